What follows belongs to an exercise in optimizing a design on an open flow for small area, a short achievable clock period and few clock cycles per item; a production flow would make more cautious choices. RTL that was checked went through simulation tests only; none was proved equivalent to the original. The runs stand in the order in which they began. Some may have run side by side, so a run need not build on the results above it, and the first need not be the original design. Not every run is shown, and edits may drop behaviour that the tests do not exercise. For runs 4 to 7, only the layout was checked, not whether the RTL still works. No activity file was given, so power comes from the tool's default toggle rates.

`design/flow/run.sh`:
```
#!/bin/bash
# synth_recipe.tcl (not shown) runs the flow's synth.tcl, then flattens the netlist and writes it again
# the make line also repeats each setting of config.mk as NAME=value (left out here)
make -C /OpenROAD-flow-scripts/flow DESIGN_CONFIG=/design/flow/config.mk WORK_HOME=/design/flow/orfs CLKGATE_MAP_FILE= SYNTH_SCRIPT=/design/flow/synth_recipe.tcl finish
```
`design/flow/config.mk`:
```
export PLATFORM = sky130hd
export DESIGN_NAME = p521_fau
export DESIGN_NICKNAME = p521_fau
export VERILOG_FILES = /design/flow/design.v
export SDC_FILE = /design/flow/constraint.sdc
export NUM_CORES = 8
export LEC_CHECK = 0
export CAP_MARGIN = 40
export CELL_PAD_IN_SITES_DETAIL_PLACEMENT = 1
export CELL_PAD_IN_SITES_GLOBAL_PLACEMENT = 2
export CORE_MARGIN = 2
export CORE_UTILIZATION = 20
export GPL_ROUTABILITY_DRIVEN = 1
export SLEW_MARGIN = 40
```
`design/flow/constraint.sdc`:
```
create_clock -name core_clock -period 22.0 [get_ports {clk}]
set_input_delay 4.4000 -clock core_clock [delete_from_list [all_inputs] [get_ports {clk}]]
set_output_delay 4.4000 -clock core_clock [all_outputs]
set_load 0.01 [all_outputs]
```
`design/flow/design.v`:
```
module p521_fau (
    input  wire         clk,
    input  wire         rst,       
    input  wire         start,
    input  wire [2:0]   op,
    input  wire [520:0] a,
    input  wire [520:0] b,
    output wire         ready,
    output reg          done,
    output wire [520:0] y
);
    localparam [2:0] OP_ADD = 3'd0;
    localparam [2:0] OP_SUB = 3'd1;
    localparam [2:0] OP_NEG = 3'd2;
    localparam [2:0] OP_MUL = 3'd3;
    localparam [2:0] OP_SQR = 3'd4;
    localparam [1:0] S_IDLE = 2'd0;
    localparam [1:0] S_ADD  = 2'd1;   
    localparam [1:0] S_MUL  = 2'd2;   
    reg [1:0]   state;
    reg [2:0]   op_r;
    reg [520:0] a_r;
    reg [520:0] b_r;       
    reg [520:0] acc;
    reg [9:0]   cnt;
    reg [520:0] add_x;
    reg [520:0] add_z;
    wire [521:0] sum    = {1'b0, add_x} + {1'b0, add_z};
    wire [520:0] folded = sum[520:0] + {520'd0, sum[521]};
    wire [520:0] add_r  = (&folded) ? 521'd0 : folded;
    always @(*) begin
        case (state)
            S_MUL: begin
                add_x = {acc[519:0], acc[520]};            
                add_z = b_r[520] ? a_r : 521'd0;
            end
            default: begin
                case (op_r)
                    OP_SUB:  begin add_x = a_r;    add_z = ~b_r; end  
                    OP_NEG:  begin add_x = 521'd0; add_z = ~a_r; end  
                    default: begin add_x = a_r;    add_z = b_r;  end
                endcase
            end
        endcase
    end
    assign ready = (state == S_IDLE);
    assign y     = acc;
    always @(posedge clk) begin
        if (rst) begin
            state <= S_IDLE;
            done  <= 1'b0;
            op_r  <= OP_ADD;
            cnt   <= 10'd0;
        end else begin
            done <= 1'b0;
            case (state)
                S_IDLE: begin
                    if (start) begin
                        op_r <= op;
                        a_r  <= a;
                        b_r  <= (op == OP_SQR) ? a : b;
                        acc  <= 521'd0;
                        cnt  <= 10'd0;
                        state <= (op == OP_MUL || op == OP_SQR) ? S_MUL : S_ADD;
                    end
                end
                S_ADD: begin
                    acc   <= add_r;
                    done  <= 1'b1;
                    state <= S_IDLE;
                end
                S_MUL: begin
                    acc <= add_r;
                    b_r <= {b_r[519:0], 1'b0};
                    cnt <= cnt + 10'd1;
                    if (cnt == 10'd520) begin
                        done  <= 1'b1;
                        state <= S_IDLE;
                    end
                end
                default: state <= S_IDLE;
            endcase
        end
    end
endmodule
```
==> results of run 1 <==
-- Yosys cell counts (71+ instances only) --
library cell	n
o21bai_1	104
nor3_1	653
ha_1	529
a211oi_1	350
inv_1	188
o21a_1	100
and2_1	245
a21oi_1	2245
o211ai_1	139
xor2_1	301
o31ai_1	199
or2_2	102
or4_1	155
nand3_1	732
and3_1	219
o21ai_0	2573
clkbuf_1	1140
nand2_1	4139
nand4_1	952
and4_1	230
xnor2_1	432
a21boi_0	88
o21ai_1	71
buf_1	84
edfxtp_1	1563
mux2i_1	557
a21o_1	140
a221oi_1	131
buf_2	163
nor4_1	762
or3_1	211
a31oi_1	164
o22ai_1	543
nor2_1	1497
-- area by class of cell --
cell class | instances | area share (%)
antenna | 332 | 0.369
sequential | 1579 | 21.0
inverter | 189 | 0.319
clock buffer | 244 | 2.41
timing repair buffer | 3490 | 14.0
tap | 11200 | 6.22
multi-input combinational | 19800 | 55.0
clock inverter | 141 | 0.656
-- power by group --
group / switching, mW / internal (mW) / leakage [nW]
Combinational: 12.1 / 3.48 / 52.3
Clock: 1.61 / 2.03 / 3.33
Sequential: 0.337 / 3.65 / 15.0
Total: 14.1 / 9.16 / 70.6
-- stage by stage --
step / instances / cell area [um2] / worst slack, ns / util [%]
2_1_floorplan: 23000 / 169000 / 3.09 / -
3_3_place_gp: 36200 / 212000 / 1.06 / 25.1
3_5_place_dp: 36300 / 216000 / 3.09 / 25.7
4_1_cts: 36600 / 223000 / 2.96 / 26.5
5_1_grt: 36800 / 224000 / 2.76 / 26.7
6_report: 37000 / 225000 / 2.26 / 26.7
-- worst reg2reg max path, delay by kind of cell (launching register included) --
family / cells / cell delay (ns)
AOI/OAI and AO/OA: 7 / 1.30
xor gates and xnor gates: 1 / 0.57
adders and majority gates: 4 / 1.82
buffers and inverters: 10 / 3.43
DFF: 1 / 0.34
and+or+nand+nor: 27 / 11.97
-- per-layer routing --
layer	share of wire, %	global-route usage, %	routed length, um
met5	0.092	0.836	1880
met4	6.6	24.6	136000
met1	44	62.9	899000
met2	37	59.1	754000
met3	13	20.2	264000
-- registers in the layout, indices dropped and copies added, names as in the netlist --
register,cells
cnt,10
a_r,521
state,2
done,1
b_r,521
op_r,3
acc,521
-- how the worst max path moves through the flow --
stage / start / endpoint / slack (ns) / depth (start not counted)
2_1_floorplan: start / b_r[0] / 3.09 / 3
3_3_place_gp: op_r[1] / acc[9] / 1.06 / 48
3_5_place_dp: state[0] / acc[196] / 3.09 / 49
4_1_cts: state[0] / acc[196] / 2.96 / 49
5_1_grt: state[0] / acc[196] / 2.76 / 51
6_report: state[0] / acc[196] / 2.26 / 49
-- cells by family after synthesis --
family / count (synthesis) / share of synthesized area (%)
and+or+nand+nor: 10400 / 30.3
AOI/OAI and AO/OA: 7597 / 26.9
buffers and inverters: 1579 / 3.64
DFF: 1579 / 28.0
xor gates and xnor gates: 733 / 3.81
muxes: 579 / 3.45
adders and majority gates: 530 / 3.94
==> metrics.log, run 1 <==
[metrics] slack of the worst reg-to-reg path: 2.26 ns
[metrics] post-synthesis instance total: 23000
[metrics] clock latency on the worst-skew pair: 1.07 ns
[metrics] global-route usage over all layers: 45.9%
[metrics] minimum clock period after layout: 19.74 ns
[metrics] Top Ports: 1571
[metrics] most common library cell in the layout ignoring fill and taps: nand2_1
[metrics] post-cts hold buffer count: 0
[metrics] start of the worst register-to-register path: state[0]
[metrics] dominant cells by area after synthesis: edfxtp_1 (28%), nand2_1 (9.2%), o21ai_0 (7.6%)
[metrics] leading cell types in the layout, fill and taps excluded: nand2_1 (4119), o21ai_0 (2302), a21oi_1 (2153)
[metrics] post-synth top area cell: edfxtp_1
[metrics] Max-Slew Margin vs Limit: 23.3%
[metrics] number of enable flip-flop cells after synthesis: 1563
[metrics] Filler Cell Count: 99900
[metrics] clock sink count: 1579
[metrics] longest individual stage delay on the worst path: 1.01 ns
[metrics] vertical die dimension: 922 um
[metrics] final-layout setup total negative slack: 0 ns
[metrics] share of synthesized registers carrying an async set or reset: 0%
[metrics] number of DRC violations after detailed routing: 0
[metrics] Distinct cells, synth: 107
[metrics] number of vias per cell: 6.38
[metrics] CTS tree: done
[metrics] number of setup violations in the final report: 0
[metrics] initial core utilization: 20.0%
[metrics] max-capacitance violation count: 0
[metrics] total power divided by cell area: 103 nW/um2
[metrics] fraction of the cycle the final worst path needs: 89.7%
[metrics] per-instance average area after synthesis: 7.33 um2
[metrics] via count of the first global-routing pass: 215000
[metrics] prevailing post-synth register cell: edfxtp_1
[metrics] slowest stage cell on the critical path: or4_1
[metrics] highest clock rate: 50.7 MHz
[metrics] IR Drop Worst-Case VDD: 0.0651 mV
[metrics] die area: 850000 um2
[metrics] setup skew after layout: 0.120 ns
[metrics] netlist area before placement: 169000 um2
[metrics] weighted congestion reported at the end of routability-driven placement: 1.28
[metrics] endpoint required time on the critical path: 22.66 ns
[metrics] fraction of final layout cells sized beyond drive strength 1: 14.4%
[metrics] number of DRC markers after the initial detailed-route iteration: 38200
[metrics] Min-Delay Endpoint: cnt[5]
[metrics] HPWL reported at the end of detailed placement: 1830 mm
[metrics] category of cells accounting for the largest share of critical-path delay: simple AND/OR/NAND/NOR gates
[metrics] WP data arrival: 20.40 ns
[metrics] CP Class: register to register
[metrics] register bit count reported by yosys: 1579
[metrics] Slew Limit Fails: 0
[metrics] clock tree root buffer cell: clkbuf_16
[metrics] clock buffers created by TritonCTS: 208
[metrics] drt pass-1 iters: 6
[metrics] vias post-DR: 236000
[metrics] wire length of the first global-routing pass: 2530 mm
[metrics] combined area of the multi-input logic cells: 124000 um2
[metrics] Clk pin slew, worst setup/hold paths: 0.06 ns
[metrics] Setup crit end kind: register
[metrics] Fin. Hold Viols: 0
[metrics] number of cells on the worst hold path: 2
[metrics] class of the worst hold path: register to register
[metrics] Reg2Reg Depth: 49
[metrics] portion of the post-synthesis area used by sequential elements: 28.0%
[metrics] number of antenna violations at the first check in global routing: 517
[metrics] post-route antenna net violation count: 0
[metrics] buffers from clock root to sink, at most: 4
[metrics] portion of synthesized cell area occupied by the leading cell type: 27.8%
[metrics] count of buffering cells on the critical path with inverters included: 10
[metrics] standard-cell row count: 337
[metrics] core region area: 841000 um2
[metrics] aggregate routed wire length: 2060 mm
[metrics] Resized Gates After CTS: 0
[metrics] slew at the pin closest to its max-slew limit: 1.14 ns
[metrics] total of buffers placed on input and output ports: 1570
[metrics] leakage power total: 70.6 nW
[metrics] largest driver fanout on the critical path: 190
[metrics] Ys Warns: 1
[metrics] Sequential cell area: 47300 um2
[metrics] most frequent cell on the critical path: buf_4
[metrics] NumNets Final: 26900
[metrics] total nets after synthesis: 24600
[metrics] endpoint of the worst-slack reg-to-reg timing path: acc[196]
[metrics] total power draw: 23.2 mW
[metrics] buffers inserted by post-CTS timing repair: 0
[metrics] hold slack: 0.507 ns
[metrics] CP Launch Type: register
[metrics] Worst Hold Launch: cnt[5]
[metrics] status: no timing/DRC/antenna violations
[metrics] Die Wd: 922 um
[metrics] RSZ-0062 raised after global routing: false
[metrics] Overflow after GRT: 0
[metrics] number of H-tree levels: 4
[metrics] Routed WL per cell: 55.6 um
[metrics] area delta synth->final: 33.4%
[metrics] largest net degree at the start of global routing: 191
Testbench counts, summed over its fixed seeds: cycles 631,928, ops 2,400.
==> run 2: too many edits to list; what changed since run 1 <==
design/flow/design.v: 85 -> 1881 lines; modules unchanged: 0
  p521_fau: edited, 85 -> 1877 lines, shown in part
  p521_fa: new, 4 lines
==> module p521_fau, changes in run 2, first 52 of 1943 lines <==
@@ -1,85 +1,1877 @@
 module p521_fau (
     input  wire         clk,
-    input  wire         rst,       
+    input  wire         rst,
     input  wire         start,
     input  wire [2:0]   op,
     input  wire [520:0] a,
     input  wire [520:0] b,
     output wire         ready,
     output reg          done,
-    output wire [520:0] y
+    output reg  [520:0] y
 );
-    localparam [2:0] OP_ADD = 3'd0;
     localparam [2:0] OP_SUB = 3'd1;
     localparam [2:0] OP_NEG = 3'd2;
     localparam [2:0] OP_MUL = 3'd3;
     localparam [2:0] OP_SQR = 3'd4;
-    localparam [1:0] S_IDLE = 2'd0;
-    localparam [1:0] S_ADD  = 2'd1;   
-    localparam [1:0] S_MUL  = 2'd2;   
-    reg [1:0]   state;
-    reg [2:0]   op_r;
-    reg [520:0] a_r;
-    reg [520:0] b_r;       
-    reg [520:0] acc;
-    reg [9:0]   cnt;
-    reg [520:0] add_x;
-    reg [520:0] add_z;
-    wire [521:0] sum    = {1'b0, add_x} + {1'b0, add_z};
-    wire [520:0] folded = sum[520:0] + {520'd0, sum[521]};
-    wire [520:0] add_r  = (&folded) ? 521'd0 : folded;
-    always @(*) begin
-        case (state)
-            S_MUL: begin
-                add_x = {acc[519:0], acc[520]};            
-                add_z = b_r[520] ? a_r : 521'd0;
-            end
-            default: begin
-                case (op_r)
-                    OP_SUB:  begin add_x = a_r;    add_z = ~b_r; end  
-                    OP_NEG:  begin add_x = 521'd0; add_z = ~a_r; end  
-                    default: begin add_x = a_r;    add_z = b_r;  end
-                endcase
+    reg         mul_busy;    
+    reg [3:0]   cnt;         
+    reg         add_v;       
+    reg         is_sub, is_neg;
+    reg         m_done;      
+    wire        last = (cnt == 4'd10);
+    assign ready = ~mul_busy | last;
==> module p521_fa as of run 2 <==
module p521_fa (input wire a, input wire b, input wire c, output wire s, output wire co);
    assign s  = a ^ b ^ c;
    assign co = (a & b) | (a & c) | (b & c);
endmodule
--- a/design/flow/config.mk
+++ b/design/flow/config.mk
@@ -9,6 +9,7 @@
 export CELL_PAD_IN_SITES_DETAIL_PLACEMENT = 1
 export CELL_PAD_IN_SITES_GLOBAL_PLACEMENT = 2
 export CORE_MARGIN = 2
-export CORE_UTILIZATION = 20
+export CORE_UTILIZATION = 40
 export GPL_ROUTABILITY_DRIVEN = 1
 export SLEW_MARGIN = 40
+export SYNTH_HIERARCHICAL = 1
==> metrics.log, run 2 <==
[metrics] number of enable flip-flop cells after synthesis: 523 (-67%)
[metrics] number of setup violations in the final report: 0 (unchanged)
[metrics] RSZ-0062 raised after global routing: false
[metrics] vertical die dimension: 1.22 mm (+33%)
[metrics] share of synthesized registers carrying an async set or reset: 0% (unchanged)
[metrics] Min-Delay Endpoint: bsh[109]
[metrics] power share of the clock group: 6.6% (-9.1 points)
[metrics] standard-cell row count: 447 (+33%)
[metrics] total met3 wirelength after detailed routing: 688 mm (+160%)
[metrics] max-capacitance violation count: 0 (unchanged)
[metrics] met2 WL: 1650 mm (+120%)
[metrics] global-route usage over all layers: 55.6% (+9.7 points)
[metrics] largest register by flop count: bsh
[metrics] switching part of the total power: 59.7% (-0.91 points)
[metrics] Largest register FFs: 528
[metrics] number of H-tree levels: 5 (+1)
[metrics] endpoint of the worst-slack reg-to-reg timing path: S[213]
[metrics] portion of synthesized cell area occupied by the leading cell type: 42.4% (+15 points)
[metrics] number of DRC markers after the initial detailed-route iteration: 91700 (+140%)
[metrics] total power draw: 106 mW (+360%)
[metrics] fraction of final layout cells sized beyond drive strength 1: 7.56% (-6.8 points)
[metrics] final setup slack of the worst path: 12.07 ns (+9.81 ns)
[metrics] clock buffers created by TritonCTS: 380 (+83%)
[metrics] number of antenna violations at the first check in global routing: 893 (+73%)
[metrics] CP Class: register to register
[metrics] netlist area before placement: 593000 um2 (+250%)
[metrics] number of cells on the worst hold path: 2 (unchanged)
[metrics] Overflow after GRT: 0 (unchanged)
[metrics] Die Wd: 1.22 mm (+33%)
[metrics] Top Ports: 1571 (unchanged)
[metrics] prevailing post-synth register cell: dfxtp_1
[metrics] top cell types by occurrence after synthesis: fa_1 (12600), a22oi_1 (12500), xor2_1 (12200)
[metrics] IR Drop Worst-Case VDD: 0.477 mV (+630%)
[metrics] end-of-flow core utilization: 44.0% (+17 points)
[metrics] Worst Hold Launch: bsh[61]
[metrics] top layer in use: met5
[metrics] slack of the worst reg-to-reg path: 12.07 ns (+9.81 ns)
[metrics] drt pass-1 iters: 13 (+7)
[metrics] start of the worst register-to-register path: mul_busy
[metrics] Flop pwr share: 12.1% (-5.1 points)
[metrics] Routed WL per cell: 56.8 um (+2.2%)
[metrics] Internal Power: 42.9 mW (+370%)
[metrics] most common library cell in the layout ignoring fill and taps: fa_1
[metrics] core region area: 1480000 um2 (+76%)
[metrics] wire length of the first global-routing pass: 5590 mm (+120%)
[metrics] net load switching power: 63.5 mW (+350%)
[metrics] post-cts hold buffer count: 0 (unchanged)
[metrics] endpoint required time on the critical path: 23.00 ns (+0.34 ns)
[metrics] WP data arrival: 10.93 ns (-9.47 ns)
[metrics] post-route design area: 651000 um2 (+190%)
[metrics] leading cell types in the layout, fill and taps excluded: fa_1 (12600), a22oi_1 (12500), xor2_1 (12200)
[metrics] longest individual stage delay on the worst path: 0.84 ns (-0.17 ns)
[metrics] area post-placement: 632000 um2 (+190%)
[metrics] Resized Gates After CTS: 0 (unchanged)
[metrics] Fin. Hold Viols: 0 (unchanged)
[metrics] aggregate routed wire length: 4270 mm (+110%)
[metrics] clock latency on the worst-skew pair: 1.31 ns (+0.24 ns)
[metrics] vias post-DR: 558000 (+140%)
[metrics] post-synth top area cell: fa_1
[metrics] CP Launch Type: register
[metrics] post-synthesis instance total: 56300 (+140%)
[metrics] initial core utilization: 40.1% (+20 points)
[metrics] fraction of the cycle the final worst path needs: 45.1% (-45 points)
[metrics] final-layout setup total negative slack: 0 ns (unchanged)
[metrics] total power divided by cell area: 163 nW/um2 (+58%)
[metrics] total nets after synthesis: 70400 (+190%)
[metrics] status: no timing/DRC/antenna violations
[metrics] slew at the pin closest to its max-slew limit: 1.25 ns (+0.108 ns)
[metrics] Ys Warns: 7 (+6)
[metrics] Reg2Reg Depth: 17 (-65%)
[metrics] area delta synth->final: 9.75%
[metrics] HPWL reported at the end of detailed placement: 3180 mm (+74%)
[metrics] most frequent cell on the critical path: fa_1
[metrics] register bit count reported by yosys: 2622 (+66%)
[metrics] class of the worst hold path: register to register
[metrics] total of buffers placed on input and output ports: 1570 (unchanged)
[metrics] Setup crit end kind: register
[metrics] most frequently used cell type in the post-synthesis netlist: fa_1
[metrics] Distinct cells, synth: 105 (-1.9%)
[metrics] weighted congestion reported at the end of routability-driven placement: 1.10 (-14%)
[metrics] CTS tree: done
[metrics] Setup WS pre-CTS: 12.53 ns (+9.44 ns)
[metrics] slowest stage cell on the critical path: and2_4
[metrics] combinational power share: 81.3% (+14 points)
[metrics] via count of the first global-routing pass: 564000 (+160%)
[metrics] Met1 Routed Length: 1430 mm (+59%)
[metrics] per-instance average area after synthesis: 10.5 um2 (+44%)
[metrics] largest net degree at the start of global routing: 179 (-6.3%)
[metrics] largest driver fanout on the critical path: 59 (-69%)
[metrics] highest clock rate: 101 MHz (+99%)
[metrics] cell count after placement: 72700 (+100%)
[metrics] post-route non-filler standard cell count: 75200 (+100%)
[metrics] buffers from clock root to sink, at most: 5 (+1)
[metrics] portion of the post-synthesis area used by sequential elements: 9.73% (-18 points)
[metrics] Slew Limit Fails: 0 (unchanged)
[metrics] clock sink count: 2622 (+66%)
[metrics] dominant cells by area after synthesis: fa_1 (42%), xor2_1 (18%), a22oi_1 (16%)
[metrics] hold slack: 0.429 ns (-0.0777 ns)
[metrics] minimum clock period after layout: 9.93 ns (-9.81 ns)
[metrics] number of vias per cell: 7.42 (+16%)
[metrics] buffers inserted by post-CTS timing repair: 0 (unchanged)
[metrics] number of DRC violations after detailed routing: 0 (unchanged)
[metrics] Max-Slew Margin vs Limit: 16.2% (-7.0 points)
[metrics] clock tree root buffer cell: clkbuf_16
[metrics] setup skew after layout: 0.175 ns (+0.0553 ns)
[metrics] post-route antenna net violation count: 0 (unchanged)
[metrics] NumNets Final: 67500 (+150%)
[metrics] leakage power total: 239 nW (+240%)
[metrics] cell-by-cell trace of the critical path: buf_12, buf_4, and2_4, buf_4, buf_4, buf_4, buf_4, buf_4, a22oi_1, xor2_1, fa_1, fa_1, fa_1, fa_1, fa_1, fa_1, fa_1
[metrics] die area: 1490000 um2 (+76%)
[metrics] Clk pin slew, worst setup/hold paths: 0.06 ns (about the same)
==> run 2: changes by cell type after synthesis, moves of 660 or more <==
cell / previous run / this run
o21ai_0: 2573 / 222
clkbuf_1: 1140 / 6665
xnor2_1: 432 / 1204
fa_1: 1 / 12569
nand2_1: 4139 / 1840
dfxtp_1: 16 / 2099
nor4_1: 762 / 102
a22oi_1: 70 / 12509
xor2_1: 301 / 12179
a21oi_1: 2245 / 339
edfxtp_1: 1563 / 523
==> run 2: Yosys stat by module, one instance, submodules excluded <==
module,flops+latches,cell area [um2]
p521_fau,2622,343000
p521_fa,0,20.0
==> run 2: area by class of cell <==
cell class / count / area [um2]
inverter: 269 / 1020
clock inverter: 181 / 2400
tap: 19800 / 24700
timing repair buffer: 4126 / 39300
sequential: 2622 / 57900
clock buffer: 517 / 10800
fill: 158000 / 829000
antenna: 1742 / 4360
multi-input combinational: 46000 / 511000
==> run 2: cell families after synthesis <==
| family | count (synthesis) | synth area share (%) |
|---|---|---|
| compound gates | 14800 | 18.5 |
| flops | 2622 | 9.73 |
| simple gates | 4719 | 3.68 |
| mux | 4 | 0.00675 |
| fa+ha+maj | 13100 | 43.5 |
| buf+inv | 7645 | 4.84 |
| xor+xnor | 13400 | 19.8 |
==> run 2: worst max-delay path by stage <==
stage / slack (ns) / startpoint / depth (start not counted) / end
finish: 12.07 / mul_busy / 17 / S[213]
floorplan: 1.82 / start / 4 / a_r[0]
detailed placement: 12.53 / start / 10 / bsh[308]
global placement: 12.41 / start / 9 / bsh[488]
global route: 12.38 / mul_busy / 17 / S[213]
CTS: 12.56 / mul_busy / 17 / S[213]
==> run 2: routing by layer <==
metal | vias to the layer above | GRT usage (%)
met5 | - | 3.92
met4 | 497 | 51.1
met3 | 16700 | 31.7
met2 | 55500 | 73.3
met1 | 296000 | 62.3
li1 | 190000 | -
==> run 2: critical path: cells and delay by family (launching register included) <==
| kind | cells | cell delay, ns |
|---|---|---|
| compound gates | 1 | 0.22 |
| buf+inv | 7 | 3.92 |
| fa+ha+maj | 7 | 3.63 |
| flops | 1 | 0.35 |
| xor+xnor | 1 | 0.25 |
| simple gates | 1 | 0.84 |
==> run 2: power groups by stage <==
stage / Clock (mW) / Combinational (mW) / Sequential (mW)
4_1_cts: 7.02 / 81.4 / 12.1
5_1_grt: 7.19 / 89.0 / 12.4
3_5_place_dp: 0 / 80.4 / 12.1
6_report: 7.06 / 86.4 / 12.9
2_1_floorplan: 0 / 40.1 / 8.99
3_3_place_gp: 0 / 78.7 / 12.2
Testbench counts for the RTL of run 2, summed over its fixed seeds: cycles 14,484, ops 2,400.
==> run 3, diff against run 2 <==
--- a/design/flow/design.v
+++ b/design/flow/design.v
@@ -13,61 +13,86 @@
     localparam [2:0] OP_NEG = 3'd2;
     localparam [2:0] OP_MUL = 3'd3;
     localparam [2:0] OP_SQR = 3'd4;
+    reg         ready_r;     
     reg         mul_busy;    
     reg [3:0]   cnt;         
-    reg         add_v;       
-    reg         is_sub, is_neg;
     reg         m_done;      
-    wire        last = (cnt == 4'd10);
-    assign ready = ~mul_busy | last;
-    wire        acc_en = mul_busy & (cnt != 4'd0);    
-    wire        accept = start & ready;
+    reg         md_add;      
+    reg         md_sq0;      
+    reg         md_mul;      
+    reg         acc_en;      
+    reg         xb_pos, xb_neg;    
+    reg         neg0;        
+    wire        last   = (cnt == 4'd10);
+    wire        accept = start & ready_r;
     wire        is_mul = (op == OP_MUL) | (op == OP_SQR);
+    assign ready = ready_r;
+    reg         mul_busy_n;
+    reg [3:0]   cnt_n;
+    always @(*) begin
+        if (accept) begin
+            mul_busy_n = is_mul;
+            cnt_n      = 4'd0;
+        end else begin
+            mul_busy_n = mul_busy & ~last;
+            cnt_n      = cnt + 4'd1;
+        end
+    end
     always @(posedge clk) begin
         if (rst) begin
+            ready_r  <= 1'b1;
             mul_busy <= 1'b0;
-            add_v    <= 1'b0;
+            cnt      <= 4'd0;
             m_done   <= 1'b0;
             done     <= 1'b0;
-            cnt      <= 4'd0;
+            md_add   <= 1'b0;
+            md_sq0   <= 1'b0;
+            md_mul   <= 1'b0;
+            acc_en   <= 1'b0;
+            xb_pos   <= 1'b0;
+            xb_neg   <= 1'b0;
+            neg0     <= 1'b0;
         end else begin
-            m_done <= add_v | (mul_busy & last);
-            done   <= m_done;
-            add_v  <= accept & ~is_mul;
-            if (accept) begin
-                mul_busy <= is_mul;
-                cnt      <= 4'd0;
-            end else if (mul_busy) begin
-                cnt <= cnt + 4'd1;
-                if (last) mul_busy <= 1'b0;
-            end
+            ready_r  <= ~mul_busy_n | (cnt_n == 4'd10);
+            mul_busy <= mul_busy_n;
+            cnt      <= cnt_n;
+            m_done   <= md_add | (mul_busy & last);
+            done     <= m_done;
+            md_add   <= accept & ~is_mul;
+            md_sq0   <= accept & (op == OP_SQR);
+            md_mul   <= mul_busy_n & ~(accept & (op == OP_SQR));
+            acc_en   <= mul_busy_n & ~accept;
+            xb_pos   <= accept & ~is_mul & (op != OP_SUB) & (op != OP_NEG);
+            xb_neg   <= accept & (op == OP_SUB);
+            neg0     <= accept & (op == OP_NEG);
         end
     end
-    reg [520:0] a_r;
-    reg [527:0] bsh;         
+    reg  [520:0] a_r;
+    reg  [527:0] bsh;         
+    wire [527:0] ash = {7'd0, a_r};
     always @(posedge clk) begin
-        if (accept) begin
-            a_r    <= a;
-            bsh    <= {7'd0, (op == OP_SQR) ? a : b};
-            is_sub <= (op == OP_SUB);
-            is_neg <= (op == OP_NEG);
+        if (ready_r) begin
+            a_r <= a;
+            bsh <= {7'd0, b};
+        end else if (md_sq0) begin
+            bsh <= {ash[479:0], 48'd0};
         end else begin
-            bsh    <= {bsh[479:0], 48'd0};
+            bsh <= {bsh[479:0], 48'd0};
         end
     end
-    wire [48:0] win = bsh[527:479];
+    wire [48:0] wa = ash[527:479];
+    wire [48:0] wb = bsh[527:479];
     reg  [23:0] sx1, sx2, sng;
     integer t;
     always @(*) begin
         for (t = 0; t < 24; t = t + 1) begin
-            sx1[t] = mul_busy & (win[2*t+1] ^ win[2*t]);
-            sx2[t] = mul_busy & ((win[2*t+2] & ~win[2*t+1] & ~win[2*t]) | (~win[2*t+2] & win[2*t+1] & win[2*t]));
-            sng[t] = mul_busy & win[2*t+2];
-        end
-        if (add_v) begin
-            sx1[0] = 1'b1;
-            sng[0] = is_neg;
+            sx1[t] = (md_mul & (wb[2*t+1] ^ wb[2*t])) | (md_sq0 & (wa[2*t+1] ^ wa[2*t]));
+            sx2[t] = (md_mul & ((wb[2*t+2] & ~wb[2*t+1] & ~wb[2*t]) | (~wb[2*t+2] & wb[2*t+1] & wb[2*t])))
+                   | (md_sq0 & ((wa[2*t+2] & ~wa[2*t+1] & ~wa[2*t]) | (~wa[2*t+2] & wa[2*t+1] & wa[2*t])));
+            sng[t] = (md_mul & wb[2*t+2]) | (md_sq0 & wa[2*t+2]);
         end
+        sx1[0] = sx1[0] | md_add;
+        sng[0] = sng[0] | neg0;
     end
     wire [520:0] pp0 = ({521{sx1[0]}} & a_r | {521{sx2[0]}} & {a_r[519:0], a_r[520:520]}) ^ {521{sng[0]}};
     wire [520:0] pp1 = ({521{sx1[1]}} & {a_r[518:0], a_r[520:519]} | {521{sx2[1]}} & {a_r[517:0], a_r[520:518]}) ^ {521{sng[1]}};
@@ -95,7 +120,7 @@
     wire [520:0] pp23 = ({521{sx1[23]}} & {a_r[474:0], a_r[520:475]} | {521{sx2[23]}} & {a_r[473:0], a_r[520:474]}) ^ {521{sng[23]}};
     reg  [520:0] S, C;
     wire [520:0] xs = {521{acc_en}} & {S[472:0], S[520:473]};
-    wire [520:0] xc = acc_en ? {C[472:0], C[520:473]} : ({521{add_v & ~is_neg}} & (bsh[520:0] ^ {521{is_sub}}));
+    wire [520:0] xc = ({521{acc_en}} & {C[472:0], C[520:473]}) | ({521{xb_pos}} & bsh[520:0]) | ({521{xb_neg}} & ~bsh[520:0]);
     genvar i;
     wire [520:0] s0, c0_m;
     generate for (i = 0; i < 521; i = i + 1) begin : gs0
@@ -139,82 +164,82 @@
     wire [520:0] c7 = {c7_m[519:0], c7_m[520:520]};
     wire [520:0] s8, c8_m;
     generate for (i = 0; i < 521; i = i + 1) begin : gs8
-        p521_fa u (.a(pp22[i]), .b(pp23[i]), .c(s0[i]), .s(s8[i]), .co(c8_m[i]));
+        p521_fa u (.a(pp22[i]), .b(pp23[i]), .c(c0[i]), .s(s8[i]), .co(c8_m[i]));
     end endgenerate
     wire [520:0] c8 = {c8_m[519:0], c8_m[520:520]};
     wire [520:0] s9, c9_m;
     generate for (i = 0; i < 521; i = i + 1) begin : gs9
-        p521_fa u (.a(c0[i]), .b(s1[i]), .c(c1[i]), .s(s9[i]), .co(c9_m[i]));
+        p521_fa u (.a(c1[i]), .b(c2[i]), .c(c3[i]), .s(s9[i]), .co(c9_m[i]));
     end endgenerate
     wire [520:0] c9 = {c9_m[519:0], c9_m[520:520]};
     wire [520:0] s10, c10_m;
     generate for (i = 0; i < 521; i = i + 1) begin : gs10
-        p521_fa u (.a(s2[i]), .b(c2[i]), .c(s3[i]), .s(s10[i]), .co(c10_m[i]));
+        p521_fa u (.a(c4[i]), .b(c5[i]), .c(c6[i]), .s(s10[i]), .co(c10_m[i]));
     end endgenerate
     wire [520:0] c10 = {c10_m[519:0], c10_m[520:520]};
     wire [520:0] s11, c11_m;
     generate for (i = 0; i < 521; i = i + 1) begin : gs11
-        p521_fa u (.a(c3[i]), .b(s4[i]), .c(c4[i]), .s(s11[i]), .co(c11_m[i]));
+        p521_fa u (.a(c7[i]), .b(s0[i]), .c(s1[i]), .s(s11[i]), .co(c11_m[i]));
     end endgenerate
     wire [520:0] c11 = {c11_m[519:0], c11_m[520:520]};
     wire [520:0] s12, c12_m;
     generate for (i = 0; i < 521; i = i + 1) begin : gs12
-        p521_fa u (.a(s5[i]), .b(c5[i]), .c(s6[i]), .s(s12[i]), .co(c12_m[i]));
+        p521_fa u (.a(s2[i]), .b(s3[i]), .c(s4[i]), .s(s12[i]), .co(c12_m[i]));
     end endgenerate
     wire [520:0] c12 = {c12_m[519:0], c12_m[520:520]};
     wire [520:0] s13, c13_m;
     generate for (i = 0; i < 521; i = i + 1) begin : gs13
-        p521_fa u (.a(c6[i]), .b(s7[i]), .c(c7[i]), .s(s13[i]), .co(c13_m[i]));
+        p521_fa u (.a(s5[i]), .b(s6[i]), .c(s7[i]), .s(s13[i]), .co(c13_m[i]));
     end endgenerate
     wire [520:0] c13 = {c13_m[519:0], c13_m[520:520]};
     wire [520:0] s14, c14_m;
     generate for (i = 0; i < 521; i = i + 1) begin : gs14
-        p521_fa u (.a(s8[i]), .b(c8[i]), .c(s9[i]), .s(s14[i]), .co(c14_m[i]));
+        p521_fa u (.a(c8[i]), .b(c9[i]), .c(c10[i]), .s(s14[i]), .co(c14_m[i]));
     end endgenerate
     wire [520:0] c14 = {c14_m[519:0], c14_m[520:520]};
     wire [520:0] s15, c15_m;
     generate for (i = 0; i < 521; i = i + 1) begin : gs15
-        p521_fa u (.a(c9[i]), .b(s10[i]), .c(c10[i]), .s(s15[i]), .co(c15_m[i]));
+        p521_fa u (.a(s8[i]), .b(s9[i]), .c(s10[i]), .s(s15[i]), .co(c15_m[i]));
     end endgenerate
     wire [520:0] c15 = {c15_m[519:0], c15_m[520:520]};
     wire [520:0] s16, c16_m;
     generate for (i = 0; i < 521; i = i + 1) begin : gs16
-        p521_fa u (.a(s11[i]), .b(c11[i]), .c(s12[i]), .s(s16[i]), .co(c16_m[i]));
+        p521_fa u (.a(c11[i]), .b(c12[i]), .c(c13[i]), .s(s16[i]), .co(c16_m[i]));
     end endgenerate
     wire [520:0] c16 = {c16_m[519:0], c16_m[520:520]};
     wire [520:0] s17, c17_m;
     generate for (i = 0; i < 521; i = i + 1) begin : gs17
-        p521_fa u (.a(c12[i]), .b(s13[i]), .c(c13[i]), .s(s17[i]), .co(c17_m[i]));
+        p521_fa u (.a(s11[i]), .b(s12[i]), .c(s13[i]), .s(s17[i]), .co(c17_m[i]));
     end endgenerate
     wire [520:0] c17 = {c17_m[519:0], c17_m[520:520]};
     wire [520:0] s18, c18_m;
     generate for (i = 0; i < 521; i = i + 1) begin : gs18
-        p521_fa u (.a(s14[i]), .b(c14[i]), .c(s15[i]), .s(s18[i]), .co(c18_m[i]));
+        p521_fa u (.a(c14[i]), .b(s14[i]), .c(c15[i]), .s(s18[i]), .co(c18_m[i]));
     end endgenerate
     wire [520:0] c18 = {c18_m[519:0], c18_m[520:520]};
     wire [520:0] s19, c19_m;
     generate for (i = 0; i < 521; i = i + 1) begin : gs19
-        p521_fa u (.a(c15[i]), .b(s16[i]), .c(c16[i]), .s(s19[i]), .co(c19_m[i]));
+        p521_fa u (.a(c16[i]), .b(s15[i]), .c(s16[i]), .s(s19[i]), .co(c19_m[i]));
     end endgenerate
     wire [520:0] c19 = {c19_m[519:0], c19_m[520:520]};
     wire [520:0] s20, c20_m;
     generate for (i = 0; i < 521; i = i + 1) begin : gs20
-        p521_fa u (.a(s17[i]), .b(c17[i]), .c(s18[i]), .s(s20[i]), .co(c20_m[i]));
+        p521_fa u (.a(c17[i]), .b(s17[i]), .c(c18[i]), .s(s20[i]), .co(c20_m[i]));
     end endgenerate
     wire [520:0] c20 = {c20_m[519:0], c20_m[520:520]};
     wire [520:0] s21, c21_m;
     generate for (i = 0; i < 521; i = i + 1) begin : gs21
-        p521_fa u (.a(c18[i]), .b(s19[i]), .c(c19[i]), .s(s21[i]), .co(c21_m[i]));
+        p521_fa u (.a(s18[i]), .b(c19[i]), .c(s19[i]), .s(s21[i]), .co(c21_m[i]));
     end endgenerate
     wire [520:0] c21 = {c21_m[519:0], c21_m[520:520]};
     wire [520:0] s22, c22_m;
     generate for (i = 0; i < 521; i = i + 1) begin : gs22
-        p521_fa u (.a(s20[i]), .b(c20[i]), .c(s21[i]), .s(s22[i]), .co(c22_m[i]));
+        p521_fa u (.a(c20[i]), .b(s20[i]), .c(c21[i]), .s(s22[i]), .co(c22_m[i]));
     end endgenerate
     wire [520:0] c22 = {c22_m[519:0], c22_m[520:520]};
     wire [520:0] s23, c23_m;
     generate for (i = 0; i < 521; i = i + 1) begin : gs23
-        p521_fa u (.a(c21[i]), .b(s22[i]), .c(c22[i]), .s(s23[i]), .co(c23_m[i]));
+        p521_fa u (.a(s21[i]), .b(c22[i]), .c(s22[i]), .s(s23[i]), .co(c23_m[i]));
     end endgenerate
     wire [520:0] c23 = {c23_m[519:0], c23_m[520:520]};
     always @(posedge clk) begin
==> design/flow/flow/run.sh (new file) <==
#!/bin/bash
# Standard synthesis, then the standard layout with timing repair aiming
# at a tighter setup slack margin (the SDC is unchanged).
set -euo pipefail
bash standard.sh synth > synth.log 2>&1
bash standard.sh SETUP_SLACK_MARGIN=16 finish > layout.log 2>&1
==> design/flow/standard.sh (new file) <==
#!/bin/bash
# synth_recipe.tcl (not shown) runs the flow's synth.tcl, then flattens the netlist and writes it again
# the make line also repeats each setting of config.mk as NAME=value (left out here)
make -C /OpenROAD-flow-scripts/flow DESIGN_CONFIG=/design/flow/config.mk WORK_HOME=/design/flow/orfs CLKGATE_MAP_FILE= SYNTH_SCRIPT=/design/flow/synth_recipe.tcl "${@:-finish}"
--- a/design/flow/config.mk
+++ b/design/flow/config.mk
@@ -9,7 +9,7 @@
 export CELL_PAD_IN_SITES_DETAIL_PLACEMENT = 1
 export CELL_PAD_IN_SITES_GLOBAL_PLACEMENT = 2
 export CORE_MARGIN = 2
-export CORE_UTILIZATION = 40
+export CORE_UTILIZATION = 50
 export GPL_ROUTABILITY_DRIVEN = 1
 export SLEW_MARGIN = 40
 export SYNTH_HIERARCHICAL = 1
removed: design/flow/run.sh
==> metrics.log, run 3 <==
[metrics] largest net degree at the start of global routing: 136
[metrics] most frequently used cell type in the post-synthesis netlist: xor2_1
[metrics] dominant cells by area after synthesis: fa_1 (42%), xor2_1 (19%), a22oi_1 (16%)
[metrics] portion of the post-synthesis area used by sequential elements: 9.76% (+0.026 points)
[metrics] per-instance average area after synthesis: 10.7 um2 (+1.6%)
[metrics] number of H-tree levels: 5 (unchanged)
[metrics] post-synth top area cell: fa_1
[metrics] clock tree root buffer cell: clkbuf_16
[metrics] total nets after synthesis: 69400 (-1.4%)
[metrics] post-synthesis instance total: 55300 (-1.7%)
[metrics] status: did not finish
[metrics] standard-cell row count: 399 (-11%)
[metrics] clock sink count: 2627 (+0.19%)
[metrics] post-cts hold buffer count: 0 (unchanged)
[metrics] HPWL reported at the end of detailed placement: 3000 mm (-5.7%)
[metrics] buffers from clock root to sink, at most: 5 (unchanged)
[metrics] netlist area before placement: 593000 um2 (-0.13%)
[metrics] cell count after placement: 67500 (-7.2%)
[metrics] prevailing post-synth register cell: dfxtp_1
[metrics] share of synthesized registers carrying an async set or reset: 0% (unchanged)
[metrics] Ys Warns: 7 (unchanged)
[metrics] portion of synthesized cell area occupied by the leading cell type: 42.5% (+0.056 points)
[metrics] total of buffers placed on input and output ports: 1570 (unchanged)
[metrics] Die Wd: 1.09 mm (-11%)
[metrics] stopping stage: global routing (5_1_grt)
[metrics] initial core utilization: 50.2% (+10 points)
[metrics] Setup WS pre-CTS: 12.33 ns (-0.200 ns)
[metrics] weighted congestion reported at the end of routability-driven placement: 1.15 (+4.7%)
[metrics] Distinct cells, synth: 115 (+9.5%)
[metrics] Top Ports: 1571 (unchanged)
[metrics] clock buffers created by TritonCTS: 385 (+1.3%)
[metrics] stop err: [ERROR GRT-0116] Global routing finished with congestion. Check the congestion regions in the DRC Viewer.
[metrics] vertical die dimension: 1.09 mm (-11%)
[metrics] top cell types by occurrence after synthesis: xor2_1 (12700), fa_1 (12600), a22oi_1 (12500)
[metrics] number of enable flip-flop cells after synthesis: 521 (-0.38%)
[metrics] register bit count reported by yosys: 2627 (+0.19%)
==> run 3: what timing repair did <==
item / in CTS
resized for setup: 14300
cloned: 1280
pin swaps: 4174
endpoints found under the setup margin: 2092
setup buffers: 2045
==> run 3: metrics by stage <==
| step | total power, mW | area [um2] |
|---|---|---|
| floorplan | 66.4 | 593000 |
| CTS | 145 | 738000 |
| global placement | 122 | 620000 |
| detailed placement | 126 | 624000 |
==> run 3: how the worst max path moves through the flow <==
| stage | end | depth (start not counted) | slack (ns) | start |
|---|---|---|---|---|
| 4_1_cts | ready | 2 | 15.37 | ready_r |
| 2_1_floorplan | ready | 0 | 13.83 | ready_r |
| 3_3_place_gp | y[222] | 14 | 12.22 | C[464] |
| 3_5_place_dp | S[83] | 19 | 12.33 | a_r[519] |
==> run 3: power groups by stage <==
stage	combinational [mW]	sequential, mW	clock (mW)
CTS	124	14.5	7.05
global placement	107	14.4	0
detailed placement	111	14.3	0
floorplan	56.4	10.1	0
==> run 3: cell families after synthesis <==
family | Yosys count | synth area share [%]
adder cells (fa/ha/maj) | 13100 | 43.6
XOR/XNOR | 12900 | 19.0
AND/OR/NAND/NOR | 3780 | 3.33
buffers and inverters | 7598 | 4.82
AO/OA/AOI/OAI | 14800 | 18.7
flip-flops | 2627 | 9.76
multiplexers | 494 | 0.835
==> run 3: modules after synthesis, one instance, submodules excluded <==
module | area, um2 | flops+latches
p521_fa | 20.0 | 0
p521_fau | 342000 | 2627
Testbench counts for the RTL of run 3, summed over its fixed seeds: cycles 14,484, ops 2,400.
--- run 4: outline of the changes from run 3 ---
design/flow/design.v: 1906 -> 3543 lines; modules unchanged: 1
  p521_fau: edited, 1902 -> 3530 lines, shown in part
  p521_pp: new, 3 lines
  p521_selreg: new, 3 lines
  p521_flag: new, 3 lines
==> module p521_fau, changes in run 4, first 50 of 5017 lines <==
@@ -19,14 +19,12 @@
     reg         m_done;      
     reg         md_add;      
     reg         md_sq0;      
-    reg         md_mul;      
     reg         acc_en;      
     reg         xb_pos, xb_neg;    
-    reg         neg0;        
+    reg         xfill;       
     wire        last   = (cnt == 4'd10);
     wire        accept = start & ready_r;
     wire        is_mul = (op == OP_MUL) | (op == OP_SQR);
-    assign ready = ready_r;
     reg         mul_busy_n;
     reg [3:0]   cnt_n;
     always @(*) begin
@@ -38,6 +36,7 @@
             cnt_n      = cnt + 4'd1;
         end
     end
+    wire ready_n = ~mul_busy_n | (cnt_n == 4'd10);
     always @(posedge clk) begin
         if (rst) begin
             ready_r  <= 1'b1;
@@ -47,80 +46,997 @@
             done     <= 1'b0;
             md_add   <= 1'b0;
             md_sq0   <= 1'b0;
-            md_mul   <= 1'b0;
             acc_en   <= 1'b0;
             xb_pos   <= 1'b0;
             xb_neg   <= 1'b0;
-            neg0     <= 1'b0;
+            xfill    <= 1'b1;
         end else begin
-            ready_r  <= ~mul_busy_n | (cnt_n == 4'd10);
+            ready_r  <= ready_n;
             mul_busy <= mul_busy_n;
             cnt      <= cnt_n;
             m_done   <= md_add | (mul_busy & last);
             done     <= m_done;
             md_add   <= accept & ~is_mul;
             md_sq0   <= accept & (op == OP_SQR);
-            md_mul   <= mul_busy_n & ~(accept & (op == OP_SQR));
             acc_en   <= mul_busy_n & ~accept;
             xb_pos   <= accept & ~is_mul & (op != OP_SUB) & (op != OP_NEG);
             xb_neg   <= accept & (op == OP_SUB);
-            neg0     <= accept & (op == OP_NEG);
+            xfill    <= ~(mul_busy_n & ~accept) & ~(accept & ~is_mul & (op != OP_NEG));
         end
==> module p521_pp as of run 4 <==
module p521_pp (input wire p1, input wire a, input wire n1, input wire an, input wire p2, input wire a2, output wire y);
    assign y = ~((p1 & a) | (n1 & an) | (p2 & a2));
endmodule
==> module p521_selreg as of run 4 <==
module p521_selreg #(parameter W = 1) (input wire clk, input wire rst, input wire [W-1:0] d, output reg [W-1:0] q);
    always @(posedge clk) q <= rst ? {W{1'b0}} : d;
endmodule
==> module p521_flag as of run 4 <==
module p521_flag (input wire clk, input wire d, output reg q);
    always @(posedge clk) q <= d;
endmodule
==> design/flow/flow/run.sh (replaced) <==
#!/bin/bash
# Standard synthesis, then the standard layout with:
#  - timing repair aiming at a larger setup slack margin (the SDC is unchanged),
#  - port buffers of type buf_4.
set -euo pipefail
bash standard.sh synth > synth.log 2>&1
bash standard.sh SETUP_SLACK_MARGIN=15.7 "BUFFER_PORTS_ARGS=-buffer_cell sky130_fd_sc_hd__buf_4" finish > layout.log 2>&1
--- a/design/flow/config.mk
+++ b/design/flow/config.mk
@@ -9,7 +9,7 @@
 export CELL_PAD_IN_SITES_DETAIL_PLACEMENT = 1
 export CELL_PAD_IN_SITES_GLOBAL_PLACEMENT = 2
 export CORE_MARGIN = 2
-export CORE_UTILIZATION = 50
+export CORE_UTILIZATION = 45
 export GPL_ROUTABILITY_DRIVEN = 1
 export SLEW_MARGIN = 40
 export SYNTH_HIERARCHICAL = 1
==> metrics.log, run 4 <==
[metrics] status: did not finish
[metrics] stopping stage: global routing (5_1_grt)
[metrics] stop err: [ERROR GRT-0116] Global routing finished with congestion. Check the congestion regions in the DRC Viewer.
[metrics] post-synth top area cell: fa_1
[metrics] Top Ports: 1571 (unchanged)
[metrics] portion of the post-synthesis area used by sequential elements: 11.4% (+1.7 points)
[metrics] weighted congestion reported at the end of routability-driven placement: 1.18 (+2.9%)
[metrics] number of H-tree levels: 5 (unchanged)
[metrics] largest family of logic cells by synthesized area: adder cells
[metrics] share of synthesized registers carrying an async set or reset: 0% (unchanged)
[metrics] clock sink count: 2909 (+11%)
[metrics] post-synthesis instance total: 41000 (-26%)
[metrics] cell count after placement: 59700 (-12%)
[metrics] share of the synthesized netlist area taken by xor and xnor gates: 0.632% (-18 points)
[metrics] netlist area before placement: 510000 um2 (-14%)
[metrics] largest net degree at the start of global routing: 230
[metrics] top cell types by occurrence after synthesis: fa_1 (12600), a222oi_1 (12500), dfxtp_1 (2909)
[metrics] Distinct cells, synth: 123 (+7.0%)
[metrics] number of enable flip-flop cells after synthesis: 0 (-100%)
[metrics] portion of netlist area occupied by mux cells: 2.12% (+1.3 points)
[metrics] Ys Warns: 9 (+2)
[metrics] most frequently used cell type in the post-synthesis netlist: fa_1
[metrics] register bit count reported by yosys: 2909 (+11%)
[metrics] post-synthesis simple-gate area fraction: 4.91% (+1.6 points)
[metrics] clock buffers created by TritonCTS: 405 (+5.2%)
[metrics] HPWL reported at the end of detailed placement: 3020 mm (+0.76%)
[metrics] portion of synthesized cell area occupied by the leading cell type: 49.4% (+6.9 points)
[metrics] clock tree root buffer cell: clkbuf_16
[metrics] initial core utilization: 45.1% (-5.1 points)
[metrics] fraction of the mapped netlist area in compound gates: 28.4% (+9.7 points)
[metrics] post-synthesis adder-cell area fraction: 50.6% (+7.1 points)
[metrics] total nets after synthesis: 55200 (-21%)
[metrics] buffers from clock root to sink, at most: 5 (unchanged)
[metrics] Die Wd: 1.07 mm (-2.2%)
[metrics] standard-cell row count: 391 (-2.0%)
[metrics] dominant cells by area after synthesis: fa_1 (49%), a222oi_1 (25%), dfxtp_1 (11%)
[metrics] post-cts hold buffer count: 0 (unchanged)
[metrics] prevailing post-synth register cell: dfxtp_1
[metrics] vertical die dimension: 1.07 mm (-2.2%)
[metrics] total of buffers placed on input and output ports: 1570 (unchanged)
[metrics] per-instance average area after synthesis: 12.4 um2 (+16%)
==> run 4: changes by cell type after synthesis, moves of 516 or more <==
cell,delta
o21ai_0,+517
nand2_1,+1688
xor2_1,-12500
a222oi_1,+12500
and2_1,-516
a221o_1,-523
clkbuf_1,-6133
dfxtp_1,+803
inv_1,+1483
edfxtp_1,-521
buf_1,-555
a21oi_1,+794
a22oi_1,-12500
==> run 4: worst max-delay path by stage <==
stage | from | end | slack, ns | cells past startpoint
2_1_floorplan | a[0] | u_sel0.q[43] | 14.94 | 14
3_3_place_gp | b[0] | u_sel3.q[23] | 12.92 | 16
3_5_place_dp | b[26] | u_sel1.q[23] | 13.32 | 15
4_1_cts | a[1] | u_sel1.q[43] | 15.54 | 15
==> run 4: cells by family after synthesis <==
group                    after synthesis
AO/OA/AOI/OAI                      15800
XOR/XNOR                             368
buffers and inverters               2492
multiplexers                        1068
adder cells (fa/ha/maj)            13100
AND/OR/NAND/NOR                     5267
flip-flops                          2909
==> run 4: repair_timing <==
item	in CTS
setup buffers	57
gates resized for setup	516
pin swaps	54
gates cloned	5
setup endpoints to repair	1451
==> run 4: metrics by stage <==
step	hold WS [ns]	instance area, um2	total power [mW]	setup slack, ns	utilization [%]
after floorplan	0.413	510000	20.4	14.94	-
after global placement	0.445	561000	35.4	12.92	49.6
after detailed placement	0.472	566000	36.1	13.32	50.0
after CTS	0.489	582000	43.8	15.54	51.4
==> run 4: power by group through the flow <==
stage | clock network [mW] | logic (mW) | registers, mW
floorplan | 0 | 11.7 | 8.71
global placement | 0 | 26.5 | 8.89
detailed placement | 0 | 27.2 | 8.88
CTS | 7.44 | 27.5 | 8.86
==> run 4: Yosys stat by module, one instance, submodules excluded, a selection <==
module     flops+latches  cells
p521_pp                0      1
p521_flag              1      1
p521_fa                0      1
p521_fau            2620  15400
--- run 5: outline of the changes from run 4 ---
design/flow/design.v: 3543 -> 1440 lines; modules unchanged: 4
  p521_fau: edited, 3530 -> 622 lines, not shown
  p521_cblk1: new, 10 lines
  p521_cblk8: new, 29 lines
  p521_cring: new, 538 lines, shown in part
  p521_rec0: new, 114 lines
  p521_rec: new, 114 lines
==> module p521_cblk1 as of run 5 <==
module p521_cblk1 (input wire [0:0] sn, input wire [0:0] cn, input wire cin, output wire g, output wire p,
                   output wire pa, output wire ga, output wire [0:0] r);
    wire [0:0] g0 = ~sn & ~cn;
    wire [0:0] p0 = sn ^ cn;
    assign g = g0[0];
    assign p = p0[0];
    assign pa = &p0;
    assign ga = &g0;
    assign r[0] = p0[0] ^ cin;
endmodule
==> module p521_cblk8 as of run 5 <==
module p521_cblk8 (input wire [7:0] sn, input wire [7:0] cn, input wire cin, output wire g, output wire p,
                   output wire pa, output wire ga, output wire [7:0] r);
    wire [7:0] g0 = ~sn & ~cn;
    wire [7:0] p0 = sn ^ cn;
    wire k0_1g = g0[1] | (p0[1] & g0[0]); wire k0_1p = p0[1] & p0[0];
    wire k0_3g = g0[3] | (p0[3] & g0[2]); wire k0_3p = p0[3] & p0[2];
    wire k0_5g = g0[5] | (p0[5] & g0[4]); wire k0_5p = p0[5] & p0[4];
    wire k0_7g = g0[7] | (p0[7] & g0[6]); wire k0_7p = p0[7] & p0[6];
    wire k1_2g = g0[2] | (p0[2] & k0_1g); wire k1_2p = p0[2] & k0_1p;
    wire k1_3g = k0_3g | (k0_3p & k0_1g); wire k1_3p = k0_3p & k0_1p;
    wire k1_6g = g0[6] | (p0[6] & k0_5g); wire k1_6p = p0[6] & k0_5p;
    wire k1_7g = k0_7g | (k0_7p & k0_5g); wire k1_7p = k0_7p & k0_5p;
    wire k2_4g = g0[4] | (p0[4] & k1_3g); wire k2_4p = p0[4] & k1_3p;
    wire k2_5g = k0_5g | (k0_5p & k1_3g); wire k2_5p = k0_5p & k1_3p;
    wire k2_6g = k1_6g | (k1_6p & k1_3g); wire k2_6p = k1_6p & k1_3p;
    wire k2_7g = k1_7g | (k1_7p & k1_3g); wire k2_7p = k1_7p & k1_3p;
    assign g = k2_7g;
    assign p = k2_7p;
    assign pa = &p0;
    assign ga = &g0;
    assign r[0] = p0[0] ^ cin;
    assign r[1] = p0[1] ^ (g0[0] | (p0[0] & cin));
    assign r[2] = p0[2] ^ (k0_1g | (k0_1p & cin));
    assign r[3] = p0[3] ^ (k1_2g | (k1_2p & cin));
    assign r[4] = p0[4] ^ (k1_3g | (k1_3p & cin));
    assign r[5] = p0[5] ^ (k2_4g | (k2_4p & cin));
    assign r[6] = p0[6] ^ (k2_5g | (k2_5p & cin));
    assign r[7] = p0[7] ^ (k2_6g | (k2_6p & cin));
endmodule
==> module p521_cring as of run 5, first 22 of 538 lines <==
module p521_cring (input wire [65:0] g, input wire [65:0] p, output wire [65:0] c);
    wire [65:0] kg0 = g, kp0 = p;
    wire [65:0] kg1, kp1;
    assign kg1[0] = kg0[0] | (kp0[0] & kg0[65]); assign kp1[0] = kp0[0] & kp0[65];
    assign kg1[1] = kg0[1] | (kp0[1] & kg0[0]); assign kp1[1] = kp0[1] & kp0[0];
    assign kg1[2] = kg0[2] | (kp0[2] & kg0[1]); assign kp1[2] = kp0[2] & kp0[1];
    assign kg1[3] = kg0[3] | (kp0[3] & kg0[2]); assign kp1[3] = kp0[3] & kp0[2];
    assign kg1[4] = kg0[4] | (kp0[4] & kg0[3]); assign kp1[4] = kp0[4] & kp0[3];
    assign kg1[5] = kg0[5] | (kp0[5] & kg0[4]); assign kp1[5] = kp0[5] & kp0[4];
    assign kg1[6] = kg0[6] | (kp0[6] & kg0[5]); assign kp1[6] = kp0[6] & kp0[5];
    assign kg1[7] = kg0[7] | (kp0[7] & kg0[6]); assign kp1[7] = kp0[7] & kp0[6];
    assign kg1[8] = kg0[8] | (kp0[8] & kg0[7]); assign kp1[8] = kp0[8] & kp0[7];
    assign kg1[9] = kg0[9] | (kp0[9] & kg0[8]); assign kp1[9] = kp0[9] & kp0[8];
    assign kg1[10] = kg0[10] | (kp0[10] & kg0[9]); assign kp1[10] = kp0[10] & kp0[9];
    assign kg1[11] = kg0[11] | (kp0[11] & kg0[10]); assign kp1[11] = kp0[11] & kp0[10];
    assign kg1[12] = kg0[12] | (kp0[12] & kg0[11]); assign kp1[12] = kp0[12] & kp0[11];
    assign kg1[13] = kg0[13] | (kp0[13] & kg0[12]); assign kp1[13] = kp0[13] & kp0[12];
    assign kg1[14] = kg0[14] | (kp0[14] & kg0[13]); assign kp1[14] = kp0[14] & kp0[13];
    assign kg1[15] = kg0[15] | (kp0[15] & kg0[14]); assign kp1[15] = kp0[15] & kp0[14];
    assign kg1[16] = kg0[16] | (kp0[16] & kg0[15]); assign kp1[16] = kp0[16] & kp0[15];
    assign kg1[17] = kg0[17] | (kp0[17] & kg0[16]); assign kp1[17] = kp0[17] & kp0[16];
    assign kg1[18] = kg0[18] | (kp0[18] & kg0[17]); assign kp1[18] = kp0[18] & kp0[17];
==> module p521_rec0 as of run 5 <==
module p521_rec0 (input wire [47:0] w, output wire [23:0] x1p, output wire [23:0] x1n, output wire [23:0] x2, output wire cout);
    wire [23:0] g, p, c;    
    assign g[0] = w[1] & w[0]; assign p[0] = w[1] & ~w[0];
    assign g[1] = w[3] & w[2]; assign p[1] = w[3] & ~w[2];
    assign g[2] = w[5] & w[4]; assign p[2] = w[5] & ~w[4];
    assign g[3] = w[7] & w[6]; assign p[3] = w[7] & ~w[6];
    assign g[4] = w[9] & w[8]; assign p[4] = w[9] & ~w[8];
    assign g[5] = w[11] & w[10]; assign p[5] = w[11] & ~w[10];
    assign g[6] = w[13] & w[12]; assign p[6] = w[13] & ~w[12];
    assign g[7] = w[15] & w[14]; assign p[7] = w[15] & ~w[14];
    assign g[8] = w[17] & w[16]; assign p[8] = w[17] & ~w[16];
    assign g[9] = w[19] & w[18]; assign p[9] = w[19] & ~w[18];
    assign g[10] = w[21] & w[20]; assign p[10] = w[21] & ~w[20];
    assign g[11] = w[23] & w[22]; assign p[11] = w[23] & ~w[22];
    assign g[12] = w[25] & w[24]; assign p[12] = w[25] & ~w[24];
    assign g[13] = w[27] & w[26]; assign p[13] = w[27] & ~w[26];
    assign g[14] = w[29] & w[28]; assign p[14] = w[29] & ~w[28];
    assign g[15] = w[31] & w[30]; assign p[15] = w[31] & ~w[30];
    assign g[16] = w[33] & w[32]; assign p[16] = w[33] & ~w[32];
    assign g[17] = w[35] & w[34]; assign p[17] = w[35] & ~w[34];
    assign g[18] = w[37] & w[36]; assign p[18] = w[37] & ~w[36];
    assign g[19] = w[39] & w[38]; assign p[19] = w[39] & ~w[38];
    assign g[20] = w[41] & w[40]; assign p[20] = w[41] & ~w[40];
    assign g[21] = w[43] & w[42]; assign p[21] = w[43] & ~w[42];
    assign g[22] = w[45] & w[44]; assign p[22] = w[45] & ~w[44];
    assign g[23] = w[47] & w[46]; assign p[23] = w[47] & ~w[46];
    wire k0_1g = g[1] | (p[1] & g[0]); wire k0_1p = p[1] & p[0];
    wire k0_3g = g[3] | (p[3] & g[2]); wire k0_3p = p[3] & p[2];
    wire k0_5g = g[5] | (p[5] & g[4]); wire k0_5p = p[5] & p[4];
    wire k0_7g = g[7] | (p[7] & g[6]); wire k0_7p = p[7] & p[6];
    wire k0_9g = g[9] | (p[9] & g[8]); wire k0_9p = p[9] & p[8];
    wire k0_11g = g[11] | (p[11] & g[10]); wire k0_11p = p[11] & p[10];
    wire k0_13g = g[13] | (p[13] & g[12]); wire k0_13p = p[13] & p[12];
    wire k0_15g = g[15] | (p[15] & g[14]); wire k0_15p = p[15] & p[14];
    wire k0_17g = g[17] | (p[17] & g[16]); wire k0_17p = p[17] & p[16];
    wire k0_19g = g[19] | (p[19] & g[18]); wire k0_19p = p[19] & p[18];
    wire k0_21g = g[21] | (p[21] & g[20]); wire k0_21p = p[21] & p[20];
    wire k0_23g = g[23] | (p[23] & g[22]); wire k0_23p = p[23] & p[22];
    wire k1_2g = g[2] | (p[2] & k0_1g); wire k1_2p = p[2] & k0_1p;
    wire k1_3g = k0_3g | (k0_3p & k0_1g); wire k1_3p = k0_3p & k0_1p;
    wire k1_6g = g[6] | (p[6] & k0_5g); wire k1_6p = p[6] & k0_5p;
    wire k1_7g = k0_7g | (k0_7p & k0_5g); wire k1_7p = k0_7p & k0_5p;
    wire k1_10g = g[10] | (p[10] & k0_9g); wire k1_10p = p[10] & k0_9p;
    wire k1_11g = k0_11g | (k0_11p & k0_9g); wire k1_11p = k0_11p & k0_9p;
    wire k1_14g = g[14] | (p[14] & k0_13g); wire k1_14p = p[14] & k0_13p;
    wire k1_15g = k0_15g | (k0_15p & k0_13g); wire k1_15p = k0_15p & k0_13p;
    wire k1_18g = g[18] | (p[18] & k0_17g); wire k1_18p = p[18] & k0_17p;
    wire k1_19g = k0_19g | (k0_19p & k0_17g); wire k1_19p = k0_19p & k0_17p;
    wire k1_22g = g[22] | (p[22] & k0_21g); wire k1_22p = p[22] & k0_21p;
    wire k1_23g = k0_23g | (k0_23p & k0_21g); wire k1_23p = k0_23p & k0_21p;
    wire k2_4g = g[4] | (p[4] & k1_3g); wire k2_4p = p[4] & k1_3p;
    wire k2_5g = k0_5g | (k0_5p & k1_3g); wire k2_5p = k0_5p & k1_3p;
    wire k2_6g = k1_6g | (k1_6p & k1_3g); wire k2_6p = k1_6p & k1_3p;
    wire k2_7g = k1_7g | (k1_7p & k1_3g); wire k2_7p = k1_7p & k1_3p;
    wire k2_12g = g[12] | (p[12] & k1_11g); wire k2_12p = p[12] & k1_11p;
    wire k2_13g = k0_13g | (k0_13p & k1_11g); wire k2_13p = k0_13p & k1_11p;
    wire k2_14g = k1_14g | (k1_14p & k1_11g); wire k2_14p = k1_14p & k1_11p;
    wire k2_15g = k1_15g | (k1_15p & k1_11g); wire k2_15p = k1_15p & k1_11p;
    wire k2_20g = g[20] | (p[20] & k1_19g); wire k2_20p = p[20] & k1_19p;
    wire k2_21g = k0_21g | (k0_21p & k1_19g); wire k2_21p = k0_21p & k1_19p;
    wire k2_22g = k1_22g | (k1_22p & k1_19g); wire k2_22p = k1_22p & k1_19p;
    wire k2_23g = k1_23g | (k1_23p & k1_19g); wire k2_23p = k1_23p & k1_19p;
    wire k3_8g = g[8] | (p[8] & k2_7g); wire k3_8p = p[8] & k2_7p;
    wire k3_9g = k0_9g | (k0_9p & k2_7g); wire k3_9p = k0_9p & k2_7p;
    wire k3_10g = k1_10g | (k1_10p & k2_7g); wire k3_10p = k1_10p & k2_7p;
    wire k3_11g = k1_11g | (k1_11p & k2_7g); wire k3_11p = k1_11p & k2_7p;
    wire k3_12g = k2_12g | (k2_12p & k2_7g); wire k3_12p = k2_12p & k2_7p;
    wire k3_13g = k2_13g | (k2_13p & k2_7g); wire k3_13p = k2_13p & k2_7p;
    wire k3_14g = k2_14g | (k2_14p & k2_7g); wire k3_14p = k2_14p & k2_7p;
    wire k3_15g = k2_15g | (k2_15p & k2_7g); wire k3_15p = k2_15p & k2_7p;
    wire k4_16g = g[16] | (p[16] & k3_15g); wire k4_16p = p[16] & k3_15p;
    wire k4_17g = k0_17g | (k0_17p & k3_15g); wire k4_17p = k0_17p & k3_15p;
    wire k4_18g = k1_18g | (k1_18p & k3_15g); wire k4_18p = k1_18p & k3_15p;
    wire k4_19g = k1_19g | (k1_19p & k3_15g); wire k4_19p = k1_19p & k3_15p;
    wire k4_20g = k2_20g | (k2_20p & k3_15g); wire k4_20p = k2_20p & k3_15p;
    wire k4_21g = k2_21g | (k2_21p & k3_15g); wire k4_21p = k2_21p & k3_15p;
    wire k4_22g = k2_22g | (k2_22p & k3_15g); wire k4_22p = k2_22p & k3_15p;
    wire k4_23g = k2_23g | (k2_23p & k3_15g); wire k4_23p = k2_23p & k3_15p;
    assign c[0] = 1'b0;
    assign c[1] = g[0];
    assign c[2] = k0_1g;
    assign c[3] = k1_2g;
    assign c[4] = k1_3g;
    assign c[5] = k2_4g;
    assign c[6] = k2_5g;
    assign c[7] = k2_6g;
    assign c[8] = k2_7g;
    assign c[9] = k3_8g;
    assign c[10] = k3_9g;
    assign c[11] = k3_10g;
    assign c[12] = k3_11g;
    assign c[13] = k3_12g;
    assign c[14] = k3_13g;
    assign c[15] = k3_14g;
    assign c[16] = k3_15g;
    assign c[17] = k4_16g;
    assign c[18] = k4_17g;
    assign c[19] = k4_18g;
    assign c[20] = k4_19g;
    assign c[21] = k4_20g;
    assign c[22] = k4_21g;
    assign c[23] = k4_22g;
    assign cout = k4_23g;
    genvar t;
    generate for (t = 0; t < 24; t = t + 1) begin : gd
        wire e0 = ~w[2*t+1] & ~w[2*t];
        wire e1 = ~w[2*t+1] &  w[2*t];
        wire e2 =  w[2*t+1] & ~w[2*t];
        wire e3 =  w[2*t+1] &  w[2*t];
        assign x1p[t] = c[t] ? e0 : e1;
        assign x2[t]  = c[t] ? e1 : e2;
        assign x1n[t] = c[t] ? e2 : e3;
    end endgenerate
endmodule
==> module p521_rec as of run 5 <==
module p521_rec (input wire [47:0] w, input wire cin, output wire [23:0] x1p, output wire [23:0] x1n, output wire [23:0] x2, output wire cout);
    wire [23:0] g, p, c;    
    assign g[0] = w[1] & w[0]; assign p[0] = w[1] & ~w[0];
    assign g[1] = w[3] & w[2]; assign p[1] = w[3] & ~w[2];
    assign g[2] = w[5] & w[4]; assign p[2] = w[5] & ~w[4];
    assign g[3] = w[7] & w[6]; assign p[3] = w[7] & ~w[6];
    assign g[4] = w[9] & w[8]; assign p[4] = w[9] & ~w[8];
    assign g[5] = w[11] & w[10]; assign p[5] = w[11] & ~w[10];
    assign g[6] = w[13] & w[12]; assign p[6] = w[13] & ~w[12];
    assign g[7] = w[15] & w[14]; assign p[7] = w[15] & ~w[14];
    assign g[8] = w[17] & w[16]; assign p[8] = w[17] & ~w[16];
    assign g[9] = w[19] & w[18]; assign p[9] = w[19] & ~w[18];
    assign g[10] = w[21] & w[20]; assign p[10] = w[21] & ~w[20];
    assign g[11] = w[23] & w[22]; assign p[11] = w[23] & ~w[22];
    assign g[12] = w[25] & w[24]; assign p[12] = w[25] & ~w[24];
    assign g[13] = w[27] & w[26]; assign p[13] = w[27] & ~w[26];
    assign g[14] = w[29] & w[28]; assign p[14] = w[29] & ~w[28];
    assign g[15] = w[31] & w[30]; assign p[15] = w[31] & ~w[30];
    assign g[16] = w[33] & w[32]; assign p[16] = w[33] & ~w[32];
    assign g[17] = w[35] & w[34]; assign p[17] = w[35] & ~w[34];
    assign g[18] = w[37] & w[36]; assign p[18] = w[37] & ~w[36];
    assign g[19] = w[39] & w[38]; assign p[19] = w[39] & ~w[38];
    assign g[20] = w[41] & w[40]; assign p[20] = w[41] & ~w[40];
    assign g[21] = w[43] & w[42]; assign p[21] = w[43] & ~w[42];
    assign g[22] = w[45] & w[44]; assign p[22] = w[45] & ~w[44];
    assign g[23] = w[47] & w[46]; assign p[23] = w[47] & ~w[46];
    wire k0_1g = g[1] | (p[1] & g[0]); wire k0_1p = p[1] & p[0];
    wire k0_3g = g[3] | (p[3] & g[2]); wire k0_3p = p[3] & p[2];
    wire k0_5g = g[5] | (p[5] & g[4]); wire k0_5p = p[5] & p[4];
    wire k0_7g = g[7] | (p[7] & g[6]); wire k0_7p = p[7] & p[6];
    wire k0_9g = g[9] | (p[9] & g[8]); wire k0_9p = p[9] & p[8];
    wire k0_11g = g[11] | (p[11] & g[10]); wire k0_11p = p[11] & p[10];
    wire k0_13g = g[13] | (p[13] & g[12]); wire k0_13p = p[13] & p[12];
    wire k0_15g = g[15] | (p[15] & g[14]); wire k0_15p = p[15] & p[14];
    wire k0_17g = g[17] | (p[17] & g[16]); wire k0_17p = p[17] & p[16];
    wire k0_19g = g[19] | (p[19] & g[18]); wire k0_19p = p[19] & p[18];
    wire k0_21g = g[21] | (p[21] & g[20]); wire k0_21p = p[21] & p[20];
    wire k0_23g = g[23] | (p[23] & g[22]); wire k0_23p = p[23] & p[22];
    wire k1_2g = g[2] | (p[2] & k0_1g); wire k1_2p = p[2] & k0_1p;
    wire k1_3g = k0_3g | (k0_3p & k0_1g); wire k1_3p = k0_3p & k0_1p;
    wire k1_6g = g[6] | (p[6] & k0_5g); wire k1_6p = p[6] & k0_5p;
    wire k1_7g = k0_7g | (k0_7p & k0_5g); wire k1_7p = k0_7p & k0_5p;
    wire k1_10g = g[10] | (p[10] & k0_9g); wire k1_10p = p[10] & k0_9p;
    wire k1_11g = k0_11g | (k0_11p & k0_9g); wire k1_11p = k0_11p & k0_9p;
    wire k1_14g = g[14] | (p[14] & k0_13g); wire k1_14p = p[14] & k0_13p;
    wire k1_15g = k0_15g | (k0_15p & k0_13g); wire k1_15p = k0_15p & k0_13p;
    wire k1_18g = g[18] | (p[18] & k0_17g); wire k1_18p = p[18] & k0_17p;
    wire k1_19g = k0_19g | (k0_19p & k0_17g); wire k1_19p = k0_19p & k0_17p;
    wire k1_22g = g[22] | (p[22] & k0_21g); wire k1_22p = p[22] & k0_21p;
    wire k1_23g = k0_23g | (k0_23p & k0_21g); wire k1_23p = k0_23p & k0_21p;
    wire k2_4g = g[4] | (p[4] & k1_3g); wire k2_4p = p[4] & k1_3p;
    wire k2_5g = k0_5g | (k0_5p & k1_3g); wire k2_5p = k0_5p & k1_3p;
    wire k2_6g = k1_6g | (k1_6p & k1_3g); wire k2_6p = k1_6p & k1_3p;
    wire k2_7g = k1_7g | (k1_7p & k1_3g); wire k2_7p = k1_7p & k1_3p;
    wire k2_12g = g[12] | (p[12] & k1_11g); wire k2_12p = p[12] & k1_11p;
    wire k2_13g = k0_13g | (k0_13p & k1_11g); wire k2_13p = k0_13p & k1_11p;
    wire k2_14g = k1_14g | (k1_14p & k1_11g); wire k2_14p = k1_14p & k1_11p;
    wire k2_15g = k1_15g | (k1_15p & k1_11g); wire k2_15p = k1_15p & k1_11p;
    wire k2_20g = g[20] | (p[20] & k1_19g); wire k2_20p = p[20] & k1_19p;
    wire k2_21g = k0_21g | (k0_21p & k1_19g); wire k2_21p = k0_21p & k1_19p;
    wire k2_22g = k1_22g | (k1_22p & k1_19g); wire k2_22p = k1_22p & k1_19p;
    wire k2_23g = k1_23g | (k1_23p & k1_19g); wire k2_23p = k1_23p & k1_19p;
    wire k3_8g = g[8] | (p[8] & k2_7g); wire k3_8p = p[8] & k2_7p;
    wire k3_9g = k0_9g | (k0_9p & k2_7g); wire k3_9p = k0_9p & k2_7p;
    wire k3_10g = k1_10g | (k1_10p & k2_7g); wire k3_10p = k1_10p & k2_7p;
    wire k3_11g = k1_11g | (k1_11p & k2_7g); wire k3_11p = k1_11p & k2_7p;
    wire k3_12g = k2_12g | (k2_12p & k2_7g); wire k3_12p = k2_12p & k2_7p;
    wire k3_13g = k2_13g | (k2_13p & k2_7g); wire k3_13p = k2_13p & k2_7p;
    wire k3_14g = k2_14g | (k2_14p & k2_7g); wire k3_14p = k2_14p & k2_7p;
    wire k3_15g = k2_15g | (k2_15p & k2_7g); wire k3_15p = k2_15p & k2_7p;
    wire k4_16g = g[16] | (p[16] & k3_15g); wire k4_16p = p[16] & k3_15p;
    wire k4_17g = k0_17g | (k0_17p & k3_15g); wire k4_17p = k0_17p & k3_15p;
    wire k4_18g = k1_18g | (k1_18p & k3_15g); wire k4_18p = k1_18p & k3_15p;
    wire k4_19g = k1_19g | (k1_19p & k3_15g); wire k4_19p = k1_19p & k3_15p;
    wire k4_20g = k2_20g | (k2_20p & k3_15g); wire k4_20p = k2_20p & k3_15p;
    wire k4_21g = k2_21g | (k2_21p & k3_15g); wire k4_21p = k2_21p & k3_15p;
    wire k4_22g = k2_22g | (k2_22p & k3_15g); wire k4_22p = k2_22p & k3_15p;
    wire k4_23g = k2_23g | (k2_23p & k3_15g); wire k4_23p = k2_23p & k3_15p;
    assign c[0] = cin;
    assign c[1] = g[0] | (p[0] & cin);
    assign c[2] = k0_1g | (k0_1p & cin);
    assign c[3] = k1_2g | (k1_2p & cin);
    assign c[4] = k1_3g | (k1_3p & cin);
    assign c[5] = k2_4g | (k2_4p & cin);
    assign c[6] = k2_5g | (k2_5p & cin);
    assign c[7] = k2_6g | (k2_6p & cin);
    assign c[8] = k2_7g | (k2_7p & cin);
    assign c[9] = k3_8g | (k3_8p & cin);
    assign c[10] = k3_9g | (k3_9p & cin);
    assign c[11] = k3_10g | (k3_10p & cin);
    assign c[12] = k3_11g | (k3_11p & cin);
    assign c[13] = k3_12g | (k3_12p & cin);
    assign c[14] = k3_13g | (k3_13p & cin);
    assign c[15] = k3_14g | (k3_14p & cin);
    assign c[16] = k3_15g | (k3_15p & cin);
    assign c[17] = k4_16g | (k4_16p & cin);
    assign c[18] = k4_17g | (k4_17p & cin);
    assign c[19] = k4_18g | (k4_18p & cin);
    assign c[20] = k4_19g | (k4_19p & cin);
    assign c[21] = k4_20g | (k4_20p & cin);
    assign c[22] = k4_21g | (k4_21p & cin);
    assign c[23] = k4_22g | (k4_22p & cin);
    assign cout = k4_23g | (k4_23p & cin);
    genvar t;
    generate for (t = 0; t < 24; t = t + 1) begin : gd
        wire e0 = ~w[2*t+1] & ~w[2*t];
        wire e1 = ~w[2*t+1] &  w[2*t];
        wire e2 =  w[2*t+1] & ~w[2*t];
        wire e3 =  w[2*t+1] &  w[2*t];
        assign x1p[t] = c[t] ? e0 : e1;
        assign x2[t]  = c[t] ? e1 : e2;
        assign x1n[t] = c[t] ? e2 : e3;
    end endgenerate
endmodule
==> design/flow/flow/run.sh (replaced) <==
#!/bin/bash
# Standard synthesis, then the standard layout with:
#  - timing repair aiming at a larger setup slack margin (the SDC is unchanged),
#  - port buffers of type buf_4.
set -euo pipefail
F="$PWD/flow"
bash standard.sh synth > synth.log 2>&1
bash standard.sh SETUP_SLACK_MARGIN=15.7 "BUFFER_PORTS_ARGS=-buffer_cell sky130_fd_sc_hd__buf_4" \
  "PRE_GLOBAL_PLACE_SKIP_IO_TCL=$F/sp.tcl" "POST_GLOBAL_PLACE_TCL=$F/post_gp.tcl" finish > layout.log 2>&1
==> design/flow/flow/post_gp.tcl (new file) <==
# Release the cells that flow/sp.tcl fixed for global placement, so that
# resizing and detailed placement may change and legalize them.
set n 0
foreach inst [[ord::get_db_block] getInsts] {
  if {[$inst getPlacementStatus] eq "FIRM" && ![string match "*tapvpwrvgnd*" [[$inst getMaster] getName]]} {
    $inst setPlacementStatus PLACED
    incr n
  }
}
puts "post_gp: released $n cells"
==> design/flow/flow/sp.tcl (new file) <==
# Structured placement hook (run before the first global placement).
#
# The multiplier is a ring of 521 bit columns; column i's partial products read
# a_r bits i-2t (row t), and row t's digit selects go to every column. Left to
# itself the global placer folds this into a blob with very long wires. Here
# the columns are laid out as strips of two placement rows, stacked in three
# bands (serpentine, so that neighbouring columns stay neighbours):
#   - the column's a_r, S and C registers sit in the strip's lower row.
# These cells are fixed for global placement, which places everything else
# around them, and released afterwards (POST_GLOBAL_PLACE) so that later steps
# may resize and legalize them.

set block [ord::get_db_block]
set N 521
set M 24
set NB 3

set core [$block getCoreArea]
set cx0 [$core xMin]; set cy0 [$core yMin]; set cx1 [$core xMax]; set cy1 [$core yMax]

set rowlist {}
foreach r [$block getRows] { lappend rowlist [list [lindex [$r getOrigin] 1] $r] }
set rowlist [lsort -integer -index 0 $rowlist]
set nrows [llength $rowlist]
set site_w [[[lindex [lindex $rowlist 0] 1] getSite] getWidth]
set row_h  [[[lindex [lindex $rowlist 0] 1] getSite] getHeight]
set ybase  [lindex [lindex $rowlist 0] 0]
puts "sp: core $cx0 $cy0 $cx1 $cy1, $nrows rows, site $site_w x $row_h"

# occupied intervals per row, from cells already placed (tap cells)
array set occ {}
foreach inst [$block getInsts] {
  set st [$inst getPlacementStatus]
  if {$st eq "NONE" || $st eq "UNPLACED"} continue
  set bb [$inst getBBox]
  set r [expr {([$bb yMin] - $ybase) / $row_h}]
  lappend occ($r) [list [$bb xMin] [$bb xMax]]
}

proc place_at {inst r xwant} {
  global occ rowlist site_w
  set row [lindex [lindex $rowlist $r] 1]
  set rx0 [lindex [$row getOrigin] 0]
  set ry  [lindex [$row getOrigin] 1]
  set w [[$inst getMaster] getWidth]
  set x [expr {$rx0 + (($xwant - $rx0 + $site_w - 1) / $site_w) * $site_w}]
  if {![info exists occ($r)]} { set occ($r) {} }
  for {set k 0} {$k < 200} {incr k} {
    set clash 0
    foreach iv $occ($r) {
      if {$x < [lindex $iv 1] && [lindex $iv 0] < $x + $w} { set clash [lindex $iv 1]; break }
    }
    if {$clash == 0} break
    set x [expr {$rx0 + (($clash - $rx0 + $site_w - 1) / $site_w) * $site_w}]
  }
  $inst setOrient [$row getOrient]
  $inst setLocation $x $ry
  $inst setPlacementStatus FIRM
  lappend occ($r) [list $x [expr {$x + $w}]]
}

proc out_iterm {net} {
  foreach it [$net getITerms] {
    if {[[$it getMTerm] getIoType] eq "OUTPUT"} { return $it }
  }
  return ""
}

# root driver of an input pin, through buffers and inverters
proc root_of {iterm} {
  set net [$iterm getNet]
  for {set k 0} {$k < 40} {incr k} {
    if {$net eq "NULL" || $net eq ""} { return "" }
    set d [out_iterm $net]
    if {$d eq ""} { return "" }
    set inst [$d getInst]
    set m [[$inst getMaster] getName]
    if {[regexp {__(buf|clkbuf|inv|clkinv)_[0-9]+$} $m]} {
      set a [$inst findITerm A]
      if {$a eq "NULL" || $a eq ""} { return "" }
      set net [$a getNet]
      continue
    }
    return [$inst getName]
  }
  return ""
}

# band boundaries follow the select-register copies
set NS {}
for {set k 0} {$k <= $NB} {incr k} { lappend NS [expr {($k * $N) / $NB}] }
set bw [expr {($cx1 - $cx0) / $NB}]
set maxlen 0
for {set k 0} {$k < $NB} {incr k} {
  set len [expr {[lindex $NS [expr {$k + 1}]] - [lindex $NS $k]}]
  if {$len > $maxlen} { set maxlen $len }
}
set roff [expr {($nrows - 2 * $maxlen) / 2}]
if {$roff < 0} { puts "sp: not enough rows ($nrows for $maxlen strips), skipping"; return }

proc strip_of {i} {
  global NS NB nrows roff bw cx0 site_w
  for {set k 0} {$k < $NB} {incr k} {
    if {$i < [lindex $NS [expr {$k + 1}]]} break
  }
  set lo [lindex $NS $k]
  set len [expr {[lindex $NS [expr {$k + 1}]] - $lo}]
  set p [expr {$i - $lo}]
  if {$k % 2 == 1} { set p [expr {$len - 1 - $p}] }
  # upper row of the strip, counted from the top of the core
  set rup [expr {$nrows - 1 - $roff - 2 * $p}]
  set bx0 [expr {$cx0 + $k * $bw + 4 * $site_w}]
  return [list $rup $bx0]
}

set npp 0
set nff 0
set ppstep [expr {9 * $site_w}]
foreach inst [$block getInsts] {
  set m [[$inst getMaster] getName]
  set nm [$inst getName]
  if {[string match "*__a222oi_*" $m]} {
    set t -1
    set js {}
    foreach it [$inst getITerms] {
      if {[[$it getMTerm] getIoType] ne "INPUT"} continue
      set r [root_of $it]
      if {[regexp {^u_sel[0-9]+\.q\\?\[([0-9]+)\\?\]} $r -> b]} { set t [expr {$b % $M}] }
      if {[regexp {^a_r\\?\[([0-9]+)\\?\]} $r -> j]} { lappend js $j }
    }
    set js [lsort -integer -unique $js]
    if {$t < 0 || [llength $js] != 2} continue
    set j0 [lindex $js 0]; set j1 [lindex $js 1]
    if {$j1 == $j0 + 1} { set j $j1 } elseif {$j0 == 0 && $j1 == $N - 1} { set j 0 } else { continue }
    set i [expr {($j + 2 * $t) % $N}]
    lassign [strip_of $i] rup bx0
    place_at $inst $rup [expr {$bx0 + 2 * $site_w + $t * $ppstep}]
    incr npp
  } elseif {[regexp {^(a_r|S|C)\\?\[([0-9]+)\\?\]} $nm -> base i]} {
    if {$i >= $N} continue
    lassign [strip_of $i] rup bx0
    switch $base {
      a_r { set xo 0 }
      S   { set xo [expr {10 * $ppstep}] }
      C   { set xo [expr {14 * $ppstep}] }
    }
    place_at $inst [expr {$rup - 1}] [expr {$bx0 + $xo}]
    incr nff
  }
}
puts "sp: fixed $npp partial-product cells and $nff registers"
--- a/design/flow/config.mk
+++ b/design/flow/config.mk
@@ -8,8 +8,9 @@
 export CAP_MARGIN = 40
 export CELL_PAD_IN_SITES_DETAIL_PLACEMENT = 1
 export CELL_PAD_IN_SITES_GLOBAL_PLACEMENT = 2
-export CORE_MARGIN = 2
-export CORE_UTILIZATION = 45
+export CORE_AREA = 5 5 1005 1035
+export DIE_AREA = 0 0 1010 1040
 export GPL_ROUTABILITY_DRIVEN = 1
+export PLACE_DENSITY = 0.62
 export SLEW_MARGIN = 40
 export SYNTH_HIERARCHICAL = 1
==> metrics.log, run 5 <==
[metrics] portion of netlist area occupied by mux cells: 2.38% (+0.26 points)
[metrics] post-synthesis simple-gate area fraction: 3.96% (-0.94 points)
[metrics] top cell types by occurrence after synthesis: fa_1 (12600), a222oi_1 (12500), dfxtp_1 (2837)
[metrics] stopping stage: global placement without I/O (3_1_place_gp_skip_io)
[metrics] share of synthesized registers carrying an async set or reset: 0% (unchanged)
[metrics] post-synth top area cell: fa_1
[metrics] Die Wd: 1.01 mm (-5.5%)
[metrics] share of the synthesized netlist area taken by xor and xnor gates: 0.640% (+0.0081 points)
[metrics] register bit count reported by yosys: 2837 (-2.5%)
[metrics] portion of the post-synthesis area used by sequential elements: 11.0% (-0.41 points)
[metrics] vertical die dimension: 1.04 mm (-2.7%)
[metrics] most frequently used cell type in the post-synthesis netlist: fa_1
[metrics] total nets after synthesis: 55400 (+0.50%)
[metrics] prevailing post-synth register cell: dfxtp_1
[metrics] dominant cells by area after synthesis: fa_1 (49%), a222oi_1 (24%), dfxtp_1 (11%)
[metrics] Distinct cells, synth: 110 (-11%)
[metrics] post-synthesis instance total: 41300 (+0.67%)
[metrics] portion of synthesized cell area occupied by the leading cell type: 48.8% (-0.56 points)
[metrics] Ys Warns: 9 (unchanged)
[metrics] per-instance average area after synthesis: 12.5 um2 (+0.48%)
[metrics] status: did not finish
[metrics] standard-cell row count: 378 (-3.3%)
[metrics] stop err: Error: global_place_skip_io.tcl, 4 can't read "NB": no such variable
[metrics] initial core utilization: 50.2% (+5.1 points)
[metrics] largest family of logic cells by synthesized area: adder cells
[metrics] fraction of the mapped netlist area in compound gates: 29.4% (+1.0 points)
[metrics] post-synthesis adder-cell area fraction: 50.1% (-0.58 points)
[metrics] netlist area before placement: 516000 um2 (+1.2%)
[metrics] number of enable flip-flop cells after synthesis: 0 (unchanged)
==> run 5: per-module statistics from Yosys, one instance, submodules excluded, a selection <==
module / cells / flops+latches / cell area (um2)
p521_cblk8: 68 / 0 / 480
p521_cring: 839 / 0 / 4630
p521_rec0: 238 / 0 / 1490
p521_fau: 9861 / 2620 / 93800
p521_cblk1: 6 / 0 / 43.8
p521_flag: 1 / 1 / 20.0
p521_pp: 1 / 0 / 10.0
==> run 5: kinds of logic after synthesis <==
logic type,Yosys count
buf+inv,3266
xor+xnor,377
simple gates,4159
flops,2837
compound gates,16400
mux,1213
fa+ha+maj,13100
==> run 6, diff against run 5 <==
--- a/design/flow/design.v
+++ b/design/flow/design.v
@@ -105,423 +105,325 @@
     p521_selreg #(.W(72)) u_sel0 (.clk(clk), .rst(rst), .d({x1p_d, x1n_d, x2_d}), .q({x1p_0, x1n_0, x2_0}));
     wire [23:0] x1p_1, x1n_1, x2_1;
     p521_selreg #(.W(72)) u_sel1 (.clk(clk), .rst(rst), .d({x1p_d, x1n_d, x2_d}), .q({x1p_1, x1n_1, x2_1}));
-    wire [23:0] x1p_2, x1n_2, x2_2;
-    p521_selreg #(.W(72)) u_sel2 (.clk(clk), .rst(rst), .d({x1p_d, x1n_d, x2_d}), .q({x1p_2, x1n_2, x2_2}));
     wire [520:0] an = ~a_r;
     wire [520:0] pp0;
     genvar g0_0;
-    generate for (g0_0 = 0; g0_0 <= 172; g0_0 = g0_0 + 1) begin : gp0_0
+    generate for (g0_0 = 0; g0_0 <= 259; g0_0 = g0_0 + 1) begin : gp0_0
         p521_pp u (.p1(x1p_0[0]), .a(a_r[(g0_0 + 0) % 521]), .n1(x1n_0[0]), .an(an[(g0_0 + 0) % 521]), .p2(x2_0[0]), .a2(a_r[(g0_0 + 520) % 521]), .y(pp0[g0_0]));
     end endgenerate
     genvar g0_1;
-    generate for (g0_1 = 173; g0_1 <= 346; g0_1 = g0_1 + 1) begin : gp0_1
+    generate for (g0_1 = 260; g0_1 <= 520; g0_1 = g0_1 + 1) begin : gp0_1
         p521_pp u (.p1(x1p_1[0]), .a(a_r[(g0_1 + 0) % 521]), .n1(x1n_1[0]), .an(an[(g0_1 + 0) % 521]), .p2(x2_1[0]), .a2(a_r[(g0_1 + 520) % 521]), .y(pp0[g0_1]));
     end endgenerate
-    genvar g0_2;
-    generate for (g0_2 = 347; g0_2 <= 520; g0_2 = g0_2 + 1) begin : gp0_2
-        p521_pp u (.p1(x1p_2[0]), .a(a_r[(g0_2 + 0) % 521]), .n1(x1n_2[0]), .an(an[(g0_2 + 0) % 521]), .p2(x2_2[0]), .a2(a_r[(g0_2 + 520) % 521]), .y(pp0[g0_2]));
-    end endgenerate
     wire [520:0] pp1;
     genvar g1_0;
-    generate for (g1_0 = 0; g1_0 <= 172; g1_0 = g1_0 + 1) begin : gp1_0
+    generate for (g1_0 = 0; g1_0 <= 259; g1_0 = g1_0 + 1) begin : gp1_0
         p521_pp u (.p1(x1p_0[1]), .a(a_r[(g1_0 + 519) % 521]), .n1(x1n_0[1]), .an(an[(g1_0 + 519) % 521]), .p2(x2_0[1]), .a2(a_r[(g1_0 + 518) % 521]), .y(pp1[g1_0]));
     end endgenerate
     genvar g1_1;
-    generate for (g1_1 = 173; g1_1 <= 346; g1_1 = g1_1 + 1) begin : gp1_1
+    generate for (g1_1 = 260; g1_1 <= 520; g1_1 = g1_1 + 1) begin : gp1_1
         p521_pp u (.p1(x1p_1[1]), .a(a_r[(g1_1 + 519) % 521]), .n1(x1n_1[1]), .an(an[(g1_1 + 519) % 521]), .p2(x2_1[1]), .a2(a_r[(g1_1 + 518) % 521]), .y(pp1[g1_1]));
     end endgenerate
-    genvar g1_2;
-    generate for (g1_2 = 347; g1_2 <= 520; g1_2 = g1_2 + 1) begin : gp1_2
-        p521_pp u (.p1(x1p_2[1]), .a(a_r[(g1_2 + 519) % 521]), .n1(x1n_2[1]), .an(an[(g1_2 + 519) % 521]), .p2(x2_2[1]), .a2(a_r[(g1_2 + 518) % 521]), .y(pp1[g1_2]));
-    end endgenerate
     wire [520:0] pp2;
     genvar g2_0;
-    generate for (g2_0 = 0; g2_0 <= 172; g2_0 = g2_0 + 1) begin : gp2_0
+    generate for (g2_0 = 0; g2_0 <= 259; g2_0 = g2_0 + 1) begin : gp2_0
         p521_pp u (.p1(x1p_0[2]), .a(a_r[(g2_0 + 517) % 521]), .n1(x1n_0[2]), .an(an[(g2_0 + 517) % 521]), .p2(x2_0[2]), .a2(a_r[(g2_0 + 516) % 521]), .y(pp2[g2_0]));
     end endgenerate
     genvar g2_1;
-    generate for (g2_1 = 173; g2_1 <= 346; g2_1 = g2_1 + 1) begin : gp2_1
+    generate for (g2_1 = 260; g2_1 <= 520; g2_1 = g2_1 + 1) begin : gp2_1
         p521_pp u (.p1(x1p_1[2]), .a(a_r[(g2_1 + 517) % 521]), .n1(x1n_1[2]), .an(an[(g2_1 + 517) % 521]), .p2(x2_1[2]), .a2(a_r[(g2_1 + 516) % 521]), .y(pp2[g2_1]));
     end endgenerate
-    genvar g2_2;
-    generate for (g2_2 = 347; g2_2 <= 520; g2_2 = g2_2 + 1) begin : gp2_2
-        p521_pp u (.p1(x1p_2[2]), .a(a_r[(g2_2 + 517) % 521]), .n1(x1n_2[2]), .an(an[(g2_2 + 517) % 521]), .p2(x2_2[2]), .a2(a_r[(g2_2 + 516) % 521]), .y(pp2[g2_2]));
-    end endgenerate
     wire [520:0] pp3;
     genvar g3_0;
-    generate for (g3_0 = 0; g3_0 <= 172; g3_0 = g3_0 + 1) begin : gp3_0
+    generate for (g3_0 = 0; g3_0 <= 259; g3_0 = g3_0 + 1) begin : gp3_0
         p521_pp u (.p1(x1p_0[3]), .a(a_r[(g3_0 + 515) % 521]), .n1(x1n_0[3]), .an(an[(g3_0 + 515) % 521]), .p2(x2_0[3]), .a2(a_r[(g3_0 + 514) % 521]), .y(pp3[g3_0]));
     end endgenerate
     genvar g3_1;
-    generate for (g3_1 = 173; g3_1 <= 346; g3_1 = g3_1 + 1) begin : gp3_1
+    generate for (g3_1 = 260; g3_1 <= 520; g3_1 = g3_1 + 1) begin : gp3_1
         p521_pp u (.p1(x1p_1[3]), .a(a_r[(g3_1 + 515) % 521]), .n1(x1n_1[3]), .an(an[(g3_1 + 515) % 521]), .p2(x2_1[3]), .a2(a_r[(g3_1 + 514) % 521]), .y(pp3[g3_1]));
     end endgenerate
-    genvar g3_2;
-    generate for (g3_2 = 347; g3_2 <= 520; g3_2 = g3_2 + 1) begin : gp3_2
-        p521_pp u (.p1(x1p_2[3]), .a(a_r[(g3_2 + 515) % 521]), .n1(x1n_2[3]), .an(an[(g3_2 + 515) % 521]), .p2(x2_2[3]), .a2(a_r[(g3_2 + 514) % 521]), .y(pp3[g3_2]));
-    end endgenerate
     wire [520:0] pp4;
     genvar g4_0;
-    generate for (g4_0 = 0; g4_0 <= 172; g4_0 = g4_0 + 1) begin : gp4_0
+    generate for (g4_0 = 0; g4_0 <= 259; g4_0 = g4_0 + 1) begin : gp4_0
         p521_pp u (.p1(x1p_0[4]), .a(a_r[(g4_0 + 513) % 521]), .n1(x1n_0[4]), .an(an[(g4_0 + 513) % 521]), .p2(x2_0[4]), .a2(a_r[(g4_0 + 512) % 521]), .y(pp4[g4_0]));
     end endgenerate
     genvar g4_1;
-    generate for (g4_1 = 173; g4_1 <= 346; g4_1 = g4_1 + 1) begin : gp4_1
+    generate for (g4_1 = 260; g4_1 <= 520; g4_1 = g4_1 + 1) begin : gp4_1
         p521_pp u (.p1(x1p_1[4]), .a(a_r[(g4_1 + 513) % 521]), .n1(x1n_1[4]), .an(an[(g4_1 + 513) % 521]), .p2(x2_1[4]), .a2(a_r[(g4_1 + 512) % 521]), .y(pp4[g4_1]));
     end endgenerate
-    genvar g4_2;
-    generate for (g4_2 = 347; g4_2 <= 520; g4_2 = g4_2 + 1) begin : gp4_2
-        p521_pp u (.p1(x1p_2[4]), .a(a_r[(g4_2 + 513) % 521]), .n1(x1n_2[4]), .an(an[(g4_2 + 513) % 521]), .p2(x2_2[4]), .a2(a_r[(g4_2 + 512) % 521]), .y(pp4[g4_2]));
-    end endgenerate
     wire [520:0] pp5;
     genvar g5_0;
-    generate for (g5_0 = 0; g5_0 <= 172; g5_0 = g5_0 + 1) begin : gp5_0
+    generate for (g5_0 = 0; g5_0 <= 259; g5_0 = g5_0 + 1) begin : gp5_0
         p521_pp u (.p1(x1p_0[5]), .a(a_r[(g5_0 + 511) % 521]), .n1(x1n_0[5]), .an(an[(g5_0 + 511) % 521]), .p2(x2_0[5]), .a2(a_r[(g5_0 + 510) % 521]), .y(pp5[g5_0]));
     end endgenerate
     genvar g5_1;
-    generate for (g5_1 = 173; g5_1 <= 346; g5_1 = g5_1 + 1) begin : gp5_1
+    generate for (g5_1 = 260; g5_1 <= 520; g5_1 = g5_1 + 1) begin : gp5_1
         p521_pp u (.p1(x1p_1[5]), .a(a_r[(g5_1 + 511) % 521]), .n1(x1n_1[5]), .an(an[(g5_1 + 511) % 521]), .p2(x2_1[5]), .a2(a_r[(g5_1 + 510) % 521]), .y(pp5[g5_1]));
     end endgenerate
-    genvar g5_2;
-    generate for (g5_2 = 347; g5_2 <= 520; g5_2 = g5_2 + 1) begin : gp5_2
-        p521_pp u (.p1(x1p_2[5]), .a(a_r[(g5_2 + 511) % 521]), .n1(x1n_2[5]), .an(an[(g5_2 + 511) % 521]), .p2(x2_2[5]), .a2(a_r[(g5_2 + 510) % 521]), .y(pp5[g5_2]));
-    end endgenerate
     wire [520:0] pp6;
     genvar g6_0;
-    generate for (g6_0 = 0; g6_0 <= 172; g6_0 = g6_0 + 1) begin : gp6_0
+    generate for (g6_0 = 0; g6_0 <= 259; g6_0 = g6_0 + 1) begin : gp6_0
         p521_pp u (.p1(x1p_0[6]), .a(a_r[(g6_0 + 509) % 521]), .n1(x1n_0[6]), .an(an[(g6_0 + 509) % 521]), .p2(x2_0[6]), .a2(a_r[(g6_0 + 508) % 521]), .y(pp6[g6_0]));
     end endgenerate
     genvar g6_1;
-    generate for (g6_1 = 173; g6_1 <= 346; g6_1 = g6_1 + 1) begin : gp6_1
+    generate for (g6_1 = 260; g6_1 <= 520; g6_1 = g6_1 + 1) begin : gp6_1
         p521_pp u (.p1(x1p_1[6]), .a(a_r[(g6_1 + 509) % 521]), .n1(x1n_1[6]), .an(an[(g6_1 + 509) % 521]), .p2(x2_1[6]), .a2(a_r[(g6_1 + 508) % 521]), .y(pp6[g6_1]));
     end endgenerate
-    genvar g6_2;
-    generate for (g6_2 = 347; g6_2 <= 520; g6_2 = g6_2 + 1) begin : gp6_2
-        p521_pp u (.p1(x1p_2[6]), .a(a_r[(g6_2 + 509) % 521]), .n1(x1n_2[6]), .an(an[(g6_2 + 509) % 521]), .p2(x2_2[6]), .a2(a_r[(g6_2 + 508) % 521]), .y(pp6[g6_2]));
-    end endgenerate
     wire [520:0] pp7;
     genvar g7_0;
-    generate for (g7_0 = 0; g7_0 <= 172; g7_0 = g7_0 + 1) begin : gp7_0
+    generate for (g7_0 = 0; g7_0 <= 259; g7_0 = g7_0 + 1) begin : gp7_0
         p521_pp u (.p1(x1p_0[7]), .a(a_r[(g7_0 + 507) % 521]), .n1(x1n_0[7]), .an(an[(g7_0 + 507) % 521]), .p2(x2_0[7]), .a2(a_r[(g7_0 + 506) % 521]), .y(pp7[g7_0]));
     end endgenerate
     genvar g7_1;
-    generate for (g7_1 = 173; g7_1 <= 346; g7_1 = g7_1 + 1) begin : gp7_1
+    generate for (g7_1 = 260; g7_1 <= 520; g7_1 = g7_1 + 1) begin : gp7_1
         p521_pp u (.p1(x1p_1[7]), .a(a_r[(g7_1 + 507) % 521]), .n1(x1n_1[7]), .an(an[(g7_1 + 507) % 521]), .p2(x2_1[7]), .a2(a_r[(g7_1 + 506) % 521]), .y(pp7[g7_1]));
     end endgenerate
-    genvar g7_2;
-    generate for (g7_2 = 347; g7_2 <= 520; g7_2 = g7_2 + 1) begin : gp7_2
-        p521_pp u (.p1(x1p_2[7]), .a(a_r[(g7_2 + 507) % 521]), .n1(x1n_2[7]), .an(an[(g7_2 + 507) % 521]), .p2(x2_2[7]), .a2(a_r[(g7_2 + 506) % 521]), .y(pp7[g7_2]));
-    end endgenerate
     wire [520:0] pp8;
     genvar g8_0;
-    generate for (g8_0 = 0; g8_0 <= 172; g8_0 = g8_0 + 1) begin : gp8_0
+    generate for (g8_0 = 0; g8_0 <= 259; g8_0 = g8_0 + 1) begin : gp8_0
         p521_pp u (.p1(x1p_0[8]), .a(a_r[(g8_0 + 505) % 521]), .n1(x1n_0[8]), .an(an[(g8_0 + 505) % 521]), .p2(x2_0[8]), .a2(a_r[(g8_0 + 504) % 521]), .y(pp8[g8_0]));
     end endgenerate
     genvar g8_1;
-    generate for (g8_1 = 173; g8_1 <= 346; g8_1 = g8_1 + 1) begin : gp8_1
+    generate for (g8_1 = 260; g8_1 <= 520; g8_1 = g8_1 + 1) begin : gp8_1
         p521_pp u (.p1(x1p_1[8]), .a(a_r[(g8_1 + 505) % 521]), .n1(x1n_1[8]), .an(an[(g8_1 + 505) % 521]), .p2(x2_1[8]), .a2(a_r[(g8_1 + 504) % 521]), .y(pp8[g8_1]));
     end endgenerate
-    genvar g8_2;
-    generate for (g8_2 = 347; g8_2 <= 520; g8_2 = g8_2 + 1) begin : gp8_2
-        p521_pp u (.p1(x1p_2[8]), .a(a_r[(g8_2 + 505) % 521]), .n1(x1n_2[8]), .an(an[(g8_2 + 505) % 521]), .p2(x2_2[8]), .a2(a_r[(g8_2 + 504) % 521]), .y(pp8[g8_2]));
-    end endgenerate
     wire [520:0] pp9;
     genvar g9_0;
-    generate for (g9_0 = 0; g9_0 <= 172; g9_0 = g9_0 + 1) begin : gp9_0
+    generate for (g9_0 = 0; g9_0 <= 259; g9_0 = g9_0 + 1) begin : gp9_0
         p521_pp u (.p1(x1p_0[9]), .a(a_r[(g9_0 + 503) % 521]), .n1(x1n_0[9]), .an(an[(g9_0 + 503) % 521]), .p2(x2_0[9]), .a2(a_r[(g9_0 + 502) % 521]), .y(pp9[g9_0]));
     end endgenerate
     genvar g9_1;
-    generate for (g9_1 = 173; g9_1 <= 346; g9_1 = g9_1 + 1) begin : gp9_1
+    generate for (g9_1 = 260; g9_1 <= 520; g9_1 = g9_1 + 1) begin : gp9_1
         p521_pp u (.p1(x1p_1[9]), .a(a_r[(g9_1 + 503) % 521]), .n1(x1n_1[9]), .an(an[(g9_1 + 503) % 521]), .p2(x2_1[9]), .a2(a_r[(g9_1 + 502) % 521]), .y(pp9[g9_1]));
     end endgenerate
-    genvar g9_2;
-    generate for (g9_2 = 347; g9_2 <= 520; g9_2 = g9_2 + 1) begin : gp9_2
-        p521_pp u (.p1(x1p_2[9]), .a(a_r[(g9_2 + 503) % 521]), .n1(x1n_2[9]), .an(an[(g9_2 + 503) % 521]), .p2(x2_2[9]), .a2(a_r[(g9_2 + 502) % 521]), .y(pp9[g9_2]));
-    end endgenerate
     wire [520:0] pp10;
     genvar g10_0;
-    generate for (g10_0 = 0; g10_0 <= 172; g10_0 = g10_0 + 1) begin : gp10_0
+    generate for (g10_0 = 0; g10_0 <= 259; g10_0 = g10_0 + 1) begin : gp10_0
         p521_pp u (.p1(x1p_0[10]), .a(a_r[(g10_0 + 501) % 521]), .n1(x1n_0[10]), .an(an[(g10_0 + 501) % 521]), .p2(x2_0[10]), .a2(a_r[(g10_0 + 500) % 521]), .y(pp10[g10_0]));
     end endgenerate
     genvar g10_1;
-    generate for (g10_1 = 173; g10_1 <= 346; g10_1 = g10_1 + 1) begin : gp10_1
+    generate for (g10_1 = 260; g10_1 <= 520; g10_1 = g10_1 + 1) begin : gp10_1
         p521_pp u (.p1(x1p_1[10]), .a(a_r[(g10_1 + 501) % 521]), .n1(x1n_1[10]), .an(an[(g10_1 + 501) % 521]), .p2(x2_1[10]), .a2(a_r[(g10_1 + 500) % 521]), .y(pp10[g10_1]));
     end endgenerate
-    genvar g10_2;
-    generate for (g10_2 = 347; g10_2 <= 520; g10_2 = g10_2 + 1) begin : gp10_2
-        p521_pp u (.p1(x1p_2[10]), .a(a_r[(g10_2 + 501) % 521]), .n1(x1n_2[10]), .an(an[(g10_2 + 501) % 521]), .p2(x2_2[10]), .a2(a_r[(g10_2 + 500) % 521]), .y(pp10[g10_2]));
-    end endgenerate
     wire [520:0] pp11;
     genvar g11_0;
-    generate for (g11_0 = 0; g11_0 <= 172; g11_0 = g11_0 + 1) begin : gp11_0
+    generate for (g11_0 = 0; g11_0 <= 259; g11_0 = g11_0 + 1) begin : gp11_0
         p521_pp u (.p1(x1p_0[11]), .a(a_r[(g11_0 + 499) % 521]), .n1(x1n_0[11]), .an(an[(g11_0 + 499) % 521]), .p2(x2_0[11]), .a2(a_r[(g11_0 + 498) % 521]), .y(pp11[g11_0]));
     end endgenerate
     genvar g11_1;
-    generate for (g11_1 = 173; g11_1 <= 346; g11_1 = g11_1 + 1) begin : gp11_1
+    generate for (g11_1 = 260; g11_1 <= 520; g11_1 = g11_1 + 1) begin : gp11_1
         p521_pp u (.p1(x1p_1[11]), .a(a_r[(g11_1 + 499) % 521]), .n1(x1n_1[11]), .an(an[(g11_1 + 499) % 521]), .p2(x2_1[11]), .a2(a_r[(g11_1 + 498) % 521]), .y(pp11[g11_1]));
     end endgenerate
-    genvar g11_2;
-    generate for (g11_2 = 347; g11_2 <= 520; g11_2 = g11_2 + 1) begin : gp11_2
-        p521_pp u (.p1(x1p_2[11]), .a(a_r[(g11_2 + 499) % 521]), .n1(x1n_2[11]), .an(an[(g11_2 + 499) % 521]), .p2(x2_2[11]), .a2(a_r[(g11_2 + 498) % 521]), .y(pp11[g11_2]));
-    end endgenerate
     wire [520:0] pp12;
     genvar g12_0;
-    generate for (g12_0 = 0; g12_0 <= 172; g12_0 = g12_0 + 1) begin : gp12_0
+    generate for (g12_0 = 0; g12_0 <= 259; g12_0 = g12_0 + 1) begin : gp12_0
         p521_pp u (.p1(x1p_0[12]), .a(a_r[(g12_0 + 497) % 521]), .n1(x1n_0[12]), .an(an[(g12_0 + 497) % 521]), .p2(x2_0[12]), .a2(a_r[(g12_0 + 496) % 521]), .y(pp12[g12_0]));
     end endgenerate
     genvar g12_1;
-    generate for (g12_1 = 173; g12_1 <= 346; g12_1 = g12_1 + 1) begin : gp12_1
+    generate for (g12_1 = 260; g12_1 <= 520; g12_1 = g12_1 + 1) begin : gp12_1
         p521_pp u (.p1(x1p_1[12]), .a(a_r[(g12_1 + 497) % 521]), .n1(x1n_1[12]), .an(an[(g12_1 + 497) % 521]), .p2(x2_1[12]), .a2(a_r[(g12_1 + 496) % 521]), .y(pp12[g12_1]));
     end endgenerate
-    genvar g12_2;
-    generate for (g12_2 = 347; g12_2 <= 520; g12_2 = g12_2 + 1) begin : gp12_2
-        p521_pp u (.p1(x1p_2[12]), .a(a_r[(g12_2 + 497) % 521]), .n1(x1n_2[12]), .an(an[(g12_2 + 497) % 521]), .p2(x2_2[12]), .a2(a_r[(g12_2 + 496) % 521]), .y(pp12[g12_2]));
-    end endgenerate
     wire [520:0] pp13;
     genvar g13_0;
-    generate for (g13_0 = 0; g13_0 <= 172; g13_0 = g13_0 + 1) begin : gp13_0
+    generate for (g13_0 = 0; g13_0 <= 259; g13_0 = g13_0 + 1) begin : gp13_0
         p521_pp u (.p1(x1p_0[13]), .a(a_r[(g13_0 + 495) % 521]), .n1(x1n_0[13]), .an(an[(g13_0 + 495) % 521]), .p2(x2_0[13]), .a2(a_r[(g13_0 + 494) % 521]), .y(pp13[g13_0]));
     end endgenerate
     genvar g13_1;
-    generate for (g13_1 = 173; g13_1 <= 346; g13_1 = g13_1 + 1) begin : gp13_1
+    generate for (g13_1 = 260; g13_1 <= 520; g13_1 = g13_1 + 1) begin : gp13_1
         p521_pp u (.p1(x1p_1[13]), .a(a_r[(g13_1 + 495) % 521]), .n1(x1n_1[13]), .an(an[(g13_1 + 495) % 521]), .p2(x2_1[13]), .a2(a_r[(g13_1 + 494) % 521]), .y(pp13[g13_1]));
     end endgenerate
-    genvar g13_2;
-    generate for (g13_2 = 347; g13_2 <= 520; g13_2 = g13_2 + 1) begin : gp13_2
-        p521_pp u (.p1(x1p_2[13]), .a(a_r[(g13_2 + 495) % 521]), .n1(x1n_2[13]), .an(an[(g13_2 + 495) % 521]), .p2(x2_2[13]), .a2(a_r[(g13_2 + 494) % 521]), .y(pp13[g13_2]));
-    end endgenerate
     wire [520:0] pp14;
     genvar g14_0;
-    generate for (g14_0 = 0; g14_0 <= 172; g14_0 = g14_0 + 1) begin : gp14_0
+    generate for (g14_0 = 0; g14_0 <= 259; g14_0 = g14_0 + 1) begin : gp14_0
         p521_pp u (.p1(x1p_0[14]), .a(a_r[(g14_0 + 493) % 521]), .n1(x1n_0[14]), .an(an[(g14_0 + 493) % 521]), .p2(x2_0[14]), .a2(a_r[(g14_0 + 492) % 521]), .y(pp14[g14_0]));
     end endgenerate
     genvar g14_1;
-    generate for (g14_1 = 173; g14_1 <= 346; g14_1 = g14_1 + 1) begin : gp14_1
+    generate for (g14_1 = 260; g14_1 <= 520; g14_1 = g14_1 + 1) begin : gp14_1
         p521_pp u (.p1(x1p_1[14]), .a(a_r[(g14_1 + 493) % 521]), .n1(x1n_1[14]), .an(an[(g14_1 + 493) % 521]), .p2(x2_1[14]), .a2(a_r[(g14_1 + 492) % 521]), .y(pp14[g14_1]));
     end endgenerate
-    genvar g14_2;
-    generate for (g14_2 = 347; g14_2 <= 520; g14_2 = g14_2 + 1) begin : gp14_2
-        p521_pp u (.p1(x1p_2[14]), .a(a_r[(g14_2 + 493) % 521]), .n1(x1n_2[14]), .an(an[(g14_2 + 493) % 521]), .p2(x2_2[14]), .a2(a_r[(g14_2 + 492) % 521]), .y(pp14[g14_2]));
-    end endgenerate
     wire [520:0] pp15;
     genvar g15_0;
-    generate for (g15_0 = 0; g15_0 <= 172; g15_0 = g15_0 + 1) begin : gp15_0
+    generate for (g15_0 = 0; g15_0 <= 259; g15_0 = g15_0 + 1) begin : gp15_0
         p521_pp u (.p1(x1p_0[15]), .a(a_r[(g15_0 + 491) % 521]), .n1(x1n_0[15]), .an(an[(g15_0 + 491) % 521]), .p2(x2_0[15]), .a2(a_r[(g15_0 + 490) % 521]), .y(pp15[g15_0]));
     end endgenerate
     genvar g15_1;
-    generate for (g15_1 = 173; g15_1 <= 346; g15_1 = g15_1 + 1) begin : gp15_1
+    generate for (g15_1 = 260; g15_1 <= 520; g15_1 = g15_1 + 1) begin : gp15_1
         p521_pp u (.p1(x1p_1[15]), .a(a_r[(g15_1 + 491) % 521]), .n1(x1n_1[15]), .an(an[(g15_1 + 491) % 521]), .p2(x2_1[15]), .a2(a_r[(g15_1 + 490) % 521]), .y(pp15[g15_1]));
     end endgenerate
-    genvar g15_2;
-    generate for (g15_2 = 347; g15_2 <= 520; g15_2 = g15_2 + 1) begin : gp15_2
-        p521_pp u (.p1(x1p_2[15]), .a(a_r[(g15_2 + 491) % 521]), .n1(x1n_2[15]), .an(an[(g15_2 + 491) % 521]), .p2(x2_2[15]), .a2(a_r[(g15_2 + 490) % 521]), .y(pp15[g15_2]));
-    end endgenerate
     wire [520:0] pp16;
     genvar g16_0;
-    generate for (g16_0 = 0; g16_0 <= 172; g16_0 = g16_0 + 1) begin : gp16_0
+    generate for (g16_0 = 0; g16_0 <= 259; g16_0 = g16_0 + 1) begin : gp16_0
         p521_pp u (.p1(x1p_0[16]), .a(a_r[(g16_0 + 489) % 521]), .n1(x1n_0[16]), .an(an[(g16_0 + 489) % 521]), .p2(x2_0[16]), .a2(a_r[(g16_0 + 488) % 521]), .y(pp16[g16_0]));
     end endgenerate
     genvar g16_1;
-    generate for (g16_1 = 173; g16_1 <= 346; g16_1 = g16_1 + 1) begin : gp16_1
+    generate for (g16_1 = 260; g16_1 <= 520; g16_1 = g16_1 + 1) begin : gp16_1
         p521_pp u (.p1(x1p_1[16]), .a(a_r[(g16_1 + 489) % 521]), .n1(x1n_1[16]), .an(an[(g16_1 + 489) % 521]), .p2(x2_1[16]), .a2(a_r[(g16_1 + 488) % 521]), .y(pp16[g16_1]));
     end endgenerate
-    genvar g16_2;
-    generate for (g16_2 = 347; g16_2 <= 520; g16_2 = g16_2 + 1) begin : gp16_2
-        p521_pp u (.p1(x1p_2[16]), .a(a_r[(g16_2 + 489) % 521]), .n1(x1n_2[16]), .an(an[(g16_2 + 489) % 521]), .p2(x2_2[16]), .a2(a_r[(g16_2 + 488) % 521]), .y(pp16[g16_2]));
-    end endgenerate
     wire [520:0] pp17;
     genvar g17_0;
-    generate for (g17_0 = 0; g17_0 <= 172; g17_0 = g17_0 + 1) begin : gp17_0
+    generate for (g17_0 = 0; g17_0 <= 259; g17_0 = g17_0 + 1) begin : gp17_0
         p521_pp u (.p1(x1p_0[17]), .a(a_r[(g17_0 + 487) % 521]), .n1(x1n_0[17]), .an(an[(g17_0 + 487) % 521]), .p2(x2_0[17]), .a2(a_r[(g17_0 + 486) % 521]), .y(pp17[g17_0]));
     end endgenerate
     genvar g17_1;
-    generate for (g17_1 = 173; g17_1 <= 346; g17_1 = g17_1 + 1) begin : gp17_1
+    generate for (g17_1 = 260; g17_1 <= 520; g17_1 = g17_1 + 1) begin : gp17_1
         p521_pp u (.p1(x1p_1[17]), .a(a_r[(g17_1 + 487) % 521]), .n1(x1n_1[17]), .an(an[(g17_1 + 487) % 521]), .p2(x2_1[17]), .a2(a_r[(g17_1 + 486) % 521]), .y(pp17[g17_1]));
     end endgenerate
-    genvar g17_2;
-    generate for (g17_2 = 347; g17_2 <= 520; g17_2 = g17_2 + 1) begin : gp17_2
-        p521_pp u (.p1(x1p_2[17]), .a(a_r[(g17_2 + 487) % 521]), .n1(x1n_2[17]), .an(an[(g17_2 + 487) % 521]), .p2(x2_2[17]), .a2(a_r[(g17_2 + 486) % 521]), .y(pp17[g17_2]));
-    end endgenerate
     wire [520:0] pp18;
     genvar g18_0;
-    generate for (g18_0 = 0; g18_0 <= 172; g18_0 = g18_0 + 1) begin : gp18_0
+    generate for (g18_0 = 0; g18_0 <= 259; g18_0 = g18_0 + 1) begin : gp18_0
         p521_pp u (.p1(x1p_0[18]), .a(a_r[(g18_0 + 485) % 521]), .n1(x1n_0[18]), .an(an[(g18_0 + 485) % 521]), .p2(x2_0[18]), .a2(a_r[(g18_0 + 484) % 521]), .y(pp18[g18_0]));
     end endgenerate
     genvar g18_1;
-    generate for (g18_1 = 173; g18_1 <= 346; g18_1 = g18_1 + 1) begin : gp18_1
+    generate for (g18_1 = 260; g18_1 <= 520; g18_1 = g18_1 + 1) begin : gp18_1
         p521_pp u (.p1(x1p_1[18]), .a(a_r[(g18_1 + 485) % 521]), .n1(x1n_1[18]), .an(an[(g18_1 + 485) % 521]), .p2(x2_1[18]), .a2(a_r[(g18_1 + 484) % 521]), .y(pp18[g18_1]));
     end endgenerate
-    genvar g18_2;
-    generate for (g18_2 = 347; g18_2 <= 520; g18_2 = g18_2 + 1) begin : gp18_2
-        p521_pp u (.p1(x1p_2[18]), .a(a_r[(g18_2 + 485) % 521]), .n1(x1n_2[18]), .an(an[(g18_2 + 485) % 521]), .p2(x2_2[18]), .a2(a_r[(g18_2 + 484) % 521]), .y(pp18[g18_2]));
-    end endgenerate
     wire [520:0] pp19;
     genvar g19_0;
-    generate for (g19_0 = 0; g19_0 <= 172; g19_0 = g19_0 + 1) begin : gp19_0
+    generate for (g19_0 = 0; g19_0 <= 259; g19_0 = g19_0 + 1) begin : gp19_0
         p521_pp u (.p1(x1p_0[19]), .a(a_r[(g19_0 + 483) % 521]), .n1(x1n_0[19]), .an(an[(g19_0 + 483) % 521]), .p2(x2_0[19]), .a2(a_r[(g19_0 + 482) % 521]), .y(pp19[g19_0]));
     end endgenerate
     genvar g19_1;
-    generate for (g19_1 = 173; g19_1 <= 346; g19_1 = g19_1 + 1) begin : gp19_1
+    generate for (g19_1 = 260; g19_1 <= 520; g19_1 = g19_1 + 1) begin : gp19_1
         p521_pp u (.p1(x1p_1[19]), .a(a_r[(g19_1 + 483) % 521]), .n1(x1n_1[19]), .an(an[(g19_1 + 483) % 521]), .p2(x2_1[19]), .a2(a_r[(g19_1 + 482) % 521]), .y(pp19[g19_1]));
     end endgenerate
-    genvar g19_2;
-    generate for (g19_2 = 347; g19_2 <= 520; g19_2 = g19_2 + 1) begin : gp19_2
-        p521_pp u (.p1(x1p_2[19]), .a(a_r[(g19_2 + 483) % 521]), .n1(x1n_2[19]), .an(an[(g19_2 + 483) % 521]), .p2(x2_2[19]), .a2(a_r[(g19_2 + 482) % 521]), .y(pp19[g19_2]));
-    end endgenerate
     wire [520:0] pp20;
     genvar g20_0;
-    generate for (g20_0 = 0; g20_0 <= 172; g20_0 = g20_0 + 1) begin : gp20_0
+    generate for (g20_0 = 0; g20_0 <= 259; g20_0 = g20_0 + 1) begin : gp20_0
         p521_pp u (.p1(x1p_0[20]), .a(a_r[(g20_0 + 481) % 521]), .n1(x1n_0[20]), .an(an[(g20_0 + 481) % 521]), .p2(x2_0[20]), .a2(a_r[(g20_0 + 480) % 521]), .y(pp20[g20_0]));
     end endgenerate
     genvar g20_1;
-    generate for (g20_1 = 173; g20_1 <= 346; g20_1 = g20_1 + 1) begin : gp20_1
+    generate for (g20_1 = 260; g20_1 <= 520; g20_1 = g20_1 + 1) begin : gp20_1
         p521_pp u (.p1(x1p_1[20]), .a(a_r[(g20_1 + 481) % 521]), .n1(x1n_1[20]), .an(an[(g20_1 + 481) % 521]), .p2(x2_1[20]), .a2(a_r[(g20_1 + 480) % 521]), .y(pp20[g20_1]));
     end endgenerate
-    genvar g20_2;
-    generate for (g20_2 = 347; g20_2 <= 520; g20_2 = g20_2 + 1) begin : gp20_2
-        p521_pp u (.p1(x1p_2[20]), .a(a_r[(g20_2 + 481) % 521]), .n1(x1n_2[20]), .an(an[(g20_2 + 481) % 521]), .p2(x2_2[20]), .a2(a_r[(g20_2 + 480) % 521]), .y(pp20[g20_2]));
-    end endgenerate
     wire [520:0] pp21;
     genvar g21_0;
-    generate for (g21_0 = 0; g21_0 <= 172; g21_0 = g21_0 + 1) begin : gp21_0
+    generate for (g21_0 = 0; g21_0 <= 259; g21_0 = g21_0 + 1) begin : gp21_0
         p521_pp u (.p1(x1p_0[21]), .a(a_r[(g21_0 + 479) % 521]), .n1(x1n_0[21]), .an(an[(g21_0 + 479) % 521]), .p2(x2_0[21]), .a2(a_r[(g21_0 + 478) % 521]), .y(pp21[g21_0]));
     end endgenerate
     genvar g21_1;
-    generate for (g21_1 = 173; g21_1 <= 346; g21_1 = g21_1 + 1) begin : gp21_1
+    generate for (g21_1 = 260; g21_1 <= 520; g21_1 = g21_1 + 1) begin : gp21_1
         p521_pp u (.p1(x1p_1[21]), .a(a_r[(g21_1 + 479) % 521]), .n1(x1n_1[21]), .an(an[(g21_1 + 479) % 521]), .p2(x2_1[21]), .a2(a_r[(g21_1 + 478) % 521]), .y(pp21[g21_1]));
     end endgenerate
-    genvar g21_2;
-    generate for (g21_2 = 347; g21_2 <= 520; g21_2 = g21_2 + 1) begin : gp21_2
-        p521_pp u (.p1(x1p_2[21]), .a(a_r[(g21_2 + 479) % 521]), .n1(x1n_2[21]), .an(an[(g21_2 + 479) % 521]), .p2(x2_2[21]), .a2(a_r[(g21_2 + 478) % 521]), .y(pp21[g21_2]));
-    end endgenerate
     wire [520:0] pp22;
     genvar g22_0;
-    generate for (g22_0 = 0; g22_0 <= 172; g22_0 = g22_0 + 1) begin : gp22_0
+    generate for (g22_0 = 0; g22_0 <= 259; g22_0 = g22_0 + 1) begin : gp22_0
         p521_pp u (.p1(x1p_0[22]), .a(a_r[(g22_0 + 477) % 521]), .n1(x1n_0[22]), .an(an[(g22_0 + 477) % 521]), .p2(x2_0[22]), .a2(a_r[(g22_0 + 476) % 521]), .y(pp22[g22_0]));
     end endgenerate
     genvar g22_1;
-    generate for (g22_1 = 173; g22_1 <= 346; g22_1 = g22_1 + 1) begin : gp22_1
+    generate for (g22_1 = 260; g22_1 <= 520; g22_1 = g22_1 + 1) begin : gp22_1
         p521_pp u (.p1(x1p_1[22]), .a(a_r[(g22_1 + 477) % 521]), .n1(x1n_1[22]), .an(an[(g22_1 + 477) % 521]), .p2(x2_1[22]), .a2(a_r[(g22_1 + 476) % 521]), .y(pp22[g22_1]));
     end endgenerate
-    genvar g22_2;
-    generate for (g22_2 = 347; g22_2 <= 520; g22_2 = g22_2 + 1) begin : gp22_2
-        p521_pp u (.p1(x1p_2[22]), .a(a_r[(g22_2 + 477) % 521]), .n1(x1n_2[22]), .an(an[(g22_2 + 477) % 521]), .p2(x2_2[22]), .a2(a_r[(g22_2 + 476) % 521]), .y(pp22[g22_2]));
-    end endgenerate
     wire [520:0] pp23;
     genvar g23_0;
-    generate for (g23_0 = 0; g23_0 <= 172; g23_0 = g23_0 + 1) begin : gp23_0
+    generate for (g23_0 = 0; g23_0 <= 259; g23_0 = g23_0 + 1) begin : gp23_0
         p521_pp u (.p1(x1p_0[23]), .a(a_r[(g23_0 + 475) % 521]), .n1(x1n_0[23]), .an(an[(g23_0 + 475) % 521]), .p2(x2_0[23]), .a2(a_r[(g23_0 + 474) % 521]), .y(pp23[g23_0]));
     end endgenerate
     genvar g23_1;
-    generate for (g23_1 = 173; g23_1 <= 346; g23_1 = g23_1 + 1) begin : gp23_1
+    generate for (g23_1 = 260; g23_1 <= 520; g23_1 = g23_1 + 1) begin : gp23_1
         p521_pp u (.p1(x1p_1[23]), .a(a_r[(g23_1 + 475) % 521]), .n1(x1n_1[23]), .an(an[(g23_1 + 475) % 521]), .p2(x2_1[23]), .a2(a_r[(g23_1 + 474) % 521]), .y(pp23[g23_1]));
     end endgenerate
-    genvar g23_2;
-    generate for (g23_2 = 347; g23_2 <= 520; g23_2 = g23_2 + 1) begin : gp23_2
-        p521_pp u (.p1(x1p_2[23]), .a(a_r[(g23_2 + 475) % 521]), .n1(x1n_2[23]), .an(an[(g23_2 + 475) % 521]), .p2(x2_2[23]), .a2(a_r[(g23_2 + 474) % 521]), .y(pp23[g23_2]));
-    end endgenerate
     reg  [520:0] S, C;      
     wire [520:0] xs = S | {521{~acc_en}};
     wire [520:0] xc = ({521{acc_en}} & C) | ({521{xb_pos}} & ~bsh[520:0]) | ({521{xb_neg}} & bsh[520:0]) | {521{xfill}};
     genvar i;
     wire [520:0] s0, c0_m;
     generate for (i = 0; i < 521; i = i + 1) begin : gs0
-        p521_fa u (.a(xs[i]), .b(xc[i]), .c(pp0[i]), .s(s0[i]), .co(c0_m[i]));
+        p521_fa u (.a(pp0[i]), .b(pp1[i]), .c(pp2[i]), .s(s0[i]), .co(c0_m[i]));
     end endgenerate
     wire [520:0] c0 = {c0_m[519:0], c0_m[520:520]};
     wire [520:0] s1, c1_m;
     generate for (i = 0; i < 521; i = i + 1) begin : gs1
-        p521_fa u (.a(pp1[i]), .b(pp2[i]), .c(pp3[i]), .s(s1[i]), .co(c1_m[i]));
+        p521_fa u (.a(pp3[i]), .b(pp4[i]), .c(pp5[i]), .s(s1[i]), .co(c1_m[i]));
     end endgenerate
     wire [520:0] c1 = {c1_m[519:0], c1_m[520:520]};
     wire [520:0] s2, c2_m;
     generate for (i = 0; i < 521; i = i + 1) begin : gs2
-        p521_fa u (.a(pp4[i]), .b(pp5[i]), .c(pp6[i]), .s(s2[i]), .co(c2_m[i]));
+        p521_fa u (.a(pp6[i]), .b(pp7[i]), .c(pp8[i]), .s(s2[i]), .co(c2_m[i]));
     end endgenerate
     wire [520:0] c2 = {c2_m[519:0], c2_m[520:520]};
     wire [520:0] s3, c3_m;
     generate for (i = 0; i < 521; i = i + 1) begin : gs3
-        p521_fa u (.a(pp7[i]), .b(pp8[i]), .c(pp9[i]), .s(s3[i]), .co(c3_m[i]));
+        p521_fa u (.a(pp9[i]), .b(pp10[i]), .c(pp11[i]), .s(s3[i]), .co(c3_m[i]));
     end endgenerate
     wire [520:0] c3 = {c3_m[519:0], c3_m[520:520]};
     wire [520:0] s4, c4_m;
     generate for (i = 0; i < 521; i = i + 1) begin : gs4
-        p521_fa u (.a(pp10[i]), .b(pp11[i]), .c(pp12[i]), .s(s4[i]), .co(c4_m[i]));
+        p521_fa u (.a(pp12[i]), .b(pp13[i]), .c(pp14[i]), .s(s4[i]), .co(c4_m[i]));
     end endgenerate
     wire [520:0] c4 = {c4_m[519:0], c4_m[520:520]};
     wire [520:0] s5, c5_m;
     generate for (i = 0; i < 521; i = i + 1) begin : gs5
-        p521_fa u (.a(pp13[i]), .b(pp14[i]), .c(pp15[i]), .s(s5[i]), .co(c5_m[i]));
+        p521_fa u (.a(pp15[i]), .b(pp16[i]), .c(pp17[i]), .s(s5[i]), .co(c5_m[i]));
     end endgenerate
     wire [520:0] c5 = {c5_m[519:0], c5_m[520:520]};
     wire [520:0] s6, c6_m;
     generate for (i = 0; i < 521; i = i + 1) begin : gs6
-        p521_fa u (.a(pp16[i]), .b(pp17[i]), .c(pp18[i]), .s(s6[i]), .co(c6_m[i]));
+        p521_fa u (.a(pp18[i]), .b(pp19[i]), .c(pp20[i]), .s(s6[i]), .co(c6_m[i]));
     end endgenerate
     wire [520:0] c6 = {c6_m[519:0], c6_m[520:520]};
     wire [520:0] s7, c7_m;
     generate for (i = 0; i < 521; i = i + 1) begin : gs7
-        p521_fa u (.a(pp19[i]), .b(pp20[i]), .c(pp21[i]), .s(s7[i]), .co(c7_m[i]));
+        p521_fa u (.a(pp21[i]), .b(pp22[i]), .c(pp23[i]), .s(s7[i]), .co(c7_m[i]));
     end endgenerate
     wire [520:0] c7 = {c7_m[519:0], c7_m[520:520]};
     wire [520:0] s8, c8_m;
     generate for (i = 0; i < 521; i = i + 1) begin : gs8
-        p521_fa u (.a(pp22[i]), .b(pp23[i]), .c(c0[i]), .s(s8[i]), .co(c8_m[i]));
+        p521_fa u (.a(c0[i]), .b(c1[i]), .c(c2[i]), .s(s8[i]), .co(c8_m[i]));
     end endgenerate
     wire [520:0] c8 = {c8_m[519:0], c8_m[520:520]};
     wire [520:0] s9, c9_m;
     generate for (i = 0; i < 521; i = i + 1) begin : gs9
-        p521_fa u (.a(c1[i]), .b(c2[i]), .c(c3[i]), .s(s9[i]), .co(c9_m[i]));
+        p521_fa u (.a(c3[i]), .b(c4[i]), .c(c5[i]), .s(s9[i]), .co(c9_m[i]));
     end endgenerate
     wire [520:0] c9 = {c9_m[519:0], c9_m[520:520]};
     wire [520:0] s10, c10_m;
     generate for (i = 0; i < 521; i = i + 1) begin : gs10
-        p521_fa u (.a(c4[i]), .b(c5[i]), .c(c6[i]), .s(s10[i]), .co(c10_m[i]));
+        p521_fa u (.a(c6[i]), .b(c7[i]), .c(s0[i]), .s(s10[i]), .co(c10_m[i]));
     end endgenerate
     wire [520:0] c10 = {c10_m[519:0], c10_m[520:520]};
     wire [520:0] s11, c11_m;
     generate for (i = 0; i < 521; i = i + 1) begin : gs11
-        p521_fa u (.a(c7[i]), .b(s0[i]), .c(s1[i]), .s(s11[i]), .co(c11_m[i]));
+        p521_fa u (.a(s1[i]), .b(s2[i]), .c(s3[i]), .s(s11[i]), .co(c11_m[i]));
     end endgenerate
     wire [520:0] c11 = {c11_m[519:0], c11_m[520:520]};
     wire [520:0] s12, c12_m;
     generate for (i = 0; i < 521; i = i + 1) begin : gs12
-        p521_fa u (.a(s2[i]), .b(s3[i]), .c(s4[i]), .s(s12[i]), .co(c12_m[i]));
+        p521_fa u (.a(s4[i]), .b(s5[i]), .c(s6[i]), .s(s12[i]), .co(c12_m[i]));
     end endgenerate
     wire [520:0] c12 = {c12_m[519:0], c12_m[520:520]};
     wire [520:0] s13, c13_m;
     generate for (i = 0; i < 521; i = i + 1) begin : gs13
-        p521_fa u (.a(s5[i]), .b(s6[i]), .c(s7[i]), .s(s13[i]), .co(c13_m[i]));
+        p521_fa u (.a(xs[i]), .b(xc[i]), .c(s7[i]), .s(s13[i]), .co(c13_m[i]));
     end endgenerate
     wire [520:0] c13 = {c13_m[519:0], c13_m[520:520]};
     wire [520:0] s14, c14_m;
     generate for (i = 0; i < 521; i = i + 1) begin : gs14
-        p521_fa u (.a(c8[i]), .b(c9[i]), .c(c10[i]), .s(s14[i]), .co(c14_m[i]));
+        p521_fa u (.a(c8[i]), .b(c9[i]), .c(s8[i]), .s(s14[i]), .co(c14_m[i]));
     end endgenerate
     wire [520:0] c14 = {c14_m[519:0], c14_m[520:520]};
     wire [520:0] s15, c15_m;
     generate for (i = 0; i < 521; i = i + 1) begin : gs15
-        p521_fa u (.a(s8[i]), .b(s9[i]), .c(s10[i]), .s(s15[i]), .co(c15_m[i]));
+        p521_fa u (.a(s9[i]), .b(c10[i]), .c(c11[i]), .s(s15[i]), .co(c15_m[i]));
     end endgenerate
     wire [520:0] c15 = {c15_m[519:0], c15_m[520:520]};
     wire [520:0] s16, c16_m;
     generate for (i = 0; i < 521; i = i + 1) begin : gs16
-        p521_fa u (.a(c11[i]), .b(c12[i]), .c(c13[i]), .s(s16[i]), .co(c16_m[i]));
+        p521_fa u (.a(c12[i]), .b(s10[i]), .c(s11[i]), .s(s16[i]), .co(c16_m[i]));
     end endgenerate
     wire [520:0] c16 = {c16_m[519:0], c16_m[520:520]};
     wire [520:0] s17, c17_m;
     generate for (i = 0; i < 521; i = i + 1) begin : gs17
-        p521_fa u (.a(s11[i]), .b(s12[i]), .c(s13[i]), .s(s17[i]), .co(c17_m[i]));
+        p521_fa u (.a(c13[i]), .b(s13[i]), .c(s12[i]), .s(s17[i]), .co(c17_m[i]));
     end endgenerate
     wire [520:0] c17 = {c17_m[519:0], c17_m[520:520]};
     wire [520:0] s18, c18_m;
     generate for (i = 0; i < 521; i = i + 1) begin : gs18
-        p521_fa u (.a(c14[i]), .b(s14[i]), .c(c15[i]), .s(s18[i]), .co(c18_m[i]));
+        p521_fa u (.a(c14[i]), .b(c15[i]), .c(s14[i]), .s(s18[i]), .co(c18_m[i]));
     end endgenerate
     wire [520:0] c18 = {c18_m[519:0], c18_m[520:520]};
     wire [520:0] s19, c19_m;
     generate for (i = 0; i < 521; i = i + 1) begin : gs19
-        p521_fa u (.a(c16[i]), .b(s15[i]), .c(s16[i]), .s(s19[i]), .co(c19_m[i]));
+        p521_fa u (.a(s15[i]), .b(c16[i]), .c(s16[i]), .s(s19[i]), .co(c19_m[i]));
     end endgenerate
     wire [520:0] c19 = {c19_m[519:0], c19_m[520:520]};
     wire [520:0] s20, c20_m;
==> design/flow/flow/sp.tcl (replaced) <==
# Structured placement hook (run before the first global placement).
#
# The multiplier is a ring of 521 bit columns: column i's partial products read
# a_r bits i-2t (row t), its carries go to column i+1 (and from 520 to 0), and
# row t's digit selects go to every column. Left to itself the global placer
# folds this into a blob with very long wires. Here the ring is laid out as a
# U: columns 0..259 run down the left half of the core and columns 260..520
# run back up the right half, one horizontal strip per column, so that
# neighbouring columns (including 520 and 0) stay neighbours. In each strip:
#   - the column's a_r register sits at the centre line, and its S and C
#     registers towards the outer edge, where the final adder and the y
#     register and pins will follow them.
# These cells are fixed for global placement, which places everything else
# around them, and released afterwards (POST_GLOBAL_PLACE) so that later steps
# may resize and legalize them.

# ORFS sources this file inside a procedure; run it at global level.
uplevel #0 {
set block [ord::get_db_block]
set N 521
set M 24
set NB 2

set core [$block getCoreArea]
set cx0 [$core xMin]; set cy0 [$core yMin]; set cx1 [$core xMax]; set cy1 [$core yMax]
set xmid [expr {($cx0 + $cx1) / 2}]

set rowlist {}
foreach r [$block getRows] { lappend rowlist [list [lindex [$r getOrigin] 1] $r] }
set rowlist [lsort -integer -index 0 $rowlist]
set nrows [llength $rowlist]
set site_w [[[lindex [lindex $rowlist 0] 1] getSite] getWidth]
set row_h  [[[lindex [lindex $rowlist 0] 1] getSite] getHeight]
set ybase  [lindex [lindex $rowlist 0] 0]
puts "sp: core $cx0 $cy0 $cx1 $cy1, $nrows rows, site $site_w x $row_h"

# occupied intervals per row, from cells already placed (tap cells)
array set occ {}
foreach inst [$block getInsts] {
  set st [$inst getPlacementStatus]
  if {$st eq "NONE" || $st eq "UNPLACED"} continue
  set bb [$inst getBBox]
  set r [expr {([$bb yMin] - $ybase) / $row_h}]
  lappend occ($r) [list [$bb xMin] [$bb xMax]]
}

# place inst in row r, at the first free site at or after xwant (dir 1) or
# ending at or before xwant (dir -1)
proc place_at {inst r xwant dir} {
  global occ rowlist site_w
  set row [lindex [lindex $rowlist $r] 1]
  set rx0 [lindex [$row getOrigin] 0]
  set ry  [lindex [$row getOrigin] 1]
  set w [[$inst getMaster] getWidth]
  if {$dir < 0} { set xwant [expr {$xwant - $w}] }
  set x [expr {$rx0 + (($xwant - $rx0) / $site_w) * $site_w}]
  if {![info exists occ($r)]} { set occ($r) {} }
  for {set k 0} {$k < 200} {incr k} {
    set clash ""
    foreach iv $occ($r) {
      if {$x < [lindex $iv 1] && [lindex $iv 0] < $x + $w} { set clash $iv; break }
    }
    if {$clash eq ""} break
    if {$dir > 0} {
      set x [expr {$rx0 + (([lindex $clash 1] - $rx0 + $site_w - 1) / $site_w) * $site_w}]
    } else {
      set x [expr {$rx0 + (([lindex $clash 0] - $w - $rx0) / $site_w) * $site_w}]
    }
  }
  $inst setOrient [$row getOrient]
  $inst setLocation $x $ry
  $inst setPlacementStatus FIRM
  lappend occ($r) [list $x [expr {$x + $w}]]
}

proc out_iterm {net} {
  foreach it [$net getITerms] {
    if {[[$it getMTerm] getIoType] eq "OUTPUT"} { return $it }
  }
  return ""
}

# root driver of an input pin, through buffers and inverters
proc root_of {iterm} {
  set net [$iterm getNet]
  for {set k 0} {$k < 40} {incr k} {
    if {$net eq "NULL" || $net eq ""} { return "" }
    set d [out_iterm $net]
    if {$d eq ""} { return "" }
    set inst [$d getInst]
    set m [[$inst getMaster] getName]
    if {[regexp {__(buf|clkbuf|inv|clkinv)_[0-9]+$} $m]} {
      set a [$inst findITerm A]
      if {$a eq "NULL" || $a eq ""} { return "" }
      set net [$a getNet]
      continue
    }
    return [$inst getName]
  }
  return ""
}

# the halves follow the select-register copies
set NS {}
for {set k 0} {$k <= $NB} {incr k} { lappend NS [expr {($k * $N) / $NB}] }
set maxlen 0
for {set k 0} {$k < $NB} {incr k} {
  set len [expr {[lindex $NS [expr {$k + 1}]] - [lindex $NS $k]}]
  if {$len > $maxlen} { set maxlen $len }
}
set rstep [expr {double($nrows - 2) / $maxlen}]
if {$rstep < 1.0} { puts "sp: not enough rows ($nrows for $maxlen strips), skipping"; return }

# strip of column i: its row (counted from the top) and its side (-1 left, 1 right)
proc strip_of {i} {
  global NS nrows rstep
  if {$i < [lindex $NS 1]} {
    set p $i
    set side -1
  } else {
    set p [expr {[lindex $NS 2] - 1 - $i}]
    set side 1
  }
  set r [expr {$nrows - 2 - int($p * $rstep)}]
  return [list $r $side]
}

set npp 0
set nff 0
set nfa 0
set gap [expr {4 * $site_w}]
# partial products in groups of three, each followed by the full adder that
# adds them (the tree's first level), counted outwards from the centre line
set ppw  [expr {10 * $site_w}]
set faw  [expr {18 * $site_w}]
set grpw [expr {3 * $ppw + $faw}]
set x0   [expr {6 * $gap}]
proc pp_off {t} {
  global ppw grpw x0
  return [expr {$x0 + ($t / 3) * $grpw + ($t % 3) * $ppw}]
}
array set pp_col {}
foreach inst [$block getInsts] {
  set m [[$inst getMaster] getName]
  set nm [$inst getName]
  if {[string match "*__a222oi_*" $m]} {
    set t -1
    set js {}
    foreach it [$inst getITerms] {
      if {[[$it getMTerm] getIoType] ne "INPUT"} continue
      set r [root_of $it]
      if {[regexp {^u_sel[0-9]+\.q\\?\[([0-9]+)\\?\]} $r -> b]} { set t [expr {$b % $M}] }
      if {[regexp {^a_r\\?\[([0-9]+)\\?\]} $r -> j]} { lappend js $j }
    }
    set js [lsort -integer -unique $js]
    if {$t < 0 || [llength $js] != 2} continue
    set j0 [lindex $js 0]; set j1 [lindex $js 1]
    if {$j1 == $j0 + 1} { set j $j1 } elseif {$j0 == 0 && $j1 == $N - 1} { set j 0 } else { continue }
    set i [expr {($j + 2 * $t) % $N}]
    lassign [strip_of $i] r side
    set x [expr {$xmid + $side * [pp_off $t]}]
    place_at $inst $r $x $side
    set pp_col([$inst getName]) [list $i $t]
    incr npp
  } elseif {[regexp {^(a_r|S|C)\\?\[([0-9]+)\\?\]} $nm -> base i]} {
    if {$i >= $N} continue
    lassign [strip_of $i] r side
    switch $base {
      a_r { set x [expr {$xmid + $side * $gap}] }
      S   { set x [expr {$xmid + $side * ($xmid - $cx0) * 55 / 100}] }
      C   { set x [expr {$xmid + $side * (($xmid - $cx0) * 55 / 100 + 5 * $gap)}] }
    }
    place_at $inst $r $x $side
    incr nff
  }
}
# first-level full adders: the one that all three partial products of a group feed
foreach inst [$block getInsts] {
  if {![string match "*__fa_*" [[$inst getMaster] getName]]} continue
  set grp {}
  foreach it [$inst getITerms] {
    if {[[$it getMTerm] getIoType] ne "INPUT"} continue
    set net [$it getNet]
    if {$net eq "NULL"} continue
    set d [out_iterm $net]
    if {$d eq ""} continue
    set dn [[$d getInst] getName]
    if {[info exists pp_col($dn)]} { lappend grp $pp_col($dn) }
  }
  if {[llength $grp] != 3} continue
  set i [lindex [lindex $grp 0] 0]
  set t [lindex [lindex $grp 0] 1]
  lassign [strip_of $i] r side
  set x [expr {$xmid + $side * ([pp_off [expr {($t / 3) * 3}]] + 3 * $ppw)}]
  place_at $inst $r $x $side
  incr nfa
}
puts "sp: fixed $npp partial-product cells, $nfa full adders and $nff registers"
}
==> metrics.log, run 6 <==
[metrics] number of H-tree levels: 5
[metrics] post-synth top area cell: fa_1
[metrics] post-cts hold buffer count: 0
[metrics] prevailing post-synth register cell: dfxtp_1
[metrics] post-synthesis instance total: 41200 (-0.37%)
[metrics] HPWL reported at the end of detailed placement: 3590 mm
[metrics] share of synthesized registers carrying an async set or reset: 0% (unchanged)
[metrics] vertical die dimension: 1.04 mm (unchanged)
[metrics] stopping stage: global routing (5_1_grt)
[metrics] status: did not finish
[metrics] Ys Warns: 9 (unchanged)
[metrics] clock buffers created by TritonCTS: 339
[metrics] initial core utilization: 50.0% (-0.19 points)
[metrics] global-route usage over all layers: 87.4%
[metrics] clock sink count: 2765
[metrics] area post-placement: 559000 um2
[metrics] Setup WS pre-CTS: 12.78 ns
[metrics] number of enable flip-flop cells after synthesis: 0 (unchanged)
[metrics] Top Ports: 1571
[metrics] top cell types by occurrence after synthesis: fa_1 (12600), a222oi_1 (12500), dfxtp_1 (2765)
[metrics] clock tree root buffer cell: clkbuf_16
[metrics] Distinct cells, synth: 110 (unchanged)
[metrics] total nets after synthesis: 55300 (-0.27%)
[metrics] standard-cell row count: 378 (unchanged)
[metrics] stop err: [ERROR GRT-0116] Global routing finished with congestion. Check the congestion regions in the DRC Viewer.
[metrics] Overflow after GRT: 81700
[metrics] Die Wd: 1.01 mm (unchanged)
[metrics] dominant cells by area after synthesis: fa_1 (49%), a222oi_1 (24%), dfxtp_1 (11%)
[metrics] portion of the post-synthesis area used by sequential elements: 10.8% (-0.24 points)
[metrics] portion of synthesized cell area occupied by the leading cell type: 49.0% (+0.19 points)
[metrics] cell count after placement: 57400
[metrics] buffers from clock root to sink, at most: 5
[metrics] per-instance average area after synthesis: 12.5 um2 (about the same)
[metrics] most frequently used cell type in the post-synthesis netlist: fa_1
[metrics] largest net degree at the start of global routing: 183
[metrics] netlist area before placement: 514000 um2 (-0.38%)
[metrics] via count of the first global-routing pass: 706000
[metrics] total of buffers placed on input and output ports: 1570
[metrics] register bit count reported by yosys: 2765 (-2.5%)
[metrics] wire length of the first global-routing pass: 6430 mm
[run 6: cell count changes after synthesis]
cell     before   now
buf_6        31    23
nor2b_1     330   258
dfxtp_1    2837  2765
[run 6: per-layer routing]
| metal | GRT overflow | GRT usage, % |
|---|---|---|
| met5 | 3290 | 80.0 |
| met4 | 5907 | 55.2 |
| met3 | 27700 | 87.3 |
| met2 | 10400 | 89.9 |
| met1 | 34400 | 99.3 |
[run 6: modules after synthesis (local to each module, per instance), excerpt]
module | times used | cells
p521_cblk1 | 1 | 6
p521_pp | 12500 | 1
p521_rec0 | 2 | 238
p521_rec | 1 | 235
p521_cblk8 | 65 | 68
p521_fa | 12500 | 1
p521_cring | 1 | 839
p521_fau | 1 | 9861
[run 6: how the worst min path moves through the flow]
stage                       from      to  slack [ns]  cells past startpoint
after floorplan           md_add  m_done        0.41                      2
after global placement    m_done    done        0.44                      1
after CTS                 m_done    done        0.45                      1
after detailed placement  m_done    done        0.43                      1
[run 6: power by group through the flow]
| stage | Clock [mW] | Sequential, mW | Combinational [mW] |
|---|---|---|---|
| floorplan | 0 | 8.86 | 15.4 |
| global placement | 0 | 8.88 | 31.6 |
| detailed placement | 0 | 8.81 | 32.6 |
| CTS | 6.14 | 8.77 | 33.2 |
[run 6: cells by family after synthesis]
kind of cell | after synthesis | synth area share [%]
and+or+nand+nor | 4087 | 3.89
adders and majority gates | 13100 | 50.3
AOI/OAI and AO/OA | 16400 | 29.5
muxes | 1213 | 2.39
DFF | 2765 | 10.8
xor gates and xnor gates | 377 | 0.643
buffers and inverters | 3258 | 2.54
[run 6: timing repair]
action | in CTS
gates resized for setup | 574
pin swaps | 67
cloned | 4
setup buffers | 91
setup endpoints to repair | 1437
==> run 7, diff against run 6 <==
--- a/design/flow/flow/sp.tcl
+++ b/design/flow/flow/sp.tcl
@@ -131,8 +131,8 @@
 set gap [expr {4 * $site_w}]
 # partial products in groups of three, each followed by the full adder that
 # adds them (the tree's first level), counted outwards from the centre line
-set ppw  [expr {10 * $site_w}]
-set faw  [expr {18 * $site_w}]
+set ppw  [expr {14 * $site_w}]
+set faw  [expr {22 * $site_w}]
 set grpw [expr {3 * $ppw + $faw}]
 set x0   [expr {6 * $gap}]
 proc pp_off {t} {
@@ -167,8 +167,8 @@
     lassign [strip_of $i] r side
     switch $base {
       a_r { set x [expr {$xmid + $side * $gap}] }
-      S   { set x [expr {$xmid + $side * ($xmid - $cx0) * 55 / 100}] }
-      C   { set x [expr {$xmid + $side * (($xmid - $cx0) * 55 / 100 + 5 * $gap)}] }
+      S   { set x [expr {$xmid + $side * ($xmid - $cx0) * 78 / 100}] }
+      C   { set x [expr {$xmid + $side * (($xmid - $cx0) * 78 / 100 + 5 * $gap)}] }
     }
     place_at $inst $r $x $side
     incr nff
--- a/design/flow/config.mk
+++ b/design/flow/config.mk
@@ -8,9 +8,9 @@
 export CAP_MARGIN = 40
 export CELL_PAD_IN_SITES_DETAIL_PLACEMENT = 1
 export CELL_PAD_IN_SITES_GLOBAL_PLACEMENT = 2
-export CORE_AREA = 5 5 1005 1035
-export DIE_AREA = 0 0 1010 1040
+export CORE_AREA = 5 5 1355 1385
+export DIE_AREA = 0 0 1360 1390
 export GPL_ROUTABILITY_DRIVEN = 1
-export PLACE_DENSITY = 0.62
+export PLACE_DENSITY = 0.55
 export SLEW_MARGIN = 40
 export SYNTH_HIERARCHICAL = 1
==> metrics.log, run 7 <==
[metrics] status: did not finish
[metrics] stopping stage: global routing (5_1_grt)
[metrics] stop err: [ERROR GRT-0116] Global routing finished with congestion. Check the congestion regions in the DRC Viewer.
[metrics] top cell types by occurrence after synthesis: fa_1 (12600), a222oi_1 (12500), dfxtp_1 (2765)
[metrics] total of buffers placed on input and output ports: 1570 (unchanged)
[metrics] initial core utilization: 27.6% (-22 points)
[metrics] clock tree root buffer cell: clkbuf_16
[metrics] buffers from clock root to sink, at most: 5 (unchanged)
[metrics] vertical die dimension: 1.39 mm (+34%)
[metrics] portion of synthesized cell area occupied by the leading cell type: 49.0% (unchanged)
[metrics] Top Ports: 1571 (unchanged)
[metrics] Setup WS pre-CTS: 13.39 ns (+0.607 ns)
[metrics] Distinct cells, synth: 110 (unchanged)
[metrics] global-route usage over all layers: 60.0%
[metrics] portion of the post-synthesis area used by sequential elements: 10.8% (unchanged)
[metrics] post-cts hold buffer count: 0 (unchanged)
[metrics] number of H-tree levels: 5 (unchanged)
[metrics] most frequently used cell type in the post-synthesis netlist: fa_1
[metrics] largest net degree at the start of global routing: 187
[metrics] clock buffers created by TritonCTS: 384 (+13%)
[metrics] Die Wd: 1.36 mm (+35%)
[metrics] Ys Warns: 9 (unchanged)
[metrics] wire length of the first global-routing pass: 7590 mm
[metrics] share of synthesized registers carrying an async set or reset: 0% (unchanged)
[metrics] number of enable flip-flop cells after synthesis: 0 (unchanged)
[metrics] dominant cells by area after synthesis: fa_1 (49%), a222oi_1 (24%), dfxtp_1 (11%)
[metrics] area post-placement: 571000 um2 (+2.3%)
[metrics] standard-cell row count: 507 (+34%)
[metrics] via count of the first global-routing pass: 659000
[metrics] register bit count reported by yosys: 2765 (unchanged)
[metrics] total nets after synthesis: 55300 (unchanged)
[metrics] clock sink count: 2765 (unchanged)
[metrics] post-synthesis instance total: 41200 (unchanged)
[metrics] prevailing post-synth register cell: dfxtp_1
[metrics] post-synth top area cell: fa_1
[metrics] per-instance average area after synthesis: 12.5 um2 (unchanged)
[metrics] Overflow after GRT: 13100
[metrics] netlist area before placement: 514000 um2 (unchanged)
[metrics] HPWL reported at the end of detailed placement: 3720 mm (+3.4%)
## run 7: routing by layer
metal,GRT overflow,track usage (%)
met3,4551,50.9
met5,431,38.8
met2,2248,72.1
met4,1436,35.5
met1,4420,67.0
## run 7: modules after synthesis, one instance, submodules excluded, a selection
module	cell area, um2	copies in the design
p521_pp	10.0	12500
p521_rec0	1490	2
p521_flag	20.0	1
p521_cring	4630	1
p521_cblk8	480	65
p521_fa	20.0	12500
p521_fau	93800	1
p521_cblk1	43.8	1
p521_rec	1510	1
## run 7: logic make-up after synthesis
group | after synthesis | share of synthesized area (%)
simple gates | 4087 | 3.89
mux | 1213 | 2.39
compound gates | 16400 | 29.5
buf+inv | 3258 | 2.54
xor+xnor | 377 | 0.643
flops | 2765 | 10.8
fa+ha+maj | 13100 | 50.3
## run 7: how the worst max path moves through the flow
stage | startpoint | endpoint | slack, ns | cells after the start
after floorplan | a[22] | u_sel0.q[70] | 15.41 | 10
after global placement | b[17] | u_sel0.q[63] | 13.20 | 10
after detailed placement | b[1] | u_sel1.q[63] | 13.39 | 13
after CTS | C[257] | y[221] | 15.63 | 23
## run 7: through the flow
step,std cells,hold slack (ns),utilization (%)
after floorplan,41200,0.413,-
after global placement,68200,0.453,30.5
after detailed placement,68300,0.445,30.7
after CTS,69100,0.455,31.7
## run 7: repair_timing
action,4_1_cts
cloned,10
gates resized for setup,889
pin swaps,51
setup buffers,101
setup endpoints to repair,1045
## run 7: power by group through the flow
stage          registers (mW)  clock network, mW  logic, mW
2_1_floorplan            8.86                  0       15.4
3_3_place_gp             8.50                  0       39.5
3_5_place_dp             8.44                  0       39.6
4_1_cts                  8.39               7.37       40.2
==> run 8, diff against run 7 <==
==> design/flow/design.v: back to that of run 3 <==
==> design/flow/flow/run.sh (replaced) <==
#!/bin/bash
# Standard synthesis, then the standard layout with:
#  - timing repair aiming at a larger setup slack margin (the SDC is unchanged),
#  - port buffers of type buf_4.
set -euo pipefail
bash standard.sh synth > synth.log 2>&1
bash standard.sh SETUP_SLACK_MARGIN=15.7 "BUFFER_PORTS_ARGS=-buffer_cell sky130_fd_sc_hd__buf_4" finish > layout.log 2>&1
--- a/design/flow/config.mk
+++ b/design/flow/config.mk
@@ -8,9 +8,8 @@
 export CAP_MARGIN = 40
 export CELL_PAD_IN_SITES_DETAIL_PLACEMENT = 1
 export CELL_PAD_IN_SITES_GLOBAL_PLACEMENT = 2
-export CORE_AREA = 5 5 1355 1385
-export DIE_AREA = 0 0 1360 1390
+export CORE_MARGIN = 2
+export CORE_UTILIZATION = 40
 export GPL_ROUTABILITY_DRIVEN = 1
-export PLACE_DENSITY = 0.55
 export SLEW_MARGIN = 40
 export SYNTH_HIERARCHICAL = 1
removed: design/flow/flow/post_gp.tcl
removed: design/flow/flow/sp.tcl
==> metrics.log, run 8 <==
[metrics] largest net degree at the start of global routing: 140
[metrics] portion of netlist area occupied by mux cells: 0.835% (-1.6 points)
[metrics] HPWL reported at the end of detailed placement: 3310 mm (-11%)
[metrics] clock tree root buffer cell: clkbuf_16
[metrics] top cell types by occurrence after synthesis: xor2_1 (12700), fa_1 (12600), a22oi_1 (12500)
[metrics] Distinct cells, synth: 115 (+4.5%)
[metrics] number of H-tree levels: 5 (unchanged)
[metrics] post-synthesis instance total: 55300 (+34%)
[metrics] share of synthesized registers carrying an async set or reset: 0% (unchanged)
[metrics] largest family of logic cells by synthesized area: adder cells
[metrics] status: did not finish
[metrics] post-synth top area cell: fa_1
[metrics] portion of synthesized cell area occupied by the leading cell type: 42.5% (-6.5 points)
[metrics] standard-cell row count: 447 (-12%)
[metrics] post-synthesis adder-cell area fraction: 43.6% (-6.7 points)
[metrics] total of buffers placed on input and output ports: 1570 (unchanged)
[metrics] dominant cells by area after synthesis: fa_1 (42%), xor2_1 (19%), a22oi_1 (16%)
[metrics] fraction of the mapped netlist area in compound gates: 18.7% (-11 points)
[metrics] clock sink count: 2627 (-5.0%)
[metrics] Top Ports: 1571 (unchanged)
[metrics] per-instance average area after synthesis: 10.7 um2 (-14%)
[metrics] stop err: [ERROR GRT-0232] Routing congestion too high. Check the congestion heatmap in the GUI.
[metrics] weighted congestion reported at the end of routability-driven placement: 1.10
[metrics] Ys Warns: 7 (-2)
[metrics] number of enable flip-flop cells after synthesis: 521 (+521)
[metrics] clock buffers created by TritonCTS: 400 (+4.2%)
[metrics] register bit count reported by yosys: 2627 (-5.0%)
[metrics] vertical die dimension: 1.22 mm (-12%)
[metrics] most frequently used cell type in the post-synthesis netlist: xor2_1
[metrics] portion of the post-synthesis area used by sequential elements: 9.76% (-1.0 points)
[metrics] initial core utilization: 40.1% (+12 points)
[metrics] total nets after synthesis: 69400 (+26%)
[metrics] prevailing post-synth register cell: dfxtp_1
[metrics] share of the synthesized netlist area taken by xor and xnor gates: 19.0% (+18 points)
[metrics] post-cts hold buffer count: 0 (unchanged)
[metrics] post-synthesis simple-gate area fraction: 3.33% (-0.56 points)
[metrics] Die Wd: 1.22 mm (-10%)
[metrics] stopping stage: global routing (5_1_grt)
[metrics] buffers from clock root to sink, at most: 5 (unchanged)
[metrics] netlist area before placement: 593000 um2 (+15%)
-- run 8: changes by cell type after synthesis, moves of 620 or more --
| cell | before | now |
|---|---|---|
| clkbuf_1 | 531 | 6731 |
| inv_1 | 2332 | 273 |
| a21oi_1 | 963 | 333 |
| a222oi_1 | 12504 | 0 |
| dfxtp_1 | 2765 | 2106 |
| xor2_1 | 208 | 12742 |
| nand2_1 | 1756 | 850 |
| a22oi_1 | 3 | 12530 |
| mux2i_1 | 1113 | 493 |
-- run 8: power by group through the flow --
stage          clock network (mW)  logic, mW  registers [mW]
3_3_place_gp                    0        116            14.2
3_5_place_dp                    0        118            14.1
4_1_cts                      7.44        126            14.2
2_1_floorplan                   0       56.4            10.1
-- run 8: cell families after synthesis --
kind of cell	count (synthesis)
AOI/OAI and AO/OA	14800
adders and majority gates	13100
xor gates and xnor gates	12900
buffers and inverters	7598
and+or+nand+nor	3780
DFF	2627
muxes	494
-- run 8: per-stage QoR --
stage	instance area [um2]	util, %	instances	setup WS (ns)	power (mW)
4_1_cts	707000	47.8	74900	15.24	148
2_1_floorplan	593000	-	55300	13.83	66.4
3_3_place_gp	625000	42.2	71900	12.34	130
3_5_place_dp	628000	42.5	72000	12.47	132
-- run 8: worst max-delay path by stage --
| stage | slack [ns] | startpoint | depth (start not counted) | end |
|---|---|---|---|---|
| global placement | 12.34 | md_mul | 16 | S[161] |
| detailed placement | 12.47 | md_sq0 | 17 | S[146] |
| CTS | 15.24 | ready_r | 3 | ready |
| floorplan | 13.83 | ready_r | 0 | ready |
-- run 8: Yosys stat by module (local to each module, per instance) --
module	copies in the design	flops+latches	cells	cell area, um2
p521_fau	1	2627	42800	342000
p521_fa	12500	0	1	20.0
-- run 8: timing repair --
| item | in CTS |
|---|---|
| resized for setup | 6555 |
| setup buffers | 1360 |
| setup endpoints to repair | 1617 |
| cloned | 824 |
| pin swaps | 1325 |
Testbench counts for the RTL of run 8, summed over its fixed seeds: cycles 14,484, ops 2,400.
==> run 9: too many edits to list; what changed since run 8 <==
design/flow/design.v: 1906 -> 3082 lines; modules unchanged: 1
  p521_fau: edited, 1902 -> 3072 lines, shown in part
  p521_selreg: new, 3 lines
  p521_flag: new, 3 lines
==> module p521_fau as of run 9, first 57 of 3072 lines <==
module p521_fau (
    input  wire         clk,
    input  wire         rst,
    input  wire         start,
    input  wire [2:0]   op,
    input  wire [520:0] a,
    input  wire [520:0] b,
    output wire         ready,
    output reg          done,
    output reg  [520:0] y
);
    localparam [2:0] OP_SUB = 3'd1;
    localparam [2:0] OP_NEG = 3'd2;
    localparam [2:0] OP_MUL = 3'd3;
    localparam [2:0] OP_SQR = 3'd4;
    reg         ready_r;     
    reg         mul_busy;    
    reg [3:0]   cnt;         
    reg         m_done;      
    reg         md_add;      
    reg         md_sq0;      
    reg         acc_en;      
    reg         xb_pos, xb_neg;    
    wire        last   = (cnt == 4'd10);
    wire        accept = start & ready_r;
    wire        is_mul = (op == OP_MUL) | (op == OP_SQR);
    reg         mul_busy_n;
    reg [3:0]   cnt_n;
    always @(*) begin
        if (accept) begin
            mul_busy_n = is_mul;
            cnt_n      = 4'd0;
        end else begin
            mul_busy_n = mul_busy & ~last;
            cnt_n      = cnt + 4'd1;
        end
    end
    wire ready_n = ~mul_busy_n | (cnt_n == 4'd10);
    always @(posedge clk) begin
        if (rst) begin
            ready_r  <= 1'b1;
            mul_busy <= 1'b0;
            cnt      <= 4'd0;
            m_done   <= 1'b0;
            done     <= 1'b0;
            md_add   <= 1'b0;
            md_sq0   <= 1'b0;
            acc_en   <= 1'b0;
            xb_pos   <= 1'b0;
            xb_neg   <= 1'b0;
        end else begin
            ready_r  <= ready_n;
            mul_busy <= mul_busy_n;
            cnt      <= cnt_n;
            m_done   <= md_add | (mul_busy & last);
            done     <= m_done;
            md_add   <= accept & ~is_mul;
==> module p521_selreg as of run 9 <==
module p521_selreg #(parameter W = 1) (input wire clk, input wire rst, input wire [W-1:0] d, output reg [W-1:0] q);
    always @(posedge clk) q <= rst ? {W{1'b0}} : d;
endmodule
==> module p521_flag as of run 9 <==
module p521_flag (input wire clk, input wire d, output reg q);
    always @(posedge clk) q <= d;
endmodule
--- a/design/flow/config.mk
+++ b/design/flow/config.mk
@@ -9,7 +9,7 @@
 export CELL_PAD_IN_SITES_DETAIL_PLACEMENT = 1
 export CELL_PAD_IN_SITES_GLOBAL_PLACEMENT = 2
 export CORE_MARGIN = 2
-export CORE_UTILIZATION = 40
+export CORE_UTILIZATION = 38
 export GPL_ROUTABILITY_DRIVEN = 1
 export SLEW_MARGIN = 40
 export SYNTH_HIERARCHICAL = 1
==> metrics.log, run 9 <==
[metrics] post-cts hold buffer count: 0 (unchanged)
[metrics] max-capacitance violation count: 1
[metrics] standard-cell row count: 465 (+4.0%)
[metrics] Worst Hold Launch: m_done
[metrics] number of DRC violations after detailed routing: 0
[metrics] CTS tree: done
[metrics] switching part of the total power: 57.0%
[metrics] aggregate routed wire length: 4820 mm
[metrics] global-route usage over all layers: 57.7%
[metrics] NumNets Final: 69100
[metrics] WP data arrival: 7.97 ns
[metrics] total power draw: 66.6 mW
[metrics] Slew Limit Fails: 2
[metrics] number of H-tree levels: 5 (unchanged)
[metrics] number of DRC markers after the initial detailed-route iteration: 110000
[metrics] HPWL reported at the end of detailed placement: 3240 mm (-2.0%)
[metrics] Top Ports: 1571 (unchanged)
[metrics] Fin. Hold Viols: 0
[metrics] per-instance average area after synthesis: 10.5 um2 (-2.2%)
[metrics] buffers from clock root to sink, at most: 5 (unchanged)
[metrics] total power divided by cell area: 99.0 nW/um2
[metrics] number of cells on the worst hold path: 1
[metrics] minimum clock period after layout: 6.85 ns
[metrics] area post-placement: 646000 um2 (+2.8%)
[metrics] Setup crit end kind: register
[metrics] Distinct cells, synth: 110 (-4.3%)
[metrics] CP Launch Type: register
[metrics] Max-Slew Margin vs Limit: -17.1%
[metrics] post-synthesis instance total: 58100 (+5.1%)
[metrics] most common library cell in the layout ignoring fill and taps: xnor2_1
[metrics] start of the worst register-to-register path: C[78]
[metrics] number of antenna violations at the first check in global routing: 764
[metrics] setup skew after layout: 0.158 ns
[metrics] clock latency on the worst-skew pair: 1.41 ns
[metrics] prevailing post-synth register cell: dfxtp_1
[metrics] Clk pin slew, worst setup/hold paths: 0.08 ns
[metrics] vertical die dimension: 1.27 mm (+4.0%)
[metrics] cell count after placement: 75500 (+4.8%)
[metrics] largest net degree at the start of global routing: 155
[metrics] post-route antenna net violation count: 0
[metrics] weighted congestion reported at the end of routability-driven placement: 1.04 (-5.8%)
[metrics] die area: 1610000 um2
[metrics] Worst Setup SP: C[78]
[metrics] netlist area before placement: 609000 um2 (+2.8%)
[metrics] drt pass-1 iters: 13
[metrics] via count of the first global-routing pass: 618000
[metrics] number of vias per cell: 7.82
[metrics] vias post-DR: 606000
[metrics] post-route non-filler standard cell count: 77500
[metrics] area delta synth->final: 10.4%
[metrics] end-of-flow core utilization: 42.0%
[metrics] wire length of the first global-routing pass: 6190 mm
[metrics] Routed WL per cell: 62.3 um
[metrics] Ys Warns: 9 (+2)
[metrics] combinational power share: 71.1%
[metrics] clock sink count: 2907 (+11%)
[metrics] number of enable flip-flop cells after synthesis: 0 (-100%)
[metrics] core region area: 1600000 um2
[metrics] Internal Power: 28.6 mW
[metrics] Reg2Reg Depth: 12
[metrics] CP Class: register to register
[metrics] Die Wd: 1.27 mm (+4.0%)
[metrics] total nets after synthesis: 72300 (+4.1%)
[metrics] fraction of final layout cells sized beyond drive strength 1: 13.5%
[metrics] leakage power total: 259 nW
[metrics] IR Drop Worst-Case VDD: 0.0869 mV
[metrics] dominant cells by area after synthesis: fa_1 (41%), xnor2_1 (18%), a22oi_1 (15%)
[metrics] leading cell types in the layout, fill and taps excluded: xnor2_1 (12600), fa_1 (12600), a22oi_1 (12500)
[metrics] slew at the pin closest to its max-slew limit: 1.75 ns
[metrics] power share of the clock group: 12.1%
[metrics] clock tree root buffer cell: clkbuf_16
[metrics] share of synthesized registers carrying an async set or reset: 0% (unchanged)
[metrics] Flop pwr share: 16.8%
[metrics] highest clock rate: 146 MHz
[metrics] top cell types by occurrence after synthesis: xnor2_1 (12600), fa_1 (12600), a22oi_1 (12500)
[metrics] fraction of the cycle the final worst path needs: 31.1%
[metrics] net load switching power: 38.0 mW
[metrics] Overflow after GRT: 0
[metrics] clock buffers created by TritonCTS: 438 (+9.5%)
[metrics] status: complete, but fails checks
[metrics] initial core utilization: 38.1% (-2.0 points)
[metrics] number of setup violations in the final report: 0
[metrics] final-layout setup total negative slack: 0 ns
[metrics] largest driver fanout on the critical path: 10
[metrics] total of buffers placed on input and output ports: 1570 (unchanged)
[metrics] portion of synthesized cell area occupied by the leading cell type: 41.3% (-1.2 points)
[metrics] Failed Checks: max-capacitance violations, max-slew violations
[metrics] post-synth top area cell: fa_1
[metrics] portion of the post-synthesis area used by sequential elements: 9.55% (-0.20 points)
[metrics] RSZ-0062 raised after global routing: true
[metrics] endpoint required time on the critical path: 23.12 ns
[metrics] class of the worst hold path: register to register
[metrics] register bit count reported by yosys: 2907 (+11%)
[metrics] post-route design area: 673000 um2
[metrics] most frequently used cell type in the post-synthesis netlist: xnor2_1
## run 9: repair_timing
action / in CTS / in global routing
endpoints found under the setup margin: 1838 / 773
gates resized for setup: 1147 / 277
endpoints found under the hold margin: 0 / 0
pin swaps: 52 / 32
setup buffers: 116 / 100
cloned: 5 / 6
## run 9: cells by family after synthesis
logic type | share of synthesized area, %
compound gates | 18.6
xor+xnor | 18.5
fa+ha+maj | 42.4
buf+inv | 5.15
flops | 9.55
mux | 1.75
simple gates | 4.06
## run 9: area by class of cell
cell class,count,area [um2]
clock buffers,563,12100
clock inverters,250,3000
diodes,906,2270
repair buffers,4286,41300
fillers,170000,928000
inverters,372,1420
well taps,21200,26600
flip-flops and latches,2907,61500
multi-input cells,47000,525000
## run 9: through the flow
stage / hold WS (ns) / setup slack (ns)
3_5_place_dp: 0.450 / 13.81
6_report: 0.459 / 15.15
2_1_floorplan: 0.413 / 16.15
3_3_place_gp: 0.449 / 11.87
5_1_grt: 0.479 / 15.47
4_1_cts: 0.463 / 15.49
## run 9: per-layer routing
layer	GRT usage, %	share of wire (%)	routed length (um)
met4	49.3	11	528000
met5	4.03	0.23	11300
met1	65.7	34	1630000
met3	34.9	17	837000
met2	75.0	38	1820000
## run 9: path summary, 6_finish.rpt
check,endpoint,slack [ns]
worst max-delay path,y[212],15.15
worst min-delay path,done,0.46
worst max register to register,y[212],15.15
worst min register to register,done,0.46
## run 9: worst max-delay path, stage by stage (launching register included)
cell,delay (ns)
dfxtp_1,0.50
ha_1,0.66
nand4_1,0.26
nor4_4,0.76
nand4_1,0.69
buf_4,0.45
or4_1,0.85
o41ai_2,0.52
buf_4,0.25
clkinv_2,0.64
buf_4,0.58
o21ai_0,0.17
a21oi_2,0.18
## run 9: power groups by stage
stage / registers, mW / clock network [mW] / logic (mW)
3_3_place_gp: 10.7 / 0 / 43.3
6_report: 11.2 / 8.09 / 47.3
2_1_floorplan: 8.29 / 0 / 22.7
5_1_grt: 10.9 / 8.20 / 48.5
4_1_cts: 10.8 / 8.03 / 44.5
3_5_place_dp: 10.7 / 0 / 43.7
## run 9: modules after synthesis, one instance, submodules excluded, a selection
module	flip-flops and latches	cells inside	times used	area (um2)
p521_fa	0	1	12500	20.0
p521_fau	2618	45000	1	351000
p521_flag	1	1	1	20.0
Testbench counts for the RTL of run 9, summed over its fixed seeds: cycles 14,484, ops 2,400.

separate check: timing with driven ports:
The flow's constraints put no driver on any port. The routed layouts listed below were extracted and timed again, unchanged, in two steps. Step 1 sets driving cells, clkbuf_16 on the clock port and buf_2 on the other inputs (assumed; they add their load-dependent delay and slew). Step 2 adds t to the input delays and takes it off the output delays; t is the mean of the earliest and latest rising clock arrival at the registers after step 1. Input paths then give back, and output paths get back, about the clock's delay inside the block. Three values: ideal ports, drivers, drivers and shift; two values: the first two.
run | t, ns | setup WS [ns] | worst setup path after step 2 | worst register clock-pin slew, ns | cell pins on the clock port's net
run 1 | 1.176 | 2.258 / 2.258 / 2.258 | register to register | 0.07 / 0.07 | 1
run 2 | 1.410 | 12.069 / 12.069 / 12.069 | register to register | 0.09 / 0.09 | 1
run 9 | 1.553 | 15.154 / 15.154 / 14.077 | input to register | 0.10 / 0.10 | 1
The setup slack of run 9, which loses most, moves by 0.000 ns with the drivers and by -1.077 ns with both steps.
